From an optimization exercise on the open Yosys and OpenROAD flow, aimed at small area, a short achievable clock period and few clock cycles per item; shortcuts taken in it are not production practice. In this exercise RTL edits were held to simulation tests only and were not proved equivalent to the original. Runs are listed by start time; runs that overlapped did not see each other's results, and the first one shown may already differ from the original design. Some runs may be left out. An edit can pass the tests and still lose a function that they never use. Power and IR drop assume default switching activity.

**flow/run.sh**
```bash
#!/bin/bash
# synth_recipe.tcl (not shown) runs the flow's synth.tcl, then flattens the netlist and writes it again
# the make line also repeats each setting of config.mk as NAME=value (left out here)
make -C /OpenROAD-flow-scripts/flow DESIGN_CONFIG=/design/flow/config.mk WORK_HOME=/design/flow/orfs CLKGATE_MAP_FILE= SYNTH_SCRIPT=/design/flow/synth_recipe.tcl finish
```
**flow/config.mk**
```make
export PLATFORM = sky130hd
export DESIGN_NAME = cdivr
export DESIGN_NICKNAME = cdivr
export VERILOG_FILES = /design/flow/design.v
export SDC_FILE = /design/flow/constraint.sdc
export NUM_CORES = 4
export LEC_CHECK = 0
export CAP_MARGIN = 20
export CORE_MARGIN = 2
export CORE_UTILIZATION = 40
export SLEW_MARGIN = 20
```
**flow/constraint.sdc**
```tcl
create_clock -name core_clock -period 14.0 [get_ports {clk}]
set_input_delay 2.8000 -clock core_clock [delete_from_list [all_inputs] [get_ports {clk}]]
set_output_delay 2.8000 -clock core_clock [all_outputs]
set_load 0.01 [all_outputs]
```
**flow/design.v**
```verilog
module u64_to_fp64 (
    input  wire [63:0] n,
    output wire [63:0] y
);
    reg [5:0] lz;
    integer i;
    always @* begin
        lz = 6'd0;
        for (i = 0; i <= 63; i = i + 1)
            if (n[i]) lz = 6'd63 - i[5:0];
    end
    wire [63:0] m      = n << lz;
    wire [10:0] e      = 11'd1086 - {5'd0, lz};
    wire        guard  = m[10];
    wire        sticky = |m[9:0];
    wire        rinc   = guard & (sticky | m[11]);
    wire [62:0] rounded = {e, m[62:11]} + {62'd0, rinc};
    assign y = (n == 64'd0) ? 64'd0 : {1'b0, rounded};
endmodule
module fp64_div_seq (
    input  wire        clk,
    input  wire        load,
    input  wire        iterate,
    input  wire [63:0] x,
    input  wire [63:0] d,
    output reg  [63:0] y
);
    wire        sx = x[63];
    wire        sd = d[63];
    wire [10:0] ex = x[62:52];
    wire [10:0] ed = d[62:52];
    wire [51:0] fx = x[51:0];
    wire [51:0] fd = d[51:0];
    wire x_nan  = (ex == 11'h7ff) && (fx != 0);
    wire d_nan  = (ed == 11'h7ff) && (fd != 0);
    wire x_inf  = (ex == 11'h7ff) && (fx == 0);
    wire d_inf  = (ed == 11'h7ff) && (fd == 0);
    wire x_zero = (ex == 0) && (fx == 0);
    wire d_zero = (ed == 0) && (fd == 0);
    reg [5:0] lzx, lzd;
    integer i;
    always @* begin
        lzx = 6'd0;
        lzd = 6'd0;
        for (i = 0; i <= 52; i = i + 1) begin
            if (fx[i] || (i == 52 && ex != 0)) lzx = 6'd52 - i[5:0];
            if (fd[i] || (i == 52 && ed != 0)) lzd = 6'd52 - i[5:0];
        end
    end
    wire [52:0] mx = {ex != 0, fx} << lzx;
    wire [52:0] md = {ed != 0, fd} << lzd;
    wire signed [13:0] xe = ((ex == 0) ? 14'sd1 : $signed({3'b000, ex})) - $signed({8'd0, lzx});
    wire signed [13:0] de = ((ed == 0) ? 14'sd1 : $signed({3'b000, ed})) - $signed({8'd0, lzd});
    wire        xlt = mx < md;
    reg         sign;
    reg         special;
    reg  [63:0] special_y;
    reg  [54:0] rem;
    reg  [52:0] div;
    reg  [53:0] q;
    reg signed [13:0] e;
    always @(posedge clk) begin
        if (load) begin
            sign    <= sx ^ sd;
            special <= 1'b1;
            if (x_nan || d_nan || (x_inf && d_inf) || (x_zero && d_zero))
                special_y <= 64'h7ff8000000000000;
            else if (x_inf || d_zero)
                special_y <= {sx ^ sd, 11'h7ff, 52'd0};
            else if (x_zero || d_inf)
                special_y <= {sx ^ sd, 63'd0};
            else begin
                special   <= 1'b0;
                special_y <= 64'd0;
            end
            rem <= xlt ? {1'b0, mx, 1'b0} : {2'b00, mx};
            div <= md;
            q   <= 54'd0;
            e   <= xe - de + 14'sd1023 - (xlt ? 14'sd1 : 14'sd0);
        end else if (iterate) begin
            if (rem >= {2'b00, div}) begin
                q   <= {q[52:0], 1'b1};
                rem <= (rem - {2'b00, div}) << 1;
            end else begin
                q   <= {q[52:0], 1'b0};
                rem <= rem << 1;
            end
        end
    end
    wire [6:0] rsh = (e >= 14'sd1) ? 7'd0 :
                     ((14'sd1 - e) > 14'sd127) ? 7'd127 : 7'(14'sd1 - e);
    wire [181:0] wide = {q, 128'd0} >> rsh;
    wire [53:0]  qs   = wide[181:128];
    wire         sticky = (|wide[127:0]) | (rem != 0);
    wire [51:0]  frac   = qs[52:1];
    wire         guard  = qs[0];
    wire         rinc   = guard & (sticky | frac[0]);
    wire [10:0]  efield = (e >= 14'sd1) ? e[10:0] : 11'd0;
    wire [62:0]  rounded = {efield, frac} + {62'd0, rinc};
    always @* begin
        if (special)
            y = special_y;
        else if (e >= 14'sd2047)
            y = {sign, 11'h7ff, 52'd0};
        else
            y = {sign, rounded};
    end
endmodule
module cdivr (
    input  wire         clk,
    input  wire         rst,
    input  wire         in_valid,
    output wire         in_ready,
    input  wire [127:0] a,
    input  wire [63:0]  n,
    output reg          out_valid,
    output wire [127:0] y
);
    localparam S_IDLE = 2'd0;
    localparam S_CONV = 2'd1;
    localparam S_LOAD = 2'd2;
    localparam S_DIV  = 2'd3;
    reg [1:0]   state;
    reg [5:0]   count;
    reg [127:0] a_r;
    reg [63:0]  n_r;
    reg [63:0]  r_r;
    assign in_ready = (state == S_IDLE);
    wire [63:0] r;
    u64_to_fp64 u_conv (.n(n_r), .y(r));
    wire load    = (state == S_LOAD);
    wire iterate = (state == S_DIV);
    wire [63:0] yr, yi;
    fp64_div_seq u_re (.clk(clk), .load(load), .iterate(iterate),
                       .x(a_r[63:0]),   .d(r_r), .y(yr));
    fp64_div_seq u_im (.clk(clk), .load(load), .iterate(iterate),
                       .x(a_r[127:64]), .d(r_r), .y(yi));
    always @(posedge clk) begin
        if (rst) begin
            state     <= S_IDLE;
            count     <= 6'd0;
            out_valid <= 1'b0;
        end else begin
            out_valid <= 1'b0;
            case (state)
                S_IDLE: if (in_valid) state <= S_CONV;
                S_CONV: state <= S_LOAD;
                S_LOAD: begin
                    state <= S_DIV;
                    count <= 6'd0;
                end
                S_DIV: begin
                    count <= count + 6'd1;
                    if (count == 6'd53) begin
                        state     <= S_IDLE;
                        out_valid <= 1'b1;
                    end
                end
            endcase
        end
    end
    always @(posedge clk) begin
        if (state == S_IDLE && in_valid) begin
            a_r <= a;
            n_r <= n;
        end
        if (state == S_CONV)
            r_r <= r;
    end
    assign y = {yi, yr};
endmodule
```
==> results of run 1 <==
==> synthesized netlist by cell type, drive strengths merged, types with 98 or more instances <==
cell / n
clkbuf: 263
mux2i: 505
inv: 258
buf: 216
ha: 267
o21ai: 330
a21oi: 448
nor2: 593
xnor2: 149
edfxtp: 456
a21o: 132
xor2: 98
nand4: 142
a211oi: 236
nor4: 159
nand3: 307
dfxtp: 117
o211ai: 110
nand2: 507
nor3: 171
==> stage by stage <==
stage               total power [mW]  cell area, um^2  setup slack (ps)  utilization (%)  hold slack, ps
floorplan                       9.88            56800              5100                -             418
global placement                13.2            61600              2390             43.6             425
detailed placement              13.2            61600              2300             43.6             432
CTS                             15.1            63800              1570             45.2             443
global route                    16.2            63800               946             45.2             471
finish                          15.3            63900              1400             45.2             442
==> how the worst max path moves through the flow <==
stage                             start    end  depth (start not counted)
global route        u_re.e[1]$_DFFE_PP_  y[38]                         23
floorplan           u_re.e[1]$_DFFE_PP_  y[50]                         26
finish              u_re.e[1]$_DFFE_PP_  y[38]                         23
detailed placement  u_re.e[1]$_DFFE_PP_  y[38]                         23
global placement    u_re.e[1]$_DFFE_PP_  y[38]                         23
CTS                 u_re.e[1]$_DFFE_PP_  y[38]                         23
==> cells by family after synthesis <==
| group | count (synthesis) |
|---|---|
| xor+xnor | 247 |
| mux | 605 |
| compound gates | 2028 |
| flops | 573 |
| buf+inv | 739 |
| simple gates | 2300 |
| fa+ha+maj | 273 |
==> cell type report <==
class / count / area [um^2]
Clock inverter: 36 / 368
Antenna cell: 4 / 10.0
Timing Repair Buffer: 466 / 4380
Multi-Input combinational cell: 5453 / 37800
Fill cell: 14100 / 77400
Clock buffer: 91 / 1880
Inverter: 260 / 976
Tap cell: 1890 / 2360
Sequential cell: 573 / 16000
==> power groups by stage <==
stage	clock network, mW	registers, mW	logic [mW]
after floorplan	0	2.98	6.90
after global placement	0	3.34	9.84
after detailed placement	0	3.34	9.85
after CTS	1.86	3.31	9.91
after global routing	1.92	3.37	10.9
final	1.82	3.33	10.2
==> routing by layer <==
| metal | up-vias | GRT usage [%] |
|---|---|---|
| met5 | - | 0 |
| li1 | 26100 | - |
| met2 | 3212 | 53.4 |
| met1 | 28500 | 47.5 |
| met4 | 8 | 14.4 |
| met3 | 604 | 6.52 |
==> flip-flops by register name, summed over array words and instances, names as in the netlist <==
name / count
u_re.sign: 1
count: 6
a_r: 128
u_im.special_y: 3
u_re.rem: 55
u_re.e: 14
u_re.div: 53
n_r: 64
u_im.q: 54
state: 2
u_re.q: 54
u_im.rem: 55
u_re.special: 1
u_im.e: 14
u_re.special_y: 3
u_im.special: 1
u_im.sign: 1
r_r: 63
out_valid: 1
==> results.sh, run 1 <==
export IMPL_status="complete, no violations"
export IMPL_mostFrequentLayoutCell="nor2_1"
export IMPL_hp_start="a_r[63]$_DFFE_PP_"
export IMPL_rr_endpoint="r_r[48]$_SDFFCE_PN0P_"
export IMPL_via_total_after_detailed_routing=58400
export IMPL_worstPathMaxFanout=27
export IMPL_synth_comb_area_leader="compound AO/OA/AOI/OAI gates"
export IMPL_drt_antenna_violating_nets=0
export IMPL_synth_edf_count=456
export IMPL_route_met2_wl_um=114000
export IMPL_power_switching_share_pct=52.6
export IMPL_final_min_clock_period_ps=12600
export IMPL_postSynthNetCount=7233
export IMPL_worst_setup_path_start_kind="register"
export IMPL_synth_sequential_area_ratio_pct=28.2
export IMPL_die_area_um2=145000
export IMPL_postCtsSetupRepairBufs=0
export IMPL_cap_violations=0
export IMPL_timing_setup_tns_ps=0
export IMPL_yosysWarningCount=5
export IMPL_post_cts_resized_instances=0
export IMPL_worst_hold_path_num_cells=0
export IMPL_reg2reg_from="n_r[60]$_DFFE_PP_"
export IMPL_rows=138
export IMPL_ff2ff_path_depth=14
export IMPL_clk_insertion_delay_late_ps=680
export IMPL_worstPathBufferInverterCount=5
export IMPL_postRouteWirelength_um=262000
export IMPL_timing_clock_skew_ps=33.1
export IMPL_yosysTopAreaCellShare_pct=24.1
export IMPL_cp_top_family="compound AO/OA/AOI/OAI gates"
export IMPL_tritoncts_num_buffers=69
export IMPL_synthCells=6765
export IMPL_setup_viol=0
export IMPL_count_of_boundary_i_o_pins=325
export IMPL_cts_root_buffer_cell="clkbuf_16"
export IMPL_drt_wirelength_per_cell_um=29.9
export IMPL_worst_path_max_delay_cell="o21ai_4"
export IMPL_post_detailed_placement_half_perimeter_wirelength_um=201000
export IMPL_synth_area_top_cells="edfxtp_1, mux2i_1, ha_1, dfxtp_1, nor2_1"
export IMPL_regToRegSetupSlack_ps=6700
export IMPL_synthSimpleGateAreaFrac_pct=20.2
export IMPL_met3_length_um=24500
export IMPL_leading_cell_types_in_the_layout_fill_and_taps_excluded="nor2_1, mux2i_1, nand2_1, edfxtp_1, a21oi_1"
export IMPL_unrepaired_setup_endpoints_after_global_routing="false"
export IMPL_tritoncts_num_sinks=573
export IMPL_grt_antenna_before_repair=15
export IMPL_cell_area_after_synthesis_um2=56800
export IMPL_cp_cell_sequence="inv_1 -> ha_1 -> or4b_1 -> o211ai_1 -> o21ai_1 -> nand3_2 -> o21ai_4 -> buf_4 -> nor2_1 -> a32o_1 -> a221oi_1 -> mux2_2 -> o2111ai_1 -> a21oi_1 -> ha_1 -> inv_1 -> a211oi_1 -> nand4b_1 -> buf_4 -> nor4_2 -> nand4b_1 -> mux2i_1 -> clkdlybuf4s50_1"
export IMPL_floorplan_die_width_um=381
export IMPL_cts_hold_buffers_added=0
export IMPL_critPathCaptureType="output pin"
export IMPL_share_of_synthesized_cell_area_in_full_adder_half_adder_and_majority_cells_pct=6.10
export IMPL_design_core_area_um2=141000
export IMPL_crit_path_max_incr_delay_ps=950
export IMPL_synth_mux_area_fraction_pct=11.2
export IMPL_power_sequential_fraction_pct=21.7
export IMPL_h_tree_depth=3
export IMPL_synth_compound_area_share_pct=24.8
export IMPL_fp_dieH_um=381
export IMPL_synth_flop_cell="edfxtp_1"
export IMPL_routabilityCongestion=1.03
export IMPL_area_growth_pct=12.5
export IMPL_grt_pass1_wl_um=381000
export IMPL_pin_count_of_the_biggest_net_entering_global_routing=184
export IMPL_maxSlewHeadroom_pct=18.2
export IMPL_numPortBuffers=324
export IMPL_first_global_vias=54700
export IMPL_worstMarginPinSlew_ps=1230
export IMPL_slew_viol_final=0
export IMPL_timing_hold_worst_class="register to register"
export IMPL_combinationalPowerShare_pct=66.4
export IMPL_cp_required_ps=11200
export IMPL_drc_violations=0
export IMPL_power_report_internal_total_mw=7.26
export IMPL_grt_overflow=0
export IMPL_post_synth_top_area_cell="edfxtp_1"
export IMPL_drt_first_iter_violations=8272
export IMPL_power_leakage_nw=23.8
export IMPL_data_arrival_critical_path_ps=9800
export IMPL_post_synth_xor_area_fraction_pct=3.81
export IMPL_cellPowerDensity_nw_per_um2=240
export IMPL_clock_slew_at_the_register_clock_pins_of_the_worst_setup_and_hold_paths_ps=50
export IMPL_synthDistinctLibCells=130
export IMPL_drive_gt1_share_pct=7.30
export IMPL_clock_power_share_pct=11.9
export IMPL_async_reset_ff_share_pct=0
export IMPL_irDropWorstVdd_uv=200
export IMPL_grt_util_all_layers_pct=34.7
export IMPL_cts_tree="built"
export IMPL_drt_met1_wl_um=110000
export IMPL_net_switching_power_mw=8.07
export IMPL_clock_path_buffers=3
export IMPL_final_cell_count_no_fill=8773
export IMPL_placed_cells=8641
export IMPL_hold_viol_final=0
export IMPL_final_min_period_over_clock_period_pct=90.0
export IMPL_achievable_frequency_ghz=0.0794
export IMPL_avgSynthCellArea_um2=8.39
export IMPL_detail_route_vias_per_cell=6.66
export IMPL_timing_hold_worst_endpoint="u_re.sign$_DFFE_PP_"
export IMPL_drt_pass1_iter_count=9
export IMPL_synth_seq_cells=573
export IMPL_path_class="register to output pin"
export IMPL_initial_cell_density_of_the_core_pct=40.2
export IMPL_dr_max_layer_used="met5"
export IMPL_final_net_count=7291
Testbench counts, summed over its fixed seeds: cycles 91,208, items 1,600.
==> inputs of run 2 (changes only) <==
==> flow/design.v (replaced) <==
module u64_norm (
    input  wire [63:0] n,
    output wire [63:0] y,
    output wire [5:0]  lz,
    output wire        pow2
);
    wire [63:0] s5 = (n[63:32]  == 0) ? {n[31:0],  32'd0} : n;
    wire [63:0] s4 = (s5[63:48] == 0) ? {s5[47:0], 16'd0} : s5;
    wire [63:0] s3 = (s4[63:56] == 0) ? {s4[55:0],  8'd0} : s4;
    wire [63:0] s2 = (s3[63:60] == 0) ? {s3[59:0],  4'd0} : s3;
    wire [63:0] s1 = (s2[63:62] == 0) ? {s2[61:0],  2'd0} : s2;
    wire [63:0] s0 = (s1[63]    == 0) ? {s1[62:0],  1'd0} : s1;
    assign y  = s0;
    assign lz = {n[63:32] == 0, s5[63:48] == 0, s4[63:56] == 0,
                 s3[63:60] == 0, s2[63:62] == 0, s1[63] == 0};
    function automatic [1:0] oh2(input [1:0] a, input [1:0] b);
        oh2 = {a[1] | b[1] | (a[0] & b[0]), a[0] | b[0]};
    endfunction
    reg [1:0] t [0:126];
    integer i;
    always @* begin
        for (i = 0; i < 64; i = i + 1) t[63 + i] = {1'b0, n[i]};
        for (i = 62; i >= 0; i = i - 1) t[i] = oh2(t[2*i+1], t[2*i+2]);
    end
    assign pow2 = t[0][0] & ~t[0][1];
endmodule
module div_step (
    input  wire [53:0] r,
    input  wire [52:0] d,
    input  wire        inc,
    output wire        q,
    output wire [53:0] r_next
);
    wire [54:0] t = {1'b0, r} - {2'b00, d} - {54'd0, inc};
    assign q      = ~t[54];
    assign r_next = q ? {t[52:0], 1'b0} : {r[52:0], 1'b0};
endmodule
module cdivr (
    input  wire         clk,
    input  wire         rst,
    input  wire         in_valid,
    output wire         in_ready,
    input  wire [127:0] a,
    input  wire [63:0]  n,
    output reg          out_valid,
    output wire [127:0] y
);
    reg        st_idle, st_norm, st_div, st_fin;
    reg [4:0]  cnt;
    reg        any_lt;
    reg [63:0] d;
    reg        d_inc;
    reg        s   [0:1];
    reg [12:0] e   [0:1];    
    reg [55:0] q   [0:1];    
    reg [53:0] rem [0:1];    
    reg        stk [0:1];    
    reg        frc [0:1];    
    reg        nan [0:1];    
    reg        nodiv;        
    assign in_ready = st_idle;
    assign y = {s[1], e[1][10:0], q[1][52:1], s[0], e[0][10:0], q[0][52:1]};
    wire [63:0] dn;
    wire [5:0]  lz;
    wire        pow2;
    u64_norm u_norm (.n(d), .y(dn), .lz(lz), .pow2(pow2));
    wire        dz    = (d == 64'd0);
    wire        dninc = dn[10] & ((|dn[9:0]) | dn[11]);
    wire [52:0] md    = d[63:11];
    wire [1:0] qa, qb;
    wire [53:0] r1 [0:1];
    wire [53:0] r2 [0:1];
    wire [1:0] cond;
    wire [62:0] rnd [0:1];
    genvar c;
    generate for (c = 0; c < 2; c = c + 1) begin : g_c
        div_step u_s1 (.r(rem[c]), .d(md), .inc(d_inc), .q(qa[c]), .r_next(r1[c]));
        div_step u_s2 (.r(r1[c]),  .d(md), .inc(d_inc), .q(qb[c]), .r_next(r2[c]));
        assign cond[c] = ~frc[c] & (q[c][55] | q[c][54] | e[c][12] | (e[c][11:0] == 12'd0));
        wire        st     = stk[c] | (~nodiv & (|rem[c]));
        wire [10:0] efield = frc[c] ? 11'h7ff : (q[c][53] ? e[c][10:0] : 11'd0);
        wire [51:0] frac   = frc[c] ? {nan[c], 51'd0} : q[c][52:1];
        wire        rinc   = ~frc[c] & q[c][0] & (st | q[c][1]);
        assign rnd[c] = {efield, frac} + {62'd0, rinc};
    end endgenerate
    wire fin_shift = cond[0] | cond[1];
    always @(posedge clk) begin
        if (rst) begin
            st_idle   <= 1'b1;
            st_norm   <= 1'b0;
            st_div    <= 1'b0;
            st_fin    <= 1'b0;
            out_valid <= 1'b0;
        end else begin
            out_valid <= 1'b0;
            if (st_idle && in_valid) begin
                st_idle <= 1'b0;
                st_norm <= 1'b1;
            end
            if (st_norm) begin
                st_norm <= 1'b0;
                if (pow2 || dz) st_fin <= 1'b1;
                else            st_div <= 1'b1;
            end
            if (st_div && (cnt == 5'd27 || (cnt == 5'd26 && !any_lt))) begin
                st_div <= 1'b0;
                st_fin <= 1'b1;
            end
            if (st_fin && !fin_shift) begin
                st_fin    <= 1'b0;
                st_idle   <= 1'b1;
                out_valid <= 1'b1;
            end
        end
    end
    integer k;
    always @(posedge clk) begin
        if (st_norm) cnt <= 5'd0;
        else         cnt <= cnt + 5'd1;
        if (st_div && cnt == 5'd0) any_lt <= ~qa[0] | ~qa[1];
        if (st_idle) d <= n;
        if (st_norm) begin
            d     <= dn;
            d_inc <= dninc;
            nodiv <= pow2 | dz;
        end
        for (k = 0; k < 2; k = k + 1) begin
            if (st_idle) begin
                s[k] <= a[64*k + 63];
                e[k] <= {2'b00, a[64*k + 62 -: 11]};
                q[k] <= {3'b000, a[64*k + 51 -: 52], 1'b0};
            end
            if (st_norm) begin : norm
                reg        xe0, xe1, xf0, xzero, xinf, xnan;
                xe0   = (e[k][10:0] == 11'd0);
                xe1   = (e[k][10:0] == 11'h7ff);
                xf0   = (q[k][52:1] == 52'd0);
                xzero = xe0 & xf0;
                xinf  = xe1 & xf0;
                xnan  = xe1 & ~xf0;
                nan[k] <= xnan | (dz & xzero);
                frc[k] <= xnan | xinf | dz;
                stk[k] <= 1'b0;
                e[k]   <= (xe0 ? 13'd1 : {2'b00, e[k][10:0]}) - 13'd63 + {7'd0, lz};
                q[k][53] <= ~xe0;
                if (!(pow2 || dz)) q[k][1] <= 1'b0;
                rem[k] <= {1'b0, ~xe0, q[k][52:1]};
            end
            if (st_div) begin
                q[k]   <= {q[k][53:0], qa[k], qb[k]};
                rem[k] <= r2[k];
                if (cnt == 5'd27) e[k] <= e[k] - 13'd2;
            end
            if (st_fin) begin
                if (fin_shift) begin
                    if (cond[k]) begin
                        q[k]   <= {1'b0, q[k][55:1]};
                        e[k]   <= e[k] + 13'd1;
                        stk[k] <= stk[k] | q[k][0];
                    end
                end else begin
                    e[k][10:0] <= rnd[k][62:52];
                    q[k][52:1] <= rnd[k][51:0];
                end
            end
        end
    end
endmodule
==> results.sh, run 2 <==
export IMPL_grt_overflow=0
export IMPL_dpl_cell_area_um2=48300
export IMPL_critPathCaptureType="register"
export IMPL_post_synth_top_area_cell="ha_1"
export IMPL_mostFrequentLayoutCell="inv_1"
export IMPL_post_detailed_placement_half_perimeter_wirelength_um=144000
export IMPL_cts_tree="built"
export IMPL_async_reset_ff_share_pct=0
export IMPL_achievable_frequency_ghz=0.105
export IMPL_cp_top_family="compound AO/OA/AOI/OAI gates"
export IMPL_h_tree_depth=2
export IMPL_initial_cell_density_of_the_core_pct=40.4
export IMPL_synth_sequential_area_ratio_pct=18.9
export IMPL_irDropWorstVdd_uv=225
export IMPL_worst_setup_path_start_kind="register"
export IMPL_synth_area_top_cells="ha_1, edfxtp_1, dfxtp_1, a21oi_1, mux2i_1"
export IMPL_hold_viol_final=0
export IMPL_leading_cell_types_in_the_layout_fill_and_taps_excluded="inv_1, a21oi_1, nand2_1, nor2_1, ha_1"
export IMPL_clock_power_share_pct=10.6
export IMPL_worstPathMaxFanout=55
export IMPL_worst_path_max_delay_cell="o32ai_1"
export IMPL_cts_hold_buffers_added=0
export IMPL_seqCellArea_um2=8450
export IMPL_timing_clock_skew_ps=29.1
export IMPL_design_core_area_um2=111000
export IMPL_drt_antenna_violating_nets=0
export IMPL_power_report_internal_total_mw=5.55
export IMPL_clock_slew_at_the_register_clock_pins_of_the_worst_setup_and_hold_paths_ps=60
export IMPL_yosysTopAreaCellShare_pct=12.4
export IMPL_worstMarginPinSlew_ps=1150
export IMPL_via_total_after_detailed_routing=46700
export IMPL_tritoncts_num_sinks=331
export IMPL_net_switching_power_mw=6.43
export IMPL_drc_violations=0
export IMPL_data_arrival_critical_path_ps=9960
export IMPL_cell_area_after_synthesis_um2=44700
export IMPL_clk_insertion_delay_late_ps=670
export IMPL_postRouteWirelength_um=192000
export IMPL_nFillCells=11400
export IMPL_synthCells=6104
export IMPL_crit_path_max_incr_delay_ps=700
export IMPL_setup_viol=0
export IMPL_floorplan_die_width_um=338
export IMPL_slew_viol_final=0
export IMPL_final_min_period_over_clock_period_pct=68.2
export IMPL_cap_violations=0
export IMPL_drive_gt1_share_pct=5.38
export IMPL_multi_input_comb_area_um2=31400
export IMPL_final_min_clock_period_ps=9550
export IMPL_cellPowerDensity_nw_per_um2=240
export IMPL_drt_pass1_iter_count=7
export IMPL_clock_path_buffers=3
export IMPL_pin_count_of_the_biggest_net_entering_global_routing=147
export IMPL_finalInstanceArea_um2=49900
export IMPL_avgSynthCellArea_um2=7.33
export IMPL_timing_setup_tns_ps=0
export IMPL_post_cts_resized_instances=0
export IMPL_count_of_boundary_i_o_pins=325
export IMPL_finish_utilization_pct=45.0
export IMPL_registers_top_by_ff_count="q"
export IMPL_die_area_um2=114000
export IMPL_cts_root_buffer_cell="clkbuf_16"
export IMPL_detail_route_vias_per_cell=6.14
export IMPL_netlist_top_cells_count="inv_1, a21oi_1, nand2_1, nor2_1, ha_1"
export IMPL_rows=122
export IMPL_drt_wirelength_per_cell_um=25.3
export IMPL_fp_dieH_um=338
export IMPL_synthDistinctLibCells=100
export IMPL_unrepaired_setup_endpoints_after_global_routing="false"
export IMPL_final_net_count=6721
export IMPL_synth_edf_count=181
export IMPL_routabilityCongestion=0.987
export IMPL_drt_first_iter_violations=5389
export IMPL_power_leakage_nw=21.6
export IMPL_postCtsSetupRepairBufs=0
export IMPL_yosysWarningCount=17
export IMPL_grt_util_all_layers_pct=32.0
export IMPL_grt_antenna_before_repair=13
export IMPL_worstPathBufferInverterCount=3
export IMPL_power_switching_share_pct=53.7
export IMPL_first_global_vias=43200
export IMPL_postSynthNetCount=6750
export IMPL_maxSlewHeadroom_pct=23.3
export IMPL_area_growth_pct=11.6
export IMPL_cp_required_ps=14410
export IMPL_power_sequential_fraction_pct=13.4
export IMPL_tritoncts_num_buffers=45
export IMPL_numPortBuffers=324
export IMPL_post_synth_top_count_cell="inv_1"
export IMPL_path_class="register to register"
export IMPL_status="complete, no violations"
export IMPL_synth_seq_cells=331
export IMPL_largest_register_ffs=112
export IMPL_timing_hold_worst_class="register to register"
export IMPL_grt_pass1_wl_um=282000
export IMPL_synth_flop_cell="edfxtp_1"
export IMPL_combinationalPowerShare_pct=76.1
## run 2: changes by cell type in the layout (fill, tap and decap cells not counted), sizes merged, moves of 54 or more
| cell | change |
|---|---|
| nor4 | -82 |
| inv | +366 |
| a211oi | -201 |
| o21ai | +117 |
| a21oi | +92 |
| nor2 | -87 |
| ha | +176 |
| nor3 | -94 |
| mux2i | -238 |
| edfxtp | -275 |
| nand3 | -171 |
| xnor2 | +54 |
## run 2: per-layer routing
layer | vias up | part of all wire (%) | global-route usage (%) | routed length (um)
li1 | 21400 | - | - | -
met1 | 22100 | 42 | 43.7 | 80500
met2 | 2650 | 42 | 48.5 | 81000
met3 | 440 | 12 | 8.61 | 23000
met4 | 14 | 3.9 | 10.9 | 7510
met5 | - | 0.17 | 0 | 332
## run 2: stage by stage
step	total power, mW	hold slack [ps]	cells	setup WS (ps)
2_1_floorplan	8.10	414	6104	6070
5_1_grt	12.9	478	7600	4050
3_3_place_gp	10.5	432	7516	4880
4_1_cts	11.8	459	7600	4670
6_report	12.0	468	7602	4450
3_5_place_dp	10.5	446	7516	4730
## run 2: final timing paths
path	startpoint	end	slack, ps	cells after the start
hold / removal	cnt[0]$_SDFF_PP0_	cnt[0]$_SDFF_PP0_	470	1
hold reg to reg	cnt[0]$_SDFF_PP0_	cnt[0]$_SDFF_PP0_	470	1
setup / recovery	d[11]$_DFFE_PP_	rem[1][46]$_DFFE_PP_	4450	28
setup reg to reg	d[11]$_DFFE_PP_	rem[1][46]$_DFFE_PP_	4450	28
## run 2: final cells by class
cell class	count	share of cell area (%)
inverter	628	4.74
timing repair buffer	453	8.47
clock buffer	63	2.60
antenna	2	0.0100
clock inverter	21	0.504
sequential	331	16.9
tap	1488	3.73
multi-input combinational	4616	63.0
## run 2: power groups by stage
stage / combinational [mW] / sequential [mW] / clock [mW]
floorplan: 6.72 / 1.38 / 0
finish: 9.11 / 1.60 / 1.27
CTS: 8.93 / 1.58 / 1.28
global route: 10.0 / 1.61 / 1.30
detailed placement: 8.86 / 1.60 / 0
global placement: 8.86 / 1.60 / 0
## run 2: worst reg2reg max path, delay by kind of cell, from the launching register on
| kind | cells | cell delay [ps] |
|---|---|---|
| buf+inv | 3 | 710 |
| fa+ha+maj | 4 | 1270 |
| simple gates | 6 | 1600 |
| compound gates | 15 | 5210 |
| flops | 1 | 520 |
## run 2: cells by family (layout without fill, tap and decap cells)
| logic type | count (synthesis) | after routing | share of synthesized area (%) |
|---|---|---|---|
| simple gates | 1743 | 1743 | 18.5 |
| other cells | 0 | 2 | 0 |
| xor+xnor | 343 | 343 | 6.72 |
| compound gates | 1729 | 1729 | 24.1 |
| fa+ha+maj | 456 | 456 | 12.9 |
| buf+inv | 1157 | 1165 | 11.0 |
| flops | 331 | 331 | 18.9 |
| mux | 345 | 345 | 7.99 |
Testbench counts for the RTL of run 2, summed over its fixed seeds: cycles 27,298, items 1,600.
==> inputs of run 3 (changes only) <==
==> flow/design.v (replaced) <==
module u64_lzc (
    input  wire [63:0] n,
    output wire [5:0]  lz,
    output wire        pow2
);
    reg        v [0:6][0:63];
    reg [5:0]  z [0:6][0:63];
    reg        a1 [0:6][0:63];
    reg        m1 [0:6][0:63];
    integer l, i;
    always @* begin
        for (i = 0; i < 64; i = i + 1) begin
            v[0][i]  = n[i];
            z[0][i]  = 6'd0;
            a1[0][i] = n[i];
            m1[0][i] = 1'b0;
        end
        for (l = 1; l <= 6; l = l + 1)
            for (i = 0; i < (64 >> l); i = i + 1) begin
                v[l][i]  = v[l-1][2*i+1] | v[l-1][2*i];
                z[l][i]  = v[l-1][2*i+1] ? z[l-1][2*i+1]
                                         : (z[l-1][2*i] | (6'd1 << (l - 1)));
                a1[l][i] = a1[l-1][2*i+1] | a1[l-1][2*i];
                m1[l][i] = m1[l-1][2*i+1] | m1[l-1][2*i] | (a1[l-1][2*i+1] & a1[l-1][2*i]);
            end
    end
    assign lz   = v[6][0] ? z[6][0] : 6'd63;
    assign pow2 = a1[6][0] & ~m1[6][0];
endmodule
module srt_step2 (
    input  wire [56:0] ws,
    input  wire [56:0] wc,
    input  wire [56:0] D,
    input  wire [5:0]  Dt,       
    input  wire        inc,
    input  wire        p1,
    input  wire        n1,
    output wire        p2,
    output wire        n2,
    output wire        p3,
    output wire        n3,
    output wire [56:0] ws_n,
    output wire [56:0] wc_n
);
    function automatic [1:0] est(input [4:0] x, input [4:0] y);
        reg [4:0] g, p;
        reg c4;
        begin
            g  = x & y;
            p  = x ^ y;
            c4 = g[3] | (p[3] & g[2]) | (p[3] & p[2] & g[1]) | (p[3] & p[2] & p[1] & g[0]);
            est = {~(p[4] ^ c4), &p};
        end
    endfunction
    function automatic [1:0] nxt(input [5:0] x, input [5:0] y, input [5:0] m);
        nxt = est(x[5:1] ^ y[5:1] ^ m[5:1],
                  (x[4:0] & y[4:0]) | (x[4:0] & m[4:0]) | (y[4:0] & m[4:0]));
    endfunction
    wire [5:0] mp = ~Dt;
    wire [5:0] mn =  Dt;
    wire [56:0] a    = {ws[55:0], 1'b0};
    wire [56:0] b    = {wc[55:0], 1'b0};
    wire [56:0] m1   = p1 ? ~D : (n1 ? D : 57'd0);
    wire        inj1 = p1 ? ~inc : (n1 & inc);
    wire [56:0] ws1  = a ^ b ^ m1;
    wire [56:0] c1   = (a & b) | (a & m1) | (b & m1);
    wire [56:0] wc1  = {c1[55:0], inj1};
    wire [1:0] ep = nxt(a[55:50], b[55:50], mp);
    wire [1:0] e0 = nxt(a[55:50], b[55:50], 6'd0);
    wire [1:0] en = nxt(a[55:50], b[55:50], mn);
    wire [1:0] e2 = p1 ? ep : (n1 ? en : e0);
    assign p2 = e2[1];
    assign n2 = ~e2[1] & ~e2[0];
    wire [56:0] a2   = {ws1[55:0], 1'b0};
    wire [56:0] b2   = {wc1[55:0], 1'b0};
    wire [56:0] m2   = p2 ? ~D : (n2 ? D : 57'd0);
    wire        inj2 = p2 ? ~inc : (n2 & inc);
    assign ws_n = a2 ^ b2 ^ m2;
    wire [56:0] c2   = (a2 & b2) | (a2 & m2) | (b2 & m2);
    assign wc_n = {c2[55:0], inj2};
    wire [1:0] fp = nxt(a2[55:50], b2[55:50], mp);
    wire [1:0] f0 = nxt(a2[55:50], b2[55:50], 6'd0);
    wire [1:0] fn = nxt(a2[55:50], b2[55:50], mn);
    wire [1:0] e3 = p2 ? fp : (n2 ? fn : f0);
    assign p3 = e3[1];
    assign n3 = ~e3[1] & ~e3[0];
endmodule
module cdivr (
    input  wire         clk,
    input  wire         rst,
    input  wire         in_valid,
    output wire         in_ready,
    input  wire [127:0] a,
    input  wire [63:0]  n,
    output reg          out_valid,
    output wire [127:0] y
);
    reg        st_idle, st_n1, st_n2, st_div, st_f1, st_fin;
    reg [4:0]  cnt;
    reg        long;         
    reg [63:0] d;
    reg [5:0]  lz;
    reg        d_inc;
    reg [2:0]  dt;           
    reg        s   [0:1];
    reg [12:0] e   [0:1];    
    reg [55:0] Q   [0:1];    
    reg [55:0] QM  [0:1];    
    reg [56:0] ws  [0:1];    
    reg [56:0] wc  [0:1];
    reg        stk [0:1];    
    reg        frc [0:1];    
    reg        nan [0:1];    
    reg [1:0]  qp, qn;       
    wire [1:0] qp_n, qn_n;
    assign in_ready = st_idle;
    assign y = {s[1], e[1][10:0], Q[1][52:1], s[0], e[0][10:0], Q[0][52:1]};
    wire [5:0]  lzc;
    wire        pow2;
    u64_lzc u_lzc (.n(d), .lz(lzc), .pow2(pow2));
    wire        dz    = ~|d;
    reg  [5:0]  pos;
    integer j;
    always @* begin
        pos = 6'd0;
        for (j = 0; j < 64; j = j + 1)
            if (d[j]) pos = pos | j[5:0];
    end
    wire [63:0] dn    = d << lz;
    wire        dninc = dn[10] & ((|dn[9:0]) | dn[11]);
    wire [56:0] D     = {3'b000, d[63:11], d_inc};
    wire [1:0]  cond;
    wire [1:0]  qm_top;
    wire [55:0] Q_n   [0:1];
    wire [55:0] QM_n  [0:1];
    wire [56:0] ws_n  [0:1];
    wire [56:0] wc_n  [0:1];
    wire [1:0]  rneg, rz0, rzd;
    wire [62:0] rnd   [0:1];
    genvar c;
    generate for (c = 0; c < 2; c = c + 1) begin : g_c
        wire        p1 = qp[c], n1 = qn[c];
        wire        p2, n2;
        srt_step2 u_s (.ws(ws[c]), .wc(wc[c]), .D(D), .Dt({3'b001, dt}), .inc(d_inc),
                       .p1(p1), .n1(n1), .p2(p2), .n2(n2),
                       .p3(qp_n[c]), .n3(qn_n[c]),
                       .ws_n(ws_n[c]), .wc_n(wc_n[c]));
        wire signed [2:0] v = $signed({p1 | n1 ? {n1, 1'b1} : 2'b00, 1'b0})
                            + $signed({n2, p2 | n2});
        wire v_ge0 = p1 | (~n1 & ~n2);
        wire v_ge1 = p1 | (~n1 & p2);
        wire [1:0] vm1 = v[1:0] - 2'd1;
        assign Q_n[c]  = {v_ge0 ? Q[c][53:0] : QM[c][53:0], v[1:0]};
        assign QM_n[c] = {v_ge1 ? Q[c][53:0] : QM[c][53:0], vm1};
        assign qm_top[c] = QM[c][51];
        wire [56:0] x = ws[c] ^ wc[c];
        wire [56:0] o = ws[c] | wc[c];
        assign rz0[c] = (x == {o[55:0], 1'b0});
        wire [56:0] s3 = x ^ D;
        wire [56:0] c3 = {((ws[c] & wc[c]) | (x & D)), 1'b0};
        wire [56:0] x3 = s3 ^ c3;
        wire [56:0] o3 = s3 | c3;
        assign rzd[c] = (x3 == {o3[55:0], d_inc});
        reg [55:0] g, p;
        integer l, i;
        always @* begin
            g = ws[c][55:0] & wc[c][55:0];
            p = o[55:0];
            for (l = 1; l < 64; l = l * 2)
                for (i = 55; i >= l; i = i - 1) begin
                    g[i] = g[i] | (p[i] & g[i - l]);
                    p[i] = p[i] & p[i - l];
                end
        end
        assign rneg[c] = x[56] ^ g[55];
        assign cond[c] = ~frc[c] & ((long & (Q[c][55] | Q[c][54])) |
                                    e[c][12] | (e[c][11:0] == 12'd0));
        wire [10:0] efield = frc[c] ? 11'h7ff : (Q[c][53] ? e[c][10:0] : 11'd0);
        wire [51:0] frac   = frc[c] ? {nan[c], 51'd0} : Q[c][52:1];
        wire        rinc   = ~frc[c] & Q[c][0] & (stk[c] | Q[c][1]);
        assign rnd[c] = {efield, frac} + {62'd0, rinc};
    end endgenerate
    wire fin_shift = cond[0] | cond[1];
    always @(posedge clk) begin
        if (rst) begin
            st_idle   <= 1'b1;
            st_n1     <= 1'b0;
            st_n2     <= 1'b0;
            st_div    <= 1'b0;
            st_f1     <= 1'b0;
            st_fin    <= 1'b0;
            out_valid <= 1'b0;
        end else begin
            out_valid <= 1'b0;
            if (st_idle && in_valid) begin
                st_idle <= 1'b0;
                st_n1   <= 1'b1;
            end
            if (st_n1) begin
                st_n1 <= 1'b0;
                if (pow2 || dz) st_fin <= 1'b1;
                else            st_n2  <= 1'b1;
            end
            if (st_n2) begin
                st_n2  <= 1'b0;
                st_div <= 1'b1;
            end
            if (st_div && (cnt == 5'd27 || (cnt == 5'd26 && qm_top[0] && qm_top[1]))) begin
                st_div <= 1'b0;
                st_f1  <= 1'b1;
            end
            if (st_f1) begin
                st_f1  <= 1'b0;
                st_fin <= 1'b1;
            end
            if (st_fin && !fin_shift) begin
                st_fin    <= 1'b0;
                st_idle   <= 1'b1;
                out_valid <= 1'b1;
            end
        end
    end
    integer k;
    always @(posedge clk) begin
        if (st_n2) cnt <= 5'd0;
        else       cnt <= cnt + 5'd1;
        if (st_idle) d <= n;
        if (st_n1) begin
            lz   <= lzc;
            long <= 1'b0;
        end
        if (st_n2) begin
            d     <= dn;
            d_inc <= dninc;
            dt    <= dn[62:60];
        end
        if (st_div && cnt == 5'd27) long <= 1'b1;
        for (k = 0; k < 2; k = k + 1) begin
            qp[k] <= st_n2 | qp_n[k];
            qn[k] <= ~st_n2 & qn_n[k];
            ws[k] <= st_n2 ? {4'b0000, Q[k][53:1]} : ws_n[k];
            wc[k] <= st_n2 ? 57'd0 : wc_n[k];
            QM[k] <= QM_n[k];
            if (st_idle) begin
                s[k] <= a[64*k + 63];
                e[k] <= {2'b00, a[64*k + 62 -: 11]};
                Q[k] <= {2'b00, |a[64*k + 62 -: 11], a[64*k + 51 -: 52], 1'b0};
            end
            if (st_n1) begin : norm
                reg xe0, xe1, xf0, xzero;
                xe0   = (e[k][10:0] == 11'd0);
                xe1   = (e[k][10:0] == 11'h7ff);
                xf0   = (Q[k][52:1] == 52'd0);
                xzero = xe0 & xf0;
                nan[k] <= (xe1 & ~xf0) | (dz & xzero);
                frc[k] <= xe1 | dz;
                stk[k] <= 1'b0;
                if (pow2) e[k] <= {2'b00, e[k][10:1], e[k][0] | xe0} - {7'd0, pos};
            end
            if (st_n2)
                e[k] <= {2'b00, e[k][10:1], e[k][0] | (e[k][10:0] == 11'd0)} + {7'h7f, lz} + 13'd1;
            if (st_div) begin
                Q[k] <= Q_n[k];
                if (cnt == 5'd27) e[k] <= e[k] - 13'd2;
            end
            if (st_f1) begin
                Q[k] <= {(rneg[k] ? QM[k][55:54] : Q[k][55:54]) & {2{long}},
                         rneg[k] ? QM[k][53:0] : Q[k][53:0]};
                stk[k] <= rneg[k] ? ~rzd[k] : ~rz0[k];
            end
            if (st_fin) begin
                if (fin_shift) begin
                    if (cond[k]) begin
                        Q[k]   <= {1'b0, Q[k][55:1]};
                        e[k]   <= e[k] + 13'd1;
                        stk[k] <= stk[k] | Q[k][0];
                    end
                end else begin
                    e[k][10:0] <= rnd[k][62:52];
                    Q[k][52:1] <= rnd[k][51:0];
                end
            end
        end
    end
endmodule
==> results.sh, run 3 <==
export IMPL_status="complete, no violations"
export IMPL_post_synth_top_count_cell="inv_1"
export IMPL_power_leakage_nw=27.1
export IMPL_postRouteWirelength_um=216000
export IMPL_cts_tree="built"
export IMPL_drt_antenna_violating_nets=0
export IMPL_async_reset_ff_share_pct=0
export IMPL_tritoncts_num_buffers=76
export IMPL_pin_count_of_the_biggest_net_entering_global_routing=157
export IMPL_final_min_period_over_clock_period_pct=39.8
export IMPL_dp_worst_setup_slack_ps=8470
export IMPL_grt_util_all_layers_pct=28.8
export IMPL_timing_hold_worst_class="register to register"
export IMPL_cts_hold_buffers_added=0
export IMPL_post_detailed_placement_half_perimeter_wirelength_um=156000
export IMPL_worstMarginPinSlew_ps=1160
export IMPL_timing_setup_tns_ps=0
export IMPL_slew_viol_final=0
export IMPL_irDropWorstVdd_uv=266
export IMPL_grt_overflow=0
export IMPL_leading_cell_types_in_the_layout_fill_and_taps_excluded="inv_1, nand2_1, dfxtp_1, o21ai_0, ha_1"
export IMPL_combinationalPowerShare_pct=70.9
export IMPL_synth_edf_count=80
export IMPL_tritoncts_num_sinks=575
export IMPL_crit_path_max_incr_delay_ps=690
export IMPL_worstPathMaxFanout=62
export IMPL_critPathMostFrequentCell="a21o_1"
export IMPL_cp_cell_sequence="inv_1 -> fa_1 -> inv_1 -> ha_1 -> a21o_1 -> a21o_1 -> a211o_1 -> a21o_1 -> o221ai_4 -> buf_4 -> nand2b_2 -> buf_4 -> a21oi_1 -> fa_1 -> mux2_2"
export IMPL_avgSynthCellArea_um2=8.64
export IMPL_finalInstanceArea_um2=63700
export IMPL_path_class="register to register"
export IMPL_clock_power_share_pct=10.9
export IMPL_power_switching_share_pct=48.9
export IMPL_unrepaired_setup_endpoints_after_global_routing="false"
export IMPL_drt_met1_wl_um=92100
export IMPL_route_met2_wl_um=92400
export IMPL_worst_hold_path_num_cells=1
export IMPL_worst_setup_path_start_kind="register"
export IMPL_drc_violations=0
export IMPL_ff2ff_path_depth=15
export IMPL_rows=138
export IMPL_achievable_frequency_ghz=0.179
export IMPL_regToRegSetupSlack_ps=8420
export IMPL_final_setup_worst_slack_ps=8420
export IMPL_drt_wirelength_per_cell_um=25.5
export IMPL_post_synth_top_area_cell="dfxtp_1"
export IMPL_cp_required_ps=14570
export IMPL_drt_first_iter_violations=5774
export IMPL_timing_clock_skew_ps=47.9
export IMPL_placed_cells=8339
export IMPL_worst_path_max_delay_cell="nand2b_2"
export IMPL_die_area_um2=145000
export IMPL_yosysTopAreaCellShare_pct=17.4
export IMPL_routabilityCongestion=0.972
export IMPL_drt_pass1_iter_count=9
export IMPL_largest_register_ffs=114
export IMPL_met3_length_um=19700
export IMPL_final_cell_count_no_fill=8480
export IMPL_net_switching_power_mw=9.36
export IMPL_synth_area_top_cells="dfxtp_1, fa_1, ha_1, mux2i_1, mux2_2"
export IMPL_synth_seq_cells=575
export IMPL_power_report_internal_total_mw=9.79
export IMPL_hold_viol_final=0
export IMPL_via_total_after_detailed_routing=50400
export IMPL_maxSlewHeadroom_pct=21.8
export IMPL_data_arrival_critical_path_ps=6140
export IMPL_numPortBuffers=324
export IMPL_drive_gt1_share_pct=10.3
export IMPL_h_tree_depth=3
export IMPL_synth_flop_cell="dfxtp_1"
export IMPL_fp_dieH_um=381
export IMPL_cap_violations=0
export IMPL_cp_top_family="buffers and inverters"
export IMPL_dr_max_layer_used="met5"
export IMPL_clock_path_buffers=3
export IMPL_clk_insertion_delay_late_ps=710
export IMPL_floorplan_die_width_um=381
export IMPL_cts_root_buffer_cell="clkbuf_16"
export IMPL_design_core_area_um2=141000
export IMPL_registers_top_by_ff_count="ws"
export IMPL_synthCells=6583
export IMPL_worstPathBufferInverterCount=4
export IMPL_hp_start="cnt[0]$_SDFF_PP0_"
export IMPL_area_growth_pct=12.0
export IMPL_design_power_total_mw=19.1
export IMPL_timing_hold_worst_endpoint="cnt[0]$_SDFF_PP0_"
export IMPL_postCtsSetupRepairBufs=0
export IMPL_post_cts_resized_instances=0
export IMPL_synthDistinctLibCells=87
export IMPL_dpl_cell_area_um2=61100
export IMPL_first_global_vias=48500
export IMPL_yosysWarningCount=25
export IMPL_rr_endpoint="ws[0][13]$_DFF_P_"
export IMPL_final_net_count=7504
export IMPL_cell_area_after_synthesis_um2=56900
export IMPL_grt_antenna_before_repair=23
export IMPL_detail_route_vias_per_cell=5.94
export IMPL_power_sequential_fraction_pct=18.2
export IMPL_count_of_boundary_i_o_pins=325
export IMPL_reg2reg_from="dt[2]$_DFFE_PP_"
export IMPL_cellPowerDensity_nw_per_um2=301
export IMPL_final_min_clock_period_ps=5580
export IMPL_mostFrequentLayoutCell="inv_1"
export IMPL_initial_cell_density_of_the_core_pct=40.2
export IMPL_netlist_top_cells_count="inv_1, nand2_1, dfxtp_1, o21ai_0, ha_1"
export IMPL_setup_viol=0
export IMPL_critPathCaptureType="register"
export IMPL_grt_pass1_wl_um=319000
export IMPL_clock_slew_at_the_register_clock_pins_of_the_worst_setup_and_hold_paths_ps=60
export IMPL_synth_sequential_area_ratio_pct=21.6
export IMPL_postSynthNetCount=7558
[run 3: cell families (layout without fill, tap and decap cells)]
kind of cell | Yosys count | after routing | synth area share, %
fa+ha+maj | 782 | 782 | 21.7
simple gates | 1619 | 1619 | 14.3
buf+inv | 1295 | 1298 | 9.52
mux | 601 | 601 | 12.3
other cells | 0 | 4 | 0
compound gates | 1336 | 1336 | 14.8
flops | 575 | 575 | 21.6
xor+xnor | 375 | 375 | 5.77
[run 3: metal layers]
layer | up-vias | global-route usage, %
met4 | 10 | 13.9
li1 | 22600 | -
met5 | - | 0
met1 | 24500 | 40.1
met2 | 2730 | 43.0
met3 | 535 | 5.13
[run 3: area by class of cell]
cell class	instances	area (um^2)
clock inverter	39	499
tap	1890	2360
antenna	4	10.0
clock buffer	96	2070
fill	13700	77700
multi-input combinational	4713	39300
inverter	649	2440
timing repair buffer	514	4720
sequential	575	12300
[run 3: how the worst max path moves through the flow]
stage	start	end	slack (ps)	cells after the start
finish	dt[2]$_DFFE_PP_	ws[0][13]$_DFF_P_	8420	15
global route	dt[2]$_DFFE_PP_	ws[0][13]$_DFF_P_	8130	15
CTS	dt[2]$_DFFE_PP_	ws[0][15]$_DFF_P_	8450	15
detailed placement	dt[2]$_DFFE_PP_	ws[0][15]$_DFF_P_	8470	15
global placement	dt[2]$_DFFE_PP_	ws[0][16]$_DFF_P_	8500	15
floorplan	dt[2]$_DFFE_PP_	ws[0][13]$_DFF_P_	9780	15
[run 3: power by group through the flow]
stage,combinational [mW],clock (mW),sequential [mW]
2_1_floorplan,10.0,0,3.11
3_3_place_gp,13.0,0,3.50
3_5_place_dp,13.4,0,3.50
4_1_cts,13.5,2.10,3.48
5_1_grt,15.1,2.16,3.60
6_report,13.6,2.08,3.49
[run 3: worst register-to-register path: stages, from the launching register on]
cell and delay [ps]:
edfxtp_1 520, inv_1 230, fa_1 600, inv_1 50, ha_1 290, a21o_1 160, a21o_1 180, a211o_1 300
a21o_1 200, o221ai_4 60, buf_4 680, nand2b_2 700, buf_4 500, a21oi_1 190, fa_1 500, mux2_2 270
[run 3: stage by stage]
stage | hold WS (ps) | utilization, %
floorplan | 415 | -
global placement | 431 | 43.2
detailed placement | 435 | 43.2
CTS | 448 | 45.0
global route | 488 | 45.0
finish | 447 | 45.0
Testbench counts for the RTL of run 3, summed over its fixed seeds: cycles 28,864, items 1,600.
==> inputs of run 4 (changes only) <==
--- a/flow/design.v
+++ b/flow/design.v
@@ -32,8 +32,11 @@
     input  wire [56:0] wc,
     input  wire [56:0] D,
-    input  wire [5:0]  Dt,       
+    input  wire [5:0]  Dp,
+    input  wire [5:0]  Dn,
     input  wire        inc,
     input  wire        p1,
     input  wire        n1,
+    input  wire        p1t,
+    input  wire        n1t,
     output wire        p2,
     output wire        n2,
@@ -57,30 +60,35 @@
                   (x[4:0] & y[4:0]) | (x[4:0] & m[4:0]) | (y[4:0] & m[4:0]));
     endfunction
-    wire [5:0] mp = ~Dt;
-    wire [5:0] mn =  Dt;
-    wire [56:0] a    = {ws[55:0], 1'b0};
-    wire [56:0] b    = {wc[55:0], 1'b0};
-    wire [56:0] m1   = p1 ? ~D : (n1 ? D : 57'd0);
-    wire        inj1 = p1 ? ~inc : (n1 & inc);
-    wire [56:0] ws1  = a ^ b ^ m1;
-    wire [56:0] c1   = (a & b) | (a & m1) | (b & m1);
-    wire [56:0] wc1  = {c1[55:0], inj1};
-    wire [1:0] ep = nxt(a[55:50], b[55:50], mp);
+    wire [56:0] a = {ws[55:0], 1'b0};
+    wire [56:0] b = {wc[55:0], 1'b0};
+    wire [1:0] ep = nxt(a[55:50], b[55:50], Dp);
     wire [1:0] e0 = nxt(a[55:50], b[55:50], 6'd0);
-    wire [1:0] en = nxt(a[55:50], b[55:50], mn);
-    wire [1:0] e2 = p1 ? ep : (n1 ? en : e0);
+    wire [1:0] en = nxt(a[55:50], b[55:50], Dn);
+    wire [1:0] e2  = p1  ? ep : (n1  ? en : e0);
+    wire [1:0] e2t = p1t ? ep : (n1t ? en : e0);
     assign p2 = e2[1];
     assign n2 = ~e2[1] & ~e2[0];
+    wire   p2t = e2t[1];
+    wire   n2t = ~e2t[1] & ~e2t[0];
+    wire [56:0] m1   = p1 ? ~D : (n1 ? D : 57'd0);
+    wire [27:0] m1t  = p1t ? ~D[56:29] : (n1t ? D[56:29] : 28'd0);
+    wire [56:0] m1x  = {m1t, m1[28:0]};
+    wire        inj1 = p1 ? ~inc : (n1 & inc);
+    wire [56:0] ws1  = a ^ b ^ m1x;
+    wire [56:0] c1   = (a & b) | (a & m1x) | (b & m1x);
+    wire [56:0] wc1  = {c1[55:0], inj1};
     wire [56:0] a2   = {ws1[55:0], 1'b0};
     wire [56:0] b2   = {wc1[55:0], 1'b0};
     wire [56:0] m2   = p2 ? ~D : (n2 ? D : 57'd0);
+    wire [27:0] m2t  = p2t ? ~D[56:29] : (n2t ? D[56:29] : 28'd0);
+    wire [56:0] m2x  = {m2t, m2[28:0]};
     wire        inj2 = p2 ? ~inc : (n2 & inc);
-    assign ws_n = a2 ^ b2 ^ m2;
-    wire [56:0] c2   = (a2 & b2) | (a2 & m2) | (b2 & m2);
+    assign ws_n = a2 ^ b2 ^ m2x;
+    wire [56:0] c2   = (a2 & b2) | (a2 & m2x) | (b2 & m2x);
     assign wc_n = {c2[55:0], inj2};
-    wire [1:0] fp = nxt(a2[55:50], b2[55:50], mp);
+    wire [1:0] fp = nxt(a2[55:50], b2[55:50], Dp);
     wire [1:0] f0 = nxt(a2[55:50], b2[55:50], 6'd0);
-    wire [1:0] fn = nxt(a2[55:50], b2[55:50], mn);
-    wire [1:0] e3 = p2 ? fp : (n2 ? fn : f0);
+    wire [1:0] fn = nxt(a2[55:50], b2[55:50], Dn);
+    wire [1:0] e3 = p2t ? fp : (n2t ? fn : f0);
     assign p3 = e3[1];
     assign n3 = ~e3[1] & ~e3[0];
@@ -102,5 +110,6 @@
     reg [5:0]  lz;
     reg        d_inc;
-    reg [2:0]  dt;           
+    reg [5:0]  dtp [0:1];    
+    reg [5:0]  dtn [0:1];    
     reg        s   [0:1];
     reg [12:0] e   [0:1];    
@@ -113,4 +122,5 @@
     reg        nan [0:1];    
     reg [1:0]  qp, qn;       
+    reg [1:0]  qpt_n, qnt_n; 
     wire [1:0] qp_n, qn_n;
     assign in_ready = st_idle;
@@ -142,7 +152,7 @@
         wire        p1 = qp[c], n1 = qn[c];
         wire        p2, n2;
-        srt_step2 u_s (.ws(ws[c]), .wc(wc[c]), .D(D), .Dt({3'b001, dt}), .inc(d_inc),
-                       .p1(p1), .n1(n1), .p2(p2), .n2(n2),
-                       .p3(qp_n[c]), .n3(qn_n[c]),
+        srt_step2 u_s (.ws(ws[c]), .wc(wc[c]), .D(D), .Dp(dtp[c]), .Dn(dtn[c]),
+                       .inc(d_inc), .p1(p1), .n1(n1), .p1t(~qpt_n[c]), .n1t(~qnt_n[c]),
+                       .p2(p2), .n2(n2), .p3(qp_n[c]), .n3(qn_n[c]),
                        .ws_n(ws_n[c]), .wc_n(wc_n[c]));
         wire signed [2:0] v = $signed({p1 | n1 ? {n1, 1'b1} : 2'b00, 1'b0})
@@ -182,4 +192,9 @@
     end endgenerate
     wire fin_shift = cond[0] | cond[1];
+    wire [1:0] p2ok;
+    generate for (c = 0; c < 2; c = c + 1) begin : g_p2
+        assign p2ok[c] = (e[c][10:0] != 11'h7ff) &
+                         ((|e[c][10:6]) | (e[c][5:0] > pos));
+    end endgenerate
     always @(posedge clk) begin
         if (rst) begin
@@ -199,6 +214,9 @@
             if (st_n1) begin
                 st_n1 <= 1'b0;
-                if (pow2 || dz) st_fin <= 1'b1;
-                else            st_n2  <= 1'b1;
+                if (pow2 && p2ok[0] && p2ok[1]) begin
+                    st_idle   <= 1'b1;
+                    out_valid <= 1'b1;
+                end else if (pow2 || dz) st_fin <= 1'b1;
+                else                     st_n2  <= 1'b1;
             end
             if (st_n2) begin
@@ -233,10 +251,15 @@
             d     <= dn;
             d_inc <= dninc;
-            dt    <= dn[62:60];
+            for (k = 0; k < 2; k = k + 1) begin
+                dtp[k] <= ~{3'b001, dn[62:60]};
+                dtn[k] <=  {3'b001, dn[62:60]};
+            end
         end
         if (st_div && cnt == 5'd27) long <= 1'b1;
         for (k = 0; k < 2; k = k + 1) begin
-            qp[k] <= st_n2 | qp_n[k];
-            qn[k] <= ~st_n2 & qn_n[k];
+            qp[k]  <= st_n2 | qp_n[k];
+            qn[k]  <= ~st_n2 & qn_n[k];
+            qpt_n[k] <= ~(st_n2 | qp_n[k]);
+            qnt_n[k] <= ~(~st_n2 & qn_n[k]);
             ws[k] <= st_n2 ? {4'b0000, Q[k][53:1]} : ws_n[k];
             wc[k] <= st_n2 ? 57'd0 : wc_n[k];
@@ -245,5 +268,5 @@
                 s[k] <= a[64*k + 63];
                 e[k] <= {2'b00, a[64*k + 62 -: 11]};
-                Q[k] <= {2'b00, |a[64*k + 62 -: 11], a[64*k + 51 -: 52], 1'b0};
+                Q[k] <= {3'b000, a[64*k + 51 -: 52], 1'b0};
             end
             if (st_n1) begin : norm
@@ -256,4 +279,5 @@
                 frc[k] <= xe1 | dz;
                 stk[k] <= 1'b0;
+                Q[k][53] <= ~xe0;    
                 if (pow2) e[k] <= {2'b00, e[k][10:1], e[k][0] | xe0} - {7'd0, pos};
             end
==> results.sh, run 4 <==
export IMPL_data_arrival_critical_path_ps=5840
export IMPL_worstPathBufferInverterCount=1
export IMPL_netlist_top_cells_count="inv_1, dfxtp_1, ha_1, nand2_1, clkbuf_1"
export IMPL_post_synth_top_area_cell="dfxtp_1"
export IMPL_regToRegSetupSlack_ps=8740
export IMPL_cts_tree="built"
export IMPL_slew_viol_final=0
export IMPL_timing_clock_skew_ps=67.3
export IMPL_final_cell_count_no_fill=8462
export IMPL_critPathMostFrequentCell="a21oi_1"
export IMPL_fp_dieH_um=384
export IMPL_worstMarginPinSlew_ps=1250
export IMPL_status="complete, no violations"
export IMPL_synthCells=6564
export IMPL_routabilityCongestion=0.959
export IMPL_detail_route_vias_per_cell=6.01
export IMPL_clock_slew_at_the_register_clock_pins_of_the_worst_setup_and_hold_paths_ps=60
export IMPL_timing_setup_tns_ps=0
export IMPL_registers_top_by_ff_count="ws"
export IMPL_maxSlewHeadroom_pct=16.8
export IMPL_grt_util_all_layers_pct=29.5
export IMPL_drc_violations=0
export IMPL_power_report_internal_total_mw=9.77
export IMPL_post_synth_top_count_cell="inv_1"
export IMPL_cp_required_ps=14570
export IMPL_cp_top_family="simple AND/OR/NAND/NOR gates"
export IMPL_combinationalPowerShare_pct=70.7
export IMPL_area_growth_pct=11.6
export IMPL_cellPowerDensity_nw_per_um2=302
export IMPL_net_switching_power_mw=9.73
export IMPL_crit_path_max_incr_delay_ps=990
export IMPL_postSynthNetCount=7541
export IMPL_leading_cell_types_in_the_layout_fill_and_taps_excluded="inv_1, dfxtp_1, ha_1, nand2_1, nor2_1"
export IMPL_placed_cells=8326
export IMPL_tritoncts_num_buffers=76
export IMPL_reg2reg_from="d[63]$_DFFE_PP_"
export IMPL_numPortBuffers=324
export IMPL_critPathCaptureType="register"
export IMPL_postRouteWirelength_um=223000
export IMPL_post_detailed_placement_half_perimeter_wirelength_um=162000
export IMPL_die_area_um2=147000
export IMPL_pin_count_of_the_biggest_net_entering_global_routing=182
export IMPL_drt_first_iter_violations=6008
export IMPL_design_core_area_um2=143000
export IMPL_tritoncts_num_sinks=582
export IMPL_final_net_count=7478
export IMPL_largest_register_ffs=114
export IMPL_synth_edf_count=83
export IMPL_worst_setup_path_start_kind="register"
export IMPL_postCtsSetupRepairBufs=0
export IMPL_unrepaired_setup_endpoints_after_global_routing="false"
export IMPL_setup_worst_path_start="d[63]$_DFFE_PP_"
export IMPL_initial_cell_density_of_the_core_pct=40.3
export IMPL_rr_endpoint="e[1][8]$_DFF_P_"
export IMPL_synth_seq_cells=582
export IMPL_grt_antenna_before_repair=9
export IMPL_mostFrequentLayoutCell="inv_1"
export IMPL_via_total_after_detailed_routing=50900
export IMPL_clock_path_buffers=3
export IMPL_avgSynthCellArea_um2=8.80
export IMPL_cts_hold_buffers_added=0
export IMPL_power_switching_share_pct=49.9
export IMPL_yosysTopAreaCellShare_pct=17.3
export IMPL_hold_viol_final=0
export IMPL_clock_power_share_pct=10.7
export IMPL_clk_insertion_delay_late_ps=720
export IMPL_cap_violations=0
export IMPL_cp_cell_sequence="nor4_2 -> nand2_1 -> nor4_1 -> buf_4 -> ha_1 -> a21oi_1 -> o21bai_1 -> a21o_1 -> a21oi_1 -> nor3b_1 -> nand4_1 -> o21ai_1 -> nor3_1 -> or3_1"
export IMPL_setup_worst_path_end="e[1][8]$_DFF_P_"
export IMPL_yosysWarningCount=29
export IMPL_ff2ff_path_depth=14
export IMPL_synth_sequential_area_ratio_pct=21.6
export IMPL_drt_antenna_violating_nets=0
export IMPL_cts_root_buffer_cell="clkbuf_16"
export IMPL_worst_path_max_delay_cell="nor4_1"
export IMPL_synth_area_top_cells="dfxtp_1, fa_1, ha_1, mux2_2, mux2i_1"
export IMPL_h_tree_depth=3
export IMPL_rows=139
export IMPL_cell_area_after_synthesis_um2=57800
export IMPL_grt_pass1_wl_um=329000
export IMPL_worstPathMaxFanout=16
export IMPL_count_of_boundary_i_o_pins=325
export IMPL_drive_gt1_share_pct=11.0
export IMPL_grt_overflow=0
export IMPL_setup_viol=0
export IMPL_timing_hold_worst_class="register to register"
export IMPL_floorplan_die_width_um=384
export IMPL_irDropWorstVdd_uv=226
export IMPL_cp_depth=14
export IMPL_synthDistinctLibCells=96
export IMPL_power_sequential_fraction_pct=18.5
export IMPL_post_cts_resized_instances=0
export IMPL_final_min_clock_period_ps=5260
export IMPL_async_reset_ff_share_pct=0
export IMPL_power_leakage_nw=27.2
export IMPL_synth_flop_cell="dfxtp_1"
export IMPL_achievable_frequency_ghz=0.190
export IMPL_drt_pass1_iter_count=6
export IMPL_drt_wirelength_per_cell_um=26.4
export IMPL_first_global_vias=49300
export IMPL_path_class="register to register"
export IMPL_final_min_period_over_clock_period_pct=37.6
[run 4: cell count changes in the layout (fill, tap and decap cells not counted), moves of 32 or more]
cell | before | now
o21ai_0 | 455 | 351
nand3_1 | 109 | 152
a222oi_1 | 41 | 8
nand2_1 | 499 | 411
nor2b_1 | 212 | 160
inv_1 | 642 | 589
xor2_1 | 178 | 225
a21oi_1 | 270 | 308
a21o_1 | 22 | 54
nor2_1 | 311 | 384
a221oi_1 | 67 | 129
xnor2_1 | 197 | 160
mux2_2 | 248 | 289
a211oi_1 | 86 | 42
[run 4: through the flow]
step | hold WS (ps) | utilization, % | area (um^2) | power, mW | setup slack [ps]
final | 445 | 44.9 | 64500 | 19.5 | 8740
after global routing | 459 | 44.9 | 64500 | 21.2 | 8430
after CTS | 448 | 44.9 | 64500 | 19.4 | 8930
after detailed placement | 435 | 43.1 | 61900 | 17.2 | 9020
after global placement | 427 | 43.1 | 61900 | 16.9 | 9080
after floorplan | 414 | - | 57800 | 13.1 | 9990
[run 4: logic make-up (layout without fill, tap and decap cells)]
| kind of cell | Yosys count | count (layout) | share of synthesized area, % |
|---|---|---|---|
| compound gates | 1302 | 1302 | 14.7 |
| xor+xnor | 385 | 385 | 5.84 |
| fa+ha+maj | 787 | 787 | 21.5 |
| buf+inv | 1240 | 1233 | 9.03 |
| flops | 582 | 582 | 21.6 |
| mux | 649 | 649 | 13.1 |
| other cells | 0 | 2 | 0 |
| simple gates | 1619 | 1619 | 14.2 |
[run 4: per-layer routing]
layer | part of all wire (%) | global-route usage, % | routed length, um
met3 | 10 | 6.81 | 22900
met4 | 4.9 | 13.3 | 10800
met5 | 0.044 | 0 | 97
met2 | 42 | 43.0 | 93600
met1 | 43 | 41.2 | 95500
[run 4: cell type report]
class	instances	area, um^2
clock buffers	93	2040
well taps	1903	2380
flip-flops and latches	582	12500
inverters	595	2230
multi-input cells	4742	40200
repair buffers	504	4610
clock inverters	41	524
fillers	13900	79000
diodes	2	5.00
[run 4: worst min-delay path by stage]
stage / from / end / cells after the start
after CTS: cnt[0]$_SDFF_PP0_ / cnt[0]$_SDFF_PP0_ / 1
after floorplan: cnt[0]$_SDFF_PP0_ / cnt[0]$_SDFF_PP0_ / 1
after global placement: cnt[0]$_SDFF_PP0_ / cnt[0]$_SDFF_PP0_ / 1
final: cnt[0]$_SDFF_PP0_ / cnt[0]$_SDFF_PP0_ / 1
after detailed placement: cnt[0]$_SDFF_PP0_ / cnt[0]$_SDFF_PP0_ / 1
after global routing: cnt[0]$_SDFF_PP0_ / cnt[0]$_SDFF_PP0_ / 1
[run 4: worst register-to-register path: cells and delay by family (launching register included)]
family,cells,cell delay (ps)
DFF,1,810
buffers and inverters,1,270
and+or+nand+nor,7,2720
adders and majority gates,1,270
AOI/OAI and AO/OA,5,1080
[run 4: power groups by stage]
| stage | Clock [mW] | Sequential (mW) | Combinational, mW |
|---|---|---|---|
| global placement | 0 | 3.61 | 13.3 |
| detailed placement | 0 | 3.62 | 13.6 |
| CTS | 2.12 | 3.59 | 13.7 |
| global route | 2.18 | 3.72 | 15.3 |
| finish | 2.09 | 3.61 | 13.8 |
| floorplan | 0 | 3.17 | 9.97 |
Testbench counts for the RTL of run 4, summed over its fixed seeds: cycles 28,047, items 1,600.
==> inputs of run 5 (changes only) <==
--- a/flow/design.v
+++ b/flow/design.v
@@ -48,10 +48,12 @@
     function automatic [1:0] est(input [4:0] x, input [4:0] y);
         reg [4:0] g, p;
-        reg c4;
+        reg c4, s0, sm1;
         begin
-            g  = x & y;
-            p  = x ^ y;
-            c4 = g[3] | (p[3] & g[2]) | (p[3] & p[2] & g[1]) | (p[3] & p[2] & p[1] & g[0]);
-            est = {~(p[4] ^ c4), &p};
+            g   = x & y;
+            p   = x ^ y;
+            c4  = g[3] | (p[3] & g[2]) | (p[3] & p[2] & g[1]) | (p[3] & p[2] & p[1] & g[0]);
+            s0  = (p == {(x[3:0] | y[3:0]), 1'b0});    
+            sm1 = &p;                                  
+            est = {~(p[4] ^ c4) & ~s0, s0 | sm1};
         end
     endfunction
@@ -106,5 +108,4 @@
     reg        st_idle, st_n1, st_n2, st_div, st_f1, st_fin;
     reg [4:0]  cnt;
-    reg        long;         
     reg [63:0] d;
     reg [5:0]  lz;
@@ -141,10 +142,9 @@
     wire [56:0] D     = {3'b000, d[63:11], d_inc};
     wire [1:0]  cond;
-    wire [1:0]  qm_top;
     wire [55:0] Q_n   [0:1];
     wire [55:0] QM_n  [0:1];
     wire [56:0] ws_n  [0:1];
     wire [56:0] wc_n  [0:1];
-    wire [1:0]  rneg, rz0, rzd;
+    wire [1:0]  rneg, rz0;
     wire [62:0] rnd   [0:1];
     genvar c;
@@ -163,13 +163,7 @@
         assign Q_n[c]  = {v_ge0 ? Q[c][53:0] : QM[c][53:0], v[1:0]};
         assign QM_n[c] = {v_ge1 ? Q[c][53:0] : QM[c][53:0], vm1};
-        assign qm_top[c] = QM[c][51];
         wire [56:0] x = ws[c] ^ wc[c];
         wire [56:0] o = ws[c] | wc[c];
         assign rz0[c] = (x == {o[55:0], 1'b0});
-        wire [56:0] s3 = x ^ D;
-        wire [56:0] c3 = {((ws[c] & wc[c]) | (x & D)), 1'b0};
-        wire [56:0] x3 = s3 ^ c3;
-        wire [56:0] o3 = s3 | c3;
-        assign rzd[c] = (x3 == {o3[55:0], d_inc});
         reg [55:0] g, p;
         integer l, i;
@@ -184,5 +178,5 @@
         end
         assign rneg[c] = x[56] ^ g[55];
-        assign cond[c] = ~frc[c] & ((long & (Q[c][55] | Q[c][54])) |
+        assign cond[c] = ~frc[c] & ((Q[c][55] | Q[c][54]) |
                                     e[c][12] | (e[c][11:0] == 12'd0));
         wire [10:0] efield = frc[c] ? 11'h7ff : (Q[c][53] ? e[c][10:0] : 11'd0);
@@ -192,4 +186,16 @@
     end endgenerate
     wire fin_shift = cond[0] | cond[1];
+    wire [1:0] q1i [0:1];
+    generate for (c = 0; c < 2; c = c + 1) begin : g_q1
+        wire [4:0] x = {2'b00, Q[c][53:51]};
+        wire [4:0] y = {2'b11, ~dn[63:61]};
+        wire [4:0] g = x & y;
+        wire [4:0] p = x ^ y;
+        wire c4  = g[3] | (p[3] & g[2]) | (p[3] & p[2] & g[1]) | (p[3] & p[2] & p[1] & g[0]);
+        wire s0  = (p == {(x[3:0] | y[3:0]), 1'b0});
+        wire sm1 = &p;
+        wire pos = ~(p[4] ^ c4) & ~s0;
+        assign q1i[c] = {pos, ~pos & ~(s0 | sm1)};
+    end endgenerate
     wire [1:0] p2ok;
     generate for (c = 0; c < 2; c = c + 1) begin : g_p2
@@ -224,5 +230,5 @@
                 st_div <= 1'b1;
             end
-            if (st_div && (cnt == 5'd27 || (cnt == 5'd26 && qm_top[0] && qm_top[1]))) begin
+            if (st_div && cnt == 5'd26) begin
                 st_div <= 1'b0;
                 st_f1  <= 1'b1;
@@ -246,5 +252,4 @@
         if (st_n1) begin
             lz   <= lzc;
-            long <= 1'b0;
         end
         if (st_n2) begin
@@ -256,13 +261,12 @@
             end
         end
-        if (st_div && cnt == 5'd27) long <= 1'b1;
         for (k = 0; k < 2; k = k + 1) begin
-            qp[k]  <= st_n2 | qp_n[k];
-            qn[k]  <= ~st_n2 & qn_n[k];
-            qpt_n[k] <= ~(st_n2 | qp_n[k]);
-            qnt_n[k] <= ~(~st_n2 & qn_n[k]);
-            ws[k] <= st_n2 ? {4'b0000, Q[k][53:1]} : ws_n[k];
-            wc[k] <= st_n2 ? 57'd0 : wc_n[k];
-            QM[k] <= QM_n[k];
+            qp[k]    <= st_n2 ? q1i[k][1] : qp_n[k];
+            qn[k]    <= st_n2 ? q1i[k][0] : qn_n[k];
+            qpt_n[k] <= ~(st_n2 ? q1i[k][1] : qp_n[k]);
+            qnt_n[k] <= ~(st_n2 ? q1i[k][0] : qn_n[k]);
+            ws[k] <= st_n2 ? {3'b000, Q[k][53:1], ~dninc} : ws_n[k];
+            wc[k] <= st_n2 ? {3'b111, ~dn[63:11], ~dninc} : wc_n[k];
+            QM[k] <= st_n2 ? 56'd0 : QM_n[k];
             if (st_idle) begin
                 s[k] <= a[64*k + 63];
@@ -282,14 +286,13 @@
                 if (pow2) e[k] <= {2'b00, e[k][10:1], e[k][0] | xe0} - {7'd0, pos};
             end
+            if (st_n2) Q[k] <= 56'd1;
             if (st_n2)
-                e[k] <= {2'b00, e[k][10:1], e[k][0] | (e[k][10:0] == 11'd0)} + {7'h7f, lz} + 13'd1;
+                e[k] <= {2'b00, e[k][10:1], e[k][0] | (e[k][10:0] == 11'd0)} + {7'h7f, lz};
             if (st_div) begin
                 Q[k] <= Q_n[k];
-                if (cnt == 5'd27) e[k] <= e[k] - 13'd2;
             end
             if (st_f1) begin
-                Q[k] <= {(rneg[k] ? QM[k][55:54] : Q[k][55:54]) & {2{long}},
-                         rneg[k] ? QM[k][53:0] : Q[k][53:0]};
-                stk[k] <= rneg[k] ? ~rzd[k] : ~rz0[k];
+                if (rneg[k]) Q[k] <= QM[k];
+                stk[k] <= ~rz0[k];
             end
             if (st_fin) begin
==> results.sh, run 5 <==
export IMPL_yosysTopAreaCellShare_pct=19.0
export IMPL_final_setup_worst_slack_ps=8610
export IMPL_synth_seq_cells=580
export IMPL_design_core_area_um2=130000
export IMPL_timing_setup_tns_ps=0
export IMPL_synth_area_top_cells="dfxtp_1, ha_1, fa_1, mux2i_1, edfxtp_1"
export IMPL_finalInstanceArea_um2=58900
export IMPL_cellPowerDensity_nw_per_um2=314
export IMPL_mostFrequentLayoutCell="nand2_1"
export IMPL_floorplan_die_width_um=366
export IMPL_post_detailed_placement_half_perimeter_wirelength_um=156000
export IMPL_h_tree_depth=3
export IMPL_synth_flop_cell="dfxtp_1"
export IMPL_design_power_total_mw=18.5
export IMPL_synthCells=6178
export IMPL_dpl_cell_area_um2=56400
export IMPL_final_net_count=6933
export IMPL_tritoncts_num_buffers=74
export IMPL_post_synth_top_area_cell="dfxtp_1"
export IMPL_cap_violations=0
export IMPL_yosysWarningCount=29
export IMPL_drt_antenna_violating_nets=0
export IMPL_initial_cell_density_of_the_core_pct=40.4
export IMPL_area_growth_pct=12.4
export IMPL_irDropWorstVdd_uv=301
export IMPL_dp_worst_setup_slack_ps=8810
export IMPL_cp_required_ps=14580
export IMPL_drt_pass1_iter_count=6
export IMPL_achievable_frequency_ghz=0.186
export IMPL_cp_cell_sequence="buf_4 -> mux2i_1 -> mux2i_1 -> mux2i_1 -> nand2_1 -> o21ai_0 -> mux2i_1 -> a21oi_1 -> inv_1 -> ha_1 -> xnor2_1 -> o41ai_1 -> a211oi_1 -> a221o_1"
export IMPL_synthDistinctLibCells=86
export IMPL_detail_route_vias_per_cell=6.05
export IMPL_async_reset_ff_share_pct=0
export IMPL_final_min_clock_period_ps=5390
export IMPL_routabilityCongestion=0.984
export IMPL_tritoncts_num_sinks=580
export IMPL_worstPathMaxFanout=68
export IMPL_placed_cells=7788
export IMPL_rows=132
export IMPL_grt_antenna_before_repair=20
export IMPL_maxSlewHeadroom_pct=12.9
export IMPL_timing_clock_skew_ps=36.4
export IMPL_synth_sequential_area_ratio_pct=23.7
export IMPL_grt_pass1_wl_um=313000
export IMPL_hold_viol_final=0
export IMPL_via_total_after_detailed_routing=47900
export IMPL_drt_wirelength_per_cell_um=27.0
export IMPL_drc_violations=0
export IMPL_numPortBuffers=324
export IMPL_leading_cell_types_in_the_layout_fill_and_taps_excluded="nand2_1, inv_1, dfxtp_1, o21ai_0, mux2i_1"
export IMPL_grt_util_all_layers_pct=30.8
export IMPL_cell_area_after_synthesis_um2=52400
export IMPL_critPathMostFrequentCell="mux2i_1"
export IMPL_post_synth_top_count_cell="nand2_1"
export IMPL_cp_top_family="compound AO/OA/AOI/OAI gates"
export IMPL_first_global_vias=45600
export IMPL_final_cell_count_no_fill=7929
export IMPL_synth_edf_count=83
export IMPL_avgSynthCellArea_um2=8.49
export IMPL_postRouteWirelength_um=214000
export IMPL_unrepaired_setup_endpoints_after_global_routing="false"
export IMPL_die_area_um2=134000
export IMPL_slew_viol_final=0
export IMPL_power_leakage_nw=24.2
export IMPL_crit_path_max_incr_delay_ps=890
export IMPL_worstMarginPinSlew_ps=1300
export IMPL_drt_first_iter_violations=5743
export IMPL_data_arrival_critical_path_ps=5970
export IMPL_cts_tree="built"
export IMPL_final_min_period_over_clock_period_pct=38.5
export IMPL_netlist_top_cells_count="nand2_1, inv_1, dfxtp_1, o21ai_0, clkbuf_1"
export IMPL_worstPathBufferInverterCount=2
export IMPL_fp_dieH_um=366
export IMPL_path_class="register to register"
export IMPL_worst_setup_path_start_kind="register"
export IMPL_drive_gt1_share_pct=9.58
export IMPL_largest_register_ffs=114
export IMPL_clock_path_buffers=3
export IMPL_clock_slew_at_the_register_clock_pins_of_the_worst_setup_and_hold_paths_ps=60
export IMPL_postSynthNetCount=6989
export IMPL_timing_hold_worst_class="register to register"
export IMPL_worst_path_max_delay_cell="buf_4"
export IMPL_pin_count_of_the_biggest_net_entering_global_routing=79
export IMPL_registers_top_by_ff_count="ws"
export IMPL_count_of_boundary_i_o_pins=325
export IMPL_grt_overflow=0
export IMPL_setup_viol=0
export IMPL_post_cts_resized_instances=0
export IMPL_clk_insertion_delay_late_ps=700
export IMPL_postCtsSetupRepairBufs=0
export IMPL_critPathCaptureType="register"
export IMPL_cts_hold_buffers_added=0
export IMPL_finish_utilization_pct=45.4
export IMPL_finalHoldWorstSlack_ps=454
export IMPL_cts_root_buffer_cell="clkbuf_16"
export IMPL_status="complete, no violations"
==> run 5: cell count changes after synthesis, moves of 106 or more <==
cell | previous run | this run
xor2_1 | 225 | 92
mux2_2 | 289 | 182
nand2_1 | 412 | 615
nor2_1 | 388 | 279
fa_1 | 342 | 236
nor2b_1 | 162 | 48
==> run 5: logic make-up after synthesis <==
logic type | synth area share (%)
buffers and inverters | 9.30
xor gates and xnor gates | 5.11
and+or+nand+nor | 13.8
AOI/OAI and AO/OA | 16.4
DFF | 23.7
adders and majority gates | 18.2
muxes | 13.5
==> run 5: worst paths after layout <==
kind / from / to / slack, ps / depth (start not counted)
max: lz[0]$_SDFFCE_PP1P_ / qn[1]$_DFF_P_ / 8610 / 14
min: cnt[0]$_SDFF_PP0_ / cnt[0]$_SDFF_PP0_ / 450 / 1
max reg2reg: lz[0]$_SDFFCE_PP1P_ / qn[1]$_DFF_P_ / 8610 / 14
min reg2reg: cnt[0]$_SDFF_PP0_ / cnt[0]$_SDFF_PP0_ / 450 / 1
==> run 5: area by class of cell <==
type                       count  area, um^2
sequential                   580       12500
tap                         1742        2180
clock buffer                 111        2270
clock inverter                20         200
fill                       12700       70900
antenna                       10        25.0
timing repair buffer         498        4550
multi-input combinational   4446       35300
inverter                     522        1960
==> run 5: layer usage <==
layer	up-vias	global-route usage, %	part of all wire [%]
met2	2816	44.9	42
met3	489	6.44	10
met5	-	0.748	0.074
met1	23300	44.0	43
li1	21300	-	-
met4	6	12.6	4.6
==> run 5: worst reg2reg max path, cell delays in order, from the launching register on <==
cell	delay [ps]
edfxtp_1	550
buf_4	890
mux2i_1	420
mux2i_1	190
mux2i_1	470
nand2_1	100
o21ai_0	220
mux2i_1	180
a21oi_1	620
inv_1	180
ha_1	380
xnor2_1	140
o41ai_1	530
a211oi_1	130
a221o_1	280
==> run 5: report_power, final <==
group	switching, mW	internal [mW]
combinational	7.38	5.70
clock	0.835	1.18
sequential	0.880	2.54
total	9.09	9.41
Testbench counts for the RTL of run 5, summed over its fixed seeds: cycles 27,213, items 1,600.
==> inputs of run 6 (changes only) <==
--- a/flow/design.v
+++ b/flow/design.v
@@ -128,13 +128,15 @@
     assign y = {s[1], e[1][10:0], Q[1][52:1], s[0], e[0][10:0], Q[0][52:1]};
     wire [5:0]  lzc;
-    wire        pow2;
-    u64_lzc u_lzc (.n(d), .lz(lzc), .pow2(pow2));
-    wire        dz    = ~|d;
+    u64_lzc u_lzc (.n(d), .lz(lzc), .pow2());
+    reg         pow2, dz;
     reg  [5:0]  pos;
+    wire        pow2_in;
+    reg  [5:0]  pos_in;
+    u64_lzc u_p2 (.n(n), .lz(), .pow2(pow2_in));
     integer j;
     always @* begin
-        pos = 6'd0;
+        pos_in = 6'd0;
         for (j = 0; j < 64; j = j + 1)
-            if (d[j]) pos = pos | j[5:0];
+            if (n[j]) pos_in = pos_in | j[5:0];
     end
     wire [63:0] dn    = d << lz;
@@ -249,5 +251,10 @@
         if (st_n2) cnt <= 5'd0;
         else       cnt <= cnt + 5'd1;
-        if (st_idle) d <= n;
+        if (st_idle) begin
+            d    <= n;
+            pow2 <= pow2_in;
+            dz   <= ~|n;
+            pos  <= pos_in;
+        end
         if (st_n1) begin
             lz   <= lzc;
==> results.sh, run 6 <==
export IMPL_cp_required_ps=14530
export IMPL_clock_path_buffers=3
export IMPL_power_sequential_fraction_pct=19.0
export IMPL_post_cts_resized_instances=0
export IMPL_combinationalPowerShare_pct=69.6
export IMPL_detail_route_vias_per_cell=5.99
export IMPL_drt_wirelength_per_cell_um=26.7
export IMPL_registers_top_by_ff_count="ws"
export IMPL_timing_hold_worst_endpoint="QM[0][31]$_SDFF_PP0_"
export IMPL_post_synth_top_count_cell="nand2_1"
export IMPL_tritoncts_num_buffers=76
export IMPL_netlist_top_cells_count="nand2_1, inv_1, dfxtp_1, o21ai_0, ha_1"
export IMPL_maxSlewHeadroom_pct=19.5
export IMPL_leading_cell_types_in_the_layout_fill_and_taps_excluded="nand2_1, inv_1, dfxtp_1, o21ai_0, ha_1"
export IMPL_cts_hold_buffers_added=0
export IMPL_synthCells=6276
export IMPL_drive_gt1_share_pct=9.34
export IMPL_reg2reg_from="wc[1][52]$_DFF_P_"
export IMPL_worstPathMaxFanout=32
export IMPL_via_total_after_detailed_routing=48200
export IMPL_dp_worst_setup_slack_ps=8260
export IMPL_synth_seq_cells=588
export IMPL_critPathCaptureType="register"
export IMPL_post_detailed_placement_half_perimeter_wirelength_um=159000
export IMPL_cap_violations=0
export IMPL_worst_setup_path_start_kind="register"
export IMPL_final_cell_count_no_fill=8059
export IMPL_count_of_boundary_i_o_pins=325
export IMPL_status="complete, no violations"
export IMPL_clock_slew_at_the_register_clock_pins_of_the_worst_setup_and_hold_paths_ps=60
export IMPL_drt_antenna_violating_nets=0
export IMPL_avgSynthCellArea_um2=8.41
export IMPL_grt_most_used_layer="met2"
export IMPL_clk_insertion_delay_late_ps=670
export IMPL_setup_viol=0
export IMPL_hp_start="QM[0][29]$_SDFF_PP0_"
export IMPL_largest_register_ffs=114
export IMPL_grt_overflow=0
export IMPL_postRouteWirelength_um=215000
export IMPL_rr_endpoint="ws[1][33]$_DFF_P_"
export IMPL_final_net_count=7039
export IMPL_cellPowerDensity_nw_per_um2=308
export IMPL_postSynthNetCount=7089
export IMPL_drt_first_iter_violations=5375
export IMPL_data_arrival_critical_path_ps=5760
export IMPL_worstMarginPinSlew_ps=1200
export IMPL_grt_util_all_layers_pct=31.0
export IMPL_floorplan_die_width_um=367
export IMPL_die_area_um2=135000
export IMPL_gr_usage_met3_pct=6.35
export IMPL_finish_utilization_pct=45.2
export IMPL_async_reset_ff_share_pct=0
export IMPL_met1_usage_pct=42.1
export IMPL_synth_sequential_area_ratio_pct=24.0
export IMPL_synthDistinctLibCells=95
export IMPL_yosysTopAreaCellShare_pct=18.9
export IMPL_final_setup_worst_slack_ps=8770
export IMPL_achievable_frequency_ghz=0.191
export IMPL_power_report_internal_total_mw=9.31
export IMPL_yosysWarningCount=29
export IMPL_fp_dieH_um=367
export IMPL_finalInstanceArea_um2=59300
export IMPL_timing_setup_tns_ps=0
export IMPL_regToRegSetupSlack_ps=8770
export IMPL_worst_hold_path_num_cells=2
export IMPL_setup_worst_path_start="wc[1][52]$_DFF_P_"
export IMPL_timing_hold_worst_class="register to register"
export IMPL_first_global_vias=46300
export IMPL_cts_tree="built"
export IMPL_path_class="register to register"
export IMPL_hold_viol_final=0
export IMPL_irDropWorstVdd_uv=337
export IMPL_grt_pass1_wl_um=315000
export IMPL_power_leakage_nw=24.7
export IMPL_numPortBuffers=324
export IMPL_mostFrequentLayoutCell="nand2_1"
export IMPL_routabilityCongestion=0.980
export IMPL_globalRouteMet2Util_pct=46.3
export IMPL_slew_viol_final=0
export IMPL_cell_area_after_synthesis_um2=52800
export IMPL_cts_root_buffer_cell="clkbuf_16"
export IMPL_finalHoldWorstSlack_ps=467
export IMPL_final_min_clock_period_ps=5230
export IMPL_power_switching_share_pct=48.9
export IMPL_nFillCells=12900
export IMPL_unrepaired_setup_endpoints_after_global_routing="false"
export IMPL_h_tree_depth=3
export IMPL_drc_violations=0
export IMPL_net_switching_power_mw=8.91
export IMPL_drt_pass1_iter_count=7
export IMPL_clock_power_share_pct=11.4
export IMPL_pin_count_of_the_biggest_net_entering_global_routing=81
export IMPL_synth_flop_cell="dfxtp_1"
export IMPL_synth_edf_count=91
export IMPL_final_min_period_over_clock_period_pct=37.4
export IMPL_timing_clock_skew_ps=32.9
export IMPL_grt_antenna_before_repair=28
export IMPL_dpl_cell_area_um2=56700
export IMPL_rows=133
export IMPL_design_core_area_um2=131000
export IMPL_placed_cells=7903
export IMPL_design_power_total_mw=18.2
export IMPL_area_growth_pct=12.3
export IMPL_post_synth_top_area_cell="dfxtp_1"
export IMPL_postCtsSetupRepairBufs=0
export IMPL_ff2ff_path_depth=14
export IMPL_initial_cell_density_of_the_core_pct=40.2
export IMPL_synth_area_top_cells="dfxtp_1, fa_1, ha_1, mux2i_1, nand2_1"
export IMPL_tritoncts_num_sinks=588
## run 6: final cells by class
type                    instances  area, um^2  share of cell area [%]
clock buffers                 110        2220                    3.75
clock inverters                30         339                   0.572
flip-flops and latches        588       12700                    21.4
diodes                         16        40.0                  0.0676
repair buffers                487        4460                    7.53
well taps                    1755        2200                    3.71
inverters                     528        1980                    3.34
multi-input cells            4545       35300                    59.6
## run 6: cell families (layout without fill, tap and decap cells)
group           after synthesis  in the layout  share of synthesized area, %
other cells                   0             16                             0
mux                         530            530                          11.9
simple gates               1673           1673                          14.8
compound gates             1415           1415                          16.7
xor+xnor                    307            307                          5.10
fa+ha+maj                   620            620                          18.1
buf+inv                    1143           1155                          9.34
flops                       588            588                          24.0
## run 6: power groups by stage
| stage | Clock (mW) | Combinational [mW] | Sequential [mW] |
|---|---|---|---|
| finish | 2.07 | 12.7 | 3.47 |
| floorplan | 0 | 9.38 | 3.02 |
| CTS | 2.09 | 12.6 | 3.44 |
| detailed placement | 0 | 12.5 | 3.47 |
| global route | 2.16 | 14.2 | 3.54 |
| global placement | 0 | 12.3 | 3.47 |
## run 6: routing by layer
layer / share of wire, % / vias to the layer above
met5: 0.038 / -
met4: 5.7 / 14
met3: 9.7 / 561
met2: 43 / 2587
met1: 42 / 23500
li1: - / 21600
## run 6: how the worst max path moves through the flow
stage | end | slack (ps) | depth (start not counted)
floorplan | qnt_n[0]$_DFF_P_ | 9450 | 17
global placement | pow2$_DFFE_PP_ | 8400 | 7
detailed placement | pow2$_DFFE_PP_ | 8260 | 7
global route | ws[1][33]$_DFF_P_ | 8550 | 14
finish | ws[1][33]$_DFF_P_ | 8770 | 14
CTS | ws[1][29]$_DFF_P_ | 8820 | 14
## run 6: worst max-delay path: stages, from the launching register on
cell      delay [ps]
dfxtp_1          340
ha_1             220
inv_1            110
fa_1             680
nor2b_1          120
a221oi_2         350
mux2i_1          570
a21oi_1          170
mux2i_2          160
buf_4            430
and2_1           940
nand2_1          110
o21ai_0          150
fa_1             470
mux2_2           270
Testbench counts for the RTL of run 6, summed over its fixed seeds: cycles 27,213, items 1,600.
==> inputs of run 7 (changes only) <==
--- a/flow/design.v
+++ b/flow/design.v
@@ -106,5 +106,5 @@
     output wire [127:0] y
 );
-    reg        st_idle, st_n1, st_n2, st_div, st_f1, st_fin;
+    reg        st_idle, st_n1, st_n2, st_n3, st_div, st_f1, st_fin;
     reg [4:0]  cnt;
     reg [63:0] d;
@@ -191,5 +191,5 @@
     generate for (c = 0; c < 2; c = c + 1) begin : g_q1
         wire [4:0] x = {2'b00, Q[c][53:51]};
-        wire [4:0] y = {2'b11, ~dn[63:61]};
+        wire [4:0] y = {2'b11, ~d[63:61]};
         wire [4:0] g = x & y;
         wire [4:0] p = x ^ y;
@@ -210,4 +210,5 @@
             st_n1     <= 1'b0;
             st_n2     <= 1'b0;
+            st_n3     <= 1'b0;
             st_div    <= 1'b0;
             st_f1     <= 1'b0;
@@ -230,4 +231,8 @@
             if (st_n2) begin
                 st_n2  <= 1'b0;
+                st_n3  <= 1'b1;
+            end
+            if (st_n3) begin
+                st_n3  <= 1'b0;
                 st_div <= 1'b1;
             end
@@ -249,5 +254,5 @@
     integer k;
     always @(posedge clk) begin
-        if (st_n2) cnt <= 5'd0;
+        if (st_n3) cnt <= 5'd0;
         else       cnt <= cnt + 5'd1;
         if (st_idle) begin
@@ -269,11 +274,11 @@
         end
         for (k = 0; k < 2; k = k + 1) begin
-            qp[k]    <= st_n2 ? q1i[k][1] : qp_n[k];
-            qn[k]    <= st_n2 ? q1i[k][0] : qn_n[k];
-            qpt_n[k] <= ~(st_n2 ? q1i[k][1] : qp_n[k]);
-            qnt_n[k] <= ~(st_n2 ? q1i[k][0] : qn_n[k]);
-            ws[k] <= st_n2 ? {3'b000, Q[k][53:1], ~dninc} : ws_n[k];
-            wc[k] <= st_n2 ? {3'b111, ~dn[63:11], ~dninc} : wc_n[k];
-            QM[k] <= st_n2 ? 56'd0 : QM_n[k];
+            qp[k]    <= st_n3 ? q1i[k][1] : qp_n[k];
+            qn[k]    <= st_n3 ? q1i[k][0] : qn_n[k];
+            qpt_n[k] <= ~(st_n3 ? q1i[k][1] : qp_n[k]);
+            qnt_n[k] <= ~(st_n3 ? q1i[k][0] : qn_n[k]);
+            ws[k] <= st_n3 ? {3'b000, Q[k][53:1], ~d_inc} : ws_n[k];
+            wc[k] <= st_n3 ? {3'b111, ~d[63:11], ~d_inc} : wc_n[k];
+            QM[k] <= st_n3 ? 56'd0 : QM_n[k];
             if (st_idle) begin
                 s[k] <= a[64*k + 63];
@@ -293,5 +298,5 @@
                 if (pow2) e[k] <= {2'b00, e[k][10:1], e[k][0] | xe0} - {7'd0, pos};
             end
-            if (st_n2) Q[k] <= 56'd1;
+            if (st_n3) Q[k] <= 56'd1;
             if (st_n2)
                 e[k] <= {2'b00, e[k][10:1], e[k][0] | (e[k][10:0] == 11'd0)} + {7'h7f, lz};
==> results.sh, run 7 <==
export IMPL_cell_area_after_synthesis_um2=52600
export IMPL_worst_path_max_delay_cell="edfxtp_1"
export IMPL_post_cts_resized_instances=0
export IMPL_pin_count_of_the_biggest_net_entering_global_routing=166
export IMPL_synth_edf_count=91
export IMPL_drt_wirelength_per_cell_um=27.5
export IMPL_path_class="register to register"
export IMPL_power_switching_share_pct=49.7
export IMPL_finalHoldWorstSlack_ps=447
export IMPL_netlist_top_cells_count="nand2_1, inv_1, dfxtp_1, o21ai_0, ha_1"
export IMPL_cts_tree="built"
export IMPL_power_sequential_fraction_pct=18.7
export IMPL_drive_gt1_share_pct=8.07
export IMPL_synth_flop_cell="dfxtp_1"
export IMPL_largest_register_ffs=114
export IMPL_h_tree_depth=3
export IMPL_crit_path_max_incr_delay_ps=760
export IMPL_cts_hold_buffers_added=0
export IMPL_design_core_area_um2=131000
export IMPL_slew_viol_final=0
export IMPL_irDropWorstVdd_uv=345
export IMPL_leading_cell_types_in_the_layout_fill_and_taps_excluded="nand2_1, inv_1, dfxtp_1, o21ai_0, ha_1"
export IMPL_final_min_clock_period_ps=5000
export IMPL_grt_util_all_layers_pct=32.0
export IMPL_post_detailed_placement_half_perimeter_wirelength_um=165000
export IMPL_die_area_um2=134000
export IMPL_cp_cell_sequence="fa_1 -> ha_1 -> xnor2_1 -> nor4_1 -> nand2b_1 -> a31oi_1 -> o221ai_1 -> nand2_2 -> a21oi_1 -> fa_1 -> mux2_2"
export IMPL_cts_root_buffer_cell="clkbuf_16"
export IMPL_post_synth_top_area_cell="dfxtp_1"
export IMPL_postCtsSetupRepairBufs=0
export IMPL_reg2reg_from="dtp[0][2]$_DFFE_PP_"
export IMPL_yosysTopAreaCellShare_pct=19.0
export IMPL_synth_seq_cells=589
export IMPL_drt_first_iter_violations=5299
export IMPL_tritoncts_num_buffers=76
export IMPL_worst_setup_path_start_kind="register"
export IMPL_drc_violations=0
export IMPL_routabilityCongestion=1.01
export IMPL_tritoncts_num_sinks=589
export IMPL_via_total_after_detailed_routing=48100
export IMPL_cp_required_ps=14550
export IMPL_count_of_boundary_i_o_pins=325
export IMPL_worstPathMaxFanout=25
export IMPL_critPathMostFrequentCell="fa_1"
export IMPL_maxSlewHeadroom_pct=19.1
export IMPL_post_synth_top_count_cell="nand2_1"
export IMPL_hold_viol_final=0
export IMPL_first_global_vias=46600
export IMPL_clock_slew_at_the_register_clock_pins_of_the_worst_setup_and_hold_paths_ps=60
export IMPL_rows=133
export IMPL_registers_top_by_ff_count="ws"
export IMPL_achievable_frequency_ghz=0.200
export IMPL_timing_setup_tns_ps=0
export IMPL_postRouteWirelength_um=221000
export IMPL_setup_viol=0
export IMPL_net_switching_power_mw=9.33
export IMPL_initial_cell_density_of_the_core_pct=40.2
export IMPL_timing_hold_worst_endpoint="QM[0][51]$_SDFF_PP0_"
export IMPL_unrepaired_setup_endpoints_after_global_routing="false"
export IMPL_floorplan_die_width_um=367
export IMPL_combinationalPowerShare_pct=70.3
export IMPL_avgSynthCellArea_um2=8.37
export IMPL_data_arrival_critical_path_ps=5550
export IMPL_ff2ff_path_depth=11
export IMPL_placed_cells=7889
export IMPL_clk_insertion_delay_late_ps=700
export IMPL_numPortBuffers=324
export IMPL_detail_route_vias_per_cell=5.99
export IMPL_grt_pass1_wl_um=322000
export IMPL_nFillCells=12800
export IMPL_synthCells=6282
export IMPL_timing_hold_worst_class="register to register"
export IMPL_worstMarginPinSlew_ps=1210
export IMPL_worst_hold_path_num_cells=2
export IMPL_regToRegSetupSlack_ps=9000
export IMPL_rr_endpoint="ws[1][31]$_DFF_P_"
export IMPL_yosysWarningCount=29
export IMPL_clock_power_share_pct=11.0
export IMPL_power_leakage_nw=25.0
export IMPL_grt_overflow=0
export IMPL_async_reset_ff_share_pct=0
export IMPL_final_cell_count_no_fill=8036
export IMPL_synth_area_top_cells="dfxtp_1, fa_1, ha_1, mux2i_1, edfxtp_1"
export IMPL_area_growth_pct=12.0
export IMPL_clock_path_buffers=3
export IMPL_synthDistinctLibCells=93
export IMPL_final_min_period_over_clock_period_pct=35.7
export IMPL_mostFrequentLayoutCell="nand2_1"
export IMPL_drt_pass1_iter_count=7
export IMPL_fp_dieH_um=367
export IMPL_power_report_internal_total_mw=9.44
export IMPL_synth_sequential_area_ratio_pct=24.1
export IMPL_status="complete, no violations"
export IMPL_postSynthNetCount=7095
export IMPL_timing_clock_skew_ps=51.1
export IMPL_critPathCaptureType="register"
export IMPL_grt_antenna_before_repair=11
export IMPL_drt_antenna_violating_nets=0
export IMPL_final_net_count=7025
export IMPL_cap_violations=0
export IMPL_hp_start="QM[0][49]$_SDFF_PP0_"
export IMPL_cellPowerDensity_nw_per_um2=319
[run 7: changes by cell type after synthesis, moves of 22 or more]
cell,previous run,this run
a22oi_1,37,59
inv_1,526,576
mux2_2,174,138
mux2i_1,296,336
nand2_1,755,707
nand2b_1,32,86
nand3_1,98,76
o211ai_1,20,43
o21a_1,61,22
o21ai_0,476,401
o22ai_1,74,141
xnor2_1,163,187
xor2_1,144,118
[run 7: power groups by stage]
stage | sequential [mW] | clock (mW) | combinational [mW]
floorplan | 3.04 | 0 | 9.67
global placement | 3.51 | 0 | 12.7
detailed placement | 3.51 | 0 | 13.0
CTS | 3.48 | 2.09 | 13.1
global route | 3.57 | 2.16 | 14.7
finish | 3.51 | 2.07 | 13.2
[run 7: layout make-up]
type                            count  area [um^2]  area share [%]
Timing Repair Buffer              463         4310            7.32
Clock buffer                      101         2070            3.51
Clock inverter                     39          500           0.849
Inverter                          579         2180            3.69
Multi-Input combinational cell   4503        34900            59.3
Tap cell                         1755         2200            3.73
Antenna cell                        7         17.5          0.0297
Sequential cell                   589        12700            21.6
[run 7: per-layer routing]
layer / track usage, % / vias up / share of wire, %
met3: 6.37 / 570 / 9.0
met1: 40.8 / 23500 / 40
met4: 18.7 / 12 / 6.7
li1: - / 21500 / -
met2: 50.1 / 2565 / 44
met5: 0 / - / 0.039
[run 7: per-stage QoR]
stage               cell area, um^2  setup slack (ps)  total power, mW  utilization (%)
global placement              56300              8570             16.2             43.0
global route                  58900              8710             20.4             45.0
floorplan                     52600              9720             12.7                -
CTS                           58900              9010             18.7             45.0
detailed placement            56300              8530             16.5             43.0
finish                        58900              9000             18.8             45.0
[run 7: critical path: cells and delay by family, from the launching register on]
kind / cells / cell delay [ps]
AOI/OAI and AO/OA: 3 / 1010
adders and majority gates: 3 / 1340
muxes: 1 / 260
and+or+nand+nor: 3 / 1360
xor gates and xnor gates: 1 / 140
DFF: 1 / 760
[run 7: cells by family after synthesis]
group	share of synthesized area, %
flops	24.1
simple gates	14.8
mux	11.6
buf+inv	9.62
xor+xnor	5.08
compound gates	16.6
fa+ha+maj	18.1
[run 7: how the worst max path moves through the flow]
stage | from | endpoint | slack, ps | cells after the start
global route | dtp[0][2]$_DFFE_PP_ | ws[1][30]$_DFF_P_ | 8710 | 13
floorplan | n[60] | pow2$_DFFE_PP_ | 9720 | 6
finish | dtp[0][2]$_DFFE_PP_ | ws[1][31]$_DFF_P_ | 9000 | 11
global placement | n[39] | pow2$_DFFE_PP_ | 8570 | 7
detailed placement | n[39] | pow2$_DFFE_PP_ | 8530 | 7
CTS | e[1][4]$_DFF_P_ | y[120] | 9010 | 1
Testbench counts for the RTL of run 7, summed over its fixed seeds: cycles 27,996, items 1,600.
==> inputs of run 8 (changes only) <==
--- a/flow/config.mk
+++ b/flow/config.mk
@@ -9,3 +9,5 @@
 export CORE_MARGIN = 2
 export CORE_UTILIZATION = 40
+export CTS_CLUSTER_DIAMETER = 150
+export CTS_CLUSTER_SIZE = 24
 export SLEW_MARGIN = 20
==> results.sh, run 8 <==
export IMPL_yosysTopAreaCellShare_pct=19.0
export IMPL_post_detailed_placement_half_perimeter_wirelength_um=165000
export IMPL_synthDistinctLibCells=93
export IMPL_drive_gt1_share_pct=6.80
export IMPL_detail_route_vias_per_cell=5.98
export IMPL_postRouteWirelength_um=220000
export IMPL_initial_cell_density_of_the_core_pct=40.2
export IMPL_finalInstanceArea_um2=57200
export IMPL_irDropWorstVdd_uv=346
export IMPL_cp_cell_sequence="clkdlybuf4s50_1"
export IMPL_postSynthNetCount=7095
export IMPL_worst_setup_path_start_kind="register"
export IMPL_grt_overflow=0
export IMPL_maxSlewHeadroom_pct=18.4
export IMPL_final_min_period_over_clock_period_pct=35.9
export IMPL_via_total_after_detailed_routing=47500
export IMPL_finalHoldWorstSlack_ps=456
export IMPL_mostFrequentLayoutCell="nand2_1"
export IMPL_largest_register_ffs=114
export IMPL_cts_root_buffer_cell="clkbuf_16"
export IMPL_cp_top_family="buffers and inverters"
export IMPL_design_power_total_mw=17.7
export IMPL_netlist_top_cells_count="nand2_1, inv_1, dfxtp_1, o21ai_0, ha_1"
export IMPL_die_area_um2=134000
export IMPL_final_setup_worst_slack_ps=8970
export IMPL_post_cts_resized_instances=0
export IMPL_post_synth_top_area_cell="dfxtp_1"
export IMPL_status="complete, no violations"
export IMPL_synth_area_top_cells="dfxtp_1, fa_1, ha_1, mux2i_1, edfxtp_1"
export IMPL_synth_seq_cells=589
export IMPL_final_min_clock_period_ps=5030
export IMPL_clock_power_share_pct=5.9
export IMPL_cp_required_ps=11200
export IMPL_power_leakage_nw=24.1
export IMPL_h_tree_depth=1
export IMPL_drt_first_iter_violations=5533
export IMPL_data_arrival_critical_path_ps=2230
export IMPL_design_core_area_um2=131000
export IMPL_drc_violations=0
export IMPL_worstPathMaxFanout=11
export IMPL_power_switching_share_pct=51.2
export IMPL_count_of_boundary_i_o_pins=325
export IMPL_grt_pass1_wl_um=319000
export IMPL_numPortBuffers=324
export IMPL_setup_viol=0
export IMPL_worst_path_max_delay_cell="clkdlybuf4s50_1"
export IMPL_first_global_vias=46000
export IMPL_achievable_frequency_ghz=0.199
export IMPL_clock_slew_at_the_register_clock_pins_of_the_worst_setup_and_hold_paths_ps=120
export IMPL_drt_pass1_iter_count=13
export IMPL_power_sequential_fraction_pct=19.7
export IMPL_cellPowerDensity_nw_per_um2=310
export IMPL_critPathCaptureType="output pin"
export IMPL_tritoncts_num_buffers=29
export IMPL_synth_flop_cell="dfxtp_1"
export IMPL_cts_tree="built"
export IMPL_net_switching_power_mw=9.08
export IMPL_area_growth_pct=8.70
export IMPL_synth_sequential_area_ratio_pct=24.1
export IMPL_routabilityCongestion=1.01
export IMPL_clock_path_buffers=3
export IMPL_cts_hold_buffers_added=0
export IMPL_worstMarginPinSlew_ps=1220
export IMPL_dp_worst_setup_slack_ps=8530
export IMPL_synth_edf_count=91
export IMPL_drt_antenna_violating_nets=0
export IMPL_path_class="register to output pin"
export IMPL_tritoncts_num_sinks=589
export IMPL_power_report_internal_total_mw=8.64
export IMPL_avgSynthCellArea_um2=8.37
export IMPL_crit_path_max_incr_delay_ps=840
export IMPL_timing_hold_worst_class="register to register"
export IMPL_grt_util_all_layers_pct=31.6
export IMPL_registers_top_by_ff_count="ws"
export IMPL_postCtsSetupRepairBufs=0
export IMPL_post_synth_top_count_cell="nand2_1"
export IMPL_combinationalPowerShare_pct=74.3
export IMPL_final_net_count=6978
export IMPL_cap_violations=0
export IMPL_slew_viol_final=0
export IMPL_clk_insertion_delay_late_ps=690
export IMPL_dpl_cell_area_um2=56300
export IMPL_async_reset_ff_share_pct=0
export IMPL_worstPathBufferInverterCount=1
export IMPL_floorplan_die_width_um=367
export IMPL_synthCells=6282
export IMPL_yosysWarningCount=29
export IMPL_grt_antenna_before_repair=16
export IMPL_timing_setup_tns_ps=0
export IMPL_leading_cell_types_in_the_layout_fill_and_taps_excluded="nand2_1, inv_1, dfxtp_1, o21ai_0, ha_1"
export IMPL_drt_wirelength_per_cell_um=27.6
export IMPL_pin_count_of_the_biggest_net_entering_global_routing=166
export IMPL_rows=133
export IMPL_timing_clock_skew_ps=31.1
export IMPL_fp_dieH_um=367
export IMPL_hold_viol_final=0
export IMPL_unrepaired_setup_endpoints_after_global_routing="false"
export IMPL_cell_area_after_synthesis_um2=52600
## run 8: cell counts after synthesis
Identical to the previous run, type by type.
## run 8: final timing paths
kind                                            from                    to  slack, ps  cells past startpoint
worst max-delay path                 e[1][4]$_DFF_P_                y[120]       8970                      1
worst min-delay path            QM[0][48]$_SDFF_PP0_  QM[0][50]$_SDFF_PP0_        460                      2
worst max register to register      qpt_n[1]$_DFF_P_      qnt_n[1]$_DFF_P_       9040                     15
worst min register to register  QM[0][48]$_SDFF_PP0_  QM[0][50]$_SDFF_PP0_        460                      2
## run 8: logic make-up after synthesis
group,after synthesis,share of synthesized area [%]
AND/OR/NAND/NOR,1655,14.8
AO/OA/AOI/OAI,1397,16.6
buffers and inverters,1190,9.62
adder cells (fa/ha/maj),619,18.1
flip-flops,589,24.1
multiplexers,527,11.6
XOR/XNOR,305,5.08
## run 8: layout make-up
type | count | area (um^2)
Clock buffer | 38 | 769
Fill cell | 13000 | 73800
Antenna cell | 7 | 17.5
Tap cell | 1755 | 2200
Timing Repair Buffer | 463 | 4310
Multi-Input combinational cell | 4503 | 34900
Clock inverter | 5 | 51.3
Sequential cell | 589 | 12700
Inverter | 579 | 2180
## run 8: per-stage QoR
stage,instances,util (%)
5_1_grt,7932,43.6
4_1_cts,7932,43.6
6_report,7939,43.7
2_1_floorplan,6282,-
3_5_place_dp,7889,43.0
3_3_place_gp,7889,43.0
## run 8: layer usage
layer,wire length [um],track usage [%],vias to the layer above
li1,-,-,21300
met1,89000,40.9,23100
met2,97200,49.6,2432
met3,18900,5.83,530
met4,14400,17.5,12
met5,78,0,-
## run 8: power by group through the flow
stage | registers, mW | clock network (mW) | logic, mW
6_report | 3.50 | 1.05 | 13.2
5_1_grt | 3.57 | 1.11 | 14.7
4_1_cts | 3.47 | 1.06 | 13.1
3_5_place_dp | 3.51 | 0 | 13.0
3_3_place_gp | 3.51 | 0 | 12.7
2_1_floorplan | 3.04 | 0 | 9.67
==> inputs of run 9 (changes only) <==
--- a/flow/design.v
+++ b/flow/design.v
@@ -39,4 +39,6 @@
     input  wire        p1t,
     input  wire        n1t,
+    input  wire        p1c,
+    input  wire        n1c,
     output wire        p2,
     output wire        n2,
@@ -73,7 +75,11 @@
     wire   p2t = e2t[1];
     wire   n2t = ~e2t[1] & ~e2t[0];
+    wire [1:0] e2c = p1c ? ep : (n1c ? en : e0);
+    wire   p2c = e2c[1];
+    wire   n2c = ~e2c[1] & ~e2c[0];
     wire [56:0] m1   = p1 ? ~D : (n1 ? D : 57'd0);
-    wire [27:0] m1t  = p1t ? ~D[56:29] : (n1t ? D[56:29] : 28'd0);
-    wire [56:0] m1x  = {m1t, m1[28:0]};
+    wire [18:0] m1t  = p1t ? ~D[56:38] : (n1t ? D[56:38] : 19'd0);
+    wire [18:0] m1c  = p1c ? ~D[37:19] : (n1c ? D[37:19] : 19'd0);
+    wire [56:0] m1x  = {m1t, m1c, m1[18:0]};
     wire        inj1 = p1 ? ~inc : (n1 & inc);
     wire [56:0] ws1  = a ^ b ^ m1x;
@@ -83,6 +89,7 @@
     wire [56:0] b2   = {wc1[55:0], 1'b0};
     wire [56:0] m2   = p2 ? ~D : (n2 ? D : 57'd0);
-    wire [27:0] m2t  = p2t ? ~D[56:29] : (n2t ? D[56:29] : 28'd0);
-    wire [56:0] m2x  = {m2t, m2[28:0]};
+    wire [18:0] m2t  = p2t ? ~D[56:38] : (n2t ? D[56:38] : 19'd0);
+    wire [18:0] m2c  = p2c ? ~D[37:19] : (n2c ? D[37:19] : 19'd0);
+    wire [56:0] m2x  = {m2t, m2c, m2[18:0]};
     wire        inj2 = p2 ? ~inc : (n2 & inc);
     assign ws_n = a2 ^ b2 ^ m2x;
@@ -124,4 +131,5 @@
     reg [1:0]  qp, qn;       
     reg [1:0]  qpt_n, qnt_n; 
+    reg [1:0]  qpc, qnc;     
     wire [1:0] qp_n, qn_n;
     assign in_ready = st_idle;
@@ -155,5 +163,5 @@
         wire        p2, n2;
         srt_step2 u_s (.ws(ws[c]), .wc(wc[c]), .D(D), .Dp(dtp[c]), .Dn(dtn[c]),
-                       .inc(d_inc), .p1(p1), .n1(n1), .p1t(~qpt_n[c]), .n1t(~qnt_n[c]),
+                       .inc(d_inc), .p1(p1), .n1(n1), .p1t(~qpt_n[c]), .n1t(~qnt_n[c]), .p1c(qpc[c]), .n1c(qnc[c]),
                        .p2(p2), .n2(n2), .p3(qp_n[c]), .n3(qn_n[c]),
                        .ws_n(ws_n[c]), .wc_n(wc_n[c]));
@@ -278,4 +286,8 @@
             qpt_n[k] <= ~(st_n3 ? q1i[k][1] : qp_n[k]);
             qnt_n[k] <= ~(st_n3 ? q1i[k][0] : qn_n[k]);
+            if (st_n3 | st_div) begin
+                qpc[k] <= st_n3 ? q1i[k][1] : qp_n[k];
+                qnc[k] <= st_n3 ? q1i[k][0] : qn_n[k];
+            end
             ws[k] <= st_n3 ? {3'b000, Q[k][53:1], ~d_inc} : ws_n[k];
             wc[k] <= st_n3 ? {3'b111, ~d[63:11], ~d_inc} : wc_n[k];
--- a/flow/config.mk
+++ b/flow/config.mk
@@ -9,5 +9,3 @@
 export CORE_MARGIN = 2
 export CORE_UTILIZATION = 40
-export CTS_CLUSTER_DIAMETER = 150
-export CTS_CLUSTER_SIZE = 24
 export SLEW_MARGIN = 20
==> results.sh, run 9 <==
export IMPL_first_global_vias=45500
export IMPL_nFillCells=13000
export IMPL_data_arrival_critical_path_ps=6630
export IMPL_drc_violations=0
export IMPL_detail_route_vias_per_cell=5.92
export IMPL_async_reset_ff_share_pct=0
export IMPL_largest_register_ffs=114
export IMPL_clock_path_buffers=3
export IMPL_initial_cell_density_of_the_core_pct=40.4
export IMPL_power_sequential_fraction_pct=19.3
export IMPL_postSynthNetCount=6990
export IMPL_cap_violations=0
export IMPL_postRouteWirelength_um=208000
export IMPL_cts_root_buffer_cell="clkbuf_16"
export IMPL_post_synth_top_count_cell="inv_1"
export IMPL_cell_area_after_synthesis_um2=53200
export IMPL_synthCells=6177
export IMPL_irDropWorstVdd_uv=279
export IMPL_cts_hold_buffers_added=0
export IMPL_mostFrequentLayoutCell="inv_1"
export IMPL_area_growth_pct=11.8
export IMPL_status="complete, no violations"
export IMPL_worstMarginPinSlew_ps=1160
export IMPL_timing_clock_skew_ps=42.1
export IMPL_synth_area_top_cells="dfxtp_1, fa_1, ha_1, mux2i_1, edfxtp_1"
export IMPL_critPathCaptureType="register"
export IMPL_power_report_internal_total_mw=9.57
export IMPL_grt_antenna_before_repair=10
export IMPL_floorplan_die_width_um=369
export IMPL_clock_power_share_pct=11.7
export IMPL_tritoncts_num_buffers=78
export IMPL_ff2ff_path_depth=15
export IMPL_postCtsSetupRepairBufs=0
export IMPL_grt_overflow=0
export IMPL_power_leakage_nw=24.6
export IMPL_drt_antenna_violating_nets=0
export IMPL_fp_dieH_um=369
export IMPL_worst_setup_path_start_kind="register"
export IMPL_worstPathMaxFanout=56
export IMPL_setup_viol=0
export IMPL_netlist_top_cells_count="inv_1, dfxtp_1, nand2_1, mux2i_1, ha_1"
export IMPL_synthDistinctLibCells=89
export IMPL_post_cts_resized_instances=0
export IMPL_timing_setup_tns_ps=0
export IMPL_registers_top_by_ff_count="ws"
export IMPL_tritoncts_num_sinks=593
export IMPL_synth_sequential_area_ratio_pct=24.1
export IMPL_routabilityCongestion=0.991
export IMPL_rows=133
export IMPL_pin_count_of_the_biggest_net_entering_global_routing=207
export IMPL_clock_slew_at_the_register_clock_pins_of_the_worst_setup_and_hold_paths_ps=60
export IMPL_post_synth_top_area_cell="dfxtp_1"
export IMPL_final_net_count=6898
export IMPL_cellPowerDensity_nw_per_um2=314
export IMPL_final_min_period_over_clock_period_pct=43.3
export IMPL_grt_pass1_wl_um=306000
export IMPL_dpl_cell_area_um2=56700
export IMPL_combinationalPowerShare_pct=69.0
export IMPL_slew_viol_final=0
export IMPL_drt_pass1_iter_count=6
export IMPL_drt_wirelength_per_cell_um=26.3
export IMPL_maxSlewHeadroom_pct=22.5
export IMPL_numPortBuffers=324
export IMPL_avgSynthCellArea_um2=8.61
export IMPL_unrepaired_setup_endpoints_after_global_routing="false"
export IMPL_grt_util_all_layers_pct=29.8
export IMPL_cts_tree="built"
export IMPL_worst_hold_path_num_cells=1
export IMPL_achievable_frequency_ghz=0.165
export IMPL_leading_cell_types_in_the_layout_fill_and_taps_excluded="inv_1, nand2_1, dfxtp_1, mux2i_1, ha_1"
export IMPL_synth_edf_count=95
export IMPL_power_switching_share_pct=48.7
export IMPL_drt_first_iter_violations=5211
export IMPL_path_class="register to register"
export IMPL_via_total_after_detailed_routing=46800
export IMPL_hold_viol_final=0
export IMPL_post_detailed_placement_half_perimeter_wirelength_um=159000
export IMPL_net_switching_power_mw=9.09
export IMPL_yosysTopAreaCellShare_pct=18.7
export IMPL_finish_utilization_pct=45.1
export IMPL_h_tree_depth=3
export IMPL_die_area_um2=136000
export IMPL_synth_flop_cell="dfxtp_1"
export IMPL_design_core_area_um2=132000
export IMPL_yosysWarningCount=29
export IMPL_synth_seq_cells=593
export IMPL_finalInstanceArea_um2=59400
export IMPL_final_min_clock_period_ps=6070
export IMPL_timing_hold_worst_class="register to register"
export IMPL_clk_insertion_delay_late_ps=680
export IMPL_count_of_boundary_i_o_pins=325
export IMPL_drive_gt1_share_pct=8.44
export IMPL_cp_required_ps=14570
[run 9: metrics by stage]
step                worst slack [ps]  instances  power (mW)  hold WS [ps]
floorplan                       9420       6177        12.7           414
global placement                8120       7760        16.0           427
detailed placement              8080       7760        16.3           449
CTS                             8060       7901        18.5           457
global route                    7680       7901        20.2           479
finish                          7930       7905        18.7           457
[run 9: power groups by stage]
stage	sequential (mW)	clock [mW]	combinational, mW
2_1_floorplan	3.08	0	9.60
3_3_place_gp	3.59	0	12.4
3_5_place_dp	3.59	0	12.7
4_1_cts	3.57	2.20	12.8
5_1_grt	3.67	2.26	14.3
6_report	3.60	2.18	12.9
[run 9: path summary, 6_finish.rpt]
| kind | from | to | slack (ps) |
|---|---|---|---|
| min | cnt[0]$_SDFF_PP0_ | cnt[0]$_SDFF_PP0_ | 460 |
| max reg2reg | wc[1][52]$_DFF_P_ | ws[1][16]$_DFF_P_ | 7930 |
| min reg2reg | cnt[0]$_SDFF_PP0_ | cnt[0]$_SDFF_PP0_ | 460 |
| max | wc[1][52]$_DFF_P_ | ws[1][16]$_DFF_P_ | 7930 |
[run 9: area by class of cell]
cell class | count | area [um^2] | share of cell area, %
multi-input cells | 4422 | 35500 | 59.7
flip-flops and latches | 593 | 12800 | 21.6
repair buffers | 425 | 4030 | 6.77
clock buffers | 118 | 2340 | 3.93
well taps | 1755 | 2200 | 3.69
inverters | 565 | 2120 | 3.57
clock inverters | 23 | 423 | 0.711
diodes | 4 | 10.0 | 0.0168
[run 9: critical path, cell delays in order, from the launching register on]
cell     delay [ps]
dfxtp_1         340
inv_1            80
ha_1            400
inv_1           120
ha_1            350
xnor2_1         140
or4_1           520
or2_1           290
a31oi_4         150
buf_4           780
a22o_1          870
and2_1          820
nand2_1         130
o21ai_1         140
fa_1            440
mux2_2          270
[run 9: cell families after synthesis]
family,share of synthesized area (%)
DFF,24.1
adders and majority gates,17.9
AOI/OAI and AO/OA,14.6
muxes,15.1
buffers and inverters,9.41
and+or+nand+nor,13.7
xor gates and xnor gates,5.15
[run 9: routing by layer]
| metal | routed length [um] | GRT usage [%] | vias up |
|---|---|---|---|
| met5 | 34 | 0 | - |
| met4 | 11100 | 14.1 | 4 |
| met3 | 17800 | 4.91 | 402 |
| met2 | 92200 | 46.6 | 2285 |
| met1 | 86800 | 40.0 | 22900 |
| li1 | - | - | 21200 |
Testbench counts for the RTL of run 9, summed over its fixed seeds: cycles 27,996, items 1,600.
==> inputs of run 10 (changes only) <==
--- a/flow/design.v
+++ b/flow/design.v
@@ -39,6 +39,4 @@
     input  wire        p1t,
     input  wire        n1t,
-    input  wire        p1c,
-    input  wire        n1c,
     output wire        p2,
     output wire        n2,
@@ -75,11 +73,7 @@
     wire   p2t = e2t[1];
     wire   n2t = ~e2t[1] & ~e2t[0];
-    wire [1:0] e2c = p1c ? ep : (n1c ? en : e0);
-    wire   p2c = e2c[1];
-    wire   n2c = ~e2c[1] & ~e2c[0];
     wire [56:0] m1   = p1 ? ~D : (n1 ? D : 57'd0);
-    wire [18:0] m1t  = p1t ? ~D[56:38] : (n1t ? D[56:38] : 19'd0);
-    wire [18:0] m1c  = p1c ? ~D[37:19] : (n1c ? D[37:19] : 19'd0);
-    wire [56:0] m1x  = {m1t, m1c, m1[18:0]};
+    wire [27:0] m1t  = p1t ? ~D[56:29] : (n1t ? D[56:29] : 28'd0);
+    wire [56:0] m1x  = {m1t, m1[28:0]};
     wire        inj1 = p1 ? ~inc : (n1 & inc);
     wire [56:0] ws1  = a ^ b ^ m1x;
@@ -89,7 +83,6 @@
     wire [56:0] b2   = {wc1[55:0], 1'b0};
     wire [56:0] m2   = p2 ? ~D : (n2 ? D : 57'd0);
-    wire [18:0] m2t  = p2t ? ~D[56:38] : (n2t ? D[56:38] : 19'd0);
-    wire [18:0] m2c  = p2c ? ~D[37:19] : (n2c ? D[37:19] : 19'd0);
-    wire [56:0] m2x  = {m2t, m2c, m2[18:0]};
+    wire [27:0] m2t  = p2t ? ~D[56:29] : (n2t ? D[56:29] : 28'd0);
+    wire [56:0] m2x  = {m2t, m2[28:0]};
     wire        inj2 = p2 ? ~inc : (n2 & inc);
     assign ws_n = a2 ^ b2 ^ m2x;
@@ -131,5 +124,4 @@
     reg [1:0]  qp, qn;       
     reg [1:0]  qpt_n, qnt_n; 
-    reg [1:0]  qpc, qnc;     
     wire [1:0] qp_n, qn_n;
     assign in_ready = st_idle;
@@ -163,5 +155,5 @@
         wire        p2, n2;
         srt_step2 u_s (.ws(ws[c]), .wc(wc[c]), .D(D), .Dp(dtp[c]), .Dn(dtn[c]),
-                       .inc(d_inc), .p1(p1), .n1(n1), .p1t(~qpt_n[c]), .n1t(~qnt_n[c]), .p1c(qpc[c]), .n1c(qnc[c]),
+                       .inc(d_inc), .p1(p1), .n1(n1), .p1t(~qpt_n[c]), .n1t(~qnt_n[c]),
                        .p2(p2), .n2(n2), .p3(qp_n[c]), .n3(qn_n[c]),
                        .ws_n(ws_n[c]), .wc_n(wc_n[c]));
@@ -286,8 +278,4 @@
             qpt_n[k] <= ~(st_n3 ? q1i[k][1] : qp_n[k]);
             qnt_n[k] <= ~(st_n3 ? q1i[k][0] : qn_n[k]);
-            if (st_n3 | st_div) begin
-                qpc[k] <= st_n3 ? q1i[k][1] : qp_n[k];
-                qnc[k] <= st_n3 ? q1i[k][0] : qn_n[k];
-            end
             ws[k] <= st_n3 ? {3'b000, Q[k][53:1], ~d_inc} : ws_n[k];
             wc[k] <= st_n3 ? {3'b111, ~d[63:11], ~d_inc} : wc_n[k];
--- a/flow/config.mk
+++ b/flow/config.mk
@@ -9,3 +9,5 @@
 export CORE_MARGIN = 2
 export CORE_UTILIZATION = 40
+export CTS_CLUSTER_DIAMETER = 120
+export CTS_CLUSTER_SIZE = 20
 export SLEW_MARGIN = 20
==> results.sh, run 10 <==
export IMPL_avgSynthCellArea_um2=8.37
export IMPL_cts_tree="built"
export IMPL_cellPowerDensity_nw_per_um2=313
export IMPL_combinationalPowerShare_pct=73.4
export IMPL_drc_violations=0
export IMPL_worst_setup_path_start_kind="register"
export IMPL_maxSlewHeadroom_pct=19.3
export IMPL_path_class="register to output pin"
export IMPL_fp_dieH_um=367
export IMPL_grt_antenna_before_repair=14
export IMPL_setup_viol=0
export IMPL_synth_flop_cell="dfxtp_1"
export IMPL_worstPathBufferInverterCount=1
export IMPL_globalRouteMet2Util_pct=49.8
export IMPL_registers_top_by_ff_count="ws"
export IMPL_final_min_period_over_clock_period_pct=35.8
export IMPL_data_arrival_critical_path_ps=2220
export IMPL_via_total_after_detailed_routing=47800
export IMPL_async_reset_ff_share_pct=0
export IMPL_final_cell_count_no_fill=7963
export IMPL_drt_pass1_iter_count=6
export IMPL_power_leakage_nw=24.3
export IMPL_yosysWarningCount=29
export IMPL_timing_hold_worst_class="register to register"
export IMPL_design_power_total_mw=18.0
export IMPL_status="complete, no violations"
export IMPL_slew_viol_final=0
export IMPL_met1_usage_pct=41.0
export IMPL_cts_root_buffer_cell="clkbuf_16"
export IMPL_final_setup_worst_slack_ps=8980
export IMPL_worstPathMaxFanout=11
export IMPL_detail_route_vias_per_cell=6.00
export IMPL_pin_count_of_the_biggest_net_entering_global_routing=166
export IMPL_postCtsSetupRepairBufs=0
export IMPL_h_tree_depth=2
export IMPL_cp_top_family="buffers and inverters"
export IMPL_post_synth_top_area_cell="dfxtp_1"
export IMPL_dpl_cell_area_um2=56300
export IMPL_gr_usage_met3_pct=6.00
export IMPL_floorplan_die_width_um=367
export IMPL_drt_wirelength_per_cell_um=27.7
export IMPL_cell_area_after_synthesis_um2=52600
export IMPL_synth_sequential_area_ratio_pct=24.1
export IMPL_grt_overflow=0
export IMPL_final_net_count=6987
export IMPL_post_cts_resized_instances=0
export IMPL_power_switching_share_pct=51.0
export IMPL_post_detailed_placement_half_perimeter_wirelength_um=165000
export IMPL_critPathCaptureType="output pin"
export IMPL_first_global_vias=46200
export IMPL_drt_antenna_violating_nets=0
export IMPL_dp_worst_setup_slack_ps=8530
export IMPL_drt_first_iter_violations=5474
export IMPL_synthDistinctLibCells=93
export IMPL_synthCells=6282
export IMPL_postRouteWirelength_um=221000
export IMPL_cp_required_ps=11200
export IMPL_net_switching_power_mw=9.18
export IMPL_synth_edf_count=91
export IMPL_count_of_boundary_i_o_pins=325
export IMPL_drive_gt1_share_pct=7.06
export IMPL_crit_path_max_incr_delay_ps=830
export IMPL_clock_path_buffers=3
export IMPL_postSynthNetCount=7095
export IMPL_timing_clock_skew_ps=57.7
export IMPL_irDropWorstVdd_uv=349
export IMPL_grt_most_used_layer="met2"
export IMPL_cp_cell_sequence="clkdlybuf4s50_1"
export IMPL_tritoncts_num_sinks=589
export IMPL_clock_power_share_pct=7.2
export IMPL_routabilityCongestion=1.01
export IMPL_final_min_clock_period_ps=5020
export IMPL_achievable_frequency_ghz=0.199
export IMPL_worstMarginPinSlew_ps=1210
export IMPL_yosysTopAreaCellShare_pct=19.0
export IMPL_numPortBuffers=324
export IMPL_placed_cells=7889
export IMPL_largest_register_ffs=114
export IMPL_grt_util_all_layers_pct=31.8
export IMPL_cts_hold_buffers_added=0
export IMPL_tritoncts_num_buffers=38
export IMPL_leading_cell_types_in_the_layout_fill_and_taps_excluded="nand2_1, inv_1, dfxtp_1, o21ai_0, ha_1"
export IMPL_hold_viol_final=0
export IMPL_initial_cell_density_of_the_core_pct=40.2
export IMPL_worst_path_max_delay_cell="clkdlybuf4s50_1"
export IMPL_finalHoldWorstSlack_ps=454
export IMPL_area_growth_pct=9.42
export IMPL_design_core_area_um2=131000
export IMPL_cap_violations=0
export IMPL_post_synth_top_count_cell="nand2_1"
export IMPL_finalInstanceArea_um2=57600
export IMPL_clk_insertion_delay_late_ps=670
export IMPL_power_sequential_fraction_pct=19.5
export IMPL_finish_utilization_pct=44.0
export IMPL_netlist_top_cells_count="nand2_1, inv_1, dfxtp_1, o21ai_0, ha_1"
export IMPL_unrepaired_setup_endpoints_after_global_routing="false"
export IMPL_die_area_um2=134000
export IMPL_timing_setup_tns_ps=0
export IMPL_grt_pass1_wl_um=321000
export IMPL_mostFrequentLayoutCell="nand2_1"
export IMPL_clock_slew_at_the_register_clock_pins_of_the_worst_setup_and_hold_paths_ps=100
export IMPL_synth_area_top_cells="dfxtp_1, fa_1, ha_1, mux2i_1, edfxtp_1"
export IMPL_power_report_internal_total_mw=8.82
export IMPL_rows=133
export IMPL_synth_seq_cells=589
[run 10: cell types whose count changed after synthesis, moves of 25 or more]
cell      change
o21ai_1     -158
o211ai_1     +25
mux2i_1     -132
xnor2_1      -27
mux2_2       -51
a21oi_1      +95
o21ai_0     +107
a221o_1      +52
nand2_1     +209
a22oi_1      -33
[run 10: final timing paths]
kind                                            from              endpoint  slack, ps  depth (start not counted)
worst min-delay path            QM[0][49]$_SDFF_PP0_  QM[0][51]$_SDFF_PP0_        450                          2
worst min register to register  QM[0][49]$_SDFF_PP0_  QM[0][51]$_SDFF_PP0_        450                          2
worst max-delay path                 e[1][4]$_DFF_P_                y[120]       8980                          1
worst max register to register      qpt_n[1]$_DFF_P_      qnt_n[1]$_DFF_P_       9000                         15
[run 10: cells by family after synthesis]
group,share of synthesized area (%)
adder cells (fa/ha/maj),18.1
flip-flops,24.1
multiplexers,11.6
AND/OR/NAND/NOR,14.8
buffers and inverters,9.62
AO/OA/AOI/OAI,16.6
XOR/XNOR,5.08
[run 10: power by group through the flow]
stage	combinational (mW)	clock (mW)	sequential [mW]
after floorplan	9.67	0	3.04
after global placement	12.7	0	3.51
after detailed placement	13.0	0	3.51
after CTS	13.1	1.30	3.47
after global routing	14.7	1.35	3.57
final	13.2	1.29	3.50
[run 10: area by class of cell]
class | instances | area (um^2)
multi-input combinational | 4503 | 34900
antenna | 14 | 35.0
clock buffer | 49 | 1040
inverter | 579 | 2180
sequential | 589 | 12700
timing repair buffer | 463 | 4310
clock inverter | 11 | 139
fill | 13000 | 73400
tap | 1755 | 2200
[run 10: worst min-delay path, stage by stage (launching register included)]
cell and delay, ps:
dfxtp_1 320, nand2_1 50, a21oi_1 50
[run 10: layer usage]
metal | wire length [um] | part of all wire (%)
met5 | 24 | 0.011
met4 | 14400 | 6.5
met3 | 19400 | 8.8
met2 | 97600 | 44
met1 | 89200 | 40
Testbench counts for the RTL of run 10, summed over its fixed seeds: cycles 27,996, items 1,600.
==> inputs of run 11 (changes only) <==
--- a/flow/design.v
+++ b/flow/design.v
@@ -74,6 +74,6 @@
     wire   n2t = ~e2t[1] & ~e2t[0];
     wire [56:0] m1   = p1 ? ~D : (n1 ? D : 57'd0);
-    wire [27:0] m1t  = p1t ? ~D[56:29] : (n1t ? D[56:29] : 28'd0);
-    wire [56:0] m1x  = {m1t, m1[28:0]};
+    wire [8:0]  m1t  = p1t ? ~D[56:48] : (n1t ? D[56:48] : 9'd0);
+    wire [56:0] m1x  = {m1t, m1[47:0]};
     wire        inj1 = p1 ? ~inc : (n1 & inc);
     wire [56:0] ws1  = a ^ b ^ m1x;
@@ -256,10 +256,8 @@
         if (st_n3) cnt <= 5'd0;
         else       cnt <= cnt + 5'd1;
-        if (st_idle) begin
-            d    <= n;
-            pow2 <= pow2_in;
-            dz   <= ~|n;
-            pos  <= pos_in;
-        end
+        if (st_idle) d <= n;
+        pow2 <= pow2_in;
+        dz   <= ~|n;
+        pos  <= pos_in;
         if (st_n1) begin
             lz   <= lzc;
==> results.sh, run 11 <==
export IMPL_status="complete, no violations"
export IMPL_worst_path_max_delay_cell="dfxtp_1"
export IMPL_maxSlewHeadroom_pct=26.7
export IMPL_critPathCaptureType="output pin"
export IMPL_synth_seq_cells=589
export IMPL_synth_area_top_cells="dfxtp_1, fa_1, ha_1, mux2i_1, edfxtp_1"
export IMPL_drt_wirelength_per_cell_um=26.2
export IMPL_power_leakage_nw=24.1
export IMPL_cell_area_after_synthesis_um2=52900
export IMPL_synth_edf_count=83
export IMPL_nFillCells=12900
export IMPL_clock_path_buffers=3
export IMPL_reg2reg_from="dtn[0][2]$_DFFE_PP_"
export IMPL_numPortBuffers=324
export IMPL_mostFrequentLayoutCell="nand2_1"
export IMPL_drc_violations=0
export IMPL_postCtsSetupRepairBufs=0
export IMPL_cts_hold_buffers_added=0
export IMPL_cts_tree="built"
export IMPL_cp_required_ps=11200
export IMPL_final_min_clock_period_ps=5020
export IMPL_post_cts_resized_instances=0
export IMPL_hold_viol_final=0
export IMPL_grt_overflow=0
export IMPL_fp_dieH_um=368
export IMPL_drt_pass1_iter_count=6
export IMPL_cp_cell_sequence="clkdlybuf4s50_1"
export IMPL_seqCellArea_um2=12600
export IMPL_unrepaired_setup_endpoints_after_global_routing="false"
export IMPL_route_met2_wl_um=92900
export IMPL_initial_cell_density_of_the_core_pct=40.3
export IMPL_largest_register_ffs=113
export IMPL_detail_route_vias_per_cell=5.93
export IMPL_cp_depth=1
export IMPL_setup_viol=0
export IMPL_pin_count_of_the_biggest_net_entering_global_routing=90
export IMPL_drt_antenna_violating_nets=0
export IMPL_tritoncts_num_sinks=589
export IMPL_grt_antenna_before_repair=17
export IMPL_first_global_vias=45000
export IMPL_irDropWorstVdd_uv=233
export IMPL_rows=133
export IMPL_yosysWarningCount=29
export IMPL_cellPowerDensity_nw_per_um2=293
export IMPL_ff2ff_path_depth=13
export IMPL_drt_met1_wl_um=87800
export IMPL_floorplan_die_width_um=368
export IMPL_finalHoldWorstSlack_ps=451
export IMPL_timing_clock_skew_ps=62.1
export IMPL_worstMarginPinSlew_ps=1100
export IMPL_yosysTopAreaCellShare_pct=19.2
export IMPL_slew_viol_final=0
export IMPL_h_tree_depth=2
export IMPL_synthCells=6235
export IMPL_clk_insertion_delay_late_ps=660
export IMPL_cap_violations=0
export IMPL_synthDistinctLibCells=89
export IMPL_final_net_count=6934
export IMPL_data_arrival_critical_path_ps=2220
export IMPL_via_total_after_detailed_routing=46800
export IMPL_post_synth_top_area_cell="dfxtp_1"
export IMPL_final_min_period_over_clock_period_pct=35.9
export IMPL_dp_worst_setup_slack_ps=8550
export IMPL_postSynthNetCount=7048
export IMPL_grt_pass1_wl_um=305000
export IMPL_achievable_frequency_ghz=0.199
export IMPL_tritoncts_num_buffers=37
export IMPL_worstPathMaxFanout=13
export IMPL_multi_input_comb_area_um2=35400
export IMPL_post_synth_top_count_cell="nand2_1"
export IMPL_worst_setup_path_start_kind="register"
export IMPL_netlist_top_cells_count="nand2_1, inv_1, dfxtp_1, o21ai_0, mux2i_1"
export IMPL_registers_top_by_ff_count="ws"
export IMPL_leading_cell_types_in_the_layout_fill_and_taps_excluded="nand2_1, inv_1, dfxtp_1, o21ai_0, mux2i_1"
export IMPL_avgSynthCellArea_um2=8.48
export IMPL_design_core_area_um2=131000
export IMPL_cts_root_buffer_cell="clkbuf_16"
export IMPL_die_area_um2=135000
export IMPL_area_growth_pct=9.05
export IMPL_worst_hold_path_num_cells=1
export IMPL_met3_length_um=17200
export IMPL_post_detailed_placement_half_perimeter_wirelength_um=160000
export IMPL_dr_max_layer_used="met5"
export IMPL_grt_util_all_layers_pct=29.7
export IMPL_async_reset_ff_share_pct=0
export IMPL_drt_first_iter_violations=5251
export IMPL_timing_hold_worst_class="register to register"
export IMPL_postRouteWirelength_um=207000
export IMPL_path_class="register to output pin"
export IMPL_worstPathBufferInverterCount=1
export IMPL_synth_flop_cell="dfxtp_1"
export IMPL_drive_gt1_share_pct=7.56
export IMPL_clock_slew_at_the_register_clock_pins_of_the_worst_setup_and_hold_paths_ps=90
export IMPL_routabilityCongestion=1.05
export IMPL_synth_sequential_area_ratio_pct=23.9
export IMPL_setup_worst_path_start="Q[1][22]$_DFF_P_"
export IMPL_timing_setup_tns_ps=0
export IMPL_final_setup_worst_slack_ps=8980
export IMPL_count_of_boundary_i_o_pins=325
export IMPL_hp_start="cnt[0]$_SDFF_PP0_"
export IMPL_crit_path_max_incr_delay_ps=880
export IMPL_cp_top_family="flip-flops"
-- run 11: cell types whose count changed after synthesis, moves of 29 or more --
cell and change:
mux2_2 +29, mux2i_1 +56, a21oi_1 -95, nand2_1 -135
o21ai_1 +50, nand3_1 +67
-- run 11: cell families after synthesis --
family / Yosys count / synth area share (%)
adder cells (fa/ha/maj): 618 / 18.0
multiplexers: 613 / 13.3
XOR/XNOR: 322 / 5.33
buffers and inverters: 1177 / 9.53
flip-flops: 589 / 23.9
AO/OA/AOI/OAI: 1317 / 15.6
AND/OR/NAND/NOR: 1599 / 14.5
-- run 11: path summary, 6_finish.rpt --
kind	endpoint	slack [ps]
max reg2reg	ws[1][29]$_DFF_P_	9040
min	cnt[0]$_SDFF_PP0_	450
max	y[85]	8980
min reg2reg	cnt[0]$_SDFF_PP0_	450
-- run 11: metrics by stage --
step	instance area, um^2	std cells	utilization (%)	total power [mW]
final	57700	7895	43.9	16.9
after global routing	57700	7892	43.9	18.4
after CTS	57700	7891	43.9	16.8
after detailed placement	56600	7836	43.1	15.5
after global placement	56600	7836	43.1	15.3
after floorplan	52900	6235	-	12.1
-- run 11: where the power goes --
group	switching, mW	leakage, nW	internal [mW]
Clock	0.693	0.533	0.521
Combinational	6.90	18.5	5.40
Sequential	0.829	5.08	2.53
Total	8.42	24.1	8.46
-- run 11: area by class of cell --
class,count,share of cell area [%]
Multi-Input combinational cell,4469,61.4
Clock inverter,8,0.169
Antenna cell,3,0.0130
Sequential cell,589,21.9
Timing Repair Buffer,451,7.28
Tap cell,1755,3.81
Inverter,573,3.73
Clock buffer,47,1.74
-- run 11: routing by layer --
layer,global-route usage [%],up-vias
li1,-,21300
met1,41.0,22900
met2,46.7,2271
met3,3.96,365
met4,12.3,4
met5,0,-
Testbench counts for the RTL of run 11, summed over its fixed seeds: cycles 27,996, items 1,600.
==> inputs of run 12 (changes only) <==
--- a/flow/config.mk
+++ b/flow/config.mk
@@ -11,3 +11,4 @@
 export CTS_CLUSTER_DIAMETER = 120
 export CTS_CLUSTER_SIZE = 20
+export PLACE_DENSITY = 0.72
 export SLEW_MARGIN = 20
==> results.sh, run 12 <==
export IMPL_worst_setup_path_start_kind="register"
export IMPL_placed_cells=7825
export IMPL_cell_area_after_synthesis_um2=52900
export IMPL_grt_antenna_before_repair=12
export IMPL_setup_viol=0
export IMPL_mostFrequentLayoutCell="nand2_1"
export IMPL_worstPathBufferInverterCount=1
export IMPL_detail_route_vias_per_cell=6.07
export IMPL_final_cell_count_no_fill=7884
export IMPL_tritoncts_num_sinks=589
export IMPL_grt_overflow=0
export IMPL_largest_register_ffs=113
export IMPL_post_synth_top_count_cell="nand2_1"
export IMPL_first_global_vias=45500
export IMPL_yosysWarningCount=29
export IMPL_status="complete, no violations"
export IMPL_drt_pass1_iter_count=8
export IMPL_dp_worst_setup_slack_ps=8530
export IMPL_cap_violations=0
export IMPL_post_detailed_placement_half_perimeter_wirelength_um=154000
export IMPL_timing_clock_skew_ps=59.4
export IMPL_synth_edf_count=83
export IMPL_critPathCaptureType="output pin"
export IMPL_cts_tree="built"
export IMPL_count_of_boundary_i_o_pins=325
export IMPL_worst_path_max_delay_cell="dfxtp_1"
export IMPL_rows=133
export IMPL_drt_first_iter_violations=5607
export IMPL_drive_gt1_share_pct=7.36
export IMPL_die_area_um2=135000
export IMPL_clk_insertion_delay_late_ps=670
export IMPL_registers_top_by_ff_count="ws"
export IMPL_post_cts_resized_instances=0
export IMPL_tritoncts_num_buffers=37
export IMPL_achievable_frequency_ghz=0.197
export IMPL_area_growth_pct=8.96
export IMPL_cts_hold_buffers_added=0
export IMPL_netlist_top_cells_count="nand2_1, inv_1, dfxtp_1, o21ai_0, mux2i_1"
export IMPL_postRouteWirelength_um=201000
export IMPL_cp_top_family="flip-flops"
export IMPL_floorplan_die_width_um=368
export IMPL_timing_hold_worst_class="register to register"
export IMPL_grt_util_all_layers_pct=28.5
export IMPL_cp_cell_sequence="clkdlybuf4s50_1"
export IMPL_post_synth_top_area_cell="dfxtp_1"
export IMPL_drt_wirelength_per_cell_um=25.4
export IMPL_avgSynthCellArea_um2=8.48
export IMPL_synth_sequential_area_ratio_pct=23.9
export IMPL_net_switching_power_mw=8.42
export IMPL_crit_path_max_incr_delay_ps=900
export IMPL_slew_viol_final=0
export IMPL_h_tree_depth=2
export IMPL_worstPathMaxFanout=10
export IMPL_clock_path_buffers=3
export IMPL_power_report_internal_total_mw=8.43
export IMPL_design_power_total_mw=16.9
export IMPL_numPortBuffers=324
export IMPL_via_total_after_detailed_routing=47800
export IMPL_async_reset_ff_share_pct=0
export IMPL_maxSlewHeadroom_pct=16.8
export IMPL_synth_flop_cell="dfxtp_1"
export IMPL_final_setup_worst_slack_ps=8930
export IMPL_final_min_clock_period_ps=5070
export IMPL_synthCells=6235
export IMPL_power_leakage_nw=24.1
export IMPL_initial_cell_density_of_the_core_pct=40.3
export IMPL_leading_cell_types_in_the_layout_fill_and_taps_excluded="nand2_1, inv_1, dfxtp_1, o21ai_0, mux2i_1"
export IMPL_clock_slew_at_the_register_clock_pins_of_the_worst_setup_and_hold_paths_ps=100
export IMPL_drt_antenna_violating_nets=0
export IMPL_pin_count_of_the_biggest_net_entering_global_routing=144
export IMPL_cp_required_ps=11200
export IMPL_final_min_period_over_clock_period_pct=36.2
export IMPL_worstMarginPinSlew_ps=1240
export IMPL_power_sequential_fraction_pct=20.0
export IMPL_hold_viol_final=0
export IMPL_routabilityCongestion=1.05
export IMPL_postCtsSetupRepairBufs=0
export IMPL_clock_power_share_pct=7.3
export IMPL_postSynthNetCount=7048
export IMPL_data_arrival_critical_path_ps=2270
export IMPL_synth_area_top_cells="dfxtp_1, fa_1, ha_1, mux2i_1, edfxtp_1"
export IMPL_path_class="register to output pin"
export IMPL_yosysTopAreaCellShare_pct=19.2
export IMPL_power_switching_share_pct=50.0
export IMPL_design_core_area_um2=131000
export IMPL_timing_setup_tns_ps=0
export IMPL_synthDistinctLibCells=89
export IMPL_irDropWorstVdd_uv=280
export IMPL_cellPowerDensity_nw_per_um2=293
export IMPL_final_net_count=6922
export IMPL_combinationalPowerShare_pct=72.7
export IMPL_synth_seq_cells=589
export IMPL_cts_root_buffer_cell="clkbuf_16"
export IMPL_grt_pass1_wl_um=294000
export IMPL_fp_dieH_um=368
export IMPL_finish_utilization_pct=43.9
export IMPL_unrepaired_setup_endpoints_after_global_routing="false"
export IMPL_drc_violations=0
## run 12: path summary, 6_finish.rpt
path / from / endpoint / slack, ps / cells after the start
max: Q[1][2]$_DFF_P_ / y[65] / 8930 / 1
min: cnt[0]$_SDFF_PP0_ / cnt[0]$_SDFF_PP0_ / 460 / 1
max reg2reg: dtp[0][2]$_DFFE_PP_ / ws[1][29]$_DFF_P_ / 9010 / 11
min reg2reg: cnt[0]$_SDFF_PP0_ / cnt[0]$_SDFF_PP0_ / 460 / 1
## run 12: final cells by class
type                       count  area [um^2]
multi-input combinational   4469        35400
fill                       12700        73700
clock inverter                 9          154
sequential                   589        12600
tap                         1755         2200
timing repair buffer         439         4120
inverter                     573         2150
antenna                        4         10.0
clock buffer                  46          970
## run 12: logic make-up after synthesis
logic type	Yosys count	synth area share, %
AND/OR/NAND/NOR	1599	14.5
AO/OA/AOI/OAI	1317	15.6
buffers and inverters	1177	9.53
adder cells (fa/ha/maj)	618	18.0
multiplexers	613	13.3
flip-flops	589	23.9
XOR/XNOR	322	5.33
## run 12: layer usage
layer	vias to the layer above	GRT usage (%)	share of wire [%]
li1	21200	-	-
met1	23100	37.8	40
met2	2939	43.5	43
met3	522	5.62	11
met4	6	15.1	6.1
met5	-	0	0.024
## run 12: power by group through the flow
stage / registers (mW) / clock network [mW] / logic, mW
after detailed placement: 3.37 / 0 / 12.0
after CTS: 3.34 / 1.23 / 12.1
after global placement: 3.35 / 0 / 11.7
final: 3.37 / 1.22 / 12.3
after global routing: 3.44 / 1.28 / 13.6
after floorplan: 2.98 / 0 / 9.16
## run 12: metrics by stage
stage                     cell area [um^2]  hold WS (ps)
final                                57600           464
after detailed placement             56500           441
after global routing                 57600           485
after CTS                            57600           463
after floorplan                      52900           415
after global placement               56500           426
==> inputs of run 13 (changes only) <==
--- a/flow/design.v
+++ b/flow/design.v
@@ -165,19 +165,19 @@
         assign Q_n[c]  = {v_ge0 ? Q[c][53:0] : QM[c][53:0], v[1:0]};
         assign QM_n[c] = {v_ge1 ? Q[c][53:0] : QM[c][53:0], vm1};
-        wire [56:0] x = ws[c] ^ wc[c];
-        wire [56:0] o = ws[c] | wc[c];
-        assign rz0[c] = (x == {o[55:0], 1'b0});
-        reg [55:0] g, p;
+        wire [55:0] x = ws[c][55:0] ^ wc[c][55:0];
+        wire [55:0] o = ws[c][55:0] | wc[c][55:0];
+        assign rz0[c] = (x == {o[54:0], 1'b0});
+        reg [54:0] g, p;
         integer l, i;
         always @* begin
-            g = ws[c][55:0] & wc[c][55:0];
-            p = o[55:0];
+            g = ws[c][54:0] & wc[c][54:0];
+            p = o[54:0];
             for (l = 1; l < 64; l = l * 2)
-                for (i = 55; i >= l; i = i - 1) begin
+                for (i = 54; i >= l; i = i - 1) begin
                     g[i] = g[i] | (p[i] & g[i - l]);
                     p[i] = p[i] & p[i - l];
                 end
         end
-        assign rneg[c] = x[56] ^ g[55];
+        assign rneg[c] = x[55] ^ g[54];
         assign cond[c] = ~frc[c] & ((Q[c][55] | Q[c][54]) |
                                     e[c][12] | (e[c][11:0] == 12'd0));
--- a/flow/config.mk
+++ b/flow/config.mk
@@ -8,7 +8,6 @@
 export CAP_MARGIN = 20
 export CORE_MARGIN = 2
-export CORE_UTILIZATION = 40
+export CORE_UTILIZATION = 55
 export CTS_CLUSTER_DIAMETER = 120
 export CTS_CLUSTER_SIZE = 20
-export PLACE_DENSITY = 0.72
 export SLEW_MARGIN = 20
==> results.sh, run 13 <==
export IMPL_status="complete, no violations"
export IMPL_async_reset_ff_share_pct=0
export IMPL_achievable_frequency_ghz=0.199
export IMPL_placed_cells=7360
export IMPL_fp_dieH_um=314
export IMPL_netlist_top_cells_count="inv_1, nand2_1, dfxtp_1, mux2i_1, nor2_1"
export IMPL_cell_area_after_synthesis_um2=52900
export IMPL_reg2reg_from="dtn[0][2]$_DFFE_PP_"
export IMPL_irDropWorstVdd_uv=445
export IMPL_synthDistinctLibCells=90
export IMPL_clock_slew_at_the_register_clock_pins_of_the_worst_setup_and_hold_paths_ps=90
export IMPL_worstMarginPinSlew_ps=1150
export IMPL_ff2ff_path_depth=13
export IMPL_timing_clock_skew_ps=46.9
export IMPL_worst_setup_path_start_kind="register"
export IMPL_synth_area_top_cells="dfxtp_1, fa_1, ha_1, mux2i_1, edfxtp_1"
export IMPL_hp_start="QM[0][55]$_SDFF_PP0_"
export IMPL_timing_hold_worst_endpoint="Q[0][55]$_DFF_P_"
export IMPL_grt_pass1_wl_um=300000
export IMPL_maxSlewHeadroom_pct=23.4
export IMPL_final_net_count=6936
export IMPL_routabilityCongestion=0.990
export IMPL_regToRegSetupSlack_ps=9040
export IMPL_drt_pass1_iter_count=6
export IMPL_postCtsSetupRepairBufs=0
export IMPL_worstPathMaxFanout=12
export IMPL_cts_root_buffer_cell="clkbuf_16"
export IMPL_timing_hold_worst_class="register to register"
export IMPL_numPortBuffers=324
export IMPL_clk_insertion_delay_late_ps=650
export IMPL_synth_sequential_area_ratio_pct=23.7
export IMPL_grt_overflow=0
export IMPL_cts_hold_buffers_added=0
export IMPL_final_min_clock_period_ps=5010
export IMPL_synthCells=6264
export IMPL_first_global_vias=45000
export IMPL_cts_tree="built"
export IMPL_drt_first_iter_violations=6622
export IMPL_detail_route_vias_per_cell=6.44
export IMPL_postSynthNetCount=7067
export IMPL_via_total_after_detailed_routing=47800
export IMPL_yosysWarningCount=29
export IMPL_tritoncts_num_buffers=36
export IMPL_synth_seq_cells=585
export IMPL_crit_path_max_incr_delay_ps=910
export IMPL_cp_top_family="flip-flops"
export IMPL_design_core_area_um2=95200
export IMPL_grt_antenna_before_repair=20
export IMPL_initial_cell_density_of_the_core_pct=55.6
export IMPL_mostFrequentLayoutCell="inv_1"
export IMPL_cp_required_ps=11200
export IMPL_clock_path_buffers=3
export IMPL_rows=113
export IMPL_cp_cell_sequence="clkdlybuf4s50_1"
export IMPL_tritoncts_num_sinks=585
export IMPL_grt_util_all_layers_pct=40.3
export IMPL_hold_viol_final=0
export IMPL_synth_edf_count=83
export IMPL_path_class="register to output pin"
export IMPL_post_synth_top_area_cell="dfxtp_1"
export IMPL_floorplan_die_width_um=314
export IMPL_critPathCaptureType="output pin"
export IMPL_drt_wirelength_per_cell_um=27.5
export IMPL_synth_flop_cell="dfxtp_1"
export IMPL_final_min_period_over_clock_period_pct=35.8
export IMPL_power_leakage_nw=23.7
export IMPL_cellPowerDensity_nw_per_um2=300
export IMPL_count_of_boundary_i_o_pins=325
export IMPL_final_cell_count_no_fill=7417
export IMPL_h_tree_depth=2
export IMPL_pin_count_of_the_biggest_net_entering_global_routing=209
export IMPL_post_synth_top_count_cell="inv_1"
export IMPL_post_detailed_placement_half_perimeter_wirelength_um=154000
export IMPL_yosysTopAreaCellShare_pct=19.0
export IMPL_unrepaired_setup_endpoints_after_global_routing="false"
export IMPL_worst_path_max_delay_cell="dfxtp_1"
export IMPL_post_cts_resized_instances=0
export IMPL_die_area_um2=98600
export IMPL_worstPathBufferInverterCount=1
export IMPL_timing_setup_tns_ps=0
export IMPL_leading_cell_types_in_the_layout_fill_and_taps_excluded="inv_1, nand2_1, dfxtp_1, mux2i_1, nor2_1"
export IMPL_worst_hold_path_num_cells=2
export IMPL_avgSynthCellArea_um2=8.44
export IMPL_rr_endpoint="g_c[1].u_s.a[12]$_DFF_P_"
export IMPL_data_arrival_critical_path_ps=2210
export IMPL_drive_gt1_share_pct=7.03
export IMPL_drt_antenna_violating_nets=0
export IMPL_postRouteWirelength_um=204000
export IMPL_drc_violations=0
export IMPL_setup_viol=0
export IMPL_slew_viol_final=0
export IMPL_area_growth_pct=7.63
export IMPL_cap_violations=0
[run 13: cells by family (layout without fill, tap and decap cells)]
| group | count (synthesis) | after routing | share of synthesized area (%) |
|---|---|---|---|
| xor gates and xnor gates | 307 | 307 | 5.11 |
| muxes | 639 | 639 | 13.7 |
| DFF | 585 | 585 | 23.7 |
| and+or+nand+nor | 1668 | 1668 | 15.0 |
| buffers and inverters | 1173 | 1056 | 9.50 |
| other | 0 | 5 | 0 |
| AOI/OAI and AO/OA | 1283 | 1283 | 15.3 |
| adders and majority gates | 609 | 609 | 17.7 |
[run 13: cell type report]
type	count	area, um^2
fill	8628	38200
multi-input combinational	4506	35400
sequential	585	12600
timing repair buffer	451	4220
inverter	553	2080
tap	1265	1580
clock buffer	46	991
clock inverter	6	57.6
antenna	5	12.5
[run 13: worst max path at each step]
| stage | start | to | slack [ps] | cells past startpoint |
|---|---|---|---|---|
| 2_1_floorplan | n[60] | pow2$_DFF_P_ | 9400 | 7 |
| 4_1_cts | Q[0][27]$_DFF_P_ | y[26] | 9050 | 1 |
| 3_3_place_gp | n[7] | pow2$_DFF_P_ | 8520 | 7 |
| 6_report | Q[0][14]$_DFF_P_ | y[13] | 8990 | 1 |
| 3_5_place_dp | n[7] | pow2$_DFF_P_ | 8660 | 7 |
| 5_1_grt | qpt_n[0]$_DFF_P_ | qn[0]$_DFF_P_ | 8800 | 14 |
[run 13: where the power goes]
part | internal [mW] | switching, mW | leakage, nW | total [mW]
logic | 5.40 | 7.09 | 18.2 | 12.5
clock network | 0.507 | 0.673 | 0.509 | 1.18
registers | 2.54 | 0.889 | 5.05 | 3.43
total | 8.44 | 8.66 | 23.7 | 17.1
[run 13: metal layers]
layer	share of wire (%)	GRT usage, %	vias up
met5	0.034	0	-
met4	5.3	18.2	10
met3	12	8.83	496
met2	42	58.9	2933
met1	41	56.9	22900
li1	-	-	21400
[run 13: metrics by stage]
stage / hold slack (ps) / utilization (%) / power (mW) / setup WS [ps] / area, um^2
after detailed placement: 432 / 58.7 / 15.7 / 8660 / 55900
after global placement: 424 / 58.7 / 15.5 / 8520 / 55900
final: 444 / 59.8 / 17.1 / 8990 / 56900
after CTS: 445 / 59.8 / 16.9 / 9050 / 56900
after floorplan: 414 / - / 12.3 / 9400 / 52900
after global routing: 466 / 59.8 / 18.6 / 8800 / 56900
[run 13: worst reg2reg max path: stages, from the launching register on]
cell      delay (ps)
edfxtp_1         780
fa_1             530
ha_1             340
a211oi_1         240
o21bai_1         120
xor2_1           160
o32ai_1          430
a21o_1           140
buf_4            380
nand2b_1         530
buf_4            370
a21oi_1          130
fa_1             470
mux2_2           270
Testbench counts for the RTL of run 13, summed over its fixed seeds: cycles 27,996, items 1,600.
==> inputs of run 14 (changes only) <==
--- a/flow/design.v
+++ b/flow/design.v
@@ -122,4 +122,8 @@
     reg        frc [0:1];    
     reg        nan [0:1];    
+    reg        xe0 [0:1];    
+    reg        xe1 [0:1];    
+    reg        xeb [0:1];    
+    reg        xf0 [0:1];    
     reg [1:0]  qp, qn;       
     reg [1:0]  qpt_n, qnt_n; 
@@ -202,6 +206,5 @@
     wire [1:0] p2ok;
     generate for (c = 0; c < 2; c = c + 1) begin : g_p2
-        assign p2ok[c] = (e[c][10:0] != 11'h7ff) &
-                         ((|e[c][10:6]) | (e[c][5:0] > pos));
+        assign p2ok[c] = ~xe1[c] & (xeb[c] | (e[c][5:0] > pos));
     end endgenerate
     always @(posedge clk) begin
@@ -280,4 +283,8 @@
             QM[k] <= st_n3 ? 56'd0 : QM_n[k];
             if (st_idle) begin
+                xe0[k] <= (a[64*k + 62 -: 11] == 11'd0);
+                xe1[k] <= (a[64*k + 62 -: 11] == 11'h7ff);
+                xeb[k] <= |a[64*k + 62 -: 5];
+                xf0[k] <= (a[64*k + 51 -: 52] == 52'd0);
                 s[k] <= a[64*k + 63];
                 e[k] <= {2'b00, a[64*k + 62 -: 11]};
@@ -285,18 +292,13 @@
             end
             if (st_n1) begin : norm
-                reg xe0, xe1, xf0, xzero;
-                xe0   = (e[k][10:0] == 11'd0);
-                xe1   = (e[k][10:0] == 11'h7ff);
-                xf0   = (Q[k][52:1] == 52'd0);
-                xzero = xe0 & xf0;
-                nan[k] <= (xe1 & ~xf0) | (dz & xzero);
-                frc[k] <= xe1 | dz;
+                nan[k] <= (xe1[k] & ~xf0[k]) | (dz & xe0[k] & xf0[k]);
+                frc[k] <= xe1[k] | dz;
                 stk[k] <= 1'b0;
-                Q[k][53] <= ~xe0;    
-                if (pow2) e[k] <= {2'b00, e[k][10:1], e[k][0] | xe0} - {7'd0, pos};
+                Q[k][53] <= ~xe0[k];    
+                if (pow2) e[k] <= {2'b00, e[k][10:1], e[k][0] | xe0[k]} - {7'd0, pos};
             end
             if (st_n3) Q[k] <= 56'd1;
             if (st_n2)
-                e[k] <= {2'b00, e[k][10:1], e[k][0] | (e[k][10:0] == 11'd0)} + {7'h7f, lz};
+                e[k] <= {2'b00, e[k][10:1], e[k][0] | xe0[k]} + {7'h7f, lz};
             if (st_div) begin
                 Q[k] <= Q_n[k];
--- a/flow/config.mk
+++ b/flow/config.mk
@@ -8,5 +8,5 @@
 export CAP_MARGIN = 20
 export CORE_MARGIN = 2
-export CORE_UTILIZATION = 55
+export CORE_UTILIZATION = 40
 export CTS_CLUSTER_DIAMETER = 120
 export CTS_CLUSTER_SIZE = 20
==> results.sh, run 14 <==
export IMPL_synth_area_top_cells="dfxtp_1, fa_1, ha_1, mux2i_1, edfxtp_1"
export IMPL_slew_viol_final=0
export IMPL_post_synth_top_area_cell="dfxtp_1"
export IMPL_avgSynthCellArea_um2=8.33
export IMPL_grt_pass1_wl_um=301000
export IMPL_irDropWorstVdd_uv=212
export IMPL_final_cell_count_no_fill=7895
export IMPL_finalInstanceArea_um2=56800
export IMPL_cap_violations=0
export IMPL_area_growth_pct=8.82
export IMPL_fp_dieH_um=365
export IMPL_setup_worst_path_start="dtp[0][1]$_DFFE_PP_"
export IMPL_rows=132
export IMPL_synthDistinctLibCells=90
export IMPL_worst_setup_path_start_kind="register"
export IMPL_grt_overflow=0
export IMPL_drt_first_iter_violations=5024
export IMPL_synth_flop_cell="dfxtp_1"
export IMPL_drive_gt1_share_pct=5.98
export IMPL_unrepaired_setup_endpoints_after_global_routing="false"
export IMPL_leading_cell_types_in_the_layout_fill_and_taps_excluded="nand2_1, inv_1, dfxtp_1, o21ai_0, ha_1"
export IMPL_count_of_boundary_i_o_pins=325
export IMPL_yosysWarningCount=37
export IMPL_via_total_after_detailed_routing=46800
export IMPL_final_setup_worst_slack_ps=8920
export IMPL_crit_path_max_incr_delay_ps=660
export IMPL_detail_route_vias_per_cell=5.93
export IMPL_nFillCells=13000
export IMPL_timing_hold_worst_class="register to register"
export IMPL_achievable_frequency_ghz=0.197
export IMPL_critPathCaptureType="register"
export IMPL_post_detailed_placement_half_perimeter_wirelength_um=154000
export IMPL_worstPathMaxFanout=32
export IMPL_postCtsSetupRepairBufs=0
export IMPL_postSynthNetCount=7073
export IMPL_drt_antenna_violating_nets=0
export IMPL_floorplan_die_width_um=365
export IMPL_postRouteWirelength_um=206000
export IMPL_async_reset_ff_share_pct=0
export IMPL_grt_antenna_before_repair=11
export IMPL_cp_required_ps=14540
export IMPL_mostFrequentLayoutCell="nand2_1"
export IMPL_hp_start="QM[0][9]$_SDFF_PP0_"
export IMPL_numPortBuffers=324
export IMPL_maxSlewHeadroom_pct=23.3
export IMPL_power_leakage_nw=23.5
export IMPL_data_arrival_critical_path_ps=5620
export IMPL_h_tree_depth=2
export IMPL_final_min_clock_period_ps=5080
export IMPL_timing_clock_skew_ps=64.5
export IMPL_final_net_count=6936
export IMPL_die_area_um2=133000
export IMPL_initial_cell_density_of_the_core_pct=40.3
export IMPL_drt_wirelength_per_cell_um=26.0
export IMPL_synth_edf_count=91
export IMPL_clk_insertion_delay_late_ps=680
export IMPL_synth_sequential_area_ratio_pct=24.5
export IMPL_path_class="register to register"
export IMPL_cts_tree="built"
export IMPL_cts_root_buffer_cell="clkbuf_16"
export IMPL_finish_utilization_pct=43.9
export IMPL_reg2reg_from="dtp[0][1]$_DFFE_PP_"
export IMPL_timing_setup_tns_ps=0
export IMPL_tritoncts_num_sinks=593
export IMPL_cp_cell_sequence="fa_1 -> ha_1 -> xnor2_1 -> o41ai_1 -> mux2i_1 -> nand2_1 -> o221a_2 -> and2_1 -> buf_4 -> nand2_1 -> o21ai_0 -> fa_1 -> mux2_2"
export IMPL_hold_viol_final=0
export IMPL_cellPowerDensity_nw_per_um2=298
export IMPL_grt_util_all_layers_pct=30.0
export IMPL_final_min_period_over_clock_period_pct=36.3
export IMPL_pin_count_of_the_biggest_net_entering_global_routing=185
export IMPL_synthCells=6270
export IMPL_clock_slew_at_the_register_clock_pins_of_the_worst_setup_and_hold_paths_ps=100
export IMPL_worstMarginPinSlew_ps=1130
export IMPL_cts_hold_buffers_added=0
export IMPL_netlist_top_cells_count="nand2_1, inv_1, dfxtp_1, o21ai_0, ha_1"
export IMPL_worst_path_max_delay_cell="edfxtp_1"
export IMPL_design_core_area_um2=129000
export IMPL_dp_worst_setup_slack_ps=8760
export IMPL_first_global_vias=44600
export IMPL_routabilityCongestion=0.987
export IMPL_design_power_total_mw=16.9
export IMPL_post_cts_resized_instances=0
export IMPL_setup_viol=0
export IMPL_status="complete, no violations"
export IMPL_cell_area_after_synthesis_um2=52200
export IMPL_finalHoldWorstSlack_ps=444
export IMPL_post_synth_top_count_cell="nand2_1"
export IMPL_yosysTopAreaCellShare_pct=19.2
export IMPL_drc_violations=0
export IMPL_dpl_cell_area_um2=55600
export IMPL_tritoncts_num_buffers=38
export IMPL_placed_cells=7835
export IMPL_drt_pass1_iter_count=7
export IMPL_synth_seq_cells=593
export IMPL_clock_path_buffers=3
[run 14: path summary, 6_finish.rpt]
check                       endpoint  slack, ps  cells after the start
min reg2reg     QM[0][11]$_SDFF_PP0_        440                      2
min             QM[0][11]$_SDFF_PP0_        440                      2
max reg2reg  g_c[1].u_s.a[5]$_DFF_P_       8920                     13
max          g_c[1].u_s.a[5]$_DFF_P_       8920                     13
[run 14: worst max-delay path: cells and delay by family (launching register included)]
family / cells / cell delay [ps]
AOI/OAI and AO/OA: 3 / 1260
xor gates and xnor gates: 1 / 170
adders and majority gates: 3 / 1360
buffers and inverters: 1 / 350
DFF: 1 / 660
muxes: 2 / 510
and+or+nand+nor: 3 / 610
[run 14: power breakdown]
part / leakage, nW / internal (mW) / switching [mW]
clock network: 0.561 / 0.549 / 0.729
registers: 5.13 / 2.56 / 0.947
logic: 17.8 / 5.37 / 6.79
[run 14: routing by layer]
layer | track usage, % | wire length [um] | up-vias
met3 | 5.67 | 18100 | 400
met4 | 14.4 | 11100 | 10
met2 | 45.8 | 89600 | 2214
met1 | 40.5 | 86600 | 22900
li1 | - | - | 21300
met5 | 0.290 | 76 | -
[run 14: area by class of cell]
class                   count  area (um^2)  area share [%]
repair buffers            400         3830            6.73
inverters                 549         2060            3.63
clock inverters             9          140           0.247
diodes                      3         7.51          0.0132
multi-input cells        4551        34800            61.2
clock buffers              48         1020            1.79
well taps                1742         2180            3.84
flip-flops and latches    593        12800            22.5
[run 14: cells by family (layout without fill, tap and decap cells)]
family	after synthesis	in the layout	synth area share, %
compound gates	1457	1457	17.0
buf+inv	1126	1006	9.20
flops	593	593	24.5
fa+ha+maj	608	608	17.9
other cells	0	3	0
simple gates	1659	1659	14.8
xor+xnor	313	313	5.25
mux	514	514	11.4
Testbench counts for the RTL of run 14, summed over its fixed seeds: cycles 27,996, items 1,600.
==> inputs of run 15 (changes only) <==
--- a/flow/config.mk
+++ b/flow/config.mk
@@ -8,5 +8,5 @@
 export CAP_MARGIN = 20
 export CORE_MARGIN = 2
-export CORE_UTILIZATION = 40
+export CORE_UTILIZATION = 55
 export CTS_CLUSTER_DIAMETER = 120
 export CTS_CLUSTER_SIZE = 20
==> results.sh, run 15 <==
export IMPL_drt_pass1_iter_count=8
export IMPL_synth_edf_count=91
export IMPL_grt_overflow=0
export IMPL_leading_cell_types_in_the_layout_fill_and_taps_excluded="nand2_1, inv_1, dfxtp_1, o21ai_0, ha_1"
export IMPL_critPathCaptureType="register"
export IMPL_tritoncts_num_buffers=37
export IMPL_initial_cell_density_of_the_core_pct=55.2
export IMPL_avgSynthCellArea_um2=8.33
export IMPL_cell_area_after_synthesis_um2=52200
export IMPL_area_growth_pct=7.59
export IMPL_yosysTopAreaCellShare_pct=19.2
export IMPL_cp_required_ps=14530
export IMPL_path_class="register to register"
export IMPL_first_global_vias=44100
export IMPL_post_synth_top_count_cell="nand2_1"
export IMPL_power_report_internal_total_mw=8.45
export IMPL_drt_antenna_violating_nets=0
export IMPL_hold_viol_final=0
export IMPL_slew_viol_final=0
export IMPL_pin_count_of_the_biggest_net_entering_global_routing=190
export IMPL_timing_hold_worst_class="register to register"
export IMPL_postSynthNetCount=7073
export IMPL_worst_setup_path_start_kind="register"
export IMPL_cap_violations=0
export IMPL_reg2reg_from="g_c[0].u_s.b[51]$_DFF_P_"
export IMPL_final_net_count=6939
export IMPL_net_switching_power_mw=8.55
export IMPL_cts_hold_buffers_added=0
export IMPL_drt_wirelength_per_cell_um=26.7
export IMPL_drive_gt1_share_pct=5.98
export IMPL_numPortBuffers=324
export IMPL_power_sequential_fraction_pct=20.7
export IMPL_die_area_um2=97400
export IMPL_detail_route_vias_per_cell=6.39
export IMPL_finalInstanceArea_um2=56200
export IMPL_count_of_boundary_i_o_pins=325
export IMPL_timing_clock_skew_ps=45.2
export IMPL_maxSlewHeadroom_pct=19.9
export IMPL_synthCells=6270
export IMPL_final_cell_count_no_fill=7419
export IMPL_unrepaired_setup_endpoints_after_global_routing="false"
export IMPL_clock_power_share_pct=7.0
export IMPL_dpl_cell_area_um2=55100
export IMPL_synth_area_top_cells="dfxtp_1, fa_1, ha_1, mux2i_1, edfxtp_1"
export IMPL_setup_viol=0
export IMPL_h_tree_depth=2
export IMPL_mostFrequentLayoutCell="nand2_1"
export IMPL_hp_start="QM[1][10]$_SDFF_PP0_"
export IMPL_routabilityCongestion=0.997
export IMPL_floorplan_die_width_um=312
export IMPL_post_synth_top_area_cell="dfxtp_1"
export IMPL_postRouteWirelength_um=198000
export IMPL_worstPathMaxFanout=28
export IMPL_status="complete, no violations"
export IMPL_final_min_period_over_clock_period_pct=38.9
export IMPL_final_min_clock_period_ps=5450
export IMPL_clk_insertion_delay_late_ps=640
export IMPL_fp_dieH_um=312
export IMPL_rr_endpoint="g_c[0].u_s.a[38]$_DFF_P_"
export IMPL_rows=113
export IMPL_worstMarginPinSlew_ps=1200
export IMPL_drt_first_iter_violations=6504
export IMPL_combinationalPowerShare_pct=72.3
export IMPL_data_arrival_critical_path_ps=5970
export IMPL_synth_sequential_area_ratio_pct=24.5
export IMPL_clock_slew_at_the_register_clock_pins_of_the_worst_setup_and_hold_paths_ps=100
export IMPL_grt_antenna_before_repair=15
export IMPL_irDropWorstVdd_uv=447
export IMPL_cellPowerDensity_nw_per_um2=303
export IMPL_cts_tree="built"
export IMPL_tritoncts_num_sinks=593
export IMPL_synth_flop_cell="dfxtp_1"
export IMPL_grt_pass1_wl_um=293000
export IMPL_cts_root_buffer_cell="clkbuf_16"
export IMPL_timing_setup_tns_ps=0
export IMPL_power_leakage_nw=23.5
export IMPL_regToRegSetupSlack_ps=8550
export IMPL_yosysWarningCount=37
export IMPL_achievable_frequency_ghz=0.184
export IMPL_clock_path_buffers=3
export IMPL_post_detailed_placement_half_perimeter_wirelength_um=151000
export IMPL_power_switching_share_pct=50.3
export IMPL_design_core_area_um2=94600
export IMPL_netlist_top_cells_count="nand2_1, inv_1, dfxtp_1, o21ai_0, ha_1"
export IMPL_ff2ff_path_depth=12
export IMPL_async_reset_ff_share_pct=0
export IMPL_post_cts_resized_instances=0
export IMPL_drc_violations=0
export IMPL_via_total_after_detailed_routing=47400
export IMPL_synth_seq_cells=593
export IMPL_worst_hold_path_num_cells=2
export IMPL_placed_cells=7362
export IMPL_setup_worst_path_start="g_c[0].u_s.b[51]$_DFF_P_"
export IMPL_synthDistinctLibCells=90
export IMPL_postCtsSetupRepairBufs=0
export IMPL_grt_util_all_layers_pct=39.5
export IMPL_timing_hold_worst_endpoint="QM[1][12]$_SDFF_PP0_"
[run 15: cell counts after synthesis]
No cell type changed its count.
[run 15: layout make-up]
class	count	area [um^2]
Antenna cell	1	2.50
Clock buffer	48	992
Clock inverter	8	90.1
Fill cell	8588	38400
Inverter	549	2060
Multi-Input combinational cell	4551	34800
Sequential cell	593	12800
Tap cell	1265	1580
Timing Repair Buffer	404	3870
[run 15: routing by layer]
layer / GRT usage [%] / vias to the layer above / routed length, um
li1: - / 21300 / -
met1: 57.7 / 23000 / 84800
met2: 57.9 / 2705 / 83800
met3: 7.41 / 376 / 21400
met4: 14.4 / 2 / 8290
met5: 0 / - / 15
[run 15: power by group through the flow]
| stage | combinational, mW | sequential [mW] | clock [mW] |
|---|---|---|---|
| after detailed placement | 12.1 | 3.51 | 0 |
| final | 12.3 | 3.52 | 1.20 |
| after global routing | 13.7 | 3.58 | 1.25 |
| after CTS | 12.2 | 3.48 | 1.20 |
| after global placement | 11.7 | 3.51 | 0 |
| after floorplan | 9.16 | 3.03 | 0 |
[run 15: how the worst max path moves through the flow]
stage	endpoint	slack, ps	cells past startpoint
2_1_floorplan	g_c[0].u_s.a[31]$_DFF_P_	9760	14
3_3_place_gp	pow2$_DFF_P_	8750	8
6_report	g_c[0].u_s.a[38]$_DFF_P_	8550	12
5_1_grt	g_c[0].u_s.a[35]$_DFF_P_	8430	13
3_5_place_dp	pow2$_DFF_P_	8700	8
4_1_cts	g_c[0].u_s.a[38]$_DFF_P_	8710	12
[run 15: kinds of logic (layout without fill, tap and decap cells)]
group                      count (synthesis)  in the layout  share of synthesized area (%)
adders and majority gates                608            608                           17.9
buffers and inverters                   1126           1009                           9.20
AOI/OAI and AO/OA                       1457           1457                           17.0
muxes                                    514            514                           11.4
other                                      0              1                              0
and+or+nand+nor                         1659           1659                           14.8
xor gates and xnor gates                 313            313                           5.25
DFF                                      593            593                           24.5
[run 15: metrics by stage]
stage                     util [%]  worst slack (ps)  hold slack (ps)  total power [mW]
after floorplan                  -              9760              414              12.2
after global placement        58.2              8750              431              15.3
after detailed placement      58.2              8700              446              15.6
after CTS                     59.4              8710              449              16.8
after global routing          59.4              8430              483              18.5
final                         59.4              8550              454              17.0
[run 15: worst max-delay path: stages, from the launching register on]
cell and delay, ps:
dfxtp_1 570, inv_1 150, ha_1 400, ha_1 210
a21oi_1 160, o221ai_1 210, o31ai_1 780, mux2_2 300
a21o_1 920, or2_2 690, a21oi_1 200, fa_1 470
mux2_2 270
==> inputs of run 16 (changes only) <==
--- a/flow/design.v
+++ b/flow/design.v
@@ -122,8 +122,4 @@
     reg        frc [0:1];    
     reg        nan [0:1];    
-    reg        xe0 [0:1];    
-    reg        xe1 [0:1];    
-    reg        xeb [0:1];    
-    reg        xf0 [0:1];    
     reg [1:0]  qp, qn;       
     reg [1:0]  qpt_n, qnt_n; 
@@ -206,5 +202,6 @@
     wire [1:0] p2ok;
     generate for (c = 0; c < 2; c = c + 1) begin : g_p2
-        assign p2ok[c] = ~xe1[c] & (xeb[c] | (e[c][5:0] > pos));
+        assign p2ok[c] = (e[c][10:0] != 11'h7ff) &
+                         ((|e[c][10:6]) | (e[c][5:0] > pos));
     end endgenerate
     always @(posedge clk) begin
@@ -283,8 +280,4 @@
             QM[k] <= st_n3 ? 56'd0 : QM_n[k];
             if (st_idle) begin
-                xe0[k] <= (a[64*k + 62 -: 11] == 11'd0);
-                xe1[k] <= (a[64*k + 62 -: 11] == 11'h7ff);
-                xeb[k] <= |a[64*k + 62 -: 5];
-                xf0[k] <= (a[64*k + 51 -: 52] == 52'd0);
                 s[k] <= a[64*k + 63];
                 e[k] <= {2'b00, a[64*k + 62 -: 11]};
@@ -292,13 +285,18 @@
             end
             if (st_n1) begin : norm
-                nan[k] <= (xe1[k] & ~xf0[k]) | (dz & xe0[k] & xf0[k]);
-                frc[k] <= xe1[k] | dz;
+                reg xe0, xe1, xf0, xzero;
+                xe0   = (e[k][10:0] == 11'd0);
+                xe1   = (e[k][10:0] == 11'h7ff);
+                xf0   = (Q[k][52:1] == 52'd0);
+                xzero = xe0 & xf0;
+                nan[k] <= (xe1 & ~xf0) | (dz & xzero);
+                frc[k] <= xe1 | dz;
                 stk[k] <= 1'b0;
-                Q[k][53] <= ~xe0[k];    
-                if (pow2) e[k] <= {2'b00, e[k][10:1], e[k][0] | xe0[k]} - {7'd0, pos};
+                Q[k][53] <= ~xe0;    
+                if (pow2) e[k] <= {2'b00, e[k][10:1], e[k][0] | xe0} - {7'd0, pos};
             end
             if (st_n3) Q[k] <= 56'd1;
             if (st_n2)
-                e[k] <= {2'b00, e[k][10:1], e[k][0] | xe0[k]} + {7'h7f, lz};
+                e[k] <= {2'b00, e[k][10:1], e[k][0] | (e[k][10:0] == 11'd0)} + {7'h7f, lz};
             if (st_div) begin
                 Q[k] <= Q_n[k];
--- a/flow/config.mk
+++ b/flow/config.mk
@@ -8,5 +8,5 @@
 export CAP_MARGIN = 20
 export CORE_MARGIN = 2
-export CORE_UTILIZATION = 55
+export CORE_UTILIZATION = 62
 export CTS_CLUSTER_DIAMETER = 120
 export CTS_CLUSTER_SIZE = 20
==> results.sh, run 16 <==
export IMPL_status="complete, no violations"
export IMPL_hold_viol_final=0
export IMPL_detail_route_vias_per_cell=6.61
export IMPL_worstPathMaxFanout=11
export IMPL_grt_util_all_layers_pct=44.5
export IMPL_slew_viol_final=0
export IMPL_postSynthNetCount=7067
export IMPL_synth_flop_cell="dfxtp_1"
export IMPL_synth_compound_area_share_pct=15.3
export IMPL_netlist_top_cells_count="inv_1, nand2_1, dfxtp_1, mux2i_1, nor2_1"
export IMPL_synthSimpleGateAreaFrac_pct=15.0
export IMPL_post_synth_top_count_cell="inv_1"
export IMPL_post_cts_resized_instances=0
export IMPL_power_switching_share_pct=50.8
export IMPL_timing_clock_skew_ps=32.1
export IMPL_power_leakage_nw=23.6
export IMPL_net_switching_power_mw=8.70
export IMPL_grt_antenna_before_repair=21
export IMPL_h_tree_depth=2
export IMPL_final_min_clock_period_ps=5130
export IMPL_postCtsSetupRepairBufs=0
export IMPL_drive_gt1_share_pct=6.54
export IMPL_synth_area_top_cells="dfxtp_1, fa_1, ha_1, mux2i_1, edfxtp_1"
export IMPL_tritoncts_num_buffers=36
export IMPL_unrepaired_setup_endpoints_after_global_routing="false"
export IMPL_drt_first_iter_violations=6230
export IMPL_floorplan_die_width_um=296
export IMPL_finalHoldWorstSlack_ps=452
export IMPL_final_cell_count_no_fill=7269
export IMPL_clock_path_buffers=3
export IMPL_design_core_area_um2=84900
export IMPL_cellPowerDensity_nw_per_um2=303
export IMPL_irDropWorstVdd_uv=322
export IMPL_final_net_count=6906
export IMPL_synth_seq_cells=585
export IMPL_tritoncts_num_sinks=585
export IMPL_async_reset_ff_share_pct=0
export IMPL_drt_antenna_violating_nets=0
export IMPL_rows=107
export IMPL_data_arrival_critical_path_ps=5680
export IMPL_post_synth_xor_area_fraction_pct=5.11
export IMPL_synth_sequential_area_ratio_pct=23.7
export IMPL_worstMarginPinSlew_ps=1200
export IMPL_cp_required_ps=14550
export IMPL_pin_count_of_the_biggest_net_entering_global_routing=99
export IMPL_synth_mux_area_fraction_pct=13.7
export IMPL_via_total_after_detailed_routing=48000
export IMPL_initial_cell_density_of_the_core_pct=62.3
export IMPL_maxSlewHeadroom_pct=19.0
export IMPL_combinationalPowerShare_pct=72.7
export IMPL_worst_setup_path_start_kind="register"
export IMPL_timing_hold_worst_class="register to register"
export IMPL_die_area_um2=87600
export IMPL_postRouteWirelength_um=199000
export IMPL_post_detailed_placement_half_perimeter_wirelength_um=150000
export IMPL_nFillCells=7155
export IMPL_critPathCaptureType="register"
export IMPL_power_report_internal_total_mw=8.44
export IMPL_first_global_vias=45400
export IMPL_post_synth_top_area_cell="dfxtp_1"
export IMPL_numPortBuffers=324
export IMPL_cap_violations=0
export IMPL_yosysWarningCount=29
export IMPL_path_class="register to register"
export IMPL_avgSynthCellArea_um2=8.44
export IMPL_power_sequential_fraction_pct=20.4
export IMPL_count_of_boundary_i_o_pins=325
export IMPL_fp_dieH_um=296
export IMPL_area_growth_pct=6.90
export IMPL_grt_pass1_wl_um=292000
export IMPL_synth_edf_count=83
export IMPL_clock_power_share_pct=6.8
export IMPL_leading_cell_types_in_the_layout_fill_and_taps_excluded="inv_1, nand2_1, dfxtp_1, mux2i_1, nor2_1"
export IMPL_grt_overflow=0
export IMPL_placed_cells=7209
export IMPL_drt_wirelength_per_cell_um=27.4
export IMPL_cts_tree="built"
export IMPL_final_min_period_over_clock_period_pct=36.6
export IMPL_timing_setup_tns_ps=0
export IMPL_setup_viol=0
export IMPL_cell_area_after_synthesis_um2=52900
export IMPL_cts_hold_buffers_added=0
export IMPL_mostFrequentLayoutCell="inv_1"
export IMPL_synth_comb_area_leader="adder cells"
export IMPL_achievable_frequency_ghz=0.195
export IMPL_routabilityCongestion=1.04
export IMPL_synthCells=6264
export IMPL_clock_slew_at_the_register_clock_pins_of_the_worst_setup_and_hold_paths_ps=90
export IMPL_clk_insertion_delay_late_ps=620
export IMPL_share_of_synthesized_cell_area_in_full_adder_half_adder_and_majority_cells_pct=17.7
export IMPL_yosysTopAreaCellShare_pct=19.0
export IMPL_drc_violations=0
export IMPL_synthDistinctLibCells=90
export IMPL_cts_root_buffer_cell="clkbuf_16"
export IMPL_drt_pass1_iter_count=8
## run 16: cell types whose count changed after synthesis, moves of 75 or more
cell     change
nand3_1     +79
o21ai_0     -75
o22ai_1     -87
mux2i_1    +113
nand2_1    -197
nor2_1     +115
## run 16: power by group through the flow
stage | Sequential, mW | Combinational, mW | Clock (mW)
finish | 3.50 | 12.5 | 1.17
global route | 3.55 | 13.9 | 1.22
CTS | 3.45 | 12.3 | 1.17
detailed placement | 3.48 | 12.2 | 0
global placement | 3.47 | 11.8 | 0
floorplan | 3.00 | 9.30 | 0
## run 16: metrics by stage
| stage | area (um^2) | utilization (%) | power, mW | setup WS, ps |
|---|---|---|---|---|
| after floorplan | 52900 | - | 12.3 | 9400 |
| after detailed placement | 55400 | 65.3 | 15.7 | 8440 |
| after global placement | 55400 | 65.3 | 15.2 | 8430 |
| after global routing | 56500 | 66.6 | 18.6 | 8570 |
| after CTS | 56500 | 66.6 | 16.9 | 9020 |
| final | 56500 | 66.6 | 17.1 | 8870 |
## run 16: per-layer routing
| layer | up-vias | share of wire [%] | GRT usage (%) |
|---|---|---|---|
| met4 | 8 | 7.1 | 26.4 |
| met5 | - | 0.028 | 0 |
| met2 | 3266 | 43 | 66.6 |
| met3 | 646 | 13 | 11.7 |
| li1 | 21300 | - | - |
| met1 | 22800 | 37 | 57.7 |
## run 16: logic make-up (layout without fill, tap and decap cells)
| group | after synthesis | in the layout |
|---|---|---|
| DFF | 585 | 585 |
| adders and majority gates | 609 | 609 |
| buffers and inverters | 1173 | 1027 |
| and+or+nand+nor | 1668 | 1668 |
| AOI/OAI and AO/OA | 1283 | 1283 |
| xor gates and xnor gates | 307 | 307 |
| muxes | 639 | 639 |
| other | 0 | 7 |
## run 16: final timing paths
kind,cells after the start,startpoint,slack (ps),end
worst max-delay path,14,qpt_n[0]$_DFF_P_,8870,qn[0]$_DFF_P_
worst min-delay path,2,QM[0][55]$_SDFF_PP0_,450,Q[0][55]$_DFF_P_
worst max register to register,14,qpt_n[0]$_DFF_P_,8870,qn[0]$_DFF_P_
worst min register to register,2,QM[0][55]$_SDFF_PP0_,450,Q[0][55]$_DFF_P_
## run 16: critical path: stages (launching register included)
cell and delay [ps]:
dfxtp_1 660, nor2b_1 690, a21oi_1 200, fa_1 660, inv_1 130, fa_1 510
ha_1 350, xnor2_1 140, nor4_1 570, a21oi_1 190, mux2_2 290, mux2i_1 130
nand2_1 70, a21oi_1 300, a32o_1 180
## run 16: cell type report
cell class	count	area (um^2)	area share (%)
multi-input cells	4506	35400	62.6
flip-flops and latches	585	12600	22.2
repair buffers	421	3970	7.03
inverters	553	2080	3.67
well taps	1144	1430	2.53
clock buffers	49	1010	1.79
clock inverters	4	50.0	0.0885
diodes	7	17.5	0.0310
Testbench counts for the RTL of run 16, summed over its fixed seeds: cycles 27,996, items 1,600.

separate check: timing with driven ports:
No port has a modelled driver above. Below, the same layouts with a new extraction and two added sets of constraints.
Step 1 assumes that a clkbuf_16 drives the clock port and a buf_2 every other input.
Step 2 times the ports against the registers' clock, not the clock port: input delays grow and output delays shrink by t, the midpoint of the rising clock arrivals with the driver on.
Three values: ideal, step 1, step 2; two values: the first two.
| run | shift t [ns] | slack for setup (ns) | clock arrival spread, ns |
|---|---|---|---|
| run 1 | 0.737 | 1.404 / 1.328 / 2.065 | 0.034 / 0.034 |
| run 2 | 0.730 | 4.447 / 4.447 / 4.447 | 0.029 / 0.030 |
| run 3 | 0.756 | 8.423 / 8.423 / 8.423 | 0.048 / 0.048 |
| run 4 | 0.767 | 8.737 / 8.737 / 8.737 | 0.068 / 0.068 |
| run 5 | 0.762 | 8.612 / 8.612 / 8.612 | 0.037 / 0.037 |
| run 6 | 0.730 | 8.769 / 8.769 / 8.145 | 0.035 / 0.034 |
| run 7 | 0.753 | 8.997 / 8.929 / 8.463 | 0.055 / 0.054 |
| run 8 | 0.748 | 8.969 / 8.895 / 8.510 | 0.031 / 0.031 |
| run 9 | 0.736 | 7.934 / 7.934 / 7.934 | 0.042 / 0.043 |
| run 10 | 0.717 | 8.982 / 8.902 / 8.542 | 0.063 / 0.064 |
| run 11 | 0.712 | 8.978 / 8.901 / 8.551 | 0.069 / 0.068 |
| run 12 | 0.713 | 8.934 / 8.861 / 8.504 | 0.063 / 0.064 |
| run 13 | 0.695 | 8.986 / 8.916 / 8.603 | 0.048 / 0.048 |
| run 14 | 0.714 | 8.916 / 8.915 / 8.712 | 0.070 / 0.071 |
| run 15 | 0.693 | 8.552 / 8.552 / 8.517 | 0.047 / 0.047 |
| run 16 | 0.677 | 8.873 / 8.873 / 8.396 | 0.037 / 0.036 |
After both steps every run listed still meets setup and hold. For run 6, which loses most, drivers alone change the setup slack by 0.000 ns; drivers and shift together by -0.624 ns.
